Source: an optimization exercise on an open RTL-to-GDS flow (aim: small area). Production flows keep margins and buffers that such runs may drop. Where RTL was checked, it was by simulation tests only, not by an equivalence proof against the original. Runs are listed by start time; runs that overlapped did not see each other's results, and the first one shown may already differ from the original design. Some runs may be left out. An edit can pass the tests and still lose a function that they never use. Only the layout flow was run in runs 2 and 3; the RTL was not checked for function there.

[design.v]
module mix_core (
    input  wire        clk,
    input  wire        rst,
    output wire        mem_req,
    output wire        mem_we,
    output wire [11:0] mem_addr,
    output wire [30:0] mem_wdata,
    input  wire        mem_ack,
    input  wire [30:0] mem_rdata,
    output wire        halted,
    output reg  [2:0]  fault_kind,
    output wire [13:0] fault_operand,
    output reg  [11:0] pc,
    output reg         ov,
    output wire [30:0] rA,
    output wire [30:0] rX,
    output wire [12:0] rI1,
    output wire [12:0] rI2,
    output wire [12:0] rI3,
    output wire [12:0] rI4,
    output wire [12:0] rI5,
    output wire [12:0] rI6
);
    localparam [3:0] S_CLEAR = 4'd0;    
    localparam [3:0] S_COPY  = 4'd1;    
    localparam [3:0] S_FETCH = 4'd2;    
    localparam [3:0] S_INC   = 4'd3;    
    localparam [3:0] S_FOP   = 4'd4;    
    localparam [3:0] S_EA    = 4'd5;    
    localparam [3:0] S_READ  = 4'd6;    
    localparam [3:0] S_PRE   = 4'd7;    
    localparam [3:0] S_EXEC  = 4'd8;    
    localparam [3:0] S_NEG   = 4'd9;    
    localparam [3:0] S_WRITE = 4'd10;   
    localparam [3:0] S_HALT  = 4'd11;
    reg [3:0]  st;
    reg [2:0]  bitc;
    reg [3:0]  byc;
    reg [29:0] a_m;  reg a_s;
    reg [29:0] x_m;  reg x_s;
    reg [11:0] i1_m, i2_m, i3_m, i4_m, i5_m, i6_m;
    reg        i1_s, i2_s, i3_s, i4_s, i5_s, i6_s;
    reg [29:0] wb_m; reg wb_s;    
    reg [13:0] fo;                
    reg [11:0] ir;                
    reg        f_a, f_b, f_c;     
    assign rA  = {a_s, a_m};
    assign rX  = {x_s, x_m};
    assign rI1 = {i1_s, i1_m};
    assign rI2 = {i2_s, i2_m};
    assign rI3 = {i3_s, i3_m};
    assign rI4 = {i4_s, i4_m};
    assign rI5 = {i5_s, i5_m};
    assign rI6 = {i6_s, i6_m};
    assign fault_operand = fo;
    assign halted    = (st == S_HALT);
    assign mem_addr  = fo[11:0];
    assign mem_wdata = {wb_s, wb_m};
    wire fo_bad = fo[13] | fo[12] | ((&fo[11:7]) & (fo[6] | fo[5]));
    wire s_clear = (st == S_CLEAR);
    wire s_copy  = (st == S_COPY);
    wire s_fetch = (st == S_FETCH);
    wire s_inc   = (st == S_INC);
    wire s_fop   = (st == S_FOP);
    wire s_ea    = (st == S_EA);
    wire s_read  = (st == S_READ);
    wire s_pre   = (st == S_PRE);
    wire s_exec  = (st == S_EXEC);
    wire s_neg   = (st == S_NEG);
    wire s_write = (st == S_WRITE);
    assign mem_req = ((s_fetch | s_read) & ~fo_bad) | s_write;
    assign mem_we  = s_write;
    wire end14 = (byc == 4'd2) & (bitc == 3'd1);
    wire end12 = (byc == 4'd1) & (bitc == 3'd5);
    wire end30 = (byc == 4'd4) & (bitc == 3'd5);
    wire end60 = (byc == 4'd9) & (bitc == 3'd5);
    wire lo2   = (byc < 4'd2);    
    wire [2:0] fl = ir[11:9];
    wire [2:0] fr = ir[8:6];
    wire [5:0] c  = ir[5:0];
    wire lz      = (fl == 3'd0);
    wire is_ar   = (c == 6'd1) | (c == 6'd2);
    wire is_sub  = c[1];
    wire is_ld   = (c[5:3] == 3'b001) | (c[5:3] == 3'b010);
    wire is_ldn  = (c[5:3] == 3'b010);
    wire is_st   = (c[5:3] == 3'b011) | (c == 6'd32) | (c == 6'd33);
    wire known   = is_ar | is_ld | is_st;
    wire st_zero = c[5];
    wire [2:0] dsel = is_ar ? 3'd0 : c[2:0];
    wire half    = (dsel != 3'd0) & (dsel != 3'd7);
    wire st_half = is_st & ((half & ~st_zero) | (c == 6'd32));
    wire [2:0] fs = lz ? 3'd1 : fl;
    wire [2:0] fk = (lz & (fr == 3'd0)) ? 3'd0 : (fr - fs + 3'd1);
    wire f_bad_ir = (fr > 3'd5) | (fl > fr);
    wire [3:0] db  = 4'd5 - {1'b0, fr};
    wire [3:0] eb  = 4'd6 - {1'b0, fs};
    wire [3:0] dwb = db + ((half & ~is_ar) ? 4'd2 : 4'd5);
    wire lt_d  = byc < db;
    wire lt_e  = byc < eb;
    wire lt_dw = byc < dwb;
    wire [2:0] idx = s_ea ? wb_m[14:12] : dsel;
    reg  src_b, src_s;
    always @(*) begin
        case (idx)
            3'd0: begin src_b = a_m[0];  src_s = a_s;  end
            3'd1: begin src_b = i1_m[0]; src_s = i1_s; end
            3'd2: begin src_b = i2_m[0]; src_s = i2_s; end
            3'd3: begin src_b = i3_m[0]; src_s = i3_s; end
            3'd4: begin src_b = i4_m[0]; src_s = i4_s; end
            3'd5: begin src_b = i5_m[0]; src_s = i5_s; end
            3'd6: begin src_b = i6_m[0]; src_s = i6_s; end
            default: begin src_b = x_m[0]; src_s = x_s; end
        endcase
    end
    wire i_nz  = |wb_m[17:12];
    wire ea_ma = lo2 & wb_m[18];
    wire ea_mb = lo2 & i_nz & src_b;
    wire ea_a  = ea_ma ^ (wb_s & f_a);
    wire ea_b  = ea_mb ^ (i_nz & src_s & f_b);
    wire ea_s  = ea_a ^ ea_b ^ f_c;
    wire ea_c  = (ea_a & ea_b) | (f_c & (ea_a | ea_b));
    wire sa    = lz & a_s;
    wire sb    = (lz & wb_s) ^ is_sub;
    wire diff  = sa ^ sb;
    wire ad_a  = lt_e & a_m[0];
    wire ad_b  = (lt_e & wb_m[0]) ^ diff;
    wire ad_s  = ad_a ^ ad_b ^ f_c;
    wire ad_c  = (ad_a & ad_b) | (f_c & (ad_a | ad_b));
    wire adding = s_exec & ~lt_d & lt_dw;
    wire newbit = s_neg ? (a_m[0] ^ f_c) :
                  s_exec ? (is_ar ? ad_s : (lt_e & wb_m[0])) : 1'b0;
    wire rot    = s_ea | (s_exec & (is_st | lt_d));
    wire ex_en  = s_exec & (is_st ? (~st_zero & ~lt_d & lt_dw) : lt_dw);
    wire ea_en  = s_ea & lo2 & i_nz;
    wire en_a   = s_clear | s_neg | (ex_en & (dsel == 3'd0));
    wire en_x   = s_clear | (ex_en & (dsel == 3'd7));
    wire en_i1  = s_clear | ((ex_en | ea_en) & (idx == 3'd1));
    wire en_i2  = s_clear | ((ex_en | ea_en) & (idx == 3'd2));
    wire en_i3  = s_clear | ((ex_en | ea_en) & (idx == 3'd3));
    wire en_i4  = s_clear | ((ex_en | ea_en) & (idx == 3'd4));
    wire en_i5  = s_clear | ((ex_en | ea_en) & (idx == 3'd5));
    wire en_i6  = s_clear | ((ex_en | ea_en) & (idx == 3'd6));
    wire ld_sign = lz & (wb_s ^ is_ldn);
    wire ad_sign = (diff & ~f_c) ? sb : ((f_a | (f_c & ~diff)) ? sa : 1'b0);
    wire kbit = ((bitc == 3'd0) & fk[0]) | ((bitc == 3'd1) & fk[1]) |
                ((bitc == 3'd2) & fk[2]);
    wire fop_b = (byc == 4'd0) &
                 ((fault_kind == 3'd2) ? wb_m[12] :
                  (fault_kind == 3'd4) ? wb_m[0] :
                  f_bad_ir ? wb_m[6] : kbit);
    wire r_ibad = (mem_rdata[17:15] != 3'd0) | (&mem_rdata[14:12]);
    wire r_fbad = (mem_rdata[8:6] > 3'd5) | (mem_rdata[11:9] > mem_rdata[8:6]);
    wire wb_en_hi = s_ea ? lo2 : ((s_exec & (byc < 4'd5)) | s_fop);
    wire wb_en_lo = (s_exec & (byc < 4'd5)) | s_fop;
    wire wb_in    = s_ea ? wb_m[18] :
                    ((s_exec & is_st & ~lt_d & lt_e) ? (~st_zero & src_b) : wb_m[0]);
    reg [3:0] st_n;
    always @(*) begin
        st_n = st;
        case (st)
            S_CLEAR: if (end30) st_n = S_COPY;
            S_COPY:  if (end14) st_n = S_FETCH;
            S_FETCH: if (fo_bad) st_n = S_HALT;
                     else if (mem_ack) st_n = (r_ibad | r_fbad) ? S_FOP : S_INC;
            S_INC:   if (end12) st_n = (~known | (st_half & (fk > 3'd2))) ? S_FOP : S_EA;
            S_FOP:   if (end14) st_n = S_HALT;
            S_EA:    if (end14) st_n = S_READ;
            S_READ:  if (fo_bad) st_n = S_HALT;
                     else if (mem_ack) st_n = S_PRE;
            S_PRE:   st_n = S_EXEC;
            S_EXEC:  if (end60) st_n = is_st ? S_WRITE :
                                      ((is_ar & diff & ~f_c) ? S_NEG : S_COPY);
            S_NEG:   if (end30) st_n = S_COPY;
            S_WRITE: if (mem_ack) st_n = S_COPY;
            default: st_n = S_HALT;
        endcase
    end
    always @(posedge clk) begin
        if (rst) begin
            st   <= S_CLEAR;
            bitc <= 3'd0;
            byc  <= 4'd0;
        end else begin
            st <= st_n;
            if (st_n != st) begin
                bitc <= 3'd0;
                byc  <= 4'd0;
            end else if (bitc == 3'd5) begin
                bitc <= 3'd0;
                byc  <= byc + 4'd1;
            end else begin
                bitc <= bitc + 3'd1;
            end
        end
    end
    always @(posedge clk) begin
        if (s_fetch & fo_bad)
            fault_kind <= 3'd1;
        else if (s_fetch & mem_ack)
            fault_kind <= r_ibad ? 3'd2 : 3'd3;
        else if (s_inc)
            fault_kind <= known ? 3'd3 : 3'd4;
        else if (s_read)
            fault_kind <= 3'd1;
    end
    always @(posedge clk) begin
        if (st_n != st) begin
            f_a <= 1'b0;
            f_b <= 1'b0;
            f_c <= s_pre & diff;
        end else if (s_inc) begin
            f_c <= f_c | ~pc[0];
        end else if (s_ea) begin
            f_a <= f_a | ea_ma;
            f_b <= f_b | ea_mb;
            f_c <= ea_c;
        end else if (adding) begin
            f_a <= f_a | ad_s;
            f_c <= ad_c;
        end else if (s_neg) begin
            f_c <= f_c | a_m[0];
        end
    end
    always @(posedge clk) begin
        if (s_copy)
            fo <= {lo2 & pc[0], fo[13:1]};
        else if (s_ea)
            fo <= {ea_s, fo[13:1]};
        else if (s_fop)
            fo <= {fop_b, fo[13:1]};
    end
    always @(posedge clk) begin
        if (s_clear)
            pc <= {1'b0, pc[11:1]};
        else if (s_copy & lo2)
            pc <= {pc[0], pc[11:1]};
        else if (s_inc)
            pc <= {pc[0] ^ ~f_c, pc[11:1]};
    end
    always @(posedge clk) begin
        if (s_fetch & mem_ack)
            ir <= mem_rdata[11:0];
    end
    always @(posedge clk) begin
        if ((s_fetch | s_read) & mem_ack) begin
            wb_m <= mem_rdata[29:0];
            wb_s <= mem_rdata[30];
        end else begin
            if (wb_en_hi)
                wb_m[29:18] <= {wb_in, wb_m[29:19]};
            if (wb_en_lo)
                wb_m[17:0] <= {wb_m[18], wb_m[17:1]};
            if (s_pre & is_st & lz)
                wb_s <= ~st_zero & src_s;
        end
    end
    always @(posedge clk) begin
        if (s_clear)
            ov <= 1'b0;
        else if (s_exec & end60 & is_ar & ~diff & f_c)
            ov <= 1'b1;
    end
    always @(posedge clk) begin
        if (en_a) a_m <= {(rot ? a_m[0] : newbit), a_m[29:1]};
        if (en_x) x_m <= {(rot ? x_m[0] : newbit), x_m[29:1]};
        if (en_i1) i1_m <= {(rot ? i1_m[0] : newbit), i1_m[11:1]};
        if (en_i2) i2_m <= {(rot ? i2_m[0] : newbit), i2_m[11:1]};
        if (en_i3) i3_m <= {(rot ? i3_m[0] : newbit), i3_m[11:1]};
        if (en_i4) i4_m <= {(rot ? i4_m[0] : newbit), i4_m[11:1]};
        if (en_i5) i5_m <= {(rot ? i5_m[0] : newbit), i5_m[11:1]};
        if (en_i6) i6_m <= {(rot ? i6_m[0] : newbit), i6_m[11:1]};
    end
    wire ld_pre = s_pre & is_ld;
    always @(posedge clk) begin
        if (s_clear) begin
            a_s <= 1'b0; x_s <= 1'b0;
            i1_s <= 1'b0; i2_s <= 1'b0; i3_s <= 1'b0;
            i4_s <= 1'b0; i5_s <= 1'b0; i6_s <= 1'b0;
        end else begin
            if ((ld_pre & (dsel == 3'd0)) | (s_exec & end60 & is_ar))
                a_s <= ld_pre ? ld_sign : ad_sign;
            if (ld_pre & (dsel == 3'd7)) x_s  <= ld_sign;
            if (ld_pre & (dsel == 3'd1)) i1_s <= ld_sign;
            if (ld_pre & (dsel == 3'd2)) i2_s <= ld_sign;
            if (ld_pre & (dsel == 3'd3)) i3_s <= ld_sign;
            if (ld_pre & (dsel == 3'd4)) i4_s <= ld_sign;
            if (ld_pre & (dsel == 3'd5)) i5_s <= ld_sign;
            if (ld_pre & (dsel == 3'd6)) i6_s <= ld_sign;
        end
    end
endmodule
[run.sh]
#!/bin/bash
# synth_recipe.tcl (not shown) runs the flow's synth.tcl, then flattens the netlist and writes it again
# the make line also repeats each setting of config.mk as NAME=value (left out here)
make -C /OpenROAD-flow-scripts/flow DESIGN_CONFIG=/design/flow/config.mk WORK_HOME=/design/flow/orfs CLKGATE_MAP_FILE= SYNTH_SCRIPT=/design/flow/synth_recipe.tcl finish
[config.mk]
export PLATFORM = sky130hd
export DESIGN_NAME = mix_core
export DESIGN_NICKNAME = mix_core
export VERILOG_FILES = /design/flow/design.v
export SDC_FILE = /design/flow/constraint.sdc
export NUM_CORES = 4
export LEC_CHECK = 0
export ABC_AREA = 1
export CAP_MARGIN = 20
export CORE_MARGIN = 2
export CORE_UTILIZATION = 55
export PLACE_DENSITY = 0.7
export SLEW_MARGIN = 20
[constraint.sdc]
create_clock -name core_clock -period 10.0 [get_ports {clk}]
set_input_delay 2.0000 -clock core_clock [delete_from_list [all_inputs] [get_ports {clk}]]
set_output_delay 2.0000 -clock core_clock [all_outputs]
set_load 0.01 [all_outputs]
==> metrics.csv, run 1 <==
metric;value;unit
DIE WIDTH;140;um
final setup margin;5.12;ns
Setup Crit Path Kind;reg -> reg;
max-slew violations;0;
Max-slew headroom;29.0;%
Worst-Margin Slew;1.06;ns
Crit path largest cell delay;0.89;ns
DRC;0;
YS warnings;1;
ys async rst share;0;%
Post-Route Setup TNS;0;ns
Post-DRT Antenna Nets;0;
CTS Sinks;227;
IO Port Bufs;249;
status;finished clean;
Remaining Overflow, GRT;0;
ys flop type;edfxtp_1;
Hold Fails Final Rpt;0;
Critical Path AT;5.02;ns
initial antenna violation count;0;
maxcap violations;0;
most frequent CP cell;nand2_1;
Tmin final;4.88;ns
DP HPWL;18900;um
Mapped Nets;980;
startpoint types;flip-flop;
Seq. cell area;6560;sq um
Site Rows;49;
root buf cell;clkbuf_16;
clk buf depth;3;
crit path max fanout;12;
Fill cells;1282;
Place WS;5.14;ns
final worst path period share;48.8;%
area occupied by multi-input gates;3060;sq um
Post-synth EDFFs;201;
Seq/Total Area, Yosys;64.5;%
Nets;1223;
Final Skew;0.0154;ns
critical path required time;10.14;ns
Resize count post-CTS;0;
die area;19600;sq um
vias in the first global route;7349;
CTS Hold Bufs;0;
Area Overhead vs Synth;33.0;%
synthesized area per cell;11.2;sq um
Netlist cell types;48;
H-tree depth;1;
FF+latch count, synth;227;
Placer Congestion;0.955;
DR pass1 iterations;5;
average wire per standard cell;18.2;um
vias per inst;5.42;
Initial Util;56.4;%
netlist area before placement;10200;sq um
critical path cell sequence;nor2_2 > nor2_4 > nand2_4 > nand2_1 > nand2_1 > inv_1 > nor2_1 > inv_1 > ha_1 > fa_1 > inv_1 > ha_1 > a21boi_0 > o21ai_0 > nand2_1 > nand2_1 > nand3_2 > o21ai_2 > nor2_1 > o31ai_2;
TritonCTS buffer count;23;
Crit-path slowest cell;o31ai_2;
WP buf/inv;3;
RSZ-0062 raised after global routing;no;
Core Area;18000;sq um
vias;7589;
CTS tree;done;
worst-skew pair later-pin latency;0.53;ns
largest net degree at the start of global routing;35;
# IOs;250;
cell family contributing the most delay on the critical path;simple AND/OR/NAND/NOR gates;
Gate Count Post-Synth;911;
Total GRT Usage;25.9;%
Iter 0 DRT Violations;568;
Fmax;205;MHz
first-pass GRT wire length;40300;um
final core occ;75.1;%
clock transition at the registers of the reported paths;0.06;ns
CP endpoint kind;flip-flop;
hold slack;0.448;ns
post-CTS setup buffer count;0;
share of cells above drive strength 1;9.14;%
n_diodes;0;
DRT Wirelength;25500;um
HP Class;reg -> reg;
chip height;140;um
# setup viols final;0;
## flip-flops by register name (all words and copies together) (netlist names), 3 cells and up
name / flops
i3_m: 12
i5_m: 12
x_m: 30
i6_m: 12
st: 4
i4_m: 12
i1_m: 12
fo: 14
a_m: 30
ir: 12
bitc: 3
fault_kind: 3
pc: 12
i2_m: 12
wb_m: 30
byc: 4
## kinds of logic (layout without fill, tap and decap cells)
| logic type | count (synthesis) | count (layout) | synth area share, % |
|---|---|---|---|
| adder cells (fa/ha/maj) | 35 | 35 | 4.53 |
| XOR/XNOR | 9 | 9 | 0.775 |
| flip-flops | 227 | 227 | 64.5 |
| AO/OA/AOI/OAI | 87 | 87 | 4.96 |
| buffers and inverters | 130 | 390 | 5.95 |
| AND/OR/NAND/NOR | 423 | 423 | 19.3 |
## worst reg2reg max path, delay by kind of cell, from the launching register on
kind / cells / cell delay, ns
buffers and inverters: 3 / 0.23
AND/OR/NAND/NOR: 10 / 1.41
adder cells (fa/ha/maj): 3 / 0.96
flip-flops: 1 / 0.51
AO/OA/AOI/OAI: 4 / 1.36
## stage by stage
step | std cells | instance area (sq um)
after floorplan | 911 | 10200
after global placement | 1358 | 12800
after detailed placement | 1358 | 12800
after CTS | 1400 | 13500
after global routing | 1400 | 13500
final | 1400 | 13500
## synth_stat cells (2+ instances only)
library cell | instances | area, sq um
nand2_1 | 222 | 833
edfxtp_1 | 201 | 6040
inv_1 | 80 | 300
nor2_1 | 70 | 263
nand3_1 | 50 | 250
ha_1 | 32 | 400
a21oi_1 | 30 | 150
o21ai_0 | 30 | 150
dfxtp_1 | 26 | 521
buf_4 | 22 | 165
nand4_1 | 18 | 113
inv_2 | 13 | 48.8
nor3_1 | 12 | 60.1
nand2_2 | 9 | 56.3
nor2_4 | 9 | 101
clkbuf_1 | 7 | 26.3
nor2_2 | 7 | 43.8
o31ai_1 | 7 | 52.6
xor2_1 | 7 | 61.3
nand3_2 | 6 | 60.1
buf_6 | 4 | 45.0
nand2_4 | 4 | 45.0
nand3b_1 | 4 | 30.0
nor3_2 | 4 | 40.0
fa_1 | 3 | 60.1
o21ai_1 | 3 | 15.0
o22ai_1 | 3 | 18.8
inv_4 | 2 | 12.5
nor4_1 | 2 | 12.5
o211ai_1 | 2 | 15.0
o21ai_2 | 2 | 17.5
o21bai_1 | 2 | 15.0
or2_1 | 2 | 12.5
xnor2_1 | 2 | 17.5
## layout by cell type, fill, tap and decap left out, types with 3 or more instances in the layout
cell type          n
clkdlybuf4s50_1  249
nor3_1            12
o22ai_1            3
ha_1              32
fa_1               3
clkbuf_1           8
nand4_1           18
nor2_4             9
buf_4              3
inv_1             80
nand2_4            4
o21ai_2            3
o21ai_1            3
nor2_1            68
nand2_2            9
nand2_1          222
nand3_1           50
o31ai_2            5
o21ai_0           29
xor2_1             7
nor3_2             4
dfxtp_1           26
inv_2             13
edfxtp_1         201
clkbuf_8           5
nor2_2             9
clkbuf_16         23
a21oi_1           30
nand3_2            6
nand3b_1           4
## routing by layer
layer / vias up / share of wire [%] / track usage [%]
li1: 3591 / - / -
met1: 3588 / 43 / 36.6
met2: 361 / 46 / 41.2
met3: 49 / 8.6 / 5.40
met4: 0 / 2.7 / 7.21
met5: - / 0 / 0
## cell type report
type / instances / area share, %
Sequential cell: 227 / 48.5
Clock inverter: 6 / 0.546
Multi-Input combinational cell: 554 / 22.6
Timing Repair Buffer: 252 / 18.6
Tap cell: 229 / 2.12
Clock buffer: 36 / 4.99
Inverter: 96 / 2.70
## worst paths after layout
path | startpoint | endpoint | slack, ns | depth (start not counted)
max reg2reg | ir[1] | i2_m[6] | 5.12 | 20
min reg2reg | a_m[27] | a_m[26] | 0.45 | 0
max | ir[1] | i2_m[6] | 5.12 | 20
min | a_m[27] | a_m[26] | 0.45 | 0
Power of run 1 is not shown: the default activity estimate is doubtful for this run.
==> inputs of run 2 (changes only) <==
--- a/design.v
+++ b/design.v
@@ -28,14 +28,13 @@
     localparam [3:0] S_FOP   = 4'd4;    
     localparam [3:0] S_EA    = 4'd5;    
     localparam [3:0] S_READ  = 4'd6;    
-    localparam [3:0] S_PRE   = 4'd7;    
     localparam [3:0] S_EXEC  = 4'd8;    
     localparam [3:0] S_NEG   = 4'd9;    
     localparam [3:0] S_WRITE = 4'd10;   
     localparam [3:0] S_HALT  = 4'd11;
     reg [3:0]  st;
-    reg [2:0]  bitc;
-    reg [3:0]  byc;
+    reg [2:0]  bj;      
+    reg [3:0]  byc;     
     reg [29:0] a_m;  reg a_s;
     reg [29:0] x_m;  reg x_s;
     reg [11:0] i1_m, i2_m, i3_m, i4_m, i5_m, i6_m;
@@ -64,17 +63,30 @@
     wire s_fop   = (st == S_FOP);
     wire s_ea    = (st == S_EA);
     wire s_read  = (st == S_READ);
-    wire s_pre   = (st == S_PRE);
     wire s_exec  = (st == S_EXEC);
     wire s_neg   = (st == S_NEG);
     wire s_write = (st == S_WRITE);
     assign mem_req = ((s_fetch | s_read) & ~fo_bad) | s_write;
     assign mem_we  = s_write;
-    wire end14 = (byc == 4'd2) & (bitc == 3'd1);
-    wire end12 = (byc == 4'd1) & (bitc == 3'd5);
-    wire end30 = (byc == 4'd4) & (bitc == 3'd5);
-    wire end60 = (byc == 4'd9) & (bitc == 3'd5);
-    wire lo2   = (byc < 4'd2);    
+    wire p0 = ~bj[2] & ~bj[0];
+    wire p1 = ~bj[1] &  bj[0];
+    wire p2 = ~bj[2] &  bj[1];
+    wire p5 =  bj[2] & ~bj[1];
+    wire [3:0] b = byc;
+    wire lt1  = ~b[3] & ~b[2] & ~b[1] & ~b[0];
+    wire lt2  = ~b[3] & ~b[2] & ~b[1];
+    wire lt3  = ~b[3] & ~b[2] & ~(b[1] & b[0]);
+    wire lt4  = ~b[3] & ~b[2];
+    wire lt5  = ~b[3] & ~(b[2] & (b[1] | b[0]));
+    wire lt6  = ~b[3] & ~(b[2] & b[1]);
+    wire lt7  = ~b[3] & ~(b[2] & b[1] & b[0]);
+    wire lt8  = ~b[3];
+    wire lt9  = ~b[3] | (~b[2] & ~b[1] & ~b[0]);
+    wire lt10 = ~b[3] | (~b[2] & ~b[1]);
+    wire end14 = (b == 4'd2) & p1;
+    wire end12 = (b == 4'd1) & p5;
+    wire end30 = (b == 4'd4) & p5;
+    wire end60 = (b == 4'd9) & p5;
     wire [2:0] fl = ir[11:9];
     wire [2:0] fr = ir[8:6];
     wire [5:0] c  = ir[5:0];
@@ -82,22 +94,48 @@
     wire is_ar   = (c == 6'd1) | (c == 6'd2);
     wire is_sub  = c[1];
     wire is_ld   = (c[5:3] == 3'b001) | (c[5:3] == 3'b010);
-    wire is_ldn  = (c[5:3] == 3'b010);
-    wire is_st   = (c[5:3] == 3'b011) | (c == 6'd32) | (c == 6'd33);
+    wire is_ldn  = c[4];
+    wire is_st   = (c[5:3] == 3'b011) | (c[5:1] == 5'b10000);
     wire known   = is_ar | is_ld | is_st;
     wire st_zero = c[5];
-    wire [2:0] dsel = is_ar ? 3'd0 : c[2:0];
+    wire [2:0] dsel = c[2:0] & {3{~is_ar}};
     wire half    = (dsel != 3'd0) & (dsel != 3'd7);
     wire st_half = is_st & ((half & ~st_zero) | (c == 6'd32));
-    wire [2:0] fs = lz ? 3'd1 : fl;
-    wire [2:0] fk = (lz & (fr == 3'd0)) ? 3'd0 : (fr - fs + 3'd1);
-    wire f_bad_ir = (fr > 3'd5) | (fl > fr);
-    wire [3:0] db  = 4'd5 - {1'b0, fr};
-    wire [3:0] eb  = 4'd6 - {1'b0, fs};
-    wire [3:0] dwb = db + ((half & ~is_ar) ? 4'd2 : 4'd5);
-    wire lt_d  = byc < db;
-    wire lt_e  = byc < eb;
-    wire lt_dw = byc < dwb;
+    reg [2:0] fk;
+    always @(*) begin
+        case ({fl, fr})
+            6'o01: fk = 3'd1;  6'o02: fk = 3'd2;  6'o03: fk = 3'd3;
+            6'o04: fk = 3'd4;  6'o05: fk = 3'd5;
+            6'o11: fk = 3'd1;  6'o12: fk = 3'd2;  6'o13: fk = 3'd3;
+            6'o14: fk = 3'd4;  6'o15: fk = 3'd5;
+            6'o22: fk = 3'd1;  6'o23: fk = 3'd2;  6'o24: fk = 3'd3;
+            6'o25: fk = 3'd4;
+            6'o33: fk = 3'd1;  6'o34: fk = 3'd2;  6'o35: fk = 3'd3;
+            6'o44: fk = 3'd1;  6'o45: fk = 3'd2;
+            6'o55: fk = 3'd1;
+            default: fk = 3'd0;
+        endcase
+    end
+    wire k_big    = fk[2] | (fk[1] & fk[0]);
+    wire f_bad_ir = (fr[2] & fr[1]) | (fl > fr);
+    reg lt_d, lt_e, lt_dw;
+    always @(*) begin
+        case (fr)
+            3'd0: begin lt_d = lt5; lt_dw = half ? lt7 : lt10; end
+            3'd1: begin lt_d = lt4; lt_dw = half ? lt6 : lt9;  end
+            3'd2: begin lt_d = lt3; lt_dw = half ? lt5 : lt8;  end
+            3'd3: begin lt_d = lt2; lt_dw = half ? lt4 : lt7;  end
+            3'd4: begin lt_d = lt1; lt_dw = half ? lt3 : lt6;  end
+            default: begin lt_d = 1'b0; lt_dw = half ? lt2 : lt5; end
+        endcase
+        case (fl)
+            3'd0, 3'd1: lt_e = lt5;
+            3'd2: lt_e = lt4;
+            3'd3: lt_e = lt3;
+            3'd4: lt_e = lt2;
+            default: lt_e = lt1;
+        endcase
+    end
     wire [2:0] idx = s_ea ? wb_m[14:12] : dsel;
     reg  src_b, src_s;
     always @(*) begin
@@ -113,8 +151,8 @@
         endcase
     end
     wire i_nz  = |wb_m[17:12];
-    wire ea_ma = lo2 & wb_m[18];
-    wire ea_mb = lo2 & i_nz & src_b;
+    wire ea_ma = lt2 & wb_m[18];
+    wire ea_mb = lt2 & i_nz & src_b;
     wire ea_a  = ea_ma ^ (wb_s & f_a);
     wire ea_b  = ea_mb ^ (i_nz & src_s & f_b);
     wire ea_s  = ea_a ^ ea_b ^ f_c;
@@ -127,33 +165,37 @@
     wire ad_s  = ad_a ^ ad_b ^ f_c;
     wire ad_c  = (ad_a & ad_b) | (f_c & (ad_a | ad_b));
     wire adding = s_exec & ~lt_d & lt_dw;
+    wire r_sb   = (lz & mem_rdata[30]) ^ is_sub;
+    wire r_diff = sa ^ r_sb;
     wire newbit = s_neg ? (a_m[0] ^ f_c) :
                   s_exec ? (is_ar ? ad_s : (lt_e & wb_m[0])) : 1'b0;
     wire rot    = s_ea | (s_exec & (is_st | lt_d));
     wire ex_en  = s_exec & (is_st ? (~st_zero & ~lt_d & lt_dw) : lt_dw);
-    wire ea_en  = s_ea & lo2 & i_nz;
+    wire ea_en  = s_ea & lt2 & i_nz;
+    wire ie_en  = ex_en | ea_en;
     wire en_a   = s_clear | s_neg | (ex_en & (dsel == 3'd0));
     wire en_x   = s_clear | (ex_en & (dsel == 3'd7));
-    wire en_i1  = s_clear | ((ex_en | ea_en) & (idx == 3'd1));
-    wire en_i2  = s_clear | ((ex_en | ea_en) & (idx == 3'd2));
-    wire en_i3  = s_clear | ((ex_en | ea_en) & (idx == 3'd3));
-    wire en_i4  = s_clear | ((ex_en | ea_en) & (idx == 3'd4));
-    wire en_i5  = s_clear | ((ex_en | ea_en) & (idx == 3'd5));
-    wire en_i6  = s_clear | ((ex_en | ea_en) & (idx == 3'd6));
-    wire ld_sign = lz & (wb_s ^ is_ldn);
+    wire en_i1  = s_clear | (ie_en & (idx == 3'd1));
+    wire en_i2  = s_clear | (ie_en & (idx == 3'd2));
+    wire en_i3  = s_clear | (ie_en & (idx == 3'd3));
+    wire en_i4  = s_clear | (ie_en & (idx == 3'd4));
+    wire en_i5  = s_clear | (ie_en & (idx == 3'd5));
+    wire en_i6  = s_clear | (ie_en & (idx == 3'd6));
+    wire ld_sign = lz & (mem_rdata[30] ^ is_ldn);
     wire ad_sign = (diff & ~f_c) ? sb : ((f_a | (f_c & ~diff)) ? sa : 1'b0);
-    wire kbit = ((bitc == 3'd0) & fk[0]) | ((bitc == 3'd1) & fk[1]) |
-                ((bitc == 3'd2) & fk[2]);
-    wire fop_b = (byc == 4'd0) &
+    wire kbit = (p0 & fk[0]) | (p1 & fk[1]) | (p2 & fk[2]);
+    wire fop_b = lt1 &
                  ((fault_kind == 3'd2) ? wb_m[12] :
                   (fault_kind == 3'd4) ? wb_m[0] :
                   f_bad_ir ? wb_m[6] : kbit);
     wire r_ibad = (mem_rdata[17:15] != 3'd0) | (&mem_rdata[14:12]);
-    wire r_fbad = (mem_rdata[8:6] > 3'd5) | (mem_rdata[11:9] > mem_rdata[8:6]);
-    wire wb_en_hi = s_ea ? lo2 : ((s_exec & (byc < 4'd5)) | s_fop);
-    wire wb_en_lo = (s_exec & (byc < 4'd5)) | s_fop;
+    wire r_fbad = (mem_rdata[8] & mem_rdata[7]) | (mem_rdata[11:9] > mem_rdata[8:6]);
+    wire ex5      = s_exec & lt5;
+    wire wb_en_hi = s_ea ? lt2 : (ex5 | s_fop);
+    wire wb_en_lo = ex5 | s_fop;
     wire wb_in    = s_ea ? wb_m[18] :
                     ((s_exec & is_st & ~lt_d & lt_e) ? (~st_zero & src_b) : wb_m[0]);
+    wire rd_ack   = s_read & mem_ack;
     reg [3:0] st_n;
     always @(*) begin
         st_n = st;
@@ -162,12 +204,11 @@
             S_COPY:  if (end14) st_n = S_FETCH;
             S_FETCH: if (fo_bad) st_n = S_HALT;
                      else if (mem_ack) st_n = (r_ibad | r_fbad) ? S_FOP : S_INC;
-            S_INC:   if (end12) st_n = (~known | (st_half & (fk > 3'd2))) ? S_FOP : S_EA;
+            S_INC:   if (end12) st_n = (~known | (st_half & k_big)) ? S_FOP : S_EA;
             S_FOP:   if (end14) st_n = S_HALT;
             S_EA:    if (end14) st_n = S_READ;
             S_READ:  if (fo_bad) st_n = S_HALT;
-                     else if (mem_ack) st_n = S_PRE;
-            S_PRE:   st_n = S_EXEC;
+                     else if (mem_ack) st_n = S_EXEC;
             S_EXEC:  if (end60) st_n = is_st ? S_WRITE :
                                       ((is_ar & diff & ~f_c) ? S_NEG : S_COPY);
             S_NEG:   if (end30) st_n = S_COPY;
@@ -175,21 +216,22 @@
             default: st_n = S_HALT;
         endcase
     end
+    wire chg = (st_n != st);
     always @(posedge clk) begin
         if (rst) begin
-            st   <= S_CLEAR;
-            bitc <= 3'd0;
-            byc  <= 4'd0;
+            st  <= S_CLEAR;
+            bj  <= 3'd0;
+            byc <= 4'd0;
         end else begin
             st <= st_n;
-            if (st_n != st) begin
-                bitc <= 3'd0;
-                byc  <= 4'd0;
-            end else if (bitc == 3'd5) begin
-                bitc <= 3'd0;
-                byc  <= byc + 4'd1;
+            if (chg) begin
+                bj  <= 3'd0;
+                byc <= 4'd0;
             end else begin
-                bitc <= bitc + 3'd1;
+                bj <= {bj[1:0], ~bj[2]};
+                if (p5)
+                    byc <= {b[3] ^ (b[2] & b[1] & b[0]), b[2] ^ (b[1] & b[0]),
+                            b[1] ^ b[0], ~b[0]};
             end
         end
     end
@@ -204,10 +246,10 @@
             fault_kind <= 3'd1;
     end
     always @(posedge clk) begin
-        if (st_n != st) begin
+        if (chg) begin
             f_a <= 1'b0;
             f_b <= 1'b0;
-            f_c <= s_pre & diff;
+            f_c <= s_read & r_diff;
         end else if (s_inc) begin
             f_c <= f_c | ~pc[0];
         end else if (s_ea) begin
@@ -223,7 +265,7 @@
     end
     always @(posedge clk) begin
         if (s_copy)
-            fo <= {lo2 & pc[0], fo[13:1]};
+            fo <= {lt2 & pc[0], fo[13:1]};
         else if (s_ea)
             fo <= {ea_s, fo[13:1]};
         else if (s_fop)
@@ -232,7 +274,7 @@
     always @(posedge clk) begin
         if (s_clear)
             pc <= {1'b0, pc[11:1]};
-        else if (s_copy & lo2)
+        else if (s_copy & lt2)
             pc <= {pc[0], pc[11:1]};
         else if (s_inc)
             pc <= {pc[0] ^ ~f_c, pc[11:1]};
@@ -244,14 +286,12 @@
     always @(posedge clk) begin
         if ((s_fetch | s_read) & mem_ack) begin
             wb_m <= mem_rdata[29:0];
-            wb_s <= mem_rdata[30];
+            wb_s <= (rd_ack & is_st & lz) ? (~st_zero & src_s) : mem_rdata[30];
         end else begin
             if (wb_en_hi)
                 wb_m[29:18] <= {wb_in, wb_m[29:19]};
             if (wb_en_lo)
                 wb_m[17:0] <= {wb_m[18], wb_m[17:1]};
-            if (s_pre & is_st & lz)
-                wb_s <= ~st_zero & src_s;
         end
     end
     always @(posedge clk) begin
@@ -270,22 +310,22 @@
         if (en_i5) i5_m <= {(rot ? i5_m[0] : newbit), i5_m[11:1]};
         if (en_i6) i6_m <= {(rot ? i6_m[0] : newbit), i6_m[11:1]};
     end
-    wire ld_pre = s_pre & is_ld;
+    wire ld_ack = rd_ack & is_ld;
     always @(posedge clk) begin
         if (s_clear) begin
             a_s <= 1'b0; x_s <= 1'b0;
             i1_s <= 1'b0; i2_s <= 1'b0; i3_s <= 1'b0;
             i4_s <= 1'b0; i5_s <= 1'b0; i6_s <= 1'b0;
         end else begin
-            if ((ld_pre & (dsel == 3'd0)) | (s_exec & end60 & is_ar))
-                a_s <= ld_pre ? ld_sign : ad_sign;
-            if (ld_pre & (dsel == 3'd7)) x_s  <= ld_sign;
-            if (ld_pre & (dsel == 3'd1)) i1_s <= ld_sign;
-            if (ld_pre & (dsel == 3'd2)) i2_s <= ld_sign;
-            if (ld_pre & (dsel == 3'd3)) i3_s <= ld_sign;
-            if (ld_pre & (dsel == 3'd4)) i4_s <= ld_sign;
-            if (ld_pre & (dsel == 3'd5)) i5_s <= ld_sign;
-            if (ld_pre & (dsel == 3'd6)) i6_s <= ld_sign;
+            if ((ld_ack & (dsel == 3'd0)) | (s_exec & end60 & is_ar))
+                a_s <= s_exec ? ad_sign : ld_sign;
+            if (ld_ack & (dsel == 3'd7)) x_s  <= ld_sign;
+            if (ld_ack & (dsel == 3'd1)) i1_s <= ld_sign;
+            if (ld_ack & (dsel == 3'd2)) i2_s <= ld_sign;
+            if (ld_ack & (dsel == 3'd3)) i3_s <= ld_sign;
+            if (ld_ack & (dsel == 3'd4)) i4_s <= ld_sign;
+            if (ld_ack & (dsel == 3'd5)) i5_s <= ld_sign;
+            if (ld_ack & (dsel == 3'd6)) i6_s <= ld_sign;
         end
     end
 endmodule
==> flow/run.sh (new file) <==
#!/bin/bash
# Standard layout, with the smallest buffer on the ports.
set -euo pipefail
export BUFFER_PORTS_ARGS="-buffer_cell sky130_fd_sc_hd__buf_1"
bash standard.sh > standard.log 2>&1
==> standard.sh (new file) <==
#!/bin/bash
# synth_recipe.tcl (not shown) runs the flow's synth.tcl, then flattens the netlist and writes it again
# the make line also repeats each setting of config.mk as NAME=value (left out here)
make -C /OpenROAD-flow-scripts/flow DESIGN_CONFIG=/design/flow/config.mk WORK_HOME=/design/flow/orfs CLKGATE_MAP_FILE= SYNTH_SCRIPT=/design/flow/synth_recipe.tcl "${@:-finish}"
--- a/config.mk
+++ b/config.mk
@@ -9,5 +9,6 @@
 export CAP_MARGIN = 20
 export CORE_MARGIN = 2
 export CORE_UTILIZATION = 55
+export CTS_BUF_LIST = sky130_fd_sc_hd__clkbuf_4 sky130_fd_sc_hd__clkbuf_8
 export PLACE_DENSITY = 0.7
 export SLEW_MARGIN = 20
removed: run.sh
==> run 2 against run 1 <==
  * Still clean
  * Design area fell by 14%
  * Die area decreased by 3.0%
  * Register-to-register slack better by 0.87 ns
  * Sequential share of layout area is 8.7 points higher
  * Routed wire length is 3.0% lower
  * Worst hold slack worse by 0.027 ns
  * Synthesized cell count is 0.44% lower
  * Setup slack better by 0.87 ns
==> metrics.csv, run 2 <==
metric;value;unit;change
CTS Sinks;230;;+1.3%
DIE WIDTH;138;um;-1.5%
Iter 0 DRT Violations;540;;-4.9%
post-CTS setup buffer count;0;;unchanged
ys flop type;edfxtp_1;;
synthesized area per cell;10.9;sq um;-2.7%
area occupied by multi-input gates;2660;sq um;-13%
clock transition at the registers of the reported paths;0.06;ns;about the same
vias in the first global route;6725;;-8.5%
Placer Congestion;1.00;;+4.9%
Max-slew headroom;32.2;%;+3.3 points
Most Crowded Layer GR;met2;;
met1 usage;35.9;%;-0.62 points
final worst path period share;40.0;%;-8.7 points
maxcap violations;0;;unchanged
top cell type by total area after synthesis;edfxtp_1;;
Remaining Overflow, GRT;0;;unchanged
ys async rst share;0;%;unchanged
IO Port Bufs;249;;unchanged
YS warnings;1;;unchanged
Area Overhead vs Synth;17.5;%;
clk buf depth;3;;unchanged
DP HPWL;18500;um;-2.0%
critical path required time;10.18;ns;+0.04 ns
Post-DRT Antenna Nets;0;;unchanged
Setup Crit Path Kind;reg -> reg;;
Critical Path AT;4.19;ns;-0.83 ns
GR Layer Usage met2;38.2;%;-3.0 points
most frequent cells in the layout;249 x buf_1, 218 x nand2_1, 201 x edfxtp_1, 80 x inv_1, 75 x nor2_1;;
Netlist cell types;41;;-15%
first-pass GRT wire length;36100;um;-10%
Resize count post-CTS;0;;unchanged
Site Rows;48;;-2.0%
Worst-Margin Slew;1.01;ns;-0.0496 ns
Total GRT Usage;24.9;%;-0.92 points
max-slew violations;0;;unchanged
Fmax;250;MHz;+22%
die area;19000;sq um;-3.0%
largest net degree at the start of global routing;35;;unchanged
Fill cells;1420;;+11%
largest registers;a_m: 30 flops, wb_m: 30 flops, x_m: 30 flops;;
commonest non-fill, non-tap cell in the layout;buf_1;;
average wire per standard cell;17.5;um;-4.0%
# IOs;250;;unchanged
Seq/Total Area, Yosys;67.1;%;+2.7 points
Mapped Nets;956;;-2.4%
status;finished clean;;
share of cells above drive strength 1;8.49;%;-0.65 points
critical path cell sequence;inv_1 > ha_1 > nand2_1 > nand2_1 > inv_1 > o21ai_0 > nand2_1 > nand2_1 > nand2_1 > xor2_1 > fa_1 > a22o_1 > o21ai_0 > o21ai_0;;
routing usage on met3;6.29;%;+0.88 points
Initial Util;56.6;%;+0.15 points
DR pass1 iterations;7;;+2
root buf cell;clkbuf_8;;
Post-Route Setup TNS;0;ns;unchanged
Gate Count Post-Synth;907;;-0.44%
chip height;138;um;-1.5%
synth cell count leaders;218 x nand2_1, 201 x edfxtp_1, 80 x inv_1, 75 x nor2_1, 55 x o21ai_0;;
CP endpoint kind;flip-flop;;
Hold Fails Final Rpt;0;;unchanged
Final Skew;0.0245;ns;+0.00908 ns
Nets;1216;;-0.57%
Tmin final;4.00;ns;-0.874 ns
Post-synth EDFFs;201;;unchanged
# setup viols final;0;;unchanged
CTS tree;done;;
Seq. cell area;6620;sq um;+0.92%
most frequent CP cell;nand2_1;;
DRC;0;;unchanged
vias per inst;5.33;;-1.6%
RSZ-0062 raised after global routing;no;;
most common cell in the synthesized netlist;nand2_1;;
HP Class;reg -> reg;;
crit path max fanout;8;;-4
netlist area before placement;9850;sq um;-3.1%
Core Area;17400;sq um;-3.4%
worst-skew pair later-pin latency;0.53;ns;about the same
DRT Wirelength;24700;um;-3.0%
H-tree depth;2;;+1
post-synth top area share;61.2;%;+1.9 points
FF+latch count, synth;230;;+1.3%
CTS Hold Bufs;0;;unchanged
TritonCTS buffer count;37;;+61%
top post-synthesis cells by area;edfxtp_1 61%, nand2_1 8.3%, dfxtp_1 5.9%;;
vias;7544;;-0.59%
n_diodes;0;;unchanged
initial antenna violation count;0;;unchanged
startpoint types;flip-flop;;
Crit-path slowest cell;o21ai_0;;
Crit path largest cell delay;0.72;ns;-0.17 ns
[run 2: per-stage QoR]
| step | instance area, sq um | utilization, % | hold slack, ns | cells | setup slack (ns) |
|---|---|---|---|---|---|
| after floorplan | 9850 | - | 0.404 | 907 | 5.96 |
| after global placement | 10900 | 62.6 | 0.414 | 1352 | 5.77 |
| after detailed placement | 10900 | 62.6 | 0.418 | 1353 | 5.66 |
| after CTS | 11600 | 66.5 | 0.424 | 1415 | 6.09 |
| after global routing | 11600 | 66.5 | 0.451 | 1415 | 5.83 |
| final | 11600 | 66.5 | 0.421 | 1415 | 6.00 |
[run 2: cell type report]
class	count	share of cell area [%]
flip-flops and latches	230	57.1
clock inverters	13	0.562
well taps	225	2.43
clock buffers	49	5.28
repair buffers	255	8.46
multi-input cells	545	23.0
inverters	98	3.18
[run 2: worst paths after layout]
path | start | cells past startpoint | to | slack, ns
max | byc[0] | 14 | i1_m[11] | 6.00
min reg2reg | bj[2] | 1 | bj[0] | 0.42
max reg2reg | byc[0] | 14 | i1_m[11] | 6.00
min | bj[2] | 1 | bj[0] | 0.42
[run 2: cell families after synthesis]
logic type	after synthesis	share of synthesized area, %
AO/OA/AOI/OAI	120	6.68
XOR/XNOR	5	0.444
adder cells (fa/ha/maj)	15	2.06
buffers and inverters	132	5.95
flip-flops	230	67.1
AND/OR/NAND/NOR	405	17.7
[run 2: routing by layer]
layer  vias up  routed length, um
met5         -                  0
met4         0                312
met3        27               2420
met2       388              11200
met1      3521              10800
li1       3608                  -
[run 2: critical path: cells and delay by family (launching register included)]
| family | cells | cell delay, ns |
|---|---|---|
| compound gates | 4 | 1.39 |
| xor+xnor | 1 | 0.22 |
| fa+ha+maj | 2 | 0.73 |
| buf+inv | 2 | 0.31 |
| flops | 1 | 0.46 |
| simple gates | 5 | 0.55 |
Power of run 2 is not shown: the default activity estimate is doubtful for this run.
==> inputs of run 3 (changes only) <==
--- a/config.mk
+++ b/config.mk
@@ -9,6 +9,5 @@
 export CAP_MARGIN = 20
 export CORE_MARGIN = 2
 export CORE_UTILIZATION = 55
-export CTS_BUF_LIST = sky130_fd_sc_hd__clkbuf_4 sky130_fd_sc_hd__clkbuf_8
 export PLACE_DENSITY = 0.7
 export SLEW_MARGIN = 20
==> run 3 against run 2 <==
  * Global-route usage increased by 0.33 points
  * Highest routed layer unchanged
  * Fmax decreased by 0.60%
  * Final cell count decreased by 1.3%
  * Register-to-register slack got worse by 0.02 ns
  * Flip-flop and latch count unchanged
  * Critical path type unchanged
  * Critical endpoint unchanged
  * Design area increased by 1.1%
  * Utilization increased by 0.73 points
  * First-iteration DRC count increased by 11%
  * Critical path depth unchanged
  * Largest cell class unchanged
  * Non-clock buffer count unchanged
  * Routed wire length increased by 1.7%
  * Worst hold slack got worse by 0.0047 ns
==> metrics.csv, run 3 <==
metric;value;unit;change
status;finished clean;;
DRT Wirelength;25100;um;+1.7%
# IOs;250;;unchanged
DP HPWL;18500;um;unchanged
maxcap violations;0;;unchanged
DRC;0;;unchanged
TritonCTS buffer count;24;;-35%
Post-Route Setup TNS;0;ns;unchanged
synth cell count leaders;218 x nand2_1, 201 x edfxtp_1, 80 x inv_1, 75 x nor2_1, 55 x o21ai_0;;
Resize count post-CTS;0;;unchanged
first-pass GRT wire length;36600;um;+1.4%
Post-synth EDFFs;201;;unchanged
Initial Util;56.6;%;unchanged
n_diodes;0;;unchanged
Netlist cell types;41;;unchanged
Total GRT Usage;25.3;%;+0.33 points
YS warnings;1;;unchanged
most frequent cells in the layout;249 x buf_1, 218 x nand2_1, 201 x edfxtp_1, 80 x inv_1, 75 x nor2_1;;
final worst path period share;40.3;%;+0.24 points
top post-synthesis cells by area;edfxtp_1 61%, nand2_1 8.3%, dfxtp_1 5.9%;;
DR pass1 iterations;5;;-2
# setup viols final;0;;unchanged
Final Skew;0.0243;ns;-0.000145 ns
Remaining Overflow, GRT;0;;unchanged
Seq. cell area;6620;sq um;unchanged
synthesized area per cell;10.9;sq um;unchanged
Fmax;248;MHz;-0.60%
H-tree depth;1;;-1
netlist area before placement;9850;sq um;unchanged
hold slack;0.416;ns;-0.00472 ns
Mapped Nets;956;;unchanged
Seq/Total Area, Yosys;67.1;%;unchanged
vias;7544;;unchanged
Fill cells;1372;;-3.4%
worst-skew pair later-pin latency;0.53;ns;about the same
Iter 0 DRT Violations;597;;+11%
initial antenna violation count;0;;unchanged
most common cell in the synthesized netlist;nand2_1;;
largest net degree at the start of global routing;35;;unchanged
Site Rows;48;;unchanged
ys async rst share;0;%;unchanged
largest registers;a_m: 30 flops, wb_m: 30 flops, x_m: 30 flops;;
Area Overhead vs Synth;18.8;%;
clock transition at the registers of the reported paths;0.06;ns;about the same
post-CTS setup buffer count;0;;unchanged
Hold Fails Final Rpt;0;;unchanged
vias in the first global route;6620;;-1.6%
chip height;138;um;unchanged
RSZ-0062 raised after global routing;no;;
DIE WIDTH;138;um;unchanged
DP Cell Count;1353;;unchanged
post-synth top area share;61.2;%;unchanged
share of cells above drive strength 1;7.17;%;-1.3 points
Max-slew headroom;31.2;%;-1.1 points
ys flop type;edfxtp_1;;
Post-DRT Antenna Nets;0;;unchanged
Finished Layout Cells;1397;;-1.3%
top cell type by total area after synthesis;edfxtp_1;;
Setup Crit Path Kind;reg -> reg;;
Nets;1203;;-1.1%
critical path required time;10.17;ns;about the same
Worst-Margin Slew;1.03;ns;+0.0157 ns
Post-DP Area;10900;sq um;unchanged
CTS tree;done;;
vias per inst;5.40;;+1.3%
root buf cell;clkbuf_16;;
startpoint types;flip-flop;;
Placer Congestion;1.00;;unchanged
CTS Sinks;230;;unchanged
Finished Cell Area;11700;sq um;+1.1%
die area;19000;sq um;unchanged
commonest non-fill, non-tap cell in the layout;buf_1;;
CP endpoint kind;flip-flop;;
Tmin final;4.03;ns;+0.0243 ns
crit path max fanout;8;;unchanged
CTS Hold Bufs;0;;unchanged
max-slew violations;0;;unchanged
average wire per standard cell;18.0;um;+3.0%
IO Port Bufs;249;;unchanged
Critical Path AT;4.20;ns;about the same
clk buf depth;3;;unchanged
area occupied by multi-input gates;2660;sq um;unchanged
HP Class;reg -> reg;;
Core Area;17400;sq um;unchanged
FF+latch count, synth;230;;unchanged
Gate Count Post-Synth;907;;unchanged
==> run 3: cell counts after synthesis <==
Identical to the previous run, type by type.
==> run 3: cell type report <==
cell class	instances	area share (%)
clock buffer	34	5.88
clock inverter	10	0.983
sequential	230	56.5
timing repair buffer	255	8.37
tap	225	2.40
multi-input combinational	545	22.7
inverter	98	3.14
==> run 3: through the flow <==
step	util [%]	worst slack, ns
after global routing	67.2	5.83
after global placement	62.6	5.77
after detailed placement	62.6	5.66
after floorplan	-	5.96
final	67.2	5.97
after CTS	67.2	6.09
==> run 3: path summary, 6_finish.rpt <==
path | from | end | slack [ns] | depth (start not counted)
worst max-delay path | byc[0] | i1_m[11] | 5.97 | 14
worst min-delay path | bj[2] | bj[0] | 0.42 | 1
worst max register to register | byc[0] | i1_m[11] | 5.97 | 14
worst min register to register | bj[2] | bj[0] | 0.42 | 1
==> run 3: routing by layer <==
metal / wire [um] / track usage [%]
met4: 368 / 5.33
met3: 2430 / 5.77
met1: 10900 / 36.8
met5: 0 / 0
met2: 11500 / 39.4
==> run 3: cell families (layout without fill, tap and decap cells) <==
group / Yosys count / in the layout / synth area share, %
flops: 230 / 230 / 67.1
buf+inv: 132 / 397 / 5.95
fa+ha+maj: 15 / 15 / 2.06
xor+xnor: 5 / 5 / 0.444
compound gates: 120 / 120 / 6.68
simple gates: 405 / 405 / 17.7
==> run 3: critical path: stages, from the launching register on <==
cell,delay (ns)
dfxtp_1,0.46
inv_1,0.19
ha_1,0.26
nand2_1,0.08
nand2_1,0.11
inv_1,0.12
o21ai_0,0.08
nand2_1,0.14
nand2_1,0.09
nand2_1,0.13
xor2_1,0.22
fa_1,0.48
a22o_1,0.22
o21ai_0,0.72
o21ai_0,0.38
Power of run 3 is not shown: the default activity estimate is doubtful for this run.
==> inputs of run 4 (changes only) <==
--- a/design.v
+++ b/design.v
@@ -84,8 +84,6 @@
     wire lt9  = ~b[3] | (~b[2] & ~b[1] & ~b[0]);
     wire lt10 = ~b[3] | (~b[2] & ~b[1]);
     wire end14 = (b == 4'd2) & p1;
-    wire end12 = (b == 4'd1) & p5;
-    wire end30 = (b == 4'd4) & p5;
     wire end60 = (b == 4'd9) & p5;
     wire [2:0] fl = ir[11:9];
     wire [2:0] fr = ir[8:6];
@@ -101,21 +99,8 @@
     wire [2:0] dsel = c[2:0] & {3{~is_ar}};
     wire half    = (dsel != 3'd0) & (dsel != 3'd7);
     wire st_half = is_st & ((half & ~st_zero) | (c == 6'd32));
-    reg [2:0] fk;
-    always @(*) begin
-        case ({fl, fr})
-            6'o01: fk = 3'd1;  6'o02: fk = 3'd2;  6'o03: fk = 3'd3;
-            6'o04: fk = 3'd4;  6'o05: fk = 3'd5;
-            6'o11: fk = 3'd1;  6'o12: fk = 3'd2;  6'o13: fk = 3'd3;
-            6'o14: fk = 3'd4;  6'o15: fk = 3'd5;
-            6'o22: fk = 3'd1;  6'o23: fk = 3'd2;  6'o24: fk = 3'd3;
-            6'o25: fk = 3'd4;
-            6'o33: fk = 3'd1;  6'o34: fk = 3'd2;  6'o35: fk = 3'd3;
-            6'o44: fk = 3'd1;  6'o45: fk = 3'd2;
-            6'o55: fk = 3'd1;
-            default: fk = 3'd0;
-        endcase
-    end
+    wire [2:0] fs = lz ? 3'd1 : fl;
+    wire [2:0] fk = (lz & (fr == 3'd0)) ? 3'd0 : (fr - fs + 3'd1);
     wire k_big    = fk[2] | (fk[1] & fk[0]);
     wire f_bad_ir = (fr[2] & fr[1]) | (fl > fr);
     reg lt_d, lt_e, lt_dw;
@@ -173,7 +158,7 @@
     wire ex_en  = s_exec & (is_st ? (~st_zero & ~lt_d & lt_dw) : lt_dw);
     wire ea_en  = s_ea & lt2 & i_nz;
     wire ie_en  = ex_en | ea_en;
-    wire en_a   = s_clear | s_neg | (ex_en & (dsel == 3'd0));
+    wire en_a   = s_clear | (s_neg & lt5) | (ex_en & (dsel == 3'd0));
     wire en_x   = s_clear | (ex_en & (dsel == 3'd7));
     wire en_i1  = s_clear | (ie_en & (idx == 3'd1));
     wire en_i2  = s_clear | (ie_en & (idx == 3'd2));
@@ -200,23 +185,24 @@
     always @(*) begin
         st_n = st;
         case (st)
-            S_CLEAR: if (end30) st_n = S_COPY;
+            S_CLEAR: if (end60) st_n = S_COPY;
             S_COPY:  if (end14) st_n = S_FETCH;
             S_FETCH: if (fo_bad) st_n = S_HALT;
                      else if (mem_ack) st_n = (r_ibad | r_fbad) ? S_FOP : S_INC;
-            S_INC:   if (end12) st_n = (~known | (st_half & k_big)) ? S_FOP : S_EA;
+            S_INC:   if (end14) st_n = (~known | (st_half & k_big)) ? S_FOP : S_EA;
             S_FOP:   if (end14) st_n = S_HALT;
             S_EA:    if (end14) st_n = S_READ;
             S_READ:  if (fo_bad) st_n = S_HALT;
                      else if (mem_ack) st_n = S_EXEC;
             S_EXEC:  if (end60) st_n = is_st ? S_WRITE :
                                       ((is_ar & diff & ~f_c) ? S_NEG : S_COPY);
-            S_NEG:   if (end30) st_n = S_COPY;
+            S_NEG:   if (end60) st_n = S_COPY;
             S_WRITE: if (mem_ack) st_n = S_COPY;
             default: st_n = S_HALT;
         endcase
     end
-    wire chg = (st_n != st);
+    wire chg = mem_ack | (end14 & (s_copy | s_inc | s_fop | s_ea)) |
+               (end60 & (s_clear | s_exec | s_neg));
     always @(posedge clk) begin
         if (rst) begin
             st  <= S_CLEAR;
@@ -250,7 +236,7 @@
             f_a <= 1'b0;
             f_b <= 1'b0;
             f_c <= s_read & r_diff;
-        end else if (s_inc) begin
+        end else if (s_inc & lt2) begin
             f_c <= f_c | ~pc[0];
         end else if (s_ea) begin
             f_a <= f_a | ea_ma;
@@ -259,7 +245,7 @@
         end else if (adding) begin
             f_a <= f_a | ad_s;
             f_c <= ad_c;
-        end else if (s_neg) begin
+        end else if (s_neg & lt5) begin
             f_c <= f_c | a_m[0];
         end
     end
@@ -276,7 +262,7 @@
             pc <= {1'b0, pc[11:1]};
         else if (s_copy & lt2)
             pc <= {pc[0], pc[11:1]};
-        else if (s_inc)
+        else if (s_inc & lt2)
             pc <= {pc[0] ^ ~f_c, pc[11:1]};
     end
     always @(posedge clk) begin
==> flow/run.sh (replaced) <==
#!/bin/bash
# Standard layout, with the smallest buffer on the ports and a clock tree of small buffers.
set -euo pipefail
export BUFFER_PORTS_ARGS="-buffer_cell sky130_fd_sc_hd__buf_1"
export CTS_ARGS="-sink_clustering_enable -repair_clock_nets -dont_use_dummy_load -buf_list sky130_fd_sc_hd__clkbuf_4 -root_buf sky130_fd_sc_hd__clkbuf_4 -sink_clustering_buffer sky130_fd_sc_hd__clkbuf_4"
bash standard.sh > standard.log 2>&1
==> run 4 against run 3 <==
  * Critical path depth is 8 lower
  * Setup slack worse by 0.10 ns
  * Sequential share of layout area is 2.5 points higher
  * Die area is 2.3% lower
  * Critical path type is now in -> reg
  * Critical endpoint is now wb_m[6]
==> metrics.csv, run 4 <==
metric;value;unit;change
status;finished clean;;
critical path required time;10.24;ns;+0.07 ns
# IOs;250;;unchanged
CP endpoint kind;flip-flop;;
Mapped Nets;903;;-5.5%
clk buf depth;3;;unchanged
HP Class;reg -> reg;;
cell family contributing the most delay on the critical path;buffers and inverters;;
TritonCTS buffer count;56;;+130%
crit path max fanout;35;;+27
Site Rows;48;;unchanged
vias per inst;5.39;;-0.16%
first-pass GRT wire length;34600;um;-5.3%
RSZ-0062 raised after global routing;no;;
Netlist cell types;43;;+4.9%
Total GRT Usage;24.4;%;-0.88 points
commonest non-fill, non-tap cell in the layout;buf_1;;
Levels on crit path;6;;-8
Post-synth EDFFs;201;;unchanged
Iter 0 DRT Violations;561;;-6.0%
Initial Util;56.0;%;-0.57 points
Crit path largest cell delay;0.90;ns;+0.18 ns
average wire per standard cell;17.2;um;-4.2%
top cell type by total area after synthesis;edfxtp_1;;
synthesized area per cell;11.3;sq um;+4.0%
CTS Hold Bufs;0;;unchanged
DRT Wirelength;23400;um;-7.0%
most frequent cells in the layout;249 x buf_1, 201 x edfxtp_1, 181 x nand2_1, 98 x inv_1, 79 x nor2_1;;
CTS tree;done;;
Crit-path slowest cell;nand2_1;;
Post-Route Setup TNS;0;ns;unchanged
# setup viols final;0;;unchanged
Gate Count Post-Synth;851;;-6.2%
Worst-Margin Slew;0.950;ns;-0.0754 ns
Nets;1184;;-1.6%
startpoint types;input pin;;
Remaining Overflow, GRT;0;;unchanged
largest net degree at the start of global routing;36;;+2.9%
top post-synthesis cells by area;edfxtp_1 63%, nand2_1 7.1%, dfxtp_1 5.4%;;
H-tree depth;2;;+1
Area Overhead vs Synth;15.4;%;
chip height;136;um;-1.2%
worst-skew pair later-pin latency;0.68;ns;+0.15 ns
Resize count post-CTS;0;;unchanged
max-slew violations;0;;unchanged
DRC;0;;unchanged
DP HPWL;17600;um;-4.9%
Seq/Total Area, Yosys;68.1;%;+1.0 points
Setup Crit Path Kind;in -> reg;;
clock transition at the registers of the reported paths;0.06;ns;about the same
Tmin final;4.13;ns;+0.103 ns
DIE WIDTH;136;um;-1.2%
ys flop type;edfxtp_1;;
die area;18600;sq um;-2.3%
post-CTS setup buffer count;0;;unchanged
most common cell in the synthesized netlist;edfxtp_1;;
Core Area;17200;sq um;-1.4%
final worst path period share;41.3;%;+1.0 points
hold path depth;0;;-1
Fmax;242;MHz;-2.5%
Hold Fails Final Rpt;0;;unchanged
share of cells above drive strength 1;8.85;%;+1.7 points
synth cell count leaders;201 x edfxtp_1, 181 x nand2_1, 98 x inv_1, 80 x nor2_1, 46 x o21ai_0;;
vias in the first global route;6651;;+0.47%
FF+latch count, synth;227;;-1.3%
Post-DRT Antenna Nets;0;;unchanged
post-synth top area share;62.7;%;+1.5 points
Placer Congestion;0.933;;-6.9%
netlist area before placement;9620;sq um;-2.4%
Critical Path AT;4.37;ns;+0.17 ns
Max-slew headroom;36.3;%;+5.1 points
maxcap violations;0;;unchanged
root buf cell;clkbuf_4;;
WP buf/inv;4;;+2
critical path cell sequence;buf_1 > inv_1 > nor2_1 > buf_4 > clkinv_1 > nand2_1;;
Final Skew;0.0893;ns;+0.0650 ns
vias;7311;;-3.1%
YS warnings;1;;unchanged
DR pass1 iterations;7;;+2
initial antenna violation count;1;;+1
ys async rst share;0;%;unchanged
path depth of the worst reg2reg path;13;;-1
largest registers;a_m: 30 flops, wb_m: 30 flops, x_m: 30 flops;;
CTS Sinks;227;;-1.3%
IO Port Bufs;249;;unchanged
[run 4: cell types whose count changed after synthesis, moves of 4 or more]
cell	previous run	this run
nand2_1	218	181
o21ai_1	11	4
nor4_1	0	4
nand4_1	16	9
nand3_1	48	34
inv_1	80	98
o21ai_2	0	6
inv_2	18	9
clkbuf_1	10	5
nor2_2	12	7
o21ai_0	55	46
nor2_1	75	80
[run 4: cells by family (layout without fill, tap and decap cells)]
group | Yosys count | count (layout) | synth area share (%)
XOR/XNOR | 9 | 9 | 0.819
adder cells (fa/ha/maj) | 18 | 18 | 2.50
buffers and inverters | 138 | 417 | 6.28
other | 0 | 1 | 0
AO/OA/AOI/OAI | 111 | 111 | 6.94
AND/OR/NAND/NOR | 348 | 348 | 15.3
flip-flops | 227 | 227 | 68.1
[run 4: cell type report]
cell class,count,area [sq um]
diodes,1,2.50
clock buffers,56,420
fillers,1447,6080
inverters,109,409
multi-input cells,486,2470
flip-flops and latches,227,6560
well taps,225,282
repair buffers,252,957
[run 4: worst reg2reg max path, cell delays in order, from the launching register on]
cell and delay (ns):
dfxtp_1 0.44, inv_1 0.15, ha_1 0.25, o21ai_2 0.26, o22ai_1 0.11, nor2_1 0.17, nand2_1 0.13, nor2_1 0.17
nand2_1 0.07, nand2_1 0.06, nand3_1 0.16, o21ai_2 0.17, inv_2 0.09, o21ai_1 0.75
[run 4: stage by stage]
step                      hold WS [ns]  utilization [%]  area (sq um)  worst slack (ns)  instances
after detailed placement         0.403             62.1         10700              5.26       1299
final                            0.374             64.6         11100              5.87       1356
after global placement           0.395             62.1         10700              5.31       1299
after CTS                        0.373             64.6         11100              5.91       1355
after floorplan                  0.393                -          9620              5.81        851
after global routing             0.402             64.6         11100              5.66       1356
[run 4: final timing paths]
check	endpoint	slack, ns	start
worst min-delay path	a_m[27]	0.37	a_m[28]
worst min register to register	a_m[27]	0.37	a_m[28]
worst max-delay path	wb_m[6]	5.87	mem_ack
worst max register to register	i6_m[5]	6.70	byc[0]
[run 4: layer usage]
layer	share of wire (%)	global-route usage, %	wire (um)
met5	0	0	0
met4	2.0	7.06	456
met3	11	7.12	2490
met2	45	37.5	10400
met1	43	34.1	9980
Power of run 4 is not shown: the default activity estimate is doubtful for this run.
==> inputs of run 5 (changes only) <==
==> flow/run.sh (replaced) <==
#!/bin/bash
# Standard layout, with the smallest buffer on the ports and a clock tree of small buffers.
set -euo pipefail
export BUFFER_PORTS_ARGS="-buffer_cell sky130_fd_sc_hd__buf_1"
export CTS_ARGS="-sink_clustering_enable -repair_clock_nets -dont_use_dummy_load -buf_list sky130_fd_sc_hd__clkbuf_2 -root_buf sky130_fd_sc_hd__clkbuf_8 -sink_clustering_buffer sky130_fd_sc_hd__clkbuf_2 -sink_clustering_size 12"
bash standard.sh > standard.log 2>&1
==> run 5 against run 4 <==
  * Still clean
  * Setup slack worse by 0.14 ns
  * Flip-flop and latch count stayed put
  * Routed wire length hardly changed
  * Global-route usage hardly changed
  * Design area is 1.0% lower
  * Final cell count is 0.29% lower
  * Non-clock buffer count stayed put
  * Register-to-register slack worse by 0.04 ns
  * Critical path type unchanged
==> metrics.csv, run 5 <==
metric;value;unit;change
Max-slew headroom;35.7;%;-0.52 points
most common cell in the synthesized netlist;edfxtp_1;;
top cell type by total area after synthesis;edfxtp_1;;
Setup Crit Path Kind;in -> reg;;
Post-synth EDFFs;201;;unchanged
share of cells above drive strength 1;8.61;%;-0.24 points
synth cell count leaders;201 x edfxtp_1, 181 x nand2_1, 98 x inv_1, 80 x nor2_1, 46 x o21ai_0;;
vias in the first global route;6615;;-0.54%
Final Skew;0.0657;ns;-0.0236 ns
Site Rows;48;;unchanged
Critical Path AT;4.39;ns;+0.02 ns
vias;7261;;-0.68%
maxcap violations;0;;unchanged
post-synth top area share;62.7;%;unchanged
chip height;136;um;unchanged
Reg-to-Reg End;i6_m[6];;
top post-synthesis cells by area;edfxtp_1 63%, nand2_1 7.1%, dfxtp_1 5.4%;;
netlist area before placement;9620;sq um;unchanged
DRC;0;;unchanged
met2 wire len;10500;um;+0.61%
WHS Endpoint;bj[0];;
Placer Congestion;0.933;;unchanged
crit path max fanout;35;;unchanged
DR pass1 iterations;6;;-1
path depth of the worst reg2reg path;13;;unchanged
internal reg-to-reg setup slack;6.66;ns;-0.04 ns
final setup margin;5.73;ns;-0.141 ns
most frequent cells in the layout;249 x buf_1, 201 x edfxtp_1, 181 x nand2_1, 98 x inv_1, 79 x nor2_1;;
DR WL met3;2410;um;-3.2%
Area Overhead vs Synth;14.2;%;
Nets;1181;;-0.25%
n_diodes;0;;-1
critical path required time;10.12;ns;-0.12 ns
DIE WIDTH;136;um;unchanged
Gate Count Post-Synth;851;;unchanged
Seq/Total Area, Yosys;68.1;%;unchanged
TritonCTS buffer count;53;;-5.4%
first-pass GRT wire length;34600;um;about the same
hold_sp;bj[2];;
Netlist cell types;43;;unchanged
HP Class;reg -> reg;;
average wire per standard cell;17.3;um;+0.37%
DP Cell Count;1299;;unchanged
M1 wire length;10100;um;+1.4%
Finished Cell Area;11000;sq um;-1.0%
Post-DRT Antenna Nets;0;;unchanged
clk buf depth;3;;unchanged
die area;18600;sq um;unchanged
# IOs;250;;unchanged
YS warnings;1;;unchanged
Mapped Nets;903;;unchanged
hold path depth;1;;+1
synthesized area per cell;11.3;sq um;unchanged
Fmax;234;MHz;-3.3%
Core Area;17200;sq um;unchanged
ys flop type;edfxtp_1;;
Finished Layout Cells;1352;;-0.29%
# setup viols final;0;;unchanged
Hold Fails Final Rpt;0;;unchanged
status;finished clean;;
max-slew violations;0;;unchanged
RSZ-0062 raised after global routing;no;;
Remaining Overflow, GRT;0;;unchanged
DP HPWL;17600;um;unchanged
FF+latch count, synth;227;;unchanged
Total GRT Usage;24.4;%;+0.026 points
post-CTS setup buffer count;0;;unchanged
CP endpoint kind;flip-flop;;
root buf cell;clkbuf_8;;
startpoint types;input pin;;
clock transition at the registers of the reported paths;0.08;ns;+0.02 ns
Place WS;5.26;ns;unchanged
Initial Util;56.0;%;unchanged
IO Port Bufs;249;;unchanged
Tmin final;4.27;ns;+0.141 ns
Post-Route Setup TNS;0;ns;unchanged
vias per inst;5.37;;-0.39%
RR Startpoint;byc[0];;
CTS Hold Bufs;0;;unchanged
largest net degree at the start of global routing;36;;unchanged
H-tree depth;2;;unchanged
worst-skew pair later-pin latency;0.55;ns;-0.13 ns
Worst-Margin Slew;0.958;ns;+0.00771 ns
final worst path period share;42.7;%;+1.4 points
initial antenna violation count;0;;-1
Post-DP Area;10700;sq um;unchanged
Iter 0 DRT Violations;603;;+7.5%
ys async rst share;0;%;unchanged
Resize count post-CTS;0;;unchanged
uppermost layer routed;met4;;
CTS Sinks;227;;unchanged
commonest non-fill, non-tap cell in the layout;buf_1;;
CTS tree;done;;
DRT Wirelength;23400;um;about the same
largest registers;a_m: 30 flops, wb_m: 30 flops, x_m: 30 flops;;
## run 5: cell count changes in the layout (fill, tap and decap cells not counted)
cell and change:
diode_2 -1, clkbuf_4 -56, clkbuf_2 +48, clkbuf_8 +5
## run 5: critical path: stages
cell,delay [ns]
buf_1,0.14
inv_1,0.14
nor2_1,0.13
buf_4,0.30
clkinv_1,0.75
nand2_1,0.91
## run 5: routing by layer
| layer | vias to the layer above | global-route usage, % |
|---|---|---|
| met5 | - | 0 |
| met4 | 0 | 7.18 |
| met3 | 30 | 6.97 |
| met2 | 385 | 37.5 |
| met1 | 3396 | 34.1 |
| li1 | 3450 | - |
## run 5: cell type report
class | instances | area, sq um
Sequential cell | 227 | 6560
Inverter | 109 | 409
Clock buffer | 53 | 309
Multi-Input combinational cell | 486 | 2470
Fill cell | 1462 | 6190
Tap cell | 225 | 282
Timing Repair Buffer | 252 | 957
## run 5: worst max-delay path by stage
stage | startpoint | end | cells after the start | slack [ns]
3_3_place_gp | mem_ack | wb_m[15] | 6 | 5.31
4_1_cts | mem_ack | wb_m[7] | 6 | 5.78
5_1_grt | mem_ack | wb_m[7] | 6 | 5.54
3_5_place_dp | mem_ack | wb_m[6] | 6 | 5.26
6_report | mem_ack | wb_m[7] | 6 | 5.73
2_1_floorplan | byc[0] | x_m[0] | 11 | 5.81
## run 5: metrics by stage
step | hold WS, ns | utilization [%]
6_report | 0.398 | 64.0
5_1_grt | 0.420 | 64.0
4_1_cts | 0.406 | 63.9
3_5_place_dp | 0.403 | 62.1
3_3_place_gp | 0.395 | 62.1
2_1_floorplan | 0.393 | -
## run 5: cell families after synthesis
logic type	share of synthesized area, %
AOI/OAI and AO/OA	6.94
xor gates and xnor gates	0.819
adders and majority gates	2.50
buffers and inverters	6.28
DFF	68.1
and+or+nand+nor	15.3
Power of run 5 is not shown: the default activity estimate is doubtful for this run.
==> inputs of run 6 (changes only) <==
==> flow/run.sh (replaced) <==
#!/bin/bash
# Standard layout, with three changes: the combinational logic of the
# standard synthesis re-mapped by ABC with an area script (registers kept
# as the standard synthesis made them), the smallest buffer on the ports,
# and a clock tree of small buffers.
set -euo pipefail
export BUFFER_PORTS_ARGS="-buffer_cell sky130_fd_sc_hd__buf_1"
export CTS_ARGS="-sink_clustering_enable -repair_clock_nets -dont_use_dummy_load -buf_list sky130_fd_sc_hd__clkbuf_2 -root_buf sky130_fd_sc_hd__clkbuf_8 -sink_clustering_buffer sky130_fd_sc_hd__clkbuf_2 -sink_clustering_size 12"
YOSYS=${YOSYS_EXE:-$(command -v yosys || echo "$FLOW_HOME/../tools/install/yosys/bin/yosys")}
R=orfs/results/$FLOW_PLATFORM/mix_core/base

bash standard.sh synth > standard_synth.log 2>&1
cp "$R/1_2_yosys.v" standard.v
cp "$FLOW_HOME/platforms/$FLOW_PLATFORM/lib/sky130_fd_sc_hd__tt_025C_1v80.lib" lib.lib
"$YOSYS" -s flow/remap.ys > remap.log 2>&1
rm -f lib.lib
cp remapped.v "$R/1_2_yosys.v"
bash standard.sh finish > standard_finish.log 2>&1
==> flow/remap.abc (new file) <==
strash
&get -n
&deepsyn -T 60
&put
dch -f
amap
topo
==> flow/remap.ys (new file) <==
# Re-map the combinational logic of the standard synthesis with a stronger
# area script. The standard synthesis's registers stay as they are: their
# cells are black boxes here, so names, count and cell types are kept.
read_liberty -ignore_miss_func -ignore_miss_dir lib.lib
blackbox sky130_fd_sc_hd__dfbbn_1 sky130_fd_sc_hd__dfbbn_2 sky130_fd_sc_hd__dfbbp_1 sky130_fd_sc_hd__dfrbp_1
blackbox sky130_fd_sc_hd__dfrbp_2 sky130_fd_sc_hd__dfrtn_1 sky130_fd_sc_hd__dfrtp_1 sky130_fd_sc_hd__dfrtp_2
blackbox sky130_fd_sc_hd__dfrtp_4 sky130_fd_sc_hd__dfsbp_1 sky130_fd_sc_hd__dfsbp_2 sky130_fd_sc_hd__dfstp_1
blackbox sky130_fd_sc_hd__dfstp_2 sky130_fd_sc_hd__dfstp_4 sky130_fd_sc_hd__dfxbp_1 sky130_fd_sc_hd__dfxbp_2
blackbox sky130_fd_sc_hd__dfxtp_1 sky130_fd_sc_hd__dfxtp_2 sky130_fd_sc_hd__dfxtp_4 sky130_fd_sc_hd__dlclkp_1
blackbox sky130_fd_sc_hd__dlclkp_2 sky130_fd_sc_hd__dlclkp_4 sky130_fd_sc_hd__dlrbn_1 sky130_fd_sc_hd__dlrbn_2
blackbox sky130_fd_sc_hd__dlrbp_1 sky130_fd_sc_hd__dlrbp_2 sky130_fd_sc_hd__dlrtn_1 sky130_fd_sc_hd__dlrtn_2
blackbox sky130_fd_sc_hd__dlrtn_4 sky130_fd_sc_hd__dlrtp_1 sky130_fd_sc_hd__dlrtp_2 sky130_fd_sc_hd__dlrtp_4
blackbox sky130_fd_sc_hd__dlxbn_1 sky130_fd_sc_hd__dlxbn_2 sky130_fd_sc_hd__dlxbp_1 sky130_fd_sc_hd__dlxtn_1
blackbox sky130_fd_sc_hd__dlxtn_2 sky130_fd_sc_hd__dlxtn_4 sky130_fd_sc_hd__dlxtp_1 sky130_fd_sc_hd__edfxbp_1
blackbox sky130_fd_sc_hd__edfxtp_1 sky130_fd_sc_hd__lpflow_inputisolatch_1 sky130_fd_sc_hd__sdfbbn_1 sky130_fd_sc_hd__sdfbbn_2
blackbox sky130_fd_sc_hd__sdfbbp_1 sky130_fd_sc_hd__sdfrbp_1 sky130_fd_sc_hd__sdfrbp_2 sky130_fd_sc_hd__sdfrtn_1
blackbox sky130_fd_sc_hd__sdfrtp_1 sky130_fd_sc_hd__sdfrtp_2 sky130_fd_sc_hd__sdfrtp_4 sky130_fd_sc_hd__sdfsbp_1
blackbox sky130_fd_sc_hd__sdfsbp_2 sky130_fd_sc_hd__sdfstp_1 sky130_fd_sc_hd__sdfstp_2 sky130_fd_sc_hd__sdfstp_4
blackbox sky130_fd_sc_hd__sdfxbp_1 sky130_fd_sc_hd__sdfxbp_2 sky130_fd_sc_hd__sdfxtp_1 sky130_fd_sc_hd__sdfxtp_2
blackbox sky130_fd_sc_hd__sdfxtp_4 sky130_fd_sc_hd__sdlclkp_1 sky130_fd_sc_hd__sdlclkp_2 sky130_fd_sc_hd__sdlclkp_4
blackbox sky130_fd_sc_hd__sedfxbp_1 sky130_fd_sc_hd__sedfxbp_2 sky130_fd_sc_hd__sedfxtp_1 sky130_fd_sc_hd__sedfxtp_2
blackbox sky130_fd_sc_hd__sedfxtp_4
read_verilog standard.v
hierarchy -top mix_core
flatten
rename -hide w:*.*
opt_clean -purge
stat
abc -liberty lib.lib -dont_use sky130_fd_sc_hd__lpflow_* -dont_use sky130_fd_sc_hd__probe_p_8 -dont_use sky130_fd_sc_hd__probec_p_8 -script flow/remap.abc
opt_clean -purge
hilomap -singleton -hicell sky130_fd_sc_hd__conb_1 HI -locell sky130_fd_sc_hd__conb_1 LO
hierarchy -top mix_core
stat -liberty lib.lib
write_verilog -noattr -nohex -nodec remapped.v
==> run 6 against run 5 <==
  * Still clean on timing, DRC and antenna
  * First-iteration DRC count shrank 22%
  * Area after synthesis shrank 10%
  * Routed wire length shrank 8.4%
  * Utilization grew 2.9 points
  * Critical endpoint is now halted
  * Highest routed layer unchanged
==> metrics.csv, run 6 <==
metric;value;unit;change
status;finished clean;;
Iter 0 DRT Violations;471;;-22%
most frequent CP cell;clkinv_1;;
root buf cell;clkbuf_8;;
Fill cells;1183;;-19%
TritonCTS buffer count;54;;+1.9%
CTS tree;done;;
DRT Wirelength;21400;um;-8.4%
vias;6496;;-11%
Total GRT Usage;24.7;%;+0.29 points
Final Skew;0.0562;ns;-0.00948 ns
die area;16800;sq um;-9.8%
DIE WIDTH;129;um;-5.0%
commonest non-fill, non-tap cell in the layout;buf_1;;
average wire per standard cell;18.7;um;+7.9%
largest registers;a_m: 30 flops, wb_m: 30 flops, x_m: 30 flops;;
CP endpoint kind;output pin;;
Seq. cell area;6560;sq um;unchanged
Fmax;234;MHz;about the same
Core Area;15300;sq um;-11%
Initial Util;56.5;%;+0.50 points
chip height;129;um;-5.0%
DR pass1 iterations;5;;-1
post-CTS setup buffer count;0;;unchanged
Post-DRT Antenna Nets;0;;unchanged
Critical Path AT;2.27;ns;-2.12 ns
n_diodes;0;;unchanged
area occupied by multi-input gates;1830;sq um;-26%
Crit-path slowest cell;dfxtp_1;;
share of cells above drive strength 1;6.94;%;-1.7 points
Nets;973;;-18%
clk buf depth;3;;unchanged
Resize count post-CTS;0;;unchanged
Area Overhead vs Synth;18.4;%;
netlist area before placement;8650;sq um;-10%
most frequent cells in the layout;249 x buf_1, 201 x edfxtp_1, 84 x nor2_1, 76 x clkinv_1, 49 x clkbuf_2;;
largest net degree at the start of global routing;34;;-5.6%
CTS Sinks;227;;unchanged
IO Port Bufs;249;;unchanged
internal reg-to-reg setup slack;5.98;ns;-0.68 ns
critical path required time;8.00;ns;-2.12 ns
first-pass GRT wire length;31900;um;-7.8%
Placer Congestion;0.943;;+1.1%
Tmin final;4.27;ns;+0.000160 ns
Remaining Overflow, GRT;0;;unchanged
Crit path largest cell delay;0.38;ns;-0.53 ns
max-slew violations;0;;unchanged
crit path max fanout;5;;-86%
DP HPWL;15800;um;-10%
initial antenna violation count;0;;unchanged
vias per inst;5.66;;+5.4%
Max-slew headroom;28.9;%;-6.8 points
Gate Count Post-Synth;626;;-26%
# setup viols final;0;;unchanged
maxcap violations;0;;unchanged
HP Class;reg -> reg;;
clock transition at the registers of the reported paths;0.09;ns;about the same
Post-Route Setup TNS;0;ns;unchanged
Mapped Nets;660;;-27%
H-tree depth;2;;unchanged
critical path cell sequence;clkinv_1 > nand2_1 > nor2_1 > clkinv_1 > nor2_1 > nor3_1 > clkinv_1 > nor3_1 > buf_1;;
Site Rows;45;;-6.3%
RSZ-0062 raised after global routing;no;;
final worst path period share;42.7;%;about the same
startpoint types;flip-flop;;
final core occ;66.9;%;+2.9 points
CTS Hold Bufs;0;;unchanged
Hold Fails Final Rpt;0;;unchanged
vias in the first global route;6059;;-8.4%
YS warnings;1;;unchanged
worst-skew pair later-pin latency;0.52;ns;-0.03 ns
DRC;0;;unchanged
# IOs;250;;unchanged
Setup Crit Path Kind;reg -> out;;
Worst-Margin Slew;1.06;ns;+0.102 ns
synthesized area per cell;13.8;sq um;+22%
## run 6: changes by cell type in the layout (fill, tap and decap cells not counted), sizes merged, moves of 8 or more
cell / change
ha: -16
clkinv: +74
inv: -107
nand3: -27
nand2: -153
o221ai: +8
a211oi: +9
a31oi: +8
o32ai: +8
o22a: +30
o21ai: -26
## run 6: routing by layer
metal | vias up | share of wire [%] | global-route usage [%]
li1 | 3002 | - | -
met1 | 3076 | 43 | 35.2
met2 | 383 | 45 | 37.7
met3 | 35 | 10 | 6.40
met4 | 0 | 1.7 | 8.29
met5 | - | 0 | 0
## run 6: metrics by stage
stage	instances	setup WS (ns)	instance area (sq um)	hold WS, ns
2_1_floorplan	626	3.96	8650	0.414
3_3_place_gp	1093	5.48	9920	0.429
3_5_place_dp	1093	5.41	9920	0.432
4_1_cts	1147	5.70	10200	0.438
5_1_grt	1148	5.57	10200	0.439
6_report	1148	5.73	10200	0.430
## run 6: final cells by class
class,instances,share of cell area [%]
repair buffers,257,9.71
well taps,211,2.58
multi-input cells,323,17.9
inverters,76,2.78
flip-flops and latches,227,64.0
clock buffers,54,3.07
## run 6: path summary, 6_finish.rpt
kind / start / endpoint / depth (start not counted)
max: st[3] / halted / 9
min: i5_m[5] / i5_m[4] / 0
max reg2reg: st[0] / f_c / 16
min reg2reg: i5_m[5] / i5_m[4] / 0
## run 6: critical path: cells and delay by family (launching register included)
family / cells / cell delay [ns]
buffers and inverters: 4 / 0.60
flip-flops: 1 / 0.38
AND/OR/NAND/NOR: 5 / 0.82
Power of run 6 is not shown: the default activity estimate is doubtful for this run.
==> inputs of run 7 (changes only) <==
--- a/design.v
+++ b/design.v
@@ -8,7 +8,7 @@
     input  wire        mem_ack,
     input  wire [30:0] mem_rdata,
     output wire        halted,
-    output reg  [2:0]  fault_kind,
+    output wire [2:0]  fault_kind,
     output wire [13:0] fault_operand,
     output reg  [11:0] pc,
     output reg         ov,
@@ -21,18 +21,20 @@
     output wire [12:0] rI5,
     output wire [12:0] rI6
 );
-    localparam [3:0] S_CLEAR = 4'd0;    
-    localparam [3:0] S_COPY  = 4'd1;    
-    localparam [3:0] S_FETCH = 4'd2;    
-    localparam [3:0] S_INC   = 4'd3;    
-    localparam [3:0] S_FOP   = 4'd4;    
-    localparam [3:0] S_EA    = 4'd5;    
-    localparam [3:0] S_READ  = 4'd6;    
-    localparam [3:0] S_EXEC  = 4'd8;    
-    localparam [3:0] S_NEG   = 4'd9;    
-    localparam [3:0] S_WRITE = 4'd10;   
-    localparam [3:0] S_HALT  = 4'd11;
-    reg [3:0]  st;
+    localparam [4:0] S_CLEAR = 5'b00000;   
+    localparam [4:0] S_COPY  = 5'b00001;   
+    localparam [4:0] S_FETCH = 5'b00010;   
+    localparam [4:0] S_INC   = 5'b00011;   
+    localparam [4:0] S_EA    = 5'b00100;   
+    localparam [4:0] S_READ  = 5'b00101;   
+    localparam [4:0] S_EXEC  = 5'b00110;   
+    localparam [4:0] S_NEG   = 5'b00111;   
+    localparam [4:0] S_WRITE = 5'b01000;   
+    localparam [4:0] S_FOP2  = 5'b10010;   
+    localparam [4:0] S_FOP3  = 5'b10011;
+    localparam [4:0] S_FOP4  = 5'b10100;
+    localparam [4:0] S_HALT1 = 5'b11001;   
+    reg [4:0]  st;
     reg [2:0]  bj;      
     reg [3:0]  byc;     
     reg [29:0] a_m;  reg a_s;
@@ -52,7 +54,8 @@
     assign rI5 = {i5_s, i5_m};
     assign rI6 = {i6_s, i6_m};
     assign fault_operand = fo;
-    assign halted    = (st == S_HALT);
+    assign halted     = st[4] & st[3];
+    assign fault_kind = st[2:0];
     assign mem_addr  = fo[11:0];
     assign mem_wdata = {wb_s, wb_m};
     wire fo_bad = fo[13] | fo[12] | ((&fo[11:7]) & (fo[6] | fo[5]));
@@ -60,7 +63,7 @@
     wire s_copy  = (st == S_COPY);
     wire s_fetch = (st == S_FETCH);
     wire s_inc   = (st == S_INC);
-    wire s_fop   = (st == S_FOP);
+    wire s_fop   = st[4] & ~st[3];
     wire s_ea    = (st == S_EA);
     wire s_read  = (st == S_READ);
     wire s_exec  = (st == S_EXEC);
@@ -170,8 +173,8 @@
     wire ad_sign = (diff & ~f_c) ? sb : ((f_a | (f_c & ~diff)) ? sa : 1'b0);
     wire kbit = (p0 & fk[0]) | (p1 & fk[1]) | (p2 & fk[2]);
     wire fop_b = lt1 &
-                 ((fault_kind == 3'd2) ? wb_m[12] :
-                  (fault_kind == 3'd4) ? wb_m[0] :
+                 ((st[2:0] == 3'd2) ? wb_m[12] :
+                  st[2] ? wb_m[0] :
                   f_bad_ir ? wb_m[6] : kbit);
     wire r_ibad = (mem_rdata[17:15] != 3'd0) | (&mem_rdata[14:12]);
     wire r_fbad = (mem_rdata[8] & mem_rdata[7]) | (mem_rdata[11:9] > mem_rdata[8:6]);
@@ -181,24 +184,24 @@
     wire wb_in    = s_ea ? wb_m[18] :
                     ((s_exec & is_st & ~lt_d & lt_e) ? (~st_zero & src_b) : wb_m[0]);
     wire rd_ack   = s_read & mem_ack;
-    reg [3:0] st_n;
+    reg [4:0] st_n;
     always @(*) begin
         st_n = st;
         case (st)
             S_CLEAR: if (end60) st_n = S_COPY;
             S_COPY:  if (end14) st_n = S_FETCH;
-            S_FETCH: if (fo_bad) st_n = S_HALT;
-                     else if (mem_ack) st_n = (r_ibad | r_fbad) ? S_FOP : S_INC;
-            S_INC:   if (end14) st_n = (~known | (st_half & k_big)) ? S_FOP : S_EA;
-            S_FOP:   if (end14) st_n = S_HALT;
+            S_FETCH: if (fo_bad) st_n = S_HALT1;
+                     else if (mem_ack) st_n = r_ibad ? S_FOP2 : (r_fbad ? S_FOP3 : S_INC);
+            S_INC:   if (end14) st_n = ~known ? S_FOP4 : ((st_half & k_big) ? S_FOP3 : S_EA);
             S_EA:    if (end14) st_n = S_READ;
-            S_READ:  if (fo_bad) st_n = S_HALT;
+            S_READ:  if (fo_bad) st_n = S_HALT1;
                      else if (mem_ack) st_n = S_EXEC;
             S_EXEC:  if (end60) st_n = is_st ? S_WRITE :
                                       ((is_ar & diff & ~f_c) ? S_NEG : S_COPY);
             S_NEG:   if (end60) st_n = S_COPY;
             S_WRITE: if (mem_ack) st_n = S_COPY;
-            default: st_n = S_HALT;
+            S_FOP2, S_FOP3, S_FOP4: if (end14) st_n = st | 5'b01000;
+            default: st_n = st;
         endcase
     end
     wire chg = mem_ack | (end14 & (s_copy | s_inc | s_fop | s_ea)) |
@@ -222,16 +225,6 @@
         end
     end
     always @(posedge clk) begin
-        if (s_fetch & fo_bad)
-            fault_kind <= 3'd1;
-        else if (s_fetch & mem_ack)
-            fault_kind <= r_ibad ? 3'd2 : 3'd3;
-        else if (s_inc)
-            fault_kind <= known ? 3'd3 : 3'd4;
-        else if (s_read)
-            fault_kind <= 3'd1;
-    end
-    always @(posedge clk) begin
         if (chg) begin
             f_a <= 1'b0;
             f_b <= 1'b0;
==> run 7 against run 6 <==
  * Critical endpoint is now mem_req
  * Routed wire length rose by 5.9%
  * Worst hold slack improved by 0.0070 ns
  * Utilization rose by 0.19 points
  * Die area rose by 0.43%
  * Highest routed layer is now met5
==> metrics.csv, run 7 <==
metric;value;unit;change
Place WS;4.95;ns;-0.462 ns
largest registers;a_m: 30 flops, wb_m: 30 flops, x_m: 30 flops;;
largest net degree at the start of global routing;34;;unchanged
average wire per standard cell;19.5;um;+4.6%
chip height;130;um;+0.22%
Post-DP Area;9950;sq um;+0.32%
Crit path largest cell delay;0.54;ns;+0.16 ns
CTS tree;done;;
internal reg-to-reg setup slack;5.42;ns;-0.56 ns
commonest non-fill, non-tap cell in the layout;buf_1;;
first-pass GRT wire length;34300;um;+7.6%
synthesized area per cell;13.6;sq um;-1.9%
IO Port Bufs;249;;unchanged
Area Overhead vs Synth;18.2;%;
max-slew violations;0;;unchanged
DP HPWL;16700;um;+5.7%
root buf cell;clkbuf_8;;
vias;6650;;+2.4%
H-tree depth;2;;unchanged
Total GRT Usage;26.5;%;+1.8 points
Fill cells;1214;;+2.6%
Gate Count Post-Synth;641;;+2.4%
final worst path period share;49.0;%;+6.3 points
initial antenna violation count;1;;+1
cell family contributing the most delay on the critical path;compound AO/OA/AOI/OAI gates;;
most frequent CP cell;clkinv_1;;
clock transition at the registers of the reported paths;0.09;ns;about the same
YS warnings;1;;unchanged
critical path cell sequence;clkinv_1 > o21ai_0 > nand3_1 > a21oi_1 > clkinv_1 > o21ai_0 > clkinv_1 > buf_1;;
DRC;0;;unchanged
TritonCTS buffer count;54;;unchanged
Core Area;15300;sq um;unchanged
Reg-to-Reg End;f_c;;
maxcap violations;0;;unchanged
HP Class;reg -> reg;;
worst-skew pair later-pin latency;0.52;ns;about the same
RSZ-0062 raised after global routing;no;;
RR Startpoint;st[2];;
Worst Setup SP;st[1];;
Finished Cell Area;10300;sq um;+0.28%
Nets;987;;+1.4%
share of cells above drive strength 1;6.94;%;about the same
netlist area before placement;8690;sq um;+0.45%
crit path max fanout;9;;+4
Remaining Overflow, GRT;0;;unchanged
Mapped Nets;675;;+2.3%
# IOs;250;;unchanged
Tmin final;4.90;ns;+0.627 ns
WP buf/inv;4;;unchanged
die area;16800;sq um;+0.43%
DIE WIDTH;130;um;+0.22%
end point of the critical path;mem_req;;
Placer Congestion;0.914;;-3.0%
n_diodes;0;;unchanged
Worst-Margin Slew;1.04;ns;-0.0224 ns
critical path required time;8.00;ns;about the same
Resize count post-CTS;0;;unchanged
status;finished clean;;
vias per inst;5.72;;+1.1%
Final Skew;0.0531;ns;-0.00309 ns
path depth of the worst reg2reg path;16;;unchanged
Post-DRT Antenna Nets;0;;unchanged
DR pass1 iterations;4;;-1
final setup margin;5.10;ns;-0.627 ns
Hold Fails Final Rpt;0;;unchanged
vias in the first global route;6438;;+6.3%
CP endpoint kind;output pin;;
Levels on crit path;8;;-1
Critical Path AT;2.90;ns;+0.63 ns
CTS Hold Bufs;0;;unchanged
Post-Route Setup TNS;0;ns;unchanged
Crit-path slowest cell;o21ai_0;;
CTS Sinks;225;;-0.88%
startpoint types;flip-flop;;
Iter 0 DRT Violations;565;;+20%
Fmax;204;MHz;-13%
Setup Crit Path Kind;reg -> out;;
most frequent cells in the layout;249 x buf_1, 201 x edfxtp_1, 90 x nor2_1, 82 x clkinv_1, 49 x clkbuf_2;;
post-CTS setup buffer count;0;;unchanged
DRT Wirelength;22700;um;+5.9%
# setup viols final;0;;unchanged
clk buf depth;3;;unchanged
Initial Util;56.8;%;+0.25 points
Site Rows;45;;unchanged
Max-slew headroom;30.4;%;+1.5 points
hold slack;0.437;ns;+0.00700 ns
run 7: final cells by class:
| cell class | instances | area [sq um] | share of cell area (%) |
|---|---|---|---|
| timing repair buffer | 256 | 987 | 9.61 |
| multi-input combinational | 334 | 1880 | 18.3 |
| clock buffer | 54 | 314 | 3.06 |
| tap | 211 | 264 | 2.57 |
| inverter | 82 | 308 | 3.00 |
| sequential | 225 | 6520 | 63.4 |
run 7: worst min path at each step:
stage	from	to	slack, ns	cells past startpoint
after global routing	a_m[4]	a_m[3]	0.44	0
final	i3_m[6]	i3_m[5]	0.44	0
after detailed placement	bj[2]	bj[0]	0.43	1
after global placement	bj[2]	bj[0]	0.42	1
after floorplan	bj[2]	bj[0]	0.41	1
after CTS	i2_m[3]	i2_m[2]	0.44	0
run 7: stage by stage:
stage / util (%) / cells
2_1_floorplan: - / 641
3_3_place_gp: 65.0 / 1108
3_5_place_dp: 65.0 / 1108
4_1_cts: 67.0 / 1162
5_1_grt: 67.1 / 1162
6_report: 67.1 / 1162
run 7: routing by layer:
metal | wire [um] | track usage, %
met5 | 10 | 0
met4 | 583 | 10.1
met3 | 2090 | 7.87
met2 | 10300 | 40.0
met1 | 9730 | 37.0
Power of run 7 is not shown: the default activity estimate is doubtful for this run.
==> inputs of run 8 (changes only) <==
==> design.v: back to that of run 4 <==
--- a/flow/run.sh
+++ b/flow/run.sh
@@ -5,7 +5,7 @@
 # and a clock tree of small buffers.
 set -euo pipefail
 export BUFFER_PORTS_ARGS="-buffer_cell sky130_fd_sc_hd__buf_1"
-export CTS_ARGS="-sink_clustering_enable -repair_clock_nets -dont_use_dummy_load -buf_list sky130_fd_sc_hd__clkbuf_2 -root_buf sky130_fd_sc_hd__clkbuf_8 -sink_clustering_buffer sky130_fd_sc_hd__clkbuf_2 -sink_clustering_size 12"
+export CTS_ARGS="-sink_clustering_enable -repair_clock_nets -dont_use_dummy_load -buf_list sky130_fd_sc_hd__clkbuf_8 -root_buf sky130_fd_sc_hd__clkbuf_8 -sink_clustering_buffer sky130_fd_sc_hd__clkbuf_8 -sink_clustering_size 20 -sink_clustering_max_diameter 50"
 YOSYS=${YOSYS_EXE:-$(command -v yosys || echo "$FLOW_HOME/../tools/install/yosys/bin/yosys")}
 R=orfs/results/$FLOW_PLATFORM/mix_core/base
 
==> run 8 against run 7 <==
  * Design area down 0.26%
  * First-iteration DRC count down 23%
  * Synthesized cell count down 2.3%
  * Fmax up 12%
  * Critical path type unchanged
  * Count of clock-buffer cells in the layout down 31
  * Sequential share of layout area up 0.55 points
  * Flip-flop and latch count up 2
==> metrics.csv, run 8 <==
metric;value;unit;change
status;finished clean;;
TritonCTS buffer count;23;;-57%
Final Skew;0.0690;ns;+0.0158 ns
Area Overhead vs Synth;18.4;%;
CTS tree;done;;
DR WL met3;1950;um;-6.5%
critical path required time;8.00;ns;about the same
clk buf depth;3;;unchanged
Setup Crit Path Kind;reg -> out;;
YS warnings;1;;unchanged
root buf cell;clkbuf_8;;
chip height;129;um;-0.22%
DP HPWL;15800;um;-5.4%
vias per inst;5.69;;-0.54%
HP Class;reg -> reg;;
Crit-path slowest cell;dfxtp_1;;
Critical Path AT;2.37;ns;-0.53 ns
DIE WIDTH;129;um;-0.22%
H-tree depth;1;;-1
WP buf/inv;4;;unchanged
Max-slew headroom;25.5;%;-5.0 points
synthesized area per cell;13.8;sq um;+1.9%
final setup margin;5.63;ns;+0.525 ns
Resize count post-CTS;0;;unchanged
average wire per standard cell;18.9;um;-3.2%
uppermost layer routed;met4;;
Place WS;5.41;ns;+0.462 ns
Tmin final;4.37;ns;-0.525 ns
# setup viols final;0;;unchanged
RSZ-0062 raised after global routing;no;;
Total GRT Usage;24.2;%;-2.3 points
final worst path period share;43.7;%;-5.2 points
Hold Fails Final Rpt;0;;unchanged
Gate Count Post-Synth;626;;-2.3%
met2 wire len;9570;um;-6.7%
critical path cell sequence;clkinv_1 > nand2_1 > nor2_1 > clkinv_1 > nor2_1 > nor3_1 > clkinv_1 > nor3_1 > buf_1;;
DR pass1 iterations;4;;unchanged
Remaining Overflow, GRT;0;;unchanged
# IOs;250;;unchanged
Worst-Margin Slew;1.11;ns;+0.0739 ns
post-CTS setup buffer count;0;;unchanged
Initial Util;56.5;%;-0.25 points
Iter 0 DRT Violations;433;;-23%
vias;6358;;-4.4%
initial antenna violation count;0;;-1
Placer Congestion;0.943;;+3.1%
startpoint types;flip-flop;;
worst-skew pair later-pin latency;0.55;ns;+0.03 ns
Mapped Nets;660;;-2.2%
vias in the first global route;5777;;-10%
crit path max fanout;5;;-4
CTS Sinks;227;;+0.89%
first-pass GRT wire length;31600;um;-8.1%
cell family contributing the most delay on the critical path;simple AND/OR/NAND/NOR gates;;
M1 wire length;9160;um;-5.9%
IO Port Bufs;249;;unchanged
final core occ;66.9;%;-0.17 points
DRC;0;;unchanged
Nets;942;;-4.6%
n_diodes;0;;unchanged
Post-DRT Antenna Nets;0;;unchanged
share of cells above drive strength 1;3.75;%;-3.2 points
largest net degree at the start of global routing;34;;unchanged
Crit path largest cell delay;0.39;ns;-0.15 ns
DRT Wirelength;21100;um;-6.9%
die area;16800;sq um;-0.43%
CTS Hold Bufs;0;;unchanged
most frequent CP cell;clkinv_1;;
netlist area before placement;8650;sq um;-0.45%
most frequent cells in the layout;249 x buf_1, 201 x edfxtp_1, 84 x nor2_1, 76 x clkinv_1, 36 x nand2_1;;
Site Rows;45;;unchanged
CP endpoint kind;output pin;;
commonest non-fill, non-tap cell in the layout;buf_1;;
Core Area;15300;sq um;unchanged
Post-Route Setup TNS;0;ns;unchanged
clock transition at the registers of the reported paths;0.10;ns;about the same
maxcap violations;0;;unchanged
largest registers;a_m: 30 flops, wb_m: 30 flops, x_m: 30 flops;;
max-slew violations;0;;unchanged
Fmax;229;MHz;+12%
Fill cells;1170;;-3.6%
==> run 8: cell type report <==
| class | instances | area (sq um) | share of cell area (%) |
|---|---|---|---|
| Sequential cell | 227 | 6560 | 64.0 |
| Tap cell | 211 | 264 | 2.58 |
| Inverter | 76 | 285 | 2.78 |
| Timing Repair Buffer | 257 | 995 | 9.71 |
| Clock buffer | 23 | 317 | 3.09 |
| Multi-Input combinational cell | 323 | 1830 | 17.9 |
==> run 8: worst reg2reg max path, stage by stage, from the launching register on <==
cell and delay (ns):
dfxtp_1 0.49, nand2_1 0.15, nor2_1 0.18, clkinv_1 0.14, nor2_1 0.55, clkinv_1 0.38, o22ai_1 0.40, clkinv_1 0.16
o221ai_1 0.10, o22ai_1 0.17, nor2_1 0.15, nor2_1 0.06, a211oi_1 0.35, nand2_1 0.11, nand2_1 0.09, nor2_1 0.04
o31ai_1 0.20
==> run 8: final timing paths <==
| kind | endpoint | cells after the start | slack [ns] | from |
|---|---|---|---|---|
| setup reg to reg | f_c | 16 | 6.11 | st[0] |
| hold / removal | i6_m[8] | 0 | 0.41 | i6_m[9] |
| setup / recovery | halted | 9 | 5.63 | st[3] |
| hold reg to reg | i6_m[8] | 0 | 0.41 | i6_m[9] |
==> run 8: per-stage QoR <==
stage          area [sq um]  hold WS, ns  std cells
3_3_place_gp           9920        0.429       1093
4_1_cts               10200        0.409       1116
5_1_grt               10200        0.409       1117
2_1_floorplan          8650        0.414        626
3_5_place_dp           9920        0.432       1093
6_report              10200        0.406       1117
==> run 8: routing by layer <==
layer | global-route usage [%] | vias up
li1 | - | 2934
met1 | 35.5 | 3066
met2 | 38.0 | 328
met3 | 5.00 | 30
met4 | 5.63 | 0
met5 | 0 | -
Power of run 8 is not shown: the default activity estimate is doubtful for this run.
==> inputs of run 9 (changes only) <==
--- a/flow/run.sh
+++ b/flow/run.sh
@@ -5,7 +5,7 @@
 # and a clock tree of small buffers.
 set -euo pipefail
 export BUFFER_PORTS_ARGS="-buffer_cell sky130_fd_sc_hd__buf_1"
-export CTS_ARGS="-sink_clustering_enable -repair_clock_nets -dont_use_dummy_load -buf_list sky130_fd_sc_hd__clkbuf_8 -root_buf sky130_fd_sc_hd__clkbuf_8 -sink_clustering_buffer sky130_fd_sc_hd__clkbuf_8 -sink_clustering_size 20 -sink_clustering_max_diameter 50"
+export CTS_ARGS="-sink_clustering_enable -repair_clock_nets -dont_use_dummy_load -buf_list sky130_fd_sc_hd__clkbuf_4 -root_buf sky130_fd_sc_hd__clkbuf_8 -sink_clustering_buffer sky130_fd_sc_hd__clkbuf_4 -sink_clustering_size 9 -sink_clustering_max_diameter 45"
 YOSYS=${YOSYS_EXE:-$(command -v yosys || echo "$FLOW_HOME/../tools/install/yosys/bin/yosys")}
 R=orfs/results/$FLOW_PLATFORM/mix_core/base
 
==> run 9 against run 8 <==
  * Via count increased by 0.33%
  * Area after synthesis unchanged
  * Clock skew decreased by 0.020 ns
  * Largest cell class unchanged
  * Flip-flop and latch count unchanged
  * Routed wire length increased by 0.33%
  * Sequential share of layout area increased by 0.49 points
==> metrics.csv, run 9 <==
metric;value;unit;change
DRC;0;;unchanged
# setup viols final;0;;unchanged
Area Overhead vs Synth;17.5;%;
H-tree depth;1;;unchanged
Post-DRT Antenna Nets;0;;unchanged
Post-Route Setup TNS;0;ns;unchanged
commonest non-fill, non-tap cell in the layout;buf_1;;
CP endpoint kind;output pin;;
Crit path largest cell delay;0.40;ns;about the same
Fill cells;1191;;+1.8%
crit path max fanout;5;;unchanged
post-CTS setup buffer count;0;;unchanged
Total GRT Usage;24.3;%;+0.036 points
Final Skew;0.0494;ns;-0.0196 ns
WHS Endpoint;i4_m[6];;
first-pass GRT wire length;31600;um;+0.13%
initial antenna violation count;0;;unchanged
WP buf/inv;4;;unchanged
hold_sp;i4_m[7];;
share of cells above drive strength 1;4.50;%;+0.74 points
vias in the first global route;5825;;+0.83%
DIE WIDTH;129;um;unchanged
Max-slew headroom;25.2;%;-0.31 points
worst-skew pair later-pin latency;0.54;ns;about the same
Iter 0 DRT Violations;447;;+3.2%
DR pass1 iterations;5;;+1
largest registers;a_m: 30 flops, wb_m: 30 flops, x_m: 30 flops;;
CTS Sinks;227;;unchanged
Tmin final;4.37;ns;-0.00159 ns
Hold Fails Final Rpt;0;;unchanged
Worst-Margin Slew;1.12;ns;+0.00464 ns
YS warnings;1;;unchanged
path depth of the worst reg2reg path;16;;unchanged
CTS tree;done;;
most frequent cells in the layout;249 x buf_1, 201 x edfxtp_1, 83 x nor2_1, 76 x clkinv_1, 36 x nand2_1;;
Seq. cell area;6560;sq um;unchanged
DRT Wirelength;21200;um;+0.33%
max-slew violations;0;;unchanged
IO Port Bufs;249;;unchanged
most frequent CP cell;clkinv_1;;
hold slack;0.425;ns;+0.0189 ns
Core Area;15300;sq um;unchanged
cell family contributing the most delay on the critical path;simple AND/OR/NAND/NOR gates;;
synthesized area per cell;13.8;sq um;unchanged
area occupied by multi-input gates;1830;sq um;+0.14%
Site Rows;45;;unchanged
Critical Path AT;2.37;ns;about the same
DP HPWL;15800;um;unchanged
average wire per standard cell;18.9;um;-0.21%
RR Startpoint;st[0];;
final worst path period share;43.7;%;about the same
Setup Crit Path Kind;reg -> out;;
RSZ-0062 raised after global routing;no;;
Fmax;229;MHz;about the same
# IOs;250;;unchanged
n_diodes;0;;unchanged
HP Class;reg -> reg;;
Reg-to-Reg End;f_c;;
chip height;129;um;unchanged
Crit-path slowest cell;dfxtp_1;;
CTS Hold Bufs;0;;unchanged
Placer Congestion;0.943;;unchanged
internal reg-to-reg setup slack;6.01;ns;-0.10 ns
Nets;948;;+0.64%
Worst Setup SP;st[3];;
vias per inst;5.68;;-0.21%
clock transition at the registers of the reported paths;0.10;ns;about the same
hold path depth;0;;unchanged
netlist area before placement;8650;sq um;unchanged
Resize count post-CTS;0;;unchanged
critical path required time;8.00;ns;about the same
startpoint types;flip-flop;;
clk buf depth;3;;unchanged
critical path cell sequence;clkinv_1 > nand2_1 > nor2_1 > clkinv_1 > nor2_1 > nor3_1 > clkinv_1 > nor3_1 > buf_1;;
Remaining Overflow, GRT;0;;unchanged
TritonCTS buffer count;30;;+30%
maxcap violations;0;;unchanged
Mapped Nets;660;;unchanged
Initial Util;56.5;%;unchanged
vias;6379;;+0.33%
status;finished clean;;
Gate Count Post-Synth;626;;unchanged
root buf cell;clkbuf_8;;
largest net degree at the start of global routing;34;;unchanged
die area;16800;sq um;unchanged
## run 9: how the worst max path moves through the flow
stage                     to  slack, ns  depth (start not counted)
finish                halted       5.63                          9
global route          halted       5.46                          9
CTS                   halted       5.61                          9
detailed placement  wb_m[19]       5.41                          9
global placement    wb_m[24]       5.48                          9
floorplan           wb_m[18]       3.96                          5
## run 9: metal layers
layer	track usage [%]	part of all wire, %
met5	0	0
met3	5.37	8.9
met2	37.5	46
met1	35.6	44
met4	6.14	1.4
## run 9: final cells by class
cell class | count | share of cell area, %
Sequential cell | 227 | 64.5
Multi-Input combinational cell | 323 | 18.0
Timing Repair Buffer | 256 | 9.71
Inverter | 76 | 2.81
Tap cell | 211 | 2.60
Clock buffer | 30 | 2.40
## run 9: worst register-to-register path, delay by kind of cell, from the launching register on
family / cells / cell delay (ns)
simple gates: 8 / 1.38
compound gates: 5 / 1.22
flops: 1 / 0.52
buf+inv: 3 / 0.69
## run 9: metrics by stage
step,utilization [%],std cells,area (sq um),setup slack (ns)
2_1_floorplan,-,626,8650,3.96
3_3_place_gp,64.8,1093,9920,5.48
3_5_place_dp,64.8,1093,9920,5.41
4_1_cts,66.4,1123,10200,5.61
5_1_grt,66.4,1123,10200,5.46
6_report,66.4,1123,10200,5.63
Power of run 9 is not shown: the default activity estimate is doubtful for this run.
==> inputs of run 10 (changes only) <==
==> flow/run.sh (replaced) <==
#!/bin/bash
# Standard layout, with three changes: the combinational logic of the
# standard synthesis re-mapped by ABC with an area script (registers kept
# as the standard synthesis made them; four seeds, the smallest kept), the
# smallest buffer on the ports, and a clock tree of small buffers.
set -euo pipefail
export BUFFER_PORTS_ARGS="-buffer_cell sky130_fd_sc_hd__buf_1"
export CTS_ARGS="-sink_clustering_enable -repair_clock_nets -dont_use_dummy_load -buf_list sky130_fd_sc_hd__clkbuf_4 -root_buf sky130_fd_sc_hd__clkbuf_8 -sink_clustering_buffer sky130_fd_sc_hd__clkbuf_4 -sink_clustering_size 9 -sink_clustering_max_diameter 45"
YOSYS=${YOSYS_EXE:-$(command -v yosys || echo "$FLOW_HOME/../tools/install/yosys/bin/yosys")}
R=orfs/results/$FLOW_PLATFORM/mix_core/base

bash standard.sh synth > standard_synth.log 2>&1
cp "$R/1_2_yosys.v" standard.v
cp "$FLOW_HOME/platforms/$FLOW_PLATFORM/lib/sky130_fd_sc_hd__tt_025C_1v80.lib" lib.lib
for s in 0 1 2 3; do
  sed "s/SEED/$s/" flow/remap.abc > remap_$s.abc
  sed "s#flow/remap.abc#remap_$s.abc#; s#remapped.v#remapped_$s.v#" flow/remap.ys > remap_$s.ys
  "$YOSYS" -s remap_$s.ys > remap_$s.log 2>&1 &
done
wait
# a re-mapped netlist much smaller than the standard one would mean lost logic
std=$(grep "Chip area" orfs/reports/$FLOW_PLATFORM/mix_core/base/synth_stat.txt | tail -1 | awk '{print $NF}')
best=""; besta=""
for s in 0 1 2 3; do
  a=$( (grep "Chip area" remap_$s.log || true) | tail -1 | awk '{print $NF}')
  echo "seed $s area $a" >> remap_pick.log
  if [[ -n "$a" ]] && awk "BEGIN{exit !($a > 0.8 * $std)}" && { [[ -z "$besta" ]] || awk "BEGIN{exit !($a < $besta)}"; }; then best=$s; besta=$a; fi
done
echo "picked seed $best area $besta" >> remap_pick.log
rm -f lib.lib
[[ -n "$best" ]] || { echo "no usable re-mapped netlist" >> remap_pick.log; exit 1; }
cp remapped_$best.v "$R/1_2_yosys.v"
bash standard.sh finish > standard_finish.log 2>&1
==> flow/remap.abc (replaced) <==
strash
&get -n
&deepsyn -T 60 -S SEED
&put
dch -f
amap
topo
--- a/flow/remap.ys
+++ b/flow/remap.ys
@@ -26,7 +26,43 @@
 rename -hide w:*.*
 opt_clean -purge
 stat
-abc -liberty lib.lib -dont_use sky130_fd_sc_hd__lpflow_* -dont_use sky130_fd_sc_hd__probe_p_8 -dont_use sky130_fd_sc_hd__probec_p_8 -script flow/remap.abc
+abc -liberty lib.lib -script flow/remap.abc \
+    -dont_use sky130_fd_sc_hd__lpflow_bleeder_1 \
+    -dont_use sky130_fd_sc_hd__lpflow_clkbufkapwr_1 \
+    -dont_use sky130_fd_sc_hd__lpflow_clkbufkapwr_16 \
+    -dont_use sky130_fd_sc_hd__lpflow_clkbufkapwr_2 \
+    -dont_use sky130_fd_sc_hd__lpflow_clkbufkapwr_4 \
+    -dont_use sky130_fd_sc_hd__lpflow_clkbufkapwr_8 \
+    -dont_use sky130_fd_sc_hd__lpflow_clkinvkapwr_1 \
+    -dont_use sky130_fd_sc_hd__lpflow_clkinvkapwr_16 \
+    -dont_use sky130_fd_sc_hd__lpflow_clkinvkapwr_2 \
+    -dont_use sky130_fd_sc_hd__lpflow_clkinvkapwr_4 \
+    -dont_use sky130_fd_sc_hd__lpflow_clkinvkapwr_8 \
+    -dont_use sky130_fd_sc_hd__lpflow_decapkapwr_12 \
+    -dont_use sky130_fd_sc_hd__lpflow_decapkapwr_3 \
+    -dont_use sky130_fd_sc_hd__lpflow_decapkapwr_4 \
+    -dont_use sky130_fd_sc_hd__lpflow_decapkapwr_6 \
+    -dont_use sky130_fd_sc_hd__lpflow_decapkapwr_8 \
+    -dont_use sky130_fd_sc_hd__lpflow_inputiso0n_1 \
+    -dont_use sky130_fd_sc_hd__lpflow_inputiso0p_1 \
+    -dont_use sky130_fd_sc_hd__lpflow_inputiso1n_1 \
+    -dont_use sky130_fd_sc_hd__lpflow_inputiso1p_1 \
+    -dont_use sky130_fd_sc_hd__lpflow_inputisolatch_1 \
+    -dont_use sky130_fd_sc_hd__lpflow_isobufsrc_1 \
+    -dont_use sky130_fd_sc_hd__lpflow_isobufsrc_16 \
+    -dont_use sky130_fd_sc_hd__lpflow_isobufsrc_2 \
+    -dont_use sky130_fd_sc_hd__lpflow_isobufsrc_4 \
+    -dont_use sky130_fd_sc_hd__lpflow_isobufsrc_8 \
+    -dont_use sky130_fd_sc_hd__lpflow_isobufsrckapwr_16 \
+    -dont_use sky130_fd_sc_hd__lpflow_lsbuf_lh_hl_isowell_tap_1 \
+    -dont_use sky130_fd_sc_hd__lpflow_lsbuf_lh_hl_isowell_tap_2 \
+    -dont_use sky130_fd_sc_hd__lpflow_lsbuf_lh_hl_isowell_tap_4 \
+    -dont_use sky130_fd_sc_hd__lpflow_lsbuf_lh_isowell_4 \
+    -dont_use sky130_fd_sc_hd__lpflow_lsbuf_lh_isowell_tap_1 \
+    -dont_use sky130_fd_sc_hd__lpflow_lsbuf_lh_isowell_tap_2 \
+    -dont_use sky130_fd_sc_hd__lpflow_lsbuf_lh_isowell_tap_4 \
+    -dont_use sky130_fd_sc_hd__probe_p_8 \
+    -dont_use sky130_fd_sc_hd__probec_p_8
 opt_clean -purge
 hilomap -singleton -hicell sky130_fd_sc_hd__conb_1 HI -locell sky130_fd_sc_hd__conb_1 LO
 hierarchy -top mix_core
==> run 10 against run 9 <==
  * Synthesized cell count rose by 0.16%
  * Setup slack got worse by 0.33 ns
  * Final cell count barely moved
  * Still clean
==> metrics.csv, run 10 <==
metric;value;unit;change
Place WS;4.96;ns;-0.446 ns
final core occ;66.4;%;about the same
Critical Path AT;5.06;ns;+2.69 ns
worst-skew pair later-pin latency;0.54;ns;about the same
Post-DRT Antenna Nets;0;;unchanged
CTS Hold Bufs;0;;unchanged
vias;6524;;+2.3%
RSZ-0062 raised after global routing;no;;
Seq. cell area;6560;sq um;unchanged
Nets;947;;-0.11%
Mapped Nets;661;;+0.15%
Finished Layout Cells;1122;;-0.089%
crit path max fanout;10;;+5
root buf cell;clkbuf_8;;
synthesized area per cell;13.8;sq um;-0.19%
critical path required time;10.35;ns;+2.35 ns
Remaining Overflow, GRT;0;;unchanged
area occupied by multi-input gates;1910;sq um;+4.2%
Core Area;15300;sq um;unchanged
average wire per standard cell;19.5;um;+3.4%
clk buf depth;3;;unchanged
Fill cells;1195;;+0.34%
CTS tree;done;;
vias per inst;5.81;;+2.4%
critical path cell sequence;clkinv_1 > nand2_1 > nor2_1 > nand2_1 > clkinv_1 > o22ai_1 > clkinv_1 > a221oi_1 > a2111oi_0 > nor2_1 > a21o_1 > a31oi_1 > or2_0 > a222oi_1 > nor2_1 > o32ai_1;;
GR Layer Usage met2;39.8;%;+2.3 points
status;finished clean;;
Worst-Margin Slew;1.08;ns;-0.0355 ns
clock transition at the registers of the reported paths;0.10;ns;about the same
commonest non-fill, non-tap cell in the layout;buf_1;;
Fmax;212;MHz;-7.1%
Most Crowded Layer GR;met2;;
DP HPWL;16400;um;+3.4%
vias in the first global route;5940;;+2.0%
# IOs;250;;unchanged
most frequent cells in the layout;249 x buf_1, 201 x edfxtp_1, 74 x nor2_1, 60 x clkinv_1, 45 x nand2_1;;
DIE WIDTH;129;um;about the same
CTS Sinks;227;;unchanged
Final Skew;0.0261;ns;-0.0233 ns
IO Port Bufs;249;;unchanged
netlist area before placement;8650;sq um;about the same
Site Rows;45;;unchanged
met1 usage;35.2;%;-0.36 points
largest net degree at the start of global routing;35;;+2.9%
initial antenna violation count;0;;unchanged
Placer Congestion;0.948;;+0.60%
share of cells above drive strength 1;4.72;%;+0.22 points
Setup Crit Path Kind;reg -> reg;;
first-pass GRT wire length;32500;um;+3.0%
die area;16800;sq um;about the same
Area Overhead vs Synth;17.6;%;about the same
Total GRT Usage;25.1;%;+0.80 points
DP Cell Count;1092;;-0.091%
DR pass1 iterations;5;;unchanged
# setup viols final;0;;unchanged
Crit path largest cell delay;0.68;ns;+0.28 ns
Resize count post-CTS;0;;unchanged
Max-slew headroom;27.5;%;+2.4 points
Iter 0 DRT Violations;626;;+40%
maxcap violations;0;;unchanged
HP Class;reg -> reg;;
chip height;129;um;about the same
Crit-path slowest cell;o22ai_1;;
Initial Util;56.5;%;about the same
Gate Count Post-Synth;627;;+0.16%
Tmin final;4.71;ns;+0.334 ns
DRC;0;;unchanged
YS warnings;1;;unchanged
startpoint types;flip-flop;;
TritonCTS buffer count;30;;unchanged
H-tree depth;1;;unchanged
post-CTS setup buffer count;0;;unchanged
routing usage on met3;5.49;%;+0.12 points
n_diodes;0;;unchanged
DRT Wirelength;21900;um;+3.3%
CP endpoint kind;flip-flop;;
final worst path period share;47.1;%;+3.3 points
Hold Fails Final Rpt;0;;unchanged
Post-Route Setup TNS;0;ns;unchanged
max-slew violations;0;;unchanged
final setup margin;5.29;ns;-0.334 ns
largest registers;a_m: 30 flops, wb_m: 30 flops, x_m: 30 flops;;
## run 10: worst paths after layout
kind              startpoint  endpoint  slack, ns  cells after the start
hold / removal       a_m[29]   a_m[28]       0.44                      0
hold reg to reg      a_m[29]   a_m[28]       0.44                      0
setup / recovery       st[3]       f_c       5.29                     16
setup reg to reg       st[3]       f_c       5.29                     16
## run 10: per-layer routing
| metal | vias up | share of wire, % |
|---|---|---|
| met3 | 44 | 8.5 |
| li1 | 2980 | - |
| met2 | 341 | 46 |
| met1 | 3159 | 43 |
| met5 | - | 0 |
| met4 | 0 | 2.3 |
## run 10: critical path, delay by kind of cell, from the launching register on
kind                   cells  cell delay (ns)
AO/OA/AOI/OAI              7             1.93
AND/OR/NAND/NOR            6             1.26
buffers and inverters      3             1.01
flip-flops                 1             0.32
## run 10: cell type report
type | instances | share of cell area (%)
multi-input combinational | 340 | 18.8
tap | 211 | 2.60
clock buffer | 30 | 2.40
timing repair buffer | 254 | 9.56
inverter | 60 | 2.21
sequential | 227 | 64.5
## run 10: per-stage QoR
| step | hold slack (ns) | area [sq um] |
|---|---|---|
| 2_1_floorplan | 0.413 | 8650 |
| 3_3_place_gp | 0.431 | 9910 |
| 3_5_place_dp | 0.431 | 9910 |
| 4_1_cts | 0.442 | 10200 |
| 5_1_grt | 0.451 | 10200 |
| 6_report | 0.438 | 10200 |
Power of run 10 is not shown: the default activity estimate is doubtful for this run.
==> inputs of run 11 (changes only) <==
==> design.v: back to that of run 7 <==
==> run 11 against run 10 <==
  * Non-clock buffer count up 1
  * Flip-flop and latch count down 2
  * Synthesized cell count down 0.80%
  * Design area down 0.28%
  * Clock skew up 0.033 ns
  * Still clean on timing, DRC and antenna
  * Via count down 0.78%
  * Highest routed layer unchanged
  * Routed wire length down 4.0%
  * Area after synthesis down 0.39%
  * Register-to-register slack better by 0.72 ns
  * First-iteration DRC count down 21%
  * Count of clock-buffer cells in the layout unchanged
  * Fmax up 7.7%
==> metrics.csv, run 11 <==
metric;value;unit;change
critical path cell sequence;clkinv_1 > nor2_1 > a21oi_1 > o21bai_1 > nor2_1 > a21oi_1 > clkinv_1 > buf_1;;
largest registers;a_m: 30 flops, wb_m: 30 flops, x_m: 30 flops;;
Gate Count Post-Synth;622;;-0.80%
Resize count post-CTS;0;;unchanged
final worst path period share;43.7;%;-3.4 points
Post-DRT Antenna Nets;0;;unchanged
root buf cell;clkbuf_8;;
path depth of the worst reg2reg path;17;;+1
most frequent cells in the layout;249 x buf_1, 201 x edfxtp_1, 82 x nor2_1, 66 x clkinv_1, 34 x o21ai_0;;
Critical Path AT;2.37;ns;-2.69 ns
Total GRT Usage;24.1;%;-0.96 points
CTS Hold Bufs;0;;unchanged
Iter 0 DRT Violations;493;;-21%
Remaining Overflow, GRT;0;;unchanged
DIE WIDTH;129;um;-0.19%
worst-skew pair later-pin latency;0.54;ns;about the same
Core Area;15300;sq um;-0.37%
clock transition at the registers of the reported paths;0.09;ns;about the same
IO Port Bufs;249;;unchanged
Area Overhead vs Synth;17.7;%;
HP Class;reg -> reg;;
Hold Fails Final Rpt;0;;unchanged
WP buf/inv;3;;unchanged
chip height;129;um;-0.19%
share of cells above drive strength 1;4.63;%;-0.089 points
Placer Congestion;0.941;;-0.83%
final core occ;66.5;%;about the same
commonest non-fill, non-tap cell in the layout;buf_1;;
CTS tree;done;;
DR pass1 iterations;7;;+2
hold_sp;i2_m[9];;
vias in the first global route;6001;;+1.0%
critical path required time;8.00;ns;-2.35 ns
Crit-path slowest cell;dfxtp_1;;
clk buf depth;3;;unchanged
first-pass GRT wire length;31400;um;-3.5%
# IOs;250;;unchanged
Post-Route Setup TNS;0;ns;unchanged
vias per inst;5.79;;-0.43%
met1 usage;32.8;%;-2.4 points
hold slack;0.434;ns;-0.00415 ns
Site Rows;45;;unchanged
average wire per standard cell;18.8;um;-3.7%
YS warnings;1;;unchanged
maxcap violations;0;;unchanged
n_diodes;0;;unchanged
Crit path largest cell delay;0.53;ns;-0.15 ns
CP endpoint kind;output pin;;
internal reg-to-reg setup slack;6.01;ns;+0.72 ns
Most Crowded Layer GR;met2;;
Mapped Nets;656;;-0.76%
Tmin final;4.37;ns;-0.337 ns
startpoint types;flip-flop;;
TritonCTS buffer count;30;;unchanged
die area;16700;sq um;-0.38%
Setup Crit Path Kind;reg -> out;;
# setup viols final;0;;unchanged
GR Layer Usage met2;37.9;%;-1.9 points
Final Skew;0.0592;ns;+0.0331 ns
WHS Endpoint;i2_m[8];;
Reg-to-Reg End;fo[13];;
netlist area before placement;8620;sq um;-0.39%
DRT Wirelength;21000;um;-4.0%
H-tree depth;1;;unchanged
Initial Util;56.5;%;about the same
max-slew violations;0;;unchanged
cell family contributing the most delay on the critical path;buffers and inverters;;
DP HPWL;15600;um;-4.8%
crit path max fanout;10;;unchanged
CTS Sinks;225;;-0.88%
Fmax;229;MHz;+7.7%
routing usage on met3;6.11;%;+0.62 points
status;finished clean;;
synthesized area per cell;13.9;sq um;+0.41%
largest net degree at the start of global routing;37;;+5.7%
RR Startpoint;st[3];;
hold path depth;0;;unchanged
DRC;0;;unchanged
Nets;943;;-0.42%
initial antenna violation count;0;;unchanged
vias;6473;;-0.78%
Max-slew headroom;33.5;%;+5.9 points
RSZ-0062 raised after global routing;no;;
post-CTS setup buffer count;0;;unchanged
Worst-Margin Slew;0.991;ns;-0.0885 ns
## run 11: cell count changes in the layout (fill, tap and decap cells not counted), moves of 6 or more
cell and change:
a221oi_1 -7, clkinv_1 +6, a21oi_1 +6, nor2_1 +8
o21ai_0 -7, nand2_1 -17, or3_1 +6, o221ai_1 +7
## run 11: metal layers
metal	routed length [um]	share of wire (%)	vias to the layer above
met3	2160	10	51
met2	9640	46	408
li1	-	-	2959
met4	585	2.8	0
met5	0	0	-
met1	8600	41	3055
## run 11: worst reg2reg max path, delay by kind of cell, from the launching register on
family | cells | cell delay (ns)
AND/OR/NAND/NOR | 9 | 1.50
AO/OA/AOI/OAI | 6 | 1.31
buffers and inverters | 2 | 0.53
flip-flops | 1 | 0.39
## run 11: cell type report
cell class | count | area, sq um
sequential | 225 | 6520
fill | 1157 | 5120
multi-input combinational | 331 | 1890
timing repair buffer | 255 | 980
tap | 211 | 264
inverter | 66 | 248
clock buffer | 30 | 244
## run 11: how the worst max path moves through the flow
stage          slack (ns)  cells past startpoint  startpoint       end
2_1_floorplan        5.37                     10       ir[4]    a_m[0]
3_3_place_gp         5.96                      5     mem_ack  wb_m[21]
3_5_place_dp         5.86                      5     mem_ack  wb_m[22]
4_1_cts              5.63                      8       st[1]   mem_req
5_1_grt              5.39                      7       st[1]   mem_req
6_report             5.63                      8       st[1]   mem_req
## run 11: stage by stage
stage / cells / setup slack [ns] / area (sq um)
2_1_floorplan: 622 / 5.37 / 8620
3_3_place_gp: 1088 / 5.96 / 9880
3_5_place_dp: 1088 / 5.86 / 9880
4_1_cts: 1118 / 5.63 / 10100
5_1_grt: 1118 / 5.39 / 10100
6_report: 1118 / 5.63 / 10100
Power of run 11 is not shown: the default activity estimate is doubtful for this run.
==> inputs of run 12 (changes only) <==
--- a/config.mk
+++ b/config.mk
@@ -6,8 +6,8 @@
 export NUM_CORES = 4
 export LEC_CHECK = 0
 export ABC_AREA = 1
-export CAP_MARGIN = 20
+export CAP_MARGIN = 5
 export CORE_MARGIN = 2
 export CORE_UTILIZATION = 55
 export PLACE_DENSITY = 0.7
-export SLEW_MARGIN = 20
+export SLEW_MARGIN = 5
==> run 12 against run 11 <==
  * Utilization decreased by 0.12 points
  * Routed wire length up 0.74%
  * Final cell count unchanged
  * Fmax is 0.67% lower
  * Design area fell by 0.18%
  * Critical path type unchanged
  * Largest cell class unchanged
==> metrics.csv, run 12 <==
metric;value;unit;change
status;finished clean;;
DRT Wirelength;21100;um;+0.74%
cell family contributing the most delay on the critical path;buffers and inverters;;
clk buf depth;3;;unchanged
Remaining Overflow, GRT;0;;unchanged
netlist area before placement;8620;sq um;unchanged
DRC;0;;unchanged
n_diodes;0;;unchanged
Site Rows;45;;unchanged
initial antenna violation count;0;;unchanged
root buf cell;clkbuf_8;;
Resize count post-CTS;0;;unchanged
Total GRT Usage;24.2;%;+0.077 points
Final Skew;0.0519;ns;-0.00735 ns
Post-DRT Antenna Nets;0;;unchanged
Max-slew headroom;23.3;%;-10 points
Initial Util;56.5;%;unchanged
Gate Count Post-Synth;622;;unchanged
average wire per standard cell;18.9;um;+0.74%
Tmin final;4.40;ns;+0.0293 ns
post-CTS setup buffer count;0;;unchanged
Nets;943;;unchanged
vias in the first global route;5900;;-1.7%
YS warnings;1;;unchanged
synthesized area per cell;13.9;sq um;unchanged
share of cells above drive strength 1;4.41;%;-0.22 points
max-slew violations;0;;unchanged
# IOs;250;;unchanged
critical path cell sequence;clkinv_1 > nor2_1 > a21oi_1 > o21bai_1 > nor2_1 > a21oi_1 > clkinv_1 > buf_1;;
uppermost layer routed;met4;;
commonest non-fill, non-tap cell in the layout;buf_1;;
DP HPWL;15600;um;about the same
CTS tree;done;;
M1 wire length;8800;um;+2.3%
TritonCTS buffer count;30;;unchanged
IO Port Bufs;249;;unchanged
die area;16700;sq um;unchanged
Post-Route Setup TNS;0;ns;unchanged
maxcap violations;0;;unchanged
Hold Fails Final Rpt;0;;unchanged
Finished Layout Cells;1118;;unchanged
startpoint types;flip-flop;;
chip height;129;um;unchanged
Core Area;15300;sq um;unchanged
CP endpoint kind;output pin;;
DR WL met3;2120;um;-1.9%
Iter 0 DRT Violations;530;;+7.5%
met2 wire len;9660;um;+0.25%
most frequent cells in the layout;249 x buf_1, 201 x edfxtp_1, 82 x nor2_1, 66 x clkinv_1, 34 x o21ai_0;;
WP buf/inv;3;;unchanged
largest net degree at the start of global routing;37;;unchanged
DP Cell Count;1088;;unchanged
vias per inst;5.74;;-0.85%
largest registers;a_m: 30 flops, wb_m: 30 flops, x_m: 30 flops;;
Crit-path slowest cell;dfxtp_1;;
Setup Crit Path Kind;reg -> out;;
Placer Congestion;0.941;;unchanged
first-pass GRT wire length;31400;um;about the same
worst-skew pair later-pin latency;0.54;ns;about the same
final setup margin;5.60;ns;-0.0293 ns
H-tree depth;1;;unchanged
clock transition at the registers of the reported paths;0.09;ns;about the same
Critical Path AT;2.40;ns;+0.03 ns
critical path required time;8.00;ns;about the same
CTS Sinks;225;;unchanged
DIE WIDTH;129;um;unchanged
Mapped Nets;656;;unchanged
crit path max fanout;10;;unchanged
HP Class;reg -> reg;;
CTS Hold Bufs;0;;unchanged
Place WS;5.85;ns;-0.00306 ns
Crit path largest cell delay;0.53;ns;about the same
Worst-Margin Slew;1.15;ns;+0.159 ns
Area Overhead vs Synth;17.5;%;
RSZ-0062 raised after global routing;no;;
Fmax;227;MHz;-0.67%
DR pass1 iterations;5;;-2
vias;6418;;-0.85%
# setup viols final;0;;unchanged
final worst path period share;44.0;%;+0.29 points
==> run 12: layout make-up <==
| class | instances | area [sq um] |
|---|---|---|
| fill | 1144 | 5130 |
| timing repair buffer | 255 | 980 |
| tap | 211 | 264 |
| clock buffer | 30 | 244 |
| multi-input combinational | 331 | 1870 |
| sequential | 225 | 6520 |
| inverter | 66 | 248 |
==> run 12: final timing paths <==
check,cells after the start,slack [ns],end,startpoint
worst max-delay path,8,5.60,mem_req,st[1]
worst min-delay path,0,0.43,i2_m[8],i2_m[9]
worst max register to register,12,5.92,i3_m[7],ir[4]
worst min register to register,0,0.43,i2_m[8],i2_m[9]
==> run 12: per-layer routing <==
metal	track usage, %	vias to the layer above
met5	0	-
met1	33.7	3058
met4	8.38	0
li1	-	2943
met2	37.8	369
met3	5.82	48
==> run 12: metrics by stage <==
| stage | hold WS [ns] | util [%] | instance area (sq um) |
|---|---|---|---|
| 6_report | 0.433 | 66.3 | 10100 |
| 5_1_grt | 0.438 | 66.3 | 10100 |
| 4_1_cts | 0.437 | 66.3 | 10100 |
| 3_5_place_dp | 0.430 | 64.7 | 9880 |
| 3_3_place_gp | 0.428 | 64.7 | 9880 |
| 2_1_floorplan | 0.407 | - | 8620 |
Power of run 12 is not shown: the default activity estimate is doubtful for this run.
==> inputs of run 13 (changes only) <==
--- a/design.v
+++ b/design.v
@@ -44,7 +44,7 @@
     reg [29:0] wb_m; reg wb_s;    
     reg [13:0] fo;                
     reg [11:0] ir;                
-    reg        f_a, f_b, f_c;     
+    reg        f_a, f_c;          
     assign rA  = {a_s, a_m};
     assign rX  = {x_s, x_m};
     assign rI1 = {i1_s, i1_m};
@@ -124,7 +124,7 @@
             default: lt_e = lt1;
         endcase
     end
-    wire [2:0] idx = s_ea ? wb_m[14:12] : dsel;
+    wire [2:0] idx = (s_ea | s_inc) ? wb_m[14:12] : dsel;
     reg  src_b, src_s;
     always @(*) begin
         case (idx)
@@ -142,7 +142,7 @@
     wire ea_ma = lt2 & wb_m[18];
     wire ea_mb = lt2 & i_nz & src_b;
     wire ea_a  = ea_ma ^ (wb_s & f_a);
-    wire ea_b  = ea_mb ^ (i_nz & src_s & f_b);
+    wire ea_b  = ea_mb ^ (i_nz & src_s);
     wire ea_s  = ea_a ^ ea_b ^ f_c;
     wire ea_c  = (ea_a & ea_b) | (f_c & (ea_a | ea_b));
     wire sa    = lz & a_s;
@@ -227,13 +227,11 @@
     always @(posedge clk) begin
         if (chg) begin
             f_a <= 1'b0;
-            f_b <= 1'b0;
-            f_c <= s_read & r_diff;
+            f_c <= (s_read & r_diff) | (s_inc & i_nz & src_s);
         end else if (s_inc & lt2) begin
             f_c <= f_c | ~pc[0];
         end else if (s_ea) begin
             f_a <= f_a | ea_ma;
-            f_b <= f_b | ea_mb;
             f_c <= ea_c;
         end else if (adding) begin
             f_a <= f_a | ad_s;
==> run 13 against run 12 <==
  * Non-clock buffer count is 2 higher
  * Global-route usage is 0.93 points higher
  * First-iteration DRC count is 16% lower
  * Largest cell class unchanged
  * Final cell count is 1.7% higher
==> metrics.csv, run 13 <==
metric;value;unit;change
status;finished clean;;
RSZ-0062 raised after global routing;no;;
worst-skew pair later-pin latency;0.54;ns;about the same
Tmin final;4.45;ns;+0.0555 ns
H-tree depth;1;;unchanged
Max-slew headroom;22.2;%;-1.1 points
end point of the critical path;mem_req;;
Core Area;15300;sq um;unchanged
CTS Hold Bufs;0;;unchanged
netlist area before placement;8640;sq um;+0.25%
Post-Route Setup TNS;0;ns;unchanged
largest net degree at the start of global routing;36;;-2.7%
critical path cell sequence;clkinv_1 > nor2_1 > clkinv_1 > nor2_1 > nor2_1 > nor2_1 > a31oi_1 > clkinv_1 > buf_1;;
DRT Wirelength;21700;um;+2.8%
DRC;0;;unchanged
Iter 0 DRT Violations;447;;-16%
Placer Congestion;0.986;;+4.8%
DR pass1 iterations;5;;unchanged
Setup Crit Path Kind;reg -> out;;
Site Rows;45;;unchanged
Crit path largest cell delay;0.43;ns;-0.10 ns
# IOs;250;;unchanged
internal reg-to-reg setup slack;5.59;ns;-0.33 ns
Hold Fails Final Rpt;0;;unchanged
Fill cells;1184;;+3.5%
average wire per standard cell;19.1;um;+1.0%
TritonCTS buffer count;29;;-3.3%
most frequent cells in the layout;249 x buf_1, 201 x edfxtp_1, 93 x nor2_1, 81 x clkinv_1, 44 x o21ai_0;;
area occupied by multi-input gates;1870;sq um;-0.27%
die area;16700;sq um;+0.23%
DIE WIDTH;129;um;+0.12%
Worst Setup SP;st[1];;
cell family contributing the most delay on the critical path;simple AND/OR/NAND/NOR gates;;
vias per inst;5.67;;-1.3%
Area Overhead vs Synth;17.6;%;
Finished Layout Cells;1137;;+1.7%
Worst-Margin Slew;1.16;ns;+0.0136 ns
Seq. cell area;6500;sq um;-0.31%
WP buf/inv;4;;+1
Critical Path AT;2.45;ns;+0.05 ns
vias;6445;;+0.42%
CTS tree;done;;
root buf cell;clkbuf_8;;
final worst path period share;44.5;%;+0.55 points
commonest non-fill, non-tap cell in the layout;buf_1;;
RR Startpoint;ir[1];;
critical path required time;8.00;ns;about the same
Mapped Nets;674;;+2.7%
Reg-to-Reg End;i1_m[5];;
largest registers;a_m: 30 flops, wb_m: 30 flops, x_m: 30 flops;;
DP HPWL;16300;um;+4.7%
Resize count post-CTS;0;;unchanged
first-pass GRT wire length;32300;um;+2.9%
Remaining Overflow, GRT;0;;unchanged
initial antenna violation count;0;;unchanged
HP Class;reg -> reg;;
chip height;129;um;+0.12%
Initial Util;56.6;%;+0.14 points
Levels on crit path;9;;+1
# setup viols final;0;;unchanged
YS warnings;1;;unchanged
Crit-path slowest cell;dfxtp_1;;
clk buf depth;3;;unchanged
Post-DRT Antenna Nets;0;;unchanged
post-CTS setup buffer count;0;;unchanged
DP Cell Count;1108;;+1.8%
CP endpoint kind;output pin;;
max-slew violations;0;;unchanged
most frequent CP cell;nor2_1;;
maxcap violations;0;;unchanged
Fmax;224;MHz;-1.2%
synthesized area per cell;13.5;sq um;-2.6%
Gate Count Post-Synth;640;;+2.9%
Total GRT Usage;25.1;%;+0.93 points
crit path max fanout;6;;-4
startpoint types;flip-flop;;
path depth of the worst reg2reg path;14;;+2
Nets;962;;+2.0%
vias in the first global route;5913;;+0.22%
CTS Sinks;224;;-0.44%
share of cells above drive strength 1;4.43;%;+0.018 points
n_diodes;0;;unchanged
clock transition at the registers of the reported paths;0.10;ns;about the same
Final Skew;0.0328;ns;-0.0190 ns
IO Port Bufs;249;;unchanged
==> run 13: how the worst min path moves through the flow <==
stage	depth (start not counted)	start	slack (ns)	endpoint
global placement	0	x_m[9]	0.43	x_m[8]
finish	2	bj[1]	0.44	bj[2]
CTS	0	i4_m[11]	0.44	i4_m[10]
global route	0	x_m[9]	0.45	x_m[8]
detailed placement	0	a_m[1]	0.43	a_m[0]
floorplan	1	bj[2]	0.41	bj[0]
==> run 13: area by class of cell <==
cell class                 count  share of cell area [%]
timing repair buffer         257                    9.79
clock buffer                  29                    2.33
tap                          211                    2.60
inverter                      81                    2.99
sequential                   224                    63.9
multi-input combinational    335                    18.4
==> run 13: worst min-delay path: cells and delay by family, from the launching register on <==
family                 cells  cell delay (ns)
buffers and inverters      1             0.06
and+or+nand+nor            1             0.04
DFF                        1             0.32
==> run 13: metrics by stage <==
| stage | setup slack [ns] | hold WS, ns | utilization, % | instance area, sq um |
|---|---|---|---|---|
| 5_1_grt | 5.00 | 0.451 | 66.6 | 10200 |
| 2_1_floorplan | 5.13 | 0.414 | - | 8640 |
| 3_3_place_gp | 5.87 | 0.429 | 65.0 | 9920 |
| 6_report | 5.55 | 0.438 | 66.6 | 10200 |
| 3_5_place_dp | 5.68 | 0.430 | 65.0 | 9920 |
| 4_1_cts | 5.57 | 0.444 | 66.6 | 10200 |
==> run 13: per-layer routing <==
layer / vias up / part of all wire [%] / wire, um / global-route usage, %
met5: - / 0 / 0 / 0
met4: 0 / 2.3 / 502 / 7.80
met3: 42 / 10 / 2170 / 5.82
met2: 368 / 46 / 9910 / 38.9
met1: 3042 / 42 / 9150 / 35.8
li1: 2993 / - / - / -
Power of run 13 is not shown: the default activity estimate is doubtful for this run.
==> inputs of run 14 (changes only) <==
--- a/flow/run.sh
+++ b/flow/run.sh
@@ -1,7 +1,7 @@
 #!/bin/bash
 # Standard layout, with three changes: the combinational logic of the
 # standard synthesis re-mapped by ABC with an area script (registers kept
-# as the standard synthesis made them; four seeds, the smallest kept), the
+# as the standard synthesis made them; eight seeds, the smallest kept), the
 # smallest buffer on the ports, and a clock tree of small buffers.
 set -euo pipefail
 export BUFFER_PORTS_ARGS="-buffer_cell sky130_fd_sc_hd__buf_1"
@@ -12,7 +12,7 @@
 bash standard.sh synth > standard_synth.log 2>&1
 cp "$R/1_2_yosys.v" standard.v
 cp "$FLOW_HOME/platforms/$FLOW_PLATFORM/lib/sky130_fd_sc_hd__tt_025C_1v80.lib" lib.lib
-for s in 0 1 2 3; do
+for s in 0 1 2 3 4 5 6 7; do
   sed "s/SEED/$s/" flow/remap.abc > remap_$s.abc
   sed "s#flow/remap.abc#remap_$s.abc#; s#remapped.v#remapped_$s.v#" flow/remap.ys > remap_$s.ys
   "$YOSYS" -s remap_$s.ys > remap_$s.log 2>&1 &
@@ -21,7 +21,7 @@
 # a re-mapped netlist much smaller than the standard one would mean lost logic
 std=$(grep "Chip area" orfs/reports/$FLOW_PLATFORM/mix_core/base/synth_stat.txt | tail -1 | awk '{print $NF}')
 best=""; besta=""
-for s in 0 1 2 3; do
+for s in 0 1 2 3 4 5 6 7; do
   a=$( (grep "Chip area" remap_$s.log || true) | tail -1 | awk '{print $NF}')
   echo "seed $s area $a" >> remap_pick.log
   if [[ -n "$a" ]] && awk "BEGIN{exit !($a > 0.8 * $std)}" && { [[ -z "$besta" ]] || awk "BEGIN{exit !($a < $besta)}"; }; then best=$s; besta=$a; fi
==> run 14 against run 13 <==
  * Routed wire length down 4.3%
  * Sequential share of layout area up 0.13 points
  * Worst hold slack worse by 0.0057 ns
  * Synthesized cell count down 1.4%
  * Die area down 0.14%
  * Register-to-register slack about the same
  * Global-route usage down 0.73 points
==> metrics.csv, run 14 <==
metric;value;unit;change
vias;6441;;-0.062%
synthesized area per cell;13.7;sq um;+1.3%
Setup Crit Path Kind;in -> reg;;
IO Port Bufs;249;;unchanged
share of cells above drive strength 1;4.58;%;+0.15 points
vias in the first global route;6109;;+3.3%
max-slew violations;0;;unchanged
clock transition at the registers of the reported paths;0.11;ns;about the same
HP Class;reg -> reg;;
chip height;129;um;about the same
Tmin final;4.64;ns;+0.181 ns
die area;16700;sq um;-0.14%
Post-Route Setup TNS;0;ns;unchanged
status;finished clean;;
Nets;953;;-0.94%
Iter 0 DRT Violations;543;;+21%
RSZ-0062 raised after global routing;no;;
Initial Util;56.5;%;-0.082 points
Remaining Overflow, GRT;0;;unchanged
first-pass GRT wire length;31600;um;-2.3%
DRT Wirelength;20800;um;-4.3%
Core Area;15300;sq um;unchanged
netlist area before placement;8630;sq um;-0.14%
commonest non-fill, non-tap cell in the layout;buf_1;;
Resize count post-CTS;0;;unchanged
worst-skew pair later-pin latency;0.52;ns;-0.02 ns
DIE WIDTH;129;um;about the same
largest registers;a_m: 30 flops, wb_m: 30 flops, x_m: 30 flops;;
largest net degree at the start of global routing;35;;-2.8%
H-tree depth;1;;unchanged
Finished Layout Cells;1128;;-0.79%
Max-slew headroom;26.7;%;+4.4 points
DR pass1 iterations;5;;unchanged
maxcap violations;0;;unchanged
post-CTS setup buffer count;0;;unchanged
critical path required time;10.12;ns;+2.12 ns
Post-DP Area;9890;sq um;-0.28%
average wire per standard cell;18.4;um;-3.5%
root buf cell;clkbuf_8;;
CP endpoint kind;flip-flop;;
initial antenna violation count;1;;+1
n_diodes;0;;unchanged
startpoint types;input pin;;
DRC;0;;unchanged
Place WS;4.85;ns;-0.832 ns
most frequent cells in the layout;249 x buf_1, 201 x edfxtp_1, 82 x nor2_1, 74 x clkinv_1, 34 x nand2_1;;
CTS tree;done;;
CTS Hold Bufs;0;;unchanged
Final Skew;0.0344;ns;+0.00159 ns
Area Overhead vs Synth;17.6;%;about the same
Mapped Nets;665;;-1.3%
DP Cell Count;1098;;-0.90%
Post-DRT Antenna Nets;0;;unchanged
Fill cells;1184;;unchanged
Total GRT Usage;24.4;%;-0.73 points
Worst-Margin Slew;1.10;ns;-0.0663 ns
vias per inst;5.71;;+0.74%
final setup margin;5.36;ns;-0.181 ns
Hold Fails Final Rpt;0;;unchanged
Placer Congestion;0.928;;-5.9%
clk buf depth;3;;unchanged
Site Rows;45;;unchanged
Critical Path AT;4.75;ns;+2.30 ns
CTS Sinks;224;;unchanged
TritonCTS buffer count;30;;+3.4%
YS warnings;1;;unchanged
Gate Count Post-Synth;631;;-1.4%
crit path max fanout;34;;+28
Finished Cell Area;10100;sq um;-0.20%
DP HPWL;15500;um;-4.9%
final worst path period share;46.4;%;+1.8 points
Fmax;216;MHz;-3.9%
# IOs;250;;unchanged
# setup viols final;0;;unchanged
-- run 14: cell count changes in the layout (fill, tap and decap cells not counted), moves of 6 or more --
cell,delta
a211oi_1,-6
clkinv_1,-7
nand3_1,+6
nor2_1,-11
o21ai_0,-11
o22ai_1,-9
-- run 14: routing by layer --
layer,vias to the layer above,GRT usage (%),share of wire (%)
met3,47,6.28,9.3
met5,-,0,0
met4,0,7.80,2.6
met1,3060,33.8,42
met2,362,38.3,46
li1,2972,-,-
-- run 14: worst max-delay path: stages --
cell and delay [ns]:
buf_1 0.12, nand3_1 0.13, nor2_2 0.10, buf_4 0.36
clkinv_1 0.74, o221ai_2 0.68, o21bai_1 0.60
-- run 14: layout make-up --
class                           count  area, sq um  share of cell area (%)
Clock buffer                       30          244                    2.41
Inverter                           74          278                    2.74
Multi-Input combinational cell    333         1870                    18.5
Sequential cell                   224         6500                    64.1
Tap cell                          211          264                    2.60
Timing Repair Buffer              256          987                    9.73
-- run 14: path summary, 6_finish.rpt --
path | from | to | slack, ns | cells after the start
max | mem_ack | wb_m[23] | 5.36 | 7
min | bj[2] | bj[0] | 0.43 | 1
max reg2reg | ir[4] | fo[13] | 5.60 | 14
min reg2reg | bj[2] | bj[0] | 0.43 | 1
-- run 14: metrics by stage --
stage          hold WS, ns  util, %
5_1_grt              0.462     66.5
3_3_place_gp         0.408     64.8
6_report             0.432     66.5
2_1_floorplan        0.401        -
3_5_place_dp         0.421     64.8
4_1_cts              0.436     66.4
Power of run 14 is not shown: the default activity estimate is doubtful for this run.
==> inputs of run 15 (changes only) <==
--- a/flow/run.sh
+++ b/flow/run.sh
@@ -12,12 +12,15 @@
 bash standard.sh synth > standard_synth.log 2>&1
 cp "$R/1_2_yosys.v" standard.v
 cp "$FLOW_HOME/platforms/$FLOW_PLATFORM/lib/sky130_fd_sc_hd__tt_025C_1v80.lib" lib.lib
-for s in 0 1 2 3 4 5 6 7; do
-  sed "s/SEED/$s/" flow/remap.abc > remap_$s.abc
-  sed "s#flow/remap.abc#remap_$s.abc#; s#remapped.v#remapped_$s.v#" flow/remap.ys > remap_$s.ys
-  "$YOSYS" -s remap_$s.ys > remap_$s.log 2>&1 &
+# two batches of four, so that each run gets a CPU of its own
+for batch in "0 1 2 3" "4 5 6 7"; do
+  for s in $batch; do
+    sed "s/SEED/$s/" flow/remap.abc > remap_$s.abc
+    sed "s#flow/remap.abc#remap_$s.abc#; s#remapped.v#remapped_$s.v#" flow/remap.ys > remap_$s.ys
+    "$YOSYS" -s remap_$s.ys > remap_$s.log 2>&1 &
+  done
+  wait
 done
-wait
 # a re-mapped netlist much smaller than the standard one would mean lost logic
 std=$(grep "Chip area" orfs/reports/$FLOW_PLATFORM/mix_core/base/synth_stat.txt | tail -1 | awk '{print $NF}')
 best=""; besta=""
==> run 15 against run 14 <==
  * Via count rose by 0.87%
  * Flip-flop and latch count unchanged
  * First-iteration DRC count fell by 2.8%
  * Global-route usage is 0.42 points higher
  * Area after synthesis decreased by 0.17%
  * Non-clock buffer count is 1 lower
  * Design area is 0.21% lower
  * Synthesized cell count grew 0.95%
  * Critical path type is now reg -> out
  * Critical endpoint is now mem_req
  * Die area is 0.17% lower
  * Setup slack better by 0.14 ns
  * Sequential share of layout area rose by 0.13 points
==> metrics.csv, run 15 <==
metric;value;unit;change
status;finished clean;;
Site Rows;45;;unchanged
DRC;0;;unchanged
Tmin final;4.49;ns;-0.143 ns
# IOs;250;;unchanged
Final Skew;0.0591;ns;+0.0247 ns
vias;6497;;+0.87%
worst-skew pair later-pin latency;0.54;ns;+0.02 ns
max-slew violations;0;;unchanged
n_diodes;0;;unchanged
YS warnings;1;;unchanged
synthesized area per cell;13.5;sq um;-1.1%
post-CTS setup buffer count;0;;unchanged
IO Port Bufs;249;;unchanged
Critical Path AT;2.49;ns;-2.26 ns
Initial Util;56.4;%;-0.098 points
Nets;959;;+0.63%
Area Overhead vs Synth;17.5;%;about the same
Fill cells;1174;;-0.84%
largest registers;a_m: 30 flops, wb_m: 30 flops, x_m: 30 flops;;
most frequent cells in the layout;249 x buf_1, 201 x edfxtp_1, 89 x nor2_1, 83 x clkinv_1, 40 x nand2_1;;
critical path required time;8.00;ns;-2.12 ns
CP endpoint kind;output pin;;
Most Crowded Layer GR;met2;;
Post-Route Setup TNS;0;ns;unchanged
Gate Count Post-Synth;637;;+0.95%
Setup Crit Path Kind;reg -> out;;
GR Layer Usage met2;38.2;%;-0.12 points
CTS Hold Bufs;0;;unchanged
Total GRT Usage;24.8;%;+0.42 points
chip height;129;um;about the same
TritonCTS buffer count;31;;+3.3%
Max-slew headroom;19.6;%;-7.0 points
average wire per standard cell;18.8;um;+1.8%
vias in the first global route;5886;;-3.7%
Core Area;15300;sq um;unchanged
DP HPWL;16000;um;+2.7%
Fmax;223;MHz;+3.2%
HP Class;reg -> reg;;
vias per inst;5.73;;+0.34%
Mapped Nets;671;;+0.90%
commonest non-fill, non-tap cell in the layout;buf_1;;
met1 usage;35.8;%;+1.9 points
Remaining Overflow, GRT;0;;unchanged
CTS Sinks;224;;unchanged
largest net degree at the start of global routing;35;;unchanged
DRT Wirelength;21300;um;+2.4%
startpoint types;flip-flop;;
DIE WIDTH;129;um;about the same
clock transition at the registers of the reported paths;0.10;ns;about the same
Resize count post-CTS;0;;unchanged
die area;16700;sq um;-0.17%
initial antenna violation count;0;;-1
Post-DRT Antenna Nets;0;;unchanged
root buf cell;clkbuf_8;;
Iter 0 DRT Violations;528;;-2.8%
first-pass GRT wire length;31900;um;+0.94%
maxcap violations;0;;unchanged
netlist area before placement;8610;sq um;-0.17%
clk buf depth;3;;unchanged
Worst-Margin Slew;1.20;ns;+0.0997 ns
DR pass1 iterations;5;;unchanged
hold slack;0.438;ns;+0.00614 ns
H-tree depth;1;;unchanged
share of cells above drive strength 1;4.33;%;-0.25 points
CTS tree;done;;
Placer Congestion;0.995;;+7.2%
final worst path period share;44.9;%;-1.4 points
Hold Fails Final Rpt;0;;unchanged
crit path max fanout;11;;-68%
# setup viols final;0;;unchanged
routing usage on met3;6.07;%;-0.21 points
RSZ-0062 raised after global routing;no;;
[run 15: path summary, 6_finish.rpt]
check | startpoint | end | slack (ns) | cells after the start
worst max-delay path | st[1] | mem_req | 5.51 | 9
worst min-delay path | pc[8] | pc[7] | 0.44 | 0
worst max register to register | st[0] | f_c | 5.86 | 18
worst min register to register | pc[8] | pc[7] | 0.44 | 0
[run 15: per-stage QoR]
stage,cell area (sq um),util (%),setup WS (ns),std cells
floorplan,8610,-,5.47,637
global placement,9870,64.7,5.64,1103
detailed placement,9870,64.7,5.50,1103
CTS,10100,66.3,5.54,1134
global route,10100,66.3,5.31,1134
finish,10100,66.3,5.51,1134
[run 15: layout make-up]
cell class / instances / area, sq um / share of cell area (%)
clock buffer: 31 / 251 / 2.48
inverter: 83 / 312 / 3.08
multi-input combinational: 330 / 1820 / 18.0
sequential: 224 / 6500 / 64.2
tap: 211 / 264 / 2.61
timing repair buffer: 255 / 980 / 9.68
[run 15: worst max-delay path: stages, from the launching register on]
cell,delay (ns)
dfxtp_1,0.41
clkinv_1,0.32
nor2_1,0.28
clkinv_1,0.14
nor2_1,0.15
nor2_1,0.10
nor2_1,0.19
a31oi_1,0.15
clkinv_1,0.10
buf_1,0.15
[run 15: per-layer routing]
layer  vias to the layer above  wire, um
met3                        42      2020
met1                      3103      9080
met2                       367      9690
li1                       2985         -
met4                         0       503
met5                         -         0
Power of run 15 is not shown: the default activity estimate is doubtful for this run.
==> inputs of run 16 (changes only) <==
--- a/design.v
+++ b/design.v
@@ -288,21 +288,15 @@
         if (en_i6) i6_m <= {(rot ? i6_m[0] : newbit), i6_m[11:1]};
     end
     wire ld_ack = rd_ack & is_ld;
+    wire sg_d   = ~s_clear & (s_exec ? ad_sign : ld_sign);
     always @(posedge clk) begin
-        if (s_clear) begin
-            a_s <= 1'b0; x_s <= 1'b0;
-            i1_s <= 1'b0; i2_s <= 1'b0; i3_s <= 1'b0;
-            i4_s <= 1'b0; i5_s <= 1'b0; i6_s <= 1'b0;
-        end else begin
-            if ((ld_ack & (dsel == 3'd0)) | (s_exec & end60 & is_ar))
-                a_s <= s_exec ? ad_sign : ld_sign;
-            if (ld_ack & (dsel == 3'd7)) x_s  <= ld_sign;
-            if (ld_ack & (dsel == 3'd1)) i1_s <= ld_sign;
-            if (ld_ack & (dsel == 3'd2)) i2_s <= ld_sign;
-            if (ld_ack & (dsel == 3'd3)) i3_s <= ld_sign;
-            if (ld_ack & (dsel == 3'd4)) i4_s <= ld_sign;
-            if (ld_ack & (dsel == 3'd5)) i5_s <= ld_sign;
-            if (ld_ack & (dsel == 3'd6)) i6_s <= ld_sign;
-        end
+        if (s_clear | (ld_ack & (dsel == 3'd0)) | (s_exec & end60 & is_ar)) a_s <= sg_d;
+        if (s_clear | (ld_ack & (dsel == 3'd7))) x_s  <= sg_d;
+        if (s_clear | (ld_ack & (dsel == 3'd1))) i1_s <= sg_d;
+        if (s_clear | (ld_ack & (dsel == 3'd2))) i2_s <= sg_d;
+        if (s_clear | (ld_ack & (dsel == 3'd3))) i3_s <= sg_d;
+        if (s_clear | (ld_ack & (dsel == 3'd4))) i4_s <= sg_d;
+        if (s_clear | (ld_ack & (dsel == 3'd5))) i5_s <= sg_d;
+        if (s_clear | (ld_ack & (dsel == 3'd6))) i6_s <= sg_d;
     end
 endmodule
==> run 16 against run 15 <==
  * Area after synthesis decreased by 0.15%
  * Routed wire length increased by 2.4%
  * Register-to-register slack got worse by 0.68 ns
  * Still clean on timing, DRC and antenna
  * Critical endpoint unchanged
  * Clock skew increased by 0.012 ns
  * Design area increased by 0.15%
  * Flip-flop and latch count unchanged
  * First-iteration DRC count increased by 2.1%
  * Worst hold slack got worse by 0.017 ns
  * Setup slack got worse by 0.53 ns
  * Synthesized cell count decreased by 3.0%
  * Non-clock buffer count increased by 2
==> metrics.csv, run 16 <==
metric;value;unit;change
initial antenna violation count;0;;unchanged
chip height;129;um;about the same
DR WL met3;1480;um;-26%
critical path required time;8.00;ns;about the same
DRC;0;;unchanged
final worst path period share;50.2;%;+5.3 points
uppermost layer routed;met4;;
Worst Setup SP;st[1];;
average wire per standard cell;19.5;um;+4.0%
clock transition at the registers of the reported paths;0.10;ns;about the same
YS warnings;1;;unchanged
Total GRT Usage;25.3;%;+0.52 points
max-slew violations;0;;unchanged
CTS tree;done;;
H-tree depth;1;;unchanged
crit path max fanout;9;;-2
netlist area before placement;8600;sq um;-0.15%
Resize count post-CTS;0;;unchanged
commonest non-fill, non-tap cell in the layout;buf_1;;
Area Overhead vs Synth;17.9;%;
internal reg-to-reg setup slack;5.18;ns;-0.68 ns
DIE WIDTH;129;um;about the same
largest net degree at the start of global routing;34;;-2.9%
Hold Fails Final Rpt;0;;unchanged
TritonCTS buffer count;31;;unchanged
IO Port Bufs;249;;unchanged
Critical Path AT;3.02;ns;+0.53 ns
final core occ;66.4;%;+0.098 points
DRT Wirelength;21800;um;+2.4%
Fmax;199;MHz;-10%
DP Cell Count;1086;;-1.5%
status;finished clean;;
vias per inst;5.73;;about the same
Remaining Overflow, GRT;0;;unchanged
DP HPWL;16500;um;+3.3%
CTS Hold Bufs;0;;unchanged
share of cells above drive strength 1;4.75;%;+0.41 points
root buf cell;clkbuf_8;;
Gate Count Post-Synth;618;;-3.0%
vias;6396;;-1.6%
Max-slew headroom;26.9;%;+7.2 points
RSZ-0062 raised after global routing;no;;
Mapped Nets;652;;-2.8%
worst-skew pair later-pin latency;0.55;ns;about the same
hold slack;0.421;ns;-0.0172 ns
die area;16700;sq um;-0.14%
startpoint types;flip-flop;;
Tmin final;5.02;ns;+0.525 ns
M1 wire length;9520;um;+4.9%
Worst-Margin Slew;1.10;ns;-0.101 ns
Placer Congestion;0.986;;-0.83%
# setup viols final;0;;unchanged
CTS Sinks;224;;unchanged
most frequent cells in the layout;249 x buf_1, 209 x edfxtp_1, 87 x nor2_1, 68 x clkinv_1;;
vias in the first global route;5856;;-0.51%
Post-Route Setup TNS;0;ns;unchanged
maxcap violations;0;;unchanged
met2 wire len;10200;um;+5.0%
Site Rows;45;;unchanged
Final Skew;0.0714;ns;+0.0122 ns
# IOs;250;;unchanged
first-pass GRT wire length;32300;um;+1.3%
RR Startpoint;st[1];;
Initial Util;56.4;%;-0.082 points
hold_sp;x_m[27];;
HP Class;reg -> reg;;
Nets;942;;-1.8%
clk buf depth;3;;unchanged
Setup Crit Path Kind;reg -> out;;
Iter 0 DRT Violations;539;;+2.1%
Post-DRT Antenna Nets;0;;unchanged
synthesized area per cell;13.9;sq um;+2.9%
post-CTS setup buffer count;0;;unchanged
largest registers;a_m: 30 flops, wb_m: 30 flops, x_m: 30 flops;;
Core Area;15300;sq um;unchanged
Finished Layout Cells;1117;;-1.5%
n_diodes;0;;unchanged
DR pass1 iterations;5;;unchanged
CP endpoint kind;output pin;;
run 16: cell count changes in the layout (fill, tap and decap cells not counted), moves of 3 or more:
cell,previous run,this run
nand2_1,40,37
o311ai_0,0,3
edfxtp_1,201,209
dfxtp_1,23,15
nor3_1,16,20
o32ai_1,9,5
a221oi_1,8,3
o221ai_1,9,2
o21ai_0,33,37
clkinv_1,83,68
o31ai_1,2,5
run 16: through the flow:
stage	instance area, sq um	setup WS [ns]
2_1_floorplan	8600	4.06
3_3_place_gp	9880	5.15
3_5_place_dp	9880	5.03
4_1_cts	10100	5.02
5_1_grt	10100	4.70
6_report	10100	4.98
run 16: per-layer routing:
| metal | GRT usage, % | vias to the layer above |
|---|---|---|
| li1 | - | 2918 |
| met1 | 35.8 | 3118 |
| met2 | 40.2 | 311 |
| met3 | 4.79 | 49 |
| met4 | 8.76 | 0 |
| met5 | 0 | - |
run 16: cell type report:
type / count / area (sq um)
Clock buffer: 31 / 251
Timing Repair Buffer: 257 / 995
Sequential cell: 224 / 6580
Fill cell: 1153 / 5120
Multi-Input combinational cell: 326 / 1790
Inverter: 68 / 255
Tap cell: 211 / 264
run 16: worst paths after layout:
kind	end	depth (start not counted)
max	mem_req	8
min	x_m[26]	0
min reg2reg	x_m[26]	0
max reg2reg	wb_m[24]	8
run 16: critical path, cell delays in order (launching register included):
cell and delay, ns:
dfxtp_1 0.49, clkinv_1 0.32, nor3_1 0.60, o22ai_1 0.19
or3_1 0.42, nor2b_1 0.20, nor2_1 0.09, clkinv_1 0.06
buf_1 0.14
Power of run 16 is not shown: the default activity estimate is doubtful for this run.
==> inputs of run 17 (changes only) <==
--- a/config.mk
+++ b/config.mk
@@ -6,8 +6,8 @@
 export NUM_CORES = 4
 export LEC_CHECK = 0
 export ABC_AREA = 1
-export CAP_MARGIN = 5
+export CAP_MARGIN = 0
 export CORE_MARGIN = 2
 export CORE_UTILIZATION = 55
 export PLACE_DENSITY = 0.7
-export SLEW_MARGIN = 5
+export SLEW_MARGIN = 0
==> run 17 against run 16 <==
  * Still clean on timing, DRC and antenna
  * Global-route usage unchanged
  * Setup slack unchanged
  * Clock skew unchanged
  * Non-clock buffer count unchanged
  * Die area unchanged
  * Sequential share of layout area unchanged
  * Final cell count unchanged
  * Synthesized cell count unchanged
  * Routed wire length unchanged
  * Register-to-register slack about the same
  * Count of clock-buffer cells in the layout unchanged
  * Design area unchanged
==> metrics.csv, run 17 <==
metric;value;unit;change
initial antenna violation count;0;;unchanged
clk buf depth;3;;unchanged
crit path max fanout;9;;unchanged
RSZ-0062 raised after global routing;no;;
synthesized area per cell;13.9;sq um;unchanged
maxcap violations;0;;unchanged
Resize count post-CTS;0;;unchanged
YS warnings;1;;unchanged
Max-slew headroom;26.9;%;unchanged
# setup viols final;0;;unchanged
first-pass GRT wire length;32300;um;unchanged
Site Rows;45;;unchanged
Final Skew;0.0714;ns;unchanged
root buf cell;clkbuf_8;;
final worst path period share;50.2;%;unchanged
most frequent cells in the layout;249 x buf_1, 209 x edfxtp_1, 87 x nor2_1, 68 x clkinv_1;;
vias per inst;5.73;;unchanged
IO Port Bufs;249;;unchanged
CTS tree;done;;
vias;6396;;unchanged
# IOs;250;;unchanged
Iter 0 DRT Violations;539;;unchanged
DRC;0;;unchanged
Worst-Margin Slew;1.10;ns;unchanged
Nets;942;;unchanged
Remaining Overflow, GRT;0;;unchanged
DP HPWL;16500;um;unchanged
clock transition at the registers of the reported paths;0.10;ns;about the same
Placer Congestion;0.986;;unchanged
average wire per standard cell;19.5;um;unchanged
status;finished clean;;
die area;16700;sq um;unchanged
chip height;129;um;unchanged
Hold Fails Final Rpt;0;;unchanged
Mapped Nets;652;;unchanged
H-tree depth;1;;unchanged
share of cells above drive strength 1;4.75;%;unchanged
Critical Path AT;3.02;ns;about the same
n_diodes;0;;unchanged
largest net degree at the start of global routing;34;;unchanged
Core Area;15300;sq um;unchanged
Total GRT Usage;25.3;%;unchanged
CP endpoint kind;output pin;;
final core occ;66.4;%;unchanged
TritonCTS buffer count;31;;unchanged
Area Overhead vs Synth;17.9;%;unchanged
HP Class;reg -> reg;;
Post-DRT Antenna Nets;0;;unchanged
DR pass1 iterations;5;;unchanged
Setup Crit Path Kind;reg -> out;;
post-CTS setup buffer count;0;;unchanged
CTS Sinks;224;;unchanged
Gate Count Post-Synth;618;;unchanged
startpoint types;flip-flop;;
Post-Route Setup TNS;0;ns;unchanged
DIE WIDTH;129;um;unchanged
Tmin final;5.02;ns;unchanged
CTS Hold Bufs;0;;unchanged
critical path required time;8.00;ns;about the same
netlist area before placement;8600;sq um;unchanged
DRT Wirelength;21800;um;unchanged
Initial Util;56.4;%;unchanged
max-slew violations;0;;unchanged
Fill cells;1153;;unchanged
commonest non-fill, non-tap cell in the layout;buf_1;;
Fmax;199;MHz;unchanged
largest registers;a_m: 30 flops, wb_m: 30 flops, x_m: 30 flops;;
vias in the first global route;5856;;unchanged
worst-skew pair later-pin latency;0.55;ns;about the same
run 17: worst paths after layout:
kind / from / end / slack (ns) / cells after the start
max reg2reg: st[1] / wb_m[24] / 5.18 / 8
max: st[1] / mem_req / 4.98 / 8
min: x_m[27] / x_m[26] / 0.42 / 0
min reg2reg: x_m[27] / x_m[26] / 0.42 / 0
run 17: layer usage:
layer / track usage, % / share of wire [%] / up-vias
met5: 0 / 0 / -
met1: 35.8 / 44 / 3118
met4: 8.76 / 2.9 / 0
met3: 4.79 / 6.8 / 49
met2: 40.2 / 47 / 311
li1: - / - / 2918
run 17: metrics by stage:
stage	hold slack (ns)	setup WS [ns]	std cells	area, sq um
2_1_floorplan	0.414	4.06	618	8600
3_3_place_gp	0.431	5.15	1086	9880
3_5_place_dp	0.430	5.03	1086	9880
4_1_cts	0.419	5.02	1117	10100
5_1_grt	0.429	4.70	1117	10100
6_report	0.421	4.98	1117	10100
run 17: cell type report:
cell class	instances	area [sq um]	share of cell area, %
Sequential cell	224	6580	64.9
Multi-Input combinational cell	326	1790	17.7
Timing Repair Buffer	257	995	9.81
Clock buffer	31	251	2.48
Inverter	68	255	2.52
Tap cell	211	264	2.60
run 17: critical path, cell delays in order, from the launching register on:
cell and delay (ns):
dfxtp_1 0.49, clkinv_1 0.32, nor3_1 0.60, o22ai_1 0.19, or3_1 0.42, nor2b_1 0.20, nor2_1 0.09, clkinv_1 0.06
buf_1 0.14
Power of run 17 is not shown: the default activity estimate is doubtful for this run.
==> inputs of run 18 (changes only) <==
--- a/flow/run.sh
+++ b/flow/run.sh
@@ -5,7 +5,7 @@
 # smallest buffer on the ports, and a clock tree of small buffers.
 set -euo pipefail
 export BUFFER_PORTS_ARGS="-buffer_cell sky130_fd_sc_hd__buf_1"
-export CTS_ARGS="-sink_clustering_enable -repair_clock_nets -dont_use_dummy_load -buf_list sky130_fd_sc_hd__clkbuf_4 -root_buf sky130_fd_sc_hd__clkbuf_8 -sink_clustering_buffer sky130_fd_sc_hd__clkbuf_4 -sink_clustering_size 9 -sink_clustering_max_diameter 45"
+export CTS_ARGS="-sink_clustering_enable -repair_clock_nets -dont_use_dummy_load -buf_list sky130_fd_sc_hd__clkbuf_4 -root_buf sky130_fd_sc_hd__clkbuf_4 -sink_clustering_buffer sky130_fd_sc_hd__clkbuf_4 -sink_clustering_size 9 -sink_clustering_max_diameter 45"
 YOSYS=${YOSYS_EXE:-$(command -v yosys || echo "$FLOW_HOME/../tools/install/yosys/bin/yosys")}
 R=orfs/results/$FLOW_PLATFORM/mix_core/base
 
--- a/config.mk
+++ b/config.mk
@@ -6,8 +6,8 @@
 export NUM_CORES = 4
 export LEC_CHECK = 0
 export ABC_AREA = 1
-export CAP_MARGIN = 0
+export CAP_MARGIN = 5
 export CORE_MARGIN = 2
 export CORE_UTILIZATION = 55
 export PLACE_DENSITY = 0.7
-export SLEW_MARGIN = 0
+export SLEW_MARGIN = 5
==> run 18 against run 17 <==
  * Via count grew 1.2%
  * Final cell count is 0.18% higher
  * Utilization decreased by 0.090 points
  * Worst hold slack worse by 0.030 ns
  * Register-to-register slack better by 0.07 ns
  * Global-route usage is essentially flat
  * Setup slack got worse by 0.095 ns
  * Sequential share of layout area rose by 0.088 points
  * Non-clock buffer count unchanged
  * Die area stayed put
  * Count of clock-buffer cells in the layout unchanged
  * Design area decreased by 0.14%
  * Largest cell class unchanged
==> metrics.csv, run 18 <==
metric;value;unit;change
status;finished clean;;
Worst-Margin Slew;1.08;ns;-0.0217 ns
most frequent CP cell;clkinv_1;;
synthesized area per cell;13.9;sq um;unchanged
Most Crowded Layer GR;met2;;
Iter 0 DRT Violations;589;;+9.3%
CP endpoint kind;output pin;;
CTS tree;done;;
HP Class;reg -> reg;;
share of cells above drive strength 1;4.75;%;unchanged
Gate Count Post-Synth;618;;unchanged
DP HPWL;16500;um;unchanged
# IOs;250;;unchanged
most frequent cells in the layout;249 x buf_1, 209 x edfxtp_1, 87 x nor2_1, 68 x clkinv_1;;
Post-Route Setup TNS;0;ns;unchanged
Final Skew;0.103;ns;+0.0319 ns
die area;16700;sq um;unchanged
vias per inst;5.78;;+0.98%
chip height;129;um;unchanged
TritonCTS buffer count;31;;unchanged
Crit-path slowest cell;nor3_1;;
Remaining Overflow, GRT;0;;unchanged
RR Startpoint;st[1];;
GR Layer Usage met2;40.3;%;+0.062 points
cell family contributing the most delay on the critical path;simple AND/OR/NAND/NOR gates;;
netlist area before placement;8600;sq um;unchanged
Total GRT Usage;25.4;%;+0.036 points
Core Area;15300;sq um;unchanged
hold_sp;a_m[2];;
RSZ-0062 raised after global routing;no;;
IO Port Bufs;249;;unchanged
WP buf/inv;3;;unchanged
Max-slew headroom;28.3;%;+1.4 points
CTS Hold Bufs;0;;unchanged
Tmin final;5.11;ns;+0.0946 ns
final worst path period share;51.1;%;+0.95 points
path depth of the worst reg2reg path;8;;unchanged
average wire per standard cell;19.5;um;about the same
WHS Endpoint;a_m[1];;
largest net degree at the start of global routing;34;;unchanged
post-CTS setup buffer count;0;;unchanged
Critical Path AT;3.11;ns;+0.09 ns
commonest non-fill, non-tap cell in the layout;buf_1;;
hold path depth;0;;unchanged
vias in the first global route;5842;;-0.24%
DRT Wirelength;21800;um;+0.18%
Placer Congestion;0.986;;unchanged
Mapped Nets;652;;unchanged
routing usage on met3;5.24;%;+0.45 points
Hold Fails Final Rpt;0;;unchanged
DIE WIDTH;129;um;unchanged
CTS Sinks;224;;unchanged
Fmax;196;MHz;-1.8%
root buf cell;clkbuf_4;;
clock transition at the registers of the reported paths;0.10;ns;about the same
# setup viols final;0;;unchanged
Crit path largest cell delay;0.60;ns;about the same
H-tree depth;1;;unchanged
Initial Util;56.4;%;unchanged
vias;6470;;+1.2%
critical path cell sequence;clkinv_1 > nor3_1 > o22ai_1 > or3_1 > nor2b_1 > nor2_1 > clkinv_1 > buf_1;;
Reg-to-Reg End;wb_m[24];;
clk buf depth;3;;unchanged
Fill cells;1155;;+0.17%
worst-skew pair later-pin latency;0.67;ns;+0.12 ns
Nets;942;;unchanged
initial antenna violation count;1;;+1
startpoint types;flip-flop;;
Area Overhead vs Synth;17.7;%;
DR pass1 iterations;7;;+2
DRC;0;;unchanged
internal reg-to-reg setup slack;5.25;ns;+0.07 ns
first-pass GRT wire length;32400;um;+0.24%
maxcap violations;0;;unchanged
largest registers;a_m: 30 flops, wb_m: 30 flops, x_m: 30 flops;;
Site Rows;45;;unchanged
crit path max fanout;9;;unchanged
Resize count post-CTS;0;;unchanged
critical path required time;8.00;ns;about the same
Setup Crit Path Kind;reg -> out;;
max-slew violations;0;;unchanged
YS warnings;1;;unchanged
area occupied by multi-input gates;1790;sq um;unchanged
Seq. cell area;6580;sq um;unchanged
met1 usage;36.0;%;+0.17 points
Post-DRT Antenna Nets;0;;unchanged
[run 18: area by class of cell]
| class | count | share of cell area (%) |
|---|---|---|
| multi-input combinational | 326 | 17.7 |
| clock buffer | 31 | 2.30 |
| tap | 211 | 2.61 |
| sequential | 224 | 65.0 |
| inverter | 68 | 2.52 |
| timing repair buffer | 257 | 9.83 |
| antenna | 2 | 0.0494 |
[run 18: worst max-delay path by stage]
stage	cells after the start	start	slack [ns]	to
after global placement	6	mem_ack	5.15	wb_m[25]
after global routing	8	st[1]	4.57	mem_req
after detailed placement	6	mem_ack	5.03	wb_m[24]
after floorplan	5	mem_ack	4.06	wb_m[18]
after CTS	8	st[1]	4.89	mem_req
final	8	st[1]	4.89	mem_req
[run 18: worst reg2reg max path: cells and delay by family (launching register included)]
kind | cells | cell delay [ns]
DFF | 1 | 0.49
AOI/OAI and AO/OA | 2 | 0.94
buffers and inverters | 2 | 1.05
and+or+nand+nor | 4 | 1.89
[run 18: stage by stage]
stage	hold WS, ns	instances	area [sq um]	util, %	setup WS (ns)
2_1_floorplan	0.414	618	8600	-	4.06
3_3_place_gp	0.431	1086	9880	64.8	5.15
3_5_place_dp	0.430	1086	9880	64.8	5.03
4_1_cts	0.399	1117	10100	66.3	4.89
5_1_grt	0.429	1119	10100	66.3	4.57
6_report	0.392	1119	10100	66.3	4.89
[run 18: routing by layer]
layer / up-vias / part of all wire, %
met5: - / 0
met4: 0 / 2.5
met3: 45 / 7.7
met2: 355 / 47
met1: 3143 / 43
li1: 2927 / -
Power of run 18 is not shown: the default activity estimate is doubtful for this run.
==> inputs of run 19 (changes only) <==
--- a/design.v
+++ b/design.v
@@ -31,9 +31,11 @@
     localparam [4:0] S_NEG   = 5'b00111;   
     localparam [4:0] S_WRITE = 5'b01000;   
     localparam [4:0] S_FOP2  = 5'b10010;   
-    localparam [4:0] S_FOP3  = 5'b10011;
-    localparam [4:0] S_FOP4  = 5'b10100;
+    localparam [4:0] S_FOP3  = 5'b10011;   
+    localparam [4:0] S_FOP4  = 5'b10100;   
+    localparam [4:0] S_FOP3K = 5'b10111;   
     localparam [4:0] S_HALT1 = 5'b11001;   
+    localparam [4:0] S_HALT3 = 5'b11011;
     reg [4:0]  st;
     reg [2:0]  bj;      
     reg [3:0]  byc;     
@@ -105,7 +107,6 @@
     wire [2:0] fs = lz ? 3'd1 : fl;
     wire [2:0] fk = (lz & (fr == 3'd0)) ? 3'd0 : (fr - fs + 3'd1);
     wire k_big    = fk[2] | (fk[1] & fk[0]);
-    wire f_bad_ir = (fr[2] & fr[1]) | (fl > fr);
     reg lt_d, lt_e, lt_dw;
     always @(*) begin
         case (fr)
@@ -173,9 +174,9 @@
     wire ad_sign = (diff & ~f_c) ? sb : ((f_a | (f_c & ~diff)) ? sa : 1'b0);
     wire kbit = (p0 & fk[0]) | (p1 & fk[1]) | (p2 & fk[2]);
     wire fop_b = lt1 &
-                 ((st[2:0] == 3'd2) ? wb_m[12] :
-                  st[2] ? wb_m[0] :
-                  f_bad_ir ? wb_m[6] : kbit);
+                 (~st[1] ? wb_m[0] :
+                  st[2] ? kbit :
+                  st[0] ? wb_m[6] : wb_m[12]);
     wire r_ibad = (mem_rdata[17:15] != 3'd0) | (&mem_rdata[14:12]);
     wire r_fbad = (mem_rdata[8] & mem_rdata[7]) | (mem_rdata[11:9] > mem_rdata[8:6]);
     wire ex5      = s_exec & lt5;
@@ -192,7 +193,7 @@
             S_COPY:  if (end14) st_n = S_FETCH;
             S_FETCH: if (fo_bad) st_n = S_HALT1;
                      else if (mem_ack) st_n = r_ibad ? S_FOP2 : (r_fbad ? S_FOP3 : S_INC);
-            S_INC:   if (end14) st_n = ~known ? S_FOP4 : ((st_half & k_big) ? S_FOP3 : S_EA);
+            S_INC:   if (end14) st_n = ~known ? S_FOP4 : ((st_half & k_big) ? S_FOP3K : S_EA);
             S_EA:    if (end14) st_n = S_READ;
             S_READ:  if (fo_bad) st_n = S_HALT1;
                      else if (mem_ack) st_n = S_EXEC;
@@ -201,6 +202,7 @@
             S_NEG:   if (end60) st_n = S_COPY;
             S_WRITE: if (mem_ack) st_n = S_COPY;
             S_FOP2, S_FOP3, S_FOP4: if (end14) st_n = st | 5'b01000;
+            S_FOP3K: if (end14) st_n = S_HALT3;
             default: st_n = st;
         endcase
     end
--- a/flow/run.sh
+++ b/flow/run.sh
@@ -5,7 +5,7 @@
 # smallest buffer on the ports, and a clock tree of small buffers.
 set -euo pipefail
 export BUFFER_PORTS_ARGS="-buffer_cell sky130_fd_sc_hd__buf_1"
-export CTS_ARGS="-sink_clustering_enable -repair_clock_nets -dont_use_dummy_load -buf_list sky130_fd_sc_hd__clkbuf_4 -root_buf sky130_fd_sc_hd__clkbuf_4 -sink_clustering_buffer sky130_fd_sc_hd__clkbuf_4 -sink_clustering_size 9 -sink_clustering_max_diameter 45"
+export CTS_ARGS="-sink_clustering_enable -repair_clock_nets -dont_use_dummy_load -buf_list sky130_fd_sc_hd__clkbuf_4 -root_buf sky130_fd_sc_hd__clkbuf_8 -sink_clustering_buffer sky130_fd_sc_hd__clkbuf_4 -sink_clustering_size 9 -sink_clustering_max_diameter 45"
 YOSYS=${YOSYS_EXE:-$(command -v yosys || echo "$FLOW_HOME/../tools/install/yosys/bin/yosys")}
 R=orfs/results/$FLOW_PLATFORM/mix_core/base
 
==> run 19 against run 18 <==
  * Register-to-register slack improved by 0.31 ns
  * Area after synthesis fell by 0.45%
  * Flip-flop and latch count did not move
  * Global-route usage fell by 0.57 points
  * Largest cell class unchanged
  * Routed wire length fell by 2.9%
  * Synthesized cell count fell by 1.5%
  * Sequential share of layout area rose by 0.49 points
  * Utilization fell by 0.25 points
==> metrics.csv, run 19 <==
metric;value;unit;change
status;finished clean;;
share of cells above drive strength 1;4.36;%;-0.39 points
HP Class;reg -> reg;;
startpoint types;input pin;;
chip height;129;um;-0.22%
DRT Wirelength;21200;um;-2.9%
Area Overhead vs Synth;17.4;%;
maxcap violations;0;;unchanged
commonest non-fill, non-tap cell in the layout;buf_1;;
die area;16600;sq um;-0.43%
Final Skew;0.0530;ns;-0.0503 ns
first-pass GRT wire length;31800;um;-1.8%
CTS tree;done;;
max-slew violations;0;;unchanged
CTS Hold Bufs;0;;unchanged
Mapped Nets;643;;-1.4%
CTS Sinks;224;;unchanged
# IOs;250;;unchanged
Initial Util;56.3;%;about the same
worst-skew pair later-pin latency;0.54;ns;-0.13 ns
synthesized area per cell;14.1;sq um;+1.0%
clock transition at the registers of the reported paths;0.08;ns;-0.02 ns
DR pass1 iterations;5;;-2
TritonCTS buffer count;30;;-3.2%
average wire per standard cell;19.6;um;+0.19%
vias per inst;5.77;;-0.17%
# setup viols final;0;;unchanged
Nets;931;;-1.2%
Site Rows;45;;unchanged
CP endpoint kind;flip-flop;;
path depth of the worst reg2reg path;8;;unchanged
DIE WIDTH;129;um;-0.22%
vias in the first global route;5887;;+0.77%
YS warnings;1;;unchanged
Post-DRT Antenna Nets;0;;unchanged
Fmax;210;MHz;+7.5%
final worst path period share;47.5;%;-3.6 points
Max-slew headroom;25.8;%;-2.5 points
Hold Fails Final Rpt;0;;unchanged
root buf cell;clkbuf_8;;
Critical Path AT;4.99;ns;+1.88 ns
clk buf depth;3;;unchanged
Placer Congestion;0.933;;-5.4%
critical path required time;10.24;ns;+2.24 ns
Post-Route Setup TNS;0;ns;unchanged
Tmin final;4.75;ns;-0.359 ns
RSZ-0062 raised after global routing;no;;
post-CTS setup buffer count;0;;unchanged
Iter 0 DRT Violations;428;;-27%
IO Port Bufs;249;;unchanged
netlist area before placement;8560;sq um;-0.45%
Setup Crit Path Kind;in -> reg;;
Remaining Overflow, GRT;0;;unchanged
H-tree depth;1;;unchanged
crit path max fanout;34;;+25
vias;6257;;-3.3%
Gate Count Post-Synth;609;;-1.5%
Resize count post-CTS;0;;unchanged
largest registers;a_m: 30 flops, wb_m: 30 flops, x_m: 30 flops;;
largest net degree at the start of global routing;35;;+2.9%
hold path depth;0;;unchanged
Worst-Margin Slew;1.11;ns;+0.0348 ns
initial antenna violation count;1;;unchanged
Core Area;15200;sq um;-0.37%
Total GRT Usage;24.8;%;-0.57 points
most frequent cells in the layout;249 x buf_1, 209 x edfxtp_1, 87 x nor2_1, 66 x clkinv_1, 43 x o21ai_0;;
DRC;0;;unchanged
DP HPWL;15900;um;-3.6%
-- run 19: worst max-delay path, cell delays in order --
cell and delay (ns):
buf_1 0.10, nand2_1 0.81, clkinv_1 1.17, or3_1 0.65
a31oi_1 0.16, nor3_1 0.08
-- run 19: layout make-up --
class,count,area [sq um]
Multi-Input combinational cell,319,1750
Inverter,66,248
Tap cell,188,235
Antenna cell,1,2.50
Sequential cell,224,6580
Fill cell,1238,5150
Clock buffer,30,244
Timing Repair Buffer,256,987
-- run 19: final timing paths --
kind | slack, ns | startpoint | to
worst max-delay path | 5.25 | mem_ack | wb_m[29]
worst min-delay path | 0.43 | a_m[2] | a_m[1]
worst max register to register | 5.56 | st[0] | wb_m[29]
worst min register to register | 0.43 | a_m[2] | a_m[1]
-- run 19: metal layers --
metal | GRT usage (%) | vias up | wire length [um]
met5 | 0 | - | 0
met4 | 7.74 | 0 | 481
met3 | 5.99 | 40 | 1860
met2 | 39.0 | 340 | 9850
met1 | 34.7 | 2995 | 9010
li1 | - | 2882 | -
-- run 19: through the flow --
| step | instance area (sq um) | hold WS [ns] | utilization [%] | worst slack, ns | std cells |
|---|---|---|---|---|---|
| after floorplan | 8560 | 0.414 | - | 5.66 | 609 |
| after global placement | 9800 | 0.425 | 64.5 | 4.83 | 1053 |
| after detailed placement | 9800 | 0.430 | 64.5 | 4.82 | 1053 |
| after CTS | 10000 | 0.434 | 66.1 | 5.32 | 1083 |
| after global routing | 10000 | 0.451 | 66.1 | 4.90 | 1083 |
| final | 10000 | 0.434 | 66.1 | 5.25 | 1084 |
Power of run 19 is not shown: the default activity estimate is doubtful for this run.
==> inputs of run 20 (changes only) <==
--- a/flow/run.sh
+++ b/flow/run.sh
@@ -5,7 +5,7 @@
 # smallest buffer on the ports, and a clock tree of small buffers.
 set -euo pipefail
 export BUFFER_PORTS_ARGS="-buffer_cell sky130_fd_sc_hd__buf_1"
-export CTS_ARGS="-sink_clustering_enable -repair_clock_nets -dont_use_dummy_load -buf_list sky130_fd_sc_hd__clkbuf_4 -root_buf sky130_fd_sc_hd__clkbuf_8 -sink_clustering_buffer sky130_fd_sc_hd__clkbuf_4 -sink_clustering_size 9 -sink_clustering_max_diameter 45"
+export CTS_ARGS="-sink_clustering_enable -repair_clock_nets -dont_use_dummy_load -buf_list sky130_fd_sc_hd__clkbuf_4 -root_buf sky130_fd_sc_hd__clkbuf_4 -sink_clustering_buffer sky130_fd_sc_hd__clkbuf_4 -sink_clustering_size 9 -sink_clustering_max_diameter 45"
 YOSYS=${YOSYS_EXE:-$(command -v yosys || echo "$FLOW_HOME/../tools/install/yosys/bin/yosys")}
 R=orfs/results/$FLOW_PLATFORM/mix_core/base
 
==> run 20 against run 19 <==
  * Clock skew grew 0.015 ns
  * Flip-flop and latch count did not move
  * Design area down 0.16%
  * Routed wire length barely moved
  * Setup slack better by 0.17 ns
  * Fmax grew 3.6%
  * Worst hold slack about the same
  * Global-route usage fell by 0.073 points
  * Critical endpoint is now mem_req
  * Highest routed layer unchanged
==> metrics.csv, run 20 <==
metric;value;unit;change
Crit-path slowest cell;dfxtp_1;;
crit path max fanout;9;;-74%
Critical Path AT;2.59;ns;-2.40 ns
YS warnings;1;;unchanged
Tmin final;4.59;ns;-0.165 ns
Crit path largest cell delay;0.52;ns;-0.65 ns
share of cells above drive strength 1;4.36;%;unchanged
Max-slew headroom;26.3;%;+0.47 points
DRT Wirelength;21200;um;about the same
RR Startpoint;st[0];;
final worst path period share;45.9;%;-1.7 points
# IOs;250;;unchanged
CP endpoint kind;output pin;;
RSZ-0062 raised after global routing;no;;
Setup Crit Path Kind;reg -> out;;
DP HPWL;15900;um;unchanged
critical path required time;8.00;ns;-2.24 ns
WHS Endpoint;a_m[1];;
synthesized area per cell;14.1;sq um;unchanged
first-pass GRT wire length;31700;um;-0.39%
commonest non-fill, non-tap cell in the layout;buf_1;;
Fill cells;1241;;+0.24%
DP Cell Count;1053;;unchanged
Worst-Margin Slew;1.10;ns;-0.00698 ns
IO Port Bufs;249;;unchanged
root buf cell;clkbuf_4;;
average wire per standard cell;19.5;um;-0.19%
Initial Util;56.3;%;unchanged
CTS tree;done;;
hold_sp;a_m[2];;
Remaining Overflow, GRT;0;;unchanged
chip height;129;um;unchanged
DR pass1 iterations;6;;+1
H-tree depth;1;;unchanged
critical path cell sequence;clkinv_1 > nand2_1 > clkinv_1 > nor3_1 > nand2_1 > nor2_1 > nor2_1 > clkinv_1 > buf_1;;
Post-Route Setup TNS;0;ns;unchanged
clock transition at the registers of the reported paths;0.09;ns;about the same
Reg-to-Reg End;wb_m[29];;
Hold Fails Final Rpt;0;;unchanged
status;finished clean;;
Placer Congestion;0.933;;unchanged
die area;16600;sq um;unchanged
Finished Layout Cells;1085;;+0.092%
# setup viols final;0;;unchanged
clk buf depth;3;;unchanged
startpoint types;flip-flop;;
initial antenna violation count;2;;+1
worst-skew pair later-pin latency;0.67;ns;+0.13 ns
hold path depth;0;;unchanged
HP Class;reg -> reg;;
post-CTS setup buffer count;0;;unchanged
CTS Hold Bufs;0;;unchanged
largest registers;a_m: 30 flops, wb_m: 30 flops, x_m: 30 flops;;
Gate Count Post-Synth;609;;unchanged
largest net degree at the start of global routing;35;;unchanged
Core Area;15200;sq um;unchanged
Fmax;218;MHz;+3.6%
CTS Sinks;224;;unchanged
Site Rows;45;;unchanged
Iter 0 DRT Violations;457;;+6.8%
vias in the first global route;5885;;-0.034%
TritonCTS buffer count;30;;unchanged
DIE WIDTH;129;um;unchanged
vias;6255;;-0.032%
vias per inst;5.76;;-0.12%
Area Overhead vs Synth;17.2;%;
Mapped Nets;643;;unchanged
netlist area before placement;8560;sq um;unchanged
DRC;0;;unchanged
Post-DRT Antenna Nets;0;;unchanged
most frequent cells in the layout;249 x buf_1, 209 x edfxtp_1, 87 x nor2_1, 66 x clkinv_1, 43 x o21ai_0;;
path depth of the worst reg2reg path;8;;unchanged
max-slew violations;0;;unchanged
maxcap violations;0;;unchanged
internal reg-to-reg setup slack;5.60;ns;+0.04 ns
Resize count post-CTS;0;;unchanged
Levels on crit path;9;;+3
Total GRT Usage;24.7;%;-0.073 points
WP buf/inv;4;;+2
Final Skew;0.0679;ns;+0.0150 ns
cell family contributing the most delay on the critical path;simple AND/OR/NAND/NOR gates;;
Nets;931;;unchanged
most frequent CP cell;clkinv_1;;
[run 20: through the flow]
stage | worst slack, ns | area (sq um) | utilization [%] | hold WS, ns
after floorplan | 5.66 | 8560 | - | 0.414
after global placement | 4.83 | 9800 | 64.5 | 0.425
after detailed placement | 4.82 | 9800 | 64.5 | 0.430
after CTS | 5.34 | 10000 | 66.0 | 0.435
after global routing | 5.03 | 10000 | 66.0 | 0.449
final | 5.41 | 10000 | 66.0 | 0.434
[run 20: per-layer routing]
layer	GRT usage [%]	vias to the layer above	share of wire (%)
met5	0	-	0
met4	8.12	0	2.4
li1	-	2889	-
met1	34.5	3002	42
met2	38.7	323	46
met3	6.07	41	8.8
[run 20: layout make-up]
type	count	area [sq um]	area share, %
Antenna cell	2	5.00	0.0499
Clock buffer	30	225	2.25
Inverter	66	248	2.47
Multi-Input combinational cell	319	1750	17.5
Sequential cell	224	6580	65.6
Tap cell	188	235	2.35
Timing Repair Buffer	256	987	9.84
[run 20: worst max-delay path by stage]
stage               slack (ns)  startpoint        to
finish                    5.41       st[1]   mem_req
global route              5.03     mem_ack  wb_m[29]
CTS                       5.34       st[1]   mem_req
detailed placement        4.82     mem_ack  wb_m[29]
global placement          4.83     mem_ack  wb_m[29]
floorplan                 5.66     mem_ack  wb_m[18]
Power of run 20 is not shown: the default activity estimate is doubtful for this run.

[what the ideal ports hide]
Ports are ideal in the flow. The routed layouts listed here were re-timed in OpenROAD. Step 1: set_driving_cell puts a clkbuf_16 on clk and a buf_2 on each other input, an assumption about the parent block. Step 2 times the ports against the registers' clock, not the clock port: input delays grow and output delays shrink by t, the midpoint of the rising clock arrivals with the driver on. Three values: ideal ports, drivers, drivers and shift; two values: the first two.
run	t, ns	setup WS [ns]	clock arrival spread, ns	slew at the worst register clock pin (ns)	cell pins on the clock port's net
run 1	0.564	5.123 / 5.123 / 5.119	0.016 / 0.016	0.06 / 0.06	1
run 2	0.562	5.997 / 5.997 / 5.596	0.025 / 0.024	0.07 / 0.07	1
run 3	0.559	5.973 / 5.973 / 5.603	0.025 / 0.025	0.07 / 0.07	1
run 4	0.674	5.870 / 5.888 / 5.213	0.089 / 0.089	0.07 / 0.07	1
run 5	0.553	5.728 / 5.747 / 5.193	0.075 / 0.075	0.11 / 0.11	1
run 6	0.527	5.728 / 5.689 / 5.365	0.056 / 0.056	0.11 / 0.11	1
run 7	0.532	5.101 / 5.062 / 4.915	0.053 / 0.054	0.12 / 0.12	1
run 8	0.554	5.625 / 5.586 / 5.341	0.069 / 0.069	0.10 / 0.10	1
run 9	0.553	5.627 / 5.588 / 5.367	0.049 / 0.049	0.10 / 0.10	1
run 10	0.562	5.293 / 5.293 / 5.241	0.026 / 0.026	0.10 / 0.10	1
run 11	0.550	5.630 / 5.590 / 5.955	0.059 / 0.059	0.10 / 0.10	1
run 12	0.557	5.601 / 5.560 / 5.902	0.052 / 0.052	0.11 / 0.11	1
run 13	0.558	5.545 / 5.505 / 5.587	0.033 / 0.033	0.10 / 0.10	1
run 14	0.547	5.365 / 5.384 / 4.837	0.036 / 0.036	0.11 / 0.11	1
run 15	0.551	5.508 / 5.469 / 5.458	0.059 / 0.059	0.10 / 0.10	1
run 16	0.552	4.982 / 4.940 / 4.988	0.071 / 0.071	0.10 / 0.10	1
run 17	0.552	4.982 / 4.940 / 4.988	0.071 / 0.071	0.10 / 0.10	1
run 18	0.661	4.888 / 4.850 / 5.032	0.104 / 0.104	0.10 / 0.10	1
run 19	0.557	5.246 / 5.268 / 4.711	0.053 / 0.053	0.11 / 0.11	1
run 20	0.673	5.411 / 5.375 / 4.758	0.068 / 0.068	0.11 / 0.11	1
After both steps setup and hold are still met in every run listed. The setup slack of run 4, which loses most, moves by +0.018 ns with the drivers and by -0.657 ns with both steps.
